Context: an optimization exercise on an open-source flow, tuned for small area and a short achievable clock period. The choices shown serve that exercise and are no tape-out recipe.
RTL that was checked went through simulation tests only; none was proved equivalent to the original.
Order is by start time. A run may have started before the one above it ended, and the first run may already hold edits.
Some runs may be left out. An edit can pass the tests and still lose a function that they never use.
The RTL of runs 6, 7 and 10 was laid out without a check of its function.
No activity file was given, so power comes from the tool's default toggle rates.

**design/flow/config.mk**
```make
export PLATFORM = sky130hd
export DESIGN_NAME = szservo_core
export DESIGN_NICKNAME = szservo_core
export VERILOG_FILES = /design/flow/design.v
export SDC_FILE = /design/flow/constraint.sdc
export NUM_CORES = 4
export LEC_CHECK = 0
export CAP_MARGIN = 20
export CORE_MARGIN = 2
export CORE_UTILIZATION = 40
export SLEW_MARGIN = 20
```
**design/flow/constraint.sdc**
```tcl
create_clock -name core_clock -period 5.0 [get_ports {clk}]
set_input_delay 1.0000 -clock core_clock [delete_from_list [all_inputs] [get_ports {clk}]]
set_output_delay 1.0000 -clock core_clock [all_outputs]
set_load 0.01 [all_outputs]
```
**design/flow/design.v**
```verilog
module szservo_core (
    input  wire           clk,
    input  wire           rst,           
    input  wire           start,         
    input  wire           init,          
    input  wire           busy,          
    input  wire [767:0]   data,          
    output wire           ready,
    output wire           initialized,
    output wire           sclk,
    output wire           cs_n,
    output wire           sdo
);
    localparam integer C  = 32;
    localparam integer W  = 24;
    localparam integer N  = 4;
    localparam integer L  = C * W;
    localparam integer BW = (W > 1) ? $clog2(W) : 1;        
    localparam integer WW = $clog2(C + 1);                  
    localparam integer DW = (N > 1) ? $clog2(N) : 1;        
    localparam [DW-1:0] DIV_MAX  = N - 1;
    localparam [BW-1:0] BIT_MAX  = W - 1;
    localparam [WW-1:0] WORDS    = C;
    localparam [WW-1:0] ONE_WORD = 1;
    localparam [2:0] S_IDLE      = 3'd0;
    localparam [2:0] S_SETUP     = 3'd1;
    localparam [2:0] S_HOLD      = 3'd2;
    localparam [2:0] S_DELAY     = 3'd3;
    localparam [2:0] S_BUSY_LOW  = 3'd4;
    localparam [2:0] S_BUSY_HIGH = 3'd5;
    reg [2:0]    st;
    reg [DW-1:0] div_cnt;
    reg [L-1:0]  sr;
    reg [BW-1:0] bit_cnt;
    reg [WW-1:0] word_cnt;
    reg          init_latched;
    reg          initialized_r;
    wire tick         = (div_cnt == {DW{1'b0}});
    wire init_pending = (init | init_latched) & ~initialized_r;
    wire req          = start | init_pending;
    wire bit_zero     = (bit_cnt == {BW{1'b0}});
    wire word_zero    = (word_cnt == {WW{1'b0}});
    reg div_load;
    always @(*) begin
        case (st)
            S_IDLE:      div_load = req;
            S_SETUP:     div_load = 1'b1;
            S_HOLD:      div_load = 1'b1;
            S_BUSY_HIGH: div_load = busy & ~word_zero;
            default:     div_load = 1'b0;
        endcase
    end
    wire [L-1:0] load_normal = data;
    wire [L-1:0] load_init   = {data[W-1:0], {(L-W){1'b0}}};
    always @(posedge clk) begin
        if (rst) begin
            st            <= S_IDLE;
            div_cnt       <= {DW{1'b0}};
            sr            <= {L{1'b0}};
            bit_cnt       <= {BW{1'b0}};
            word_cnt      <= {WW{1'b0}};
            init_latched  <= 1'b0;
            initialized_r <= 1'b0;
        end else begin
            if (!tick)
                div_cnt <= div_cnt - 1'b1;
            else if (div_load)
                div_cnt <= DIV_MAX;
            if (init)
                init_latched <= 1'b1;
            if (tick) begin
                case (st)
                    S_IDLE: begin
                        bit_cnt <= BIT_MAX;
                        if (init_pending) begin
                            word_cnt <= ONE_WORD;
                            sr       <= load_init;
                            st       <= S_SETUP;
                        end else begin
                            word_cnt <= WORDS;
                            if (start) begin
                                sr <= load_normal;
                                st <= S_SETUP;
                            end
                        end
                    end
                    S_SETUP: begin
                        if (bit_zero)
                            st <= S_DELAY;
                        else
                            st <= S_HOLD;
                    end
                    S_HOLD: begin
                        st      <= S_SETUP;
                        bit_cnt <= bit_cnt - 1'b1;
                        sr      <= {sr[L-2:0], 1'b0};
                    end
                    S_DELAY: begin
                        st       <= S_BUSY_LOW;
                        word_cnt <= word_cnt - 1'b1;
                        sr       <= {sr[L-2:0], 1'b0};
                    end
                    S_BUSY_LOW: begin
                        if (!busy)
                            st <= S_BUSY_HIGH;
                    end
                    S_BUSY_HIGH: begin
                        if (busy) begin
                            bit_cnt <= BIT_MAX;
                            if (word_zero) begin
                                st <= S_IDLE;
                                if (init_pending)
                                    initialized_r <= 1'b1;
                            end else begin
                                st <= S_SETUP;
                            end
                        end
                    end
                    default: ;
                endcase
            end
        end
    end
    assign sclk        = (st == S_SETUP);
    assign cs_n        = ~((st == S_SETUP) | (st == S_HOLD) | (st == S_DELAY));
    assign sdo         = sr[L-1];
    assign ready       = (st == S_IDLE) & ~req;
    assign initialized = initialized_r;
endmodule
```
**design/flow/run.sh**
```bash
#!/bin/bash
# synth_recipe.tcl (not shown) runs the flow's synth.tcl, then flattens the netlist and writes it again
# the make line also repeats each setting of config.mk as NAME=value (left out here)
make -C /OpenROAD-flow-scripts/flow DESIGN_CONFIG=/design/flow/config.mk WORK_HOME=/design/flow/orfs CLKGATE_MAP_FILE= SYNTH_SCRIPT=/design/flow/synth_recipe.tcl finish
```
==> run_results.csv, run 1 <==
group,metric,value,unit
outcome,status,"no timing/DRC/antenna violations",
yosys,synth_comb_area_leader,"simple AND/OR/NAND/NOR gates",
critical_path,rr_worst_depth,6,
timing,hold_viol,0,
route,wl_per_cell,21.6,microns
timing,period_share,78.5,%
min_path,hp-start,"sr[756]",
clock_tree,cts_buffer_depth,3,
yosys,synthXorXnorAreaFrac,0.129,%
pwr,powerDensity,520,mW/mm^2
yosys,yosys.cell_types.count,47,
min_path,hp-class,"flip-flop to flip-flop",
yosys,synth_top_cell_area_share,46.4,%
clock_tree,post-cts-setup-buffers,0,
clock_tree,cts_inserted_buffers,88,
route,top_layer,"met5",
yosys,synthesis.nets,4455,
critical_path,path_class,"primary input to primary output",
critical_path,cp.required,4.00,ns
route,drc,0,
global_routing,grt_pass1_vias,30000,
yosys,ys_warn_count,1,
placed_design,place_congestion,0.833,
floorplan,die_x,295,microns
yosys,synth-adder-area-share,0.111,%
yosys,syn-cell-area,0.0339,sq mm
route,wl_met1,47300,microns
floorplan,dieHeight,295,microns
timing,finalSetupViolCount,0,
clock_tree,cts_resized,0,
route,wl,117000,microns
global_routing,grt_usage,25.5,%
timing,rsz0062_at_grt,"false",
min_path,hold_end,"sr[756]",
clock_tree,insertion_delay,0.64,ns
floorplan,die-area,0.0872,sq mm
critical_path,reg2reg_from,"st[1]",
route,drt_first_pass_iters,7,
floorplan,io_pins,778,
critical_path,startpoint,"init",
timing,slew_headroom,30.8,%
placed_design,portBuffers,777,
yosys,yosysTopAreaCell,"dfxtp_1",
yosys,synth.area.top_cells,"dfxtp_1, a221oi_1, nor3_1, nor2_1, nor3_2",
timing,skew,0.0302,ns
timing,tns,0,ns
floorplan,initial_core_util,40.5,%
layout,fillers,7766,
yosys,yosysSeqAreaShare,46.4,%
clock_tree,cts-root-buf,"clkbuf_16",
route,drtIter0Drc,2483,
clock_tree,clkSlewWorstSetupHoldPaths,0.06,ns
route,wl_met3,8000,microns
clock_tree,cts-htree-levels,3,
critical_path,cp-start-kind,"primary input",
route,antenna_left,0,
clock_tree,hold_buffers,0,
floorplan,core_area,0.0838,sq mm
route,viasPerCell,5.75,
flow_run,max_cap_violations,0,
yosys,netlist_instances,3679,
timing,finalHoldWorstSlack,0.455,ns
global_routing,grt_antenna_before_repair,68,
yosys,postSynthAreaPerCell,9.22,sq um
timing,fmax,255,MHz
critical_path,r2r_end,"sr[426]",
placed_design,dp_hpwl,77600,microns
yosys,synth-simple-area-share,25.5,%
pwr,leakagePower,15.8,nW
layout,multi_input_area,0.0161,sq mm
yosys,yosys_register_bits,786,
yosys,synth_mux_area_share,0.771,%
layout,syn_to_final_growth,32.6,%
yosys,synth-compound-area-share,20.9,%
timing,worstMarginPinSlew,1.04,ns
global_routing,grt_pass1_wl,177000,microns
pwr,peakVddDrop,408,uV
layout,fin_nets,4956,
timing,drv_slew,0,
layout,drive_above_1_share,12.2,%
layout,regArea,0.0157,sq mm
critical_path,crit_fanout,12,
global_routing,grt-ovfl-total,0,
global_routing,grt_start_max_net_pins,196,
min_path,hold_depth,2,
route,wl_met2,57700,microns
critical_path,arrival,2.92,ns
critical_path,end_kind,"primary output",
clock_tree,cts_tree,"built",
critical_path,rrSetupSlack,1.84,ns
timing,period_needed,3.92,ns
route,num_vias,31200,
clock_tree,clkSinkCount,786,
floorplan,rows,106,
[layout by cell type, fill, tap and decap left out, types with 22 or more instances in the layout]
cell,synthesis,final
nor2_2,53,53
nor2_1,629,629
a211o_1,24,24
clkdlybuf4s50_1,0,776
buf_12,0,34
nor3_2,157,157
nor3_1,589,589
mux2i_1,25,25
diode_2,0,50
nor2_4,101,101
dfxtp_1,786,786
clkbuf_1,252,26
clkbuf_8,0,22
nand2_1,28,28
a21oi_1,38,38
clkbuf_16,0,88
buf_4,17,38
a221oi_1,743,743
[kinds of logic after synthesis]
family,after synthesis
AND/OR/NAND/NOR,1583
AO/OA/AOI/OAI,831
flip-flops,786
buffers and inverters,445
multiplexers,26
XOR/XNOR,5
adder cells (fa/ha/maj),3
[cells in the mapped netlist, drive strengths merged]
cell	n
and4b	2
o211ai	1
nand4b	1
buf	186
o221ai	1
nand4	1
mux2	1
clkbuf	252
nor3b	1
nor2b	2
o21a	4
dfxtp	786
a211oi	2
a211o	24
nor4	1
inv	7
nand2	28
a311oi	3
and3	1
nor4b	1
or4bb	1
xor2	3
ha	3
or3	3
nand3b	3
o21ba	1
nand2b	5
a41oi	1
a21oi	38
o211a	1
nand3	4
o311a	2
a221oi	743
nor3	746
nor2	783
xnor2	2
o21ai	7
mux2i	25
o21bai	3
[sequential cells by signal (all words and copies together) (netlist names)]
signal / count
div_cnt: 2
bit_cnt: 5
st: 3
word_cnt: 6
init_latched: 1
sr: 768
initialized_r: 1
[where the power goes]
group / switching (mW) / internal [mW] / total [mW]
Sequential: 1.12 / 8.07 / 9.19
Combinational: 4.44 / 3.39 / 7.83
Clock: 2.66 / 3.73 / 6.39
Total: 8.22 / 15.2 / 23.4
[worst max-delay path: stages]
cell and delay (ns):
clkdlybuf4s50_1 0.44, o21ba_2 0.35, nor3_1 0.34, clkdlybuf4s50_1 0.78
[through the flow]
stage	cells	cell area (sq um)	total power [mW]	utilization (%)	setup WS (ns)
floorplan	3679	33900	15.1	-	2.08
global placement	5224	42000	17.0	50.2	0.950
detailed placement	5224	42000	17.1	50.2	1.02
CTS	5376	44900	23.6	53.5	1.02
global route	5417	45000	25.0	53.6	0.947
finish	5426	45000	23.4	53.7	1.08
[worst max-delay path by stage]
stage / endpoint / depth (start not counted) / slack [ns]
after floorplan: ready / 4 / 2.08
after global placement: ready / 4 / 0.95
after detailed placement: ready / 4 / 1.02
after CTS: ready / 4 / 1.02
after global routing: ready / 4 / 0.95
final: ready / 4 / 1.08
[per-layer routing]
metal | vias up | GRT usage (%)
met4 | 42 | 10.8
met1 | 15100 | 31.6
met2 | 857 | 41.9
met3 | 213 | 6.88
met5 | - | 0
li1 | 15000 | -
[area by class of cell]
cell class,count,area share (%)
well taps,1134,3.15
flip-flops and latches,786,35.0
repair buffers,849,19.4
diodes,50,0.278
inverters,7,0.0584
clock inverters,16,0.476
multi-input cells,2448,35.8
clock buffers,136,5.79
==> run 2: changes to the inputs <==
==> design/flow/design.v (replaced) <==
module szservo_core (
    input  wire           clk,
    input  wire           rst,           
    input  wire           start,         
    input  wire           init,          
    input  wire           busy,          
    input  wire [767:0]   data,          
    output wire           ready,
    output wire           initialized,
    output wire           sclk,
    output wire           cs_n,
    output wire           sdo
);
    localparam integer C  = 32;
    localparam integer W  = 24;
    localparam integer L  = C * W;
    localparam integer RL = 8;           
    localparam integer NR = L / RL;      
    localparam integer NG = NR / 16;     
    reg s_idle, s_setup, s_hold, s_delay, s_blo, s_bhi;
    reg csn_r;
    reg nld;                 
    reg [1:0] div_cnt;
    reg [4:0] bit_cnt;
    reg [5:0] word_cnt;
    reg       init_latched;
    reg       initialized_r;
    reg       rdy_a;         
    reg       sdo_r;
    reg       sh;            
    wire tick         = (div_cnt == 2'd0);
    wire init_pending = (init | init_latched) & ~initialized_r;
    wire req          = start | init_pending;
    wire bit_zero     = (bit_cnt == 5'd0);
    wire word_zero    = (word_cnt == 6'd0);
    wire div_load = (s_idle & req) | s_setup | s_hold | (s_bhi & busy & ~word_zero);
    wire go_setup = (s_idle & req) | s_hold | (s_bhi & busy & ~word_zero);
    wire go_hold  = s_setup & ~bit_zero;
    wire go_delay = s_setup & bit_zero;
    wire go_blo   = s_delay | (s_blo & busy);
    wire go_bhi   = (s_blo & ~busy) | (s_bhi & ~busy);
    wire go_idle  = (s_idle & ~req) | (s_bhi & busy & word_zero);
    wire n_idle   = tick ? go_idle  : s_idle;
    wire n_setup  = tick ? go_setup : s_setup;
    wire n_hold   = tick ? go_hold  : s_hold;
    wire n_delay  = tick ? go_delay : s_delay;
    wire n_initl  = init_latched | init;
    wire n_inited = initialized_r | (tick & s_bhi & busy & word_zero & init_pending);
    wire n_sh     = (div_cnt == 2'd1) & (s_hold | s_delay);
    reg  [L-1:0] rg;
    reg  [2:0]   ph;         
    wire [L-1:0] rot;
    wire [NR-1:0] tap;
    genvar gr, gi;
    generate
        for (gr = 0; gr < NR; gr = gr + 1) begin : g_ring
            for (gi = 0; gi < RL; gi = gi + 1) begin : g_bit
                assign rot[gr*RL + gi] = rg[gr*RL + ((gi + RL - 1) % RL)];
            end
            assign tap[gr] = rg[gr*RL + RL - 1];
        end
    endgenerate
    always @(posedge clk) begin
        rg <= ~((data | {L{nld}}) & (rot | {L{s_idle}}));
        ph <= s_idle ? 3'd0 : ph + 1'b1;
    end
    reg  [9:0]    f;         
    reg           fnone;     
    reg  [NG-1:0] p1;        
    reg  [2:0]    pph;       
    reg           pv;        
    reg           nb1, v1;   
    reg           nb2, v2;   
    integer g;
    always @(posedge clk) begin
        for (g = 0; g < NG; g = g + 1)
            p1[g] <= tap[g*16 + f[6:3]];
        pph <= ph;
    end
    wire fv   = ~fnone & (p1[f[9:7]] ^ ~pph[0]);
    wire hit  = fnone | (pv & (pph == ~f[2:0]));
    wire a_v  = sh ? v2 : v1;
    wire a_d  = sh ? nb2 : nb1;
    wire b_v  = sh ? 1'b0 : v2;
    wire take = hit & ~(a_v & b_v);
    always @(posedge clk) begin
        pv <= ~s_idle & ~(take & (f[2:0] == 3'd0));
        if (s_idle) begin
            nb1   <= init_pending ? data[W-2] : data[L-2];
            v1    <= 1'b1;
            v2    <= 1'b0;
            f     <= init_pending ? W - 3 : L - 3;
            fnone <= 1'b0;
        end else begin
            nb1 <= (take & ~a_v) ? fv : a_d;
            v1  <= a_v | take;
            if (take & a_v)
                nb2 <= fv;
            v2  <= b_v | (take & a_v);
            if (take) begin
                f <= f - 1'b1;
                if (f == 10'd0)
                    fnone <= 1'b1;
            end
        end
    end
    always @(posedge clk) begin
        if (rst) begin
            s_idle        <= 1'b1;
            s_setup       <= 1'b0;
            s_hold        <= 1'b0;
            s_delay       <= 1'b0;
            s_blo         <= 1'b0;
            s_bhi         <= 1'b0;
            csn_r         <= 1'b1;
            nld           <= 1'b0;
            div_cnt       <= 2'd0;
            init_latched  <= 1'b0;
            initialized_r <= 1'b0;
            rdy_a         <= 1'b1;
            sdo_r         <= 1'b0;
            sh            <= 1'b0;
        end else begin
            if (!tick)
                div_cnt <= div_cnt - 1'b1;
            else if (div_load)
                div_cnt <= 2'd3;
            init_latched  <= n_initl;
            initialized_r <= n_inited;
            s_idle  <= n_idle;
            nld     <= ~n_idle;
            s_setup <= n_setup;
            s_hold  <= n_hold;
            s_delay <= n_delay;
            csn_r   <= ~(n_setup | n_hold | n_delay);
            rdy_a   <= n_idle & ~(n_initl & ~n_inited);
            sh      <= n_sh;
            if (tick) begin
                s_blo <= go_blo;
                s_bhi <= go_bhi;
            end
            if (s_idle) begin
                if (tick)
                    sdo_r <= init_pending ? data[W-1] : (start & data[L-1]);
            end else if (sh)
                sdo_r <= nb1;
        end
    end
    always @(posedge clk) begin
        if (tick) begin
            if (s_idle | (s_bhi & busy))
                bit_cnt <= W - 1;
            else if (s_hold)
                bit_cnt <= bit_cnt - 1'b1;
            if (s_idle)
                word_cnt <= init_pending ? 6'd1 : C;
            else if (s_delay)
                word_cnt <= word_cnt - 1'b1;
        end
    end
    assign sclk        = s_setup;
    assign cs_n        = csn_r;
    assign sdo         = sdo_r;
    assign ready       = rdy_a & ~start & ~(init & ~initialized_r);
    assign initialized = initialized_r;
endmodule
--- a/design/flow/config.mk
+++ b/design/flow/config.mk
@@ -10,2 +10,3 @@
 export CORE_UTILIZATION = 40
+export SETUP_SLACK_MARGIN = 2.4
 export SLEW_MARGIN = 20
==> run 2 against run 1 <==
Worst hold slack lost 0.096 ns. Critical path depth down 1. Power is 18% lower. Clock-buffer cell count decreased by 13. Cell count decreased by 34%. Routed wire length is 26% lower. Flip-flop and latch count up 36. Non-clock buffer count shrank 55. First-iteration DRC count down 51%. Clock power grew 2%. Largest power group unchanged. Highest routed layer unchanged.
==> run_results.csv, run 2 <==
group,metric,value,unit
global_routing,grt_pass1_vias,19500,
global_routing,grt_antenna_before_repair,40,
yosys,synthesis.nets,2775,
pwr,powerDensity,544,mW/mm^2
timing,skew,0.0172,ns
route,wl,86800,microns
clock_tree,clkSlewWorstSetupHoldPaths,0.06,ns
yosys,synthTopCellsByCount,"dfxtp_1, o22ai_1, clkbuf_1, mux4_2, nor2_1",
yosys,synth-compound-area-share,21.8,%
global_routing,grt_start_max_net_pins,229,
layout,final_common_cell,"dfxtp_1",
route,viasPerCell,5.37,
timing,period_needed,2.54,ns
flow_run,max_cap_violations,0,
yosys,yosys.cell_types.count,48,
route,drc,0,
pwr,total_power,19.2,mW
yosys,async_flop_share,0,%
critical_path,crit_chain,"buf_2 > a211oi_2 > buf_2",
critical_path,cp.required,4.00,ns
layout,multi_input_area,0.00655,sq mm
layout,largest_reg_flops,768,
placed_design,portBuffers,777,
timing,period_share,50.9,%
critical_path,cp_common_cell,"buf_2",
critical_path,crit_fanout,5,
route,num_vias,19100,
yosys,synth-simple-area-share,1.71,%
timing,hold_viol,0,
yosys,synth_top_cell_area_share,66.6,%
route,antenna_left,0,
pwr,leakagePower,13.2,nW
clock_tree,cts_tree,"built",
timing,drv_slew,0,
yosys,synth_edf_count,23,
floorplan,io_pins,778,
layout,mostFrequentLayoutCells,"dfxtp_1, clkdlybuf4s50_1, o22ai_1, clkbuf_16",
min_path,hp-class,"flip-flop to flip-flop",
global_routing,grt_usage,26.9,%
layout,fillers,4892,
timing,rsz0062_at_grt,"false",
yosys,postSynthAreaPerCell,12.0,sq um
clock_tree,cts-root-buf,"clkbuf_16",
yosys,yosysSeqAreaShare,69.5,%
route,wl_per_cell,24.4,microns
placed_design,dp_hpwl,62700,microns
yosys,ys_warn_count,1,
critical_path,cp_slowest_cell,"a211oi_2",
clock_tree,cts_buffer_depth,3,
route,drt_first_pass_iters,5,
yosys,synthXorXnorAreaFrac,0.620,%
global_routing,grt_pass1_wl,125000,microns
floorplan,core_area,0.0591,sq mm
timing,worstMarginPinSlew,1.09,ns
layout,regArea,0.0167,sq mm
pwr,peakVddDrop,338,uV
floorplan,dieHeight,249,microns
critical_path,reg2reg_from,"f[3]",
floorplan,die-area,0.0620,sq mm
critical_path,r2r_end,"p1[5]",
timing,finalSetupViolCount,0,
clock_tree,insertion_delay,0.62,ns
layout,reg_top3,"rg x768, f x10",
critical_path,startpoint,"init",
global_routing,grt-ovfl-total,0,
yosys,synth-adder-area-share,0.417,%
timing,finalHoldWorstSlack,0.359,ns
floorplan,die_x,249,microns
clock_tree,cts_inserted_buffers,84,
yosys,synth_flop_cell,"dfxtp_1",
critical_path,rrSetupSlack,2.63,ns
placed_design,place_worst_setup_slack,1.56,ns
layout,largest-register,"rg",
layout,drive_above_1_share,7.10,%
timing,setup_slack,2.46,ns
placed_design,place_congestion,0.877,
yosys,synth_mux_area_share,2.77,%
critical_path,rr_worst_depth,5,
clock_tree,cts-htree-levels,3,
timing,slew_headroom,27.6,%
critical_path,endpoint,"ready",
critical_path,crit_path_max_incr_delay,0.24,ns
yosys,synth.most_common_cell,"dfxtp_1",
yosys,synth_comb_area_leader,"compound AO/OA/AOI/OAI gates",
floorplan,initial_core_util,40.6,%
yosys,syn-cell-area,0.0240,sq mm
route,drtIter0Drc,1205,
critical_path,path_class,"primary input to primary output",
timing,fmax,393,MHz
critical_path,arrival,1.54,ns
yosys,yosys_register_bits,822,
critical_path,end_kind,"primary output",
yosys,yosysTopAreaCell,"dfxtp_1",
layout,fin_nets,3470,
yosys,synth.area.top_cells,"dfxtp_1, o22ai_1, edfxtp_1, clkbuf_1, mux4_2",
floorplan,rows,89,
layout,syn_to_final_growth,46.8,%
outcome,status,"no timing/DRC/antenna violations",
critical_path,cp-start-kind,"primary input",
clock_tree,clkSinkCount,822,
timing,tns,0,ns
layout,post-route-util,59.6,%
yosys,netlist_instances,1994,
## run 2: metrics by stage
step / cells / area, sq um
after global placement: 3376 / 32300
after detailed placement: 3376 / 32300
after CTS: 3532 / 35200
after global routing: 3559 / 35200
after floorplan: 1994 / 24000
final: 3561 / 35200
## run 2: cells by family (layout without fill, tap and decap cells)
kind of cell | count (synthesis) | after routing
XOR/XNOR | 17 | 17
adder cells (fa/ha/maj) | 8 | 8
AND/OR/NAND/NOR | 83 | 83
other | 0 | 29
AO/OA/AOI/OAI | 828 | 828
multiplexers | 35 | 35
buffers and inverters | 201 | 966
flip-flops | 822 | 822
## run 2: how the worst min path moves through the flow
stage	from	to	slack, ns	cells after the start
final	ph[1]	pph[1]	0.36	0
after global routing	ph[1]	pph[1]	0.37	0
after CTS	ph[1]	pph[1]	0.36	0
after detailed placement	ph[1]	pph[1]	0.35	0
after global placement	ph[1]	pph[1]	0.34	0
after floorplan	ph[1]	pph[1]	0.33	0
## run 2: worst max-delay path: cells and delay by family
family	cells	cell delay, ns
buf+inv	2	0.31
compound gates	1	0.24
## run 2: final cells by class
class | count | share of cell area, %
antenna | 29 | 0.206
clock inverter | 33 | 1.16
timing repair buffer | 794 | 22.7
sequential | 822 | 47.4
tap | 773 | 2.74
inverter | 16 | 0.170
multi-input combinational | 971 | 18.6
clock buffer | 123 | 7.10
## run 2: report_power, final
| group | switching (mW) | total [mW] | internal [mW] | leakage (nW) |
|---|---|---|---|---|
| Sequential | 0.823 | 9.21 | 8.39 | 6.95 |
| Combinational | 1.68 | 3.45 | 1.77 | 4.80 |
| Clock | 2.62 | 6.51 | 3.90 | 1.44 |
## run 2: routing by layer
layer | global-route usage (%) | wire length [microns] | up-vias
li1 | - | - | 9093
met1 | 30.6 | 34300 | 9271
met2 | 46.9 | 43800 | 564
met3 | 8.68 | 6060 | 156
met4 | 9.97 | 2480 | 24
met5 | 0 | 161 | -
## run 2: what timing repair did
action                     in CTS  in global routing
setup endpoints to repair       5                  0
hold buffers                    0                  0
setup buffers                   0                  0
gates resized for setup        17                  0
==> run 3: changes to the inputs <==
--- a/design/flow/design.v
+++ b/design/flow/design.v
@@ -24,3 +24,2 @@
     reg [4:0] bit_cnt;
-    reg [5:0] word_cnt;
     reg       init_latched;
@@ -31,2 +30,3 @@
     wire tick         = (div_cnt == 2'd0);
+    wire word_zero;
     wire init_pending = (init | init_latched) & ~initialized_r;
@@ -34,3 +34,2 @@
     wire bit_zero     = (bit_cnt == 5'd0);
-    wire word_zero    = (word_cnt == 6'd0);
     wire div_load = (s_idle & req) | s_setup | s_hold | (s_bhi & busy & ~word_zero);
@@ -69,3 +68,2 @@
     reg  [NG-1:0] p1;        
-    reg  [2:0]    pph;       
     reg           pv;        
@@ -77,6 +75,6 @@
             p1[g] <= tap[g*16 + f[6:3]];
-        pph <= ph;
     end
-    wire fv   = ~fnone & (p1[f[9:7]] ^ ~pph[0]);
-    wire hit  = fnone | (pv & (pph == ~f[2:0]));
+    assign word_zero = fnone;
+    wire fv   = ~fnone & (p1[f[9:7]] ^ ph[0]);
+    wire hit  = fnone | (pv & (ph + f[2:0] == 3'd0));
     wire a_v  = sh ? v2 : v1;
@@ -154,6 +152,2 @@
                 bit_cnt <= bit_cnt - 1'b1;
-            if (s_idle)
-                word_cnt <= init_pending ? 6'd1 : C;
-            else if (s_delay)
-                word_cnt <= word_cnt - 1'b1;
         end
==> design/flow/flow/run.sh (new file) <==
#!/bin/bash
# Layout flow: the standard ORFS flow (standard.sh), with the port
# buffers made from the smallest buffer cell instead of the resizer's
# default choice. Every input and output port still gets its buffer.
set -euo pipefail
export BUFFER_PORTS_ARGS="-buffer_cell sky130_fd_sc_hd__buf_1"
bash standard.sh > standard_flow.log 2>&1
==> design/flow/standard.sh (new file) <==
#!/bin/bash
# synth_recipe.tcl (not shown) runs the flow's synth.tcl, then flattens the netlist and writes it again
# the make line also repeats each setting of config.mk as NAME=value (left out here)
make -C /OpenROAD-flow-scripts/flow DESIGN_CONFIG=/design/flow/config.mk WORK_HOME=/design/flow/orfs CLKGATE_MAP_FILE= SYNTH_SCRIPT=/design/flow/synth_recipe.tcl "${@:-finish}"
removed: design/flow/run.sh
==> run 3 against run 2 <==
Still clean on timing, DRC and antenna. Sequential power grew 3.1%. Utilization decreased by 8.3 points. Routed wire length down 14%. Cell count down 1.3%. Sequential share of layout area is 7.2 points higher. Synthesized cell count down 2.0%. Synthesized area is 1.4% lower. Setup slack hardly changed. Non-clock buffer count rose by 5. Register-to-register slack got worse by 0.08 ns. Critical path depth up 1. Via count decreased by 3.0%. Critical path type unchanged. Largest power group unchanged. Highest routed layer unchanged.
==> run_results.csv, run 3 <==
group,metric,value,unit
layout,stdcell_area,0.0302,sq mm
yosys,synth_edf_count,17,
placed_design,place_worst_setup_slack,2.17,ns
clock_tree,insertion_delay,0.62,ns
layout,reg_top3,"rg x768, f x10, p1 x6",
layout,drive_above_1_share,7.65,%
timing,skew,0.0229,ns
route,drt_first_pass_iters,7,
layout,final_common_cell,"dfxtp_1",
flow_run,max_cap_violations,0,
layout,syn_to_final_growth,27.5,%
yosys,synth.area.top_cells,"dfxtp_1, o22ai_1, mux4_2, clkbuf_1, edfxtp_1",
outcome,status,"no timing/DRC/antenna violations",
critical_path,path_class,"primary input to primary output",
floorplan,initial_core_util,40.2,%
yosys,ys_warn_count,1,
pwr,total_power,19.3,mW
yosys,postSynthAreaPerCell,12.1,sq um
clock_tree,cts-htree-levels,3,
timing,setup_slack,2.46,ns
yosys,netlist_instances,1955,
critical_path,crit_fanout,4,
global_routing,grt_usage,23.1,%
clock_tree,cts_tree,"built",
yosys,syn-cell-area,0.0237,sq mm
yosys,yosys.cell_types.count,50,
yosys,synthXorXnorAreaFrac,0.502,%
yosys,yosysSeqAreaShare,69.5,%
floorplan,die_x,247,microns
pwr,leakagePower,11.0,nW
critical_path,end_kind,"primary output",
timing,drv_slew,0,
yosys,async_flop_share,0,%
yosys,synth_mux_area_share,2.92,%
timing,period_needed,2.54,ns
global_routing,grt_pass1_vias,18200,
pwr,peakVddDrop,409,uV
route,wl,74900,microns
layout,post-route-util,51.3,%
floorplan,dieHeight,247,microns
global_routing,grt-ovfl-total,0,
yosys,synthTopCellsByCount,"dfxtp_1, o22ai_1, clkbuf_1, mux4_2, nor2_1",
clock_tree,cts-root-buf,"clkbuf_16",
placed_design,dp_cells,3339,
yosys,synth.most_common_cell,"dfxtp_1",
timing,worstMarginPinSlew,1.09,ns
floorplan,rows,89,
yosys,yosysTopAreaCell,"dfxtp_1",
critical_path,cp.required,4.00,ns
layout,final_cells,3514,
global_routing,grt_antenna_before_repair,20,
timing,slew_headroom,27.1,%
timing,fmax,393,MHz
route,drc,0,
clock_tree,hold_buffers,0,
clock_tree,clkSlewWorstSetupHoldPaths,0.06,ns
timing,tns,0,ns
global_routing,grt_start_max_net_pins,195,
yosys,synthesis.nets,2737,
timing,finalSetupViolCount,0,
route,wl_per_cell,21.3,microns
timing,period_share,50.9,%
floorplan,die-area,0.0611,sq mm
yosys,synth-adder-area-share,0.508,%
clock_tree,clkSinkCount,813,
route,viasPerCell,5.27,
critical_path,rrSetupSlack,2.55,ns
yosys,synth-simple-area-share,1.78,%
yosys,synth-compound-area-share,21.6,%
timing,finalHoldWorstSlack,0.397,ns
floorplan,core_area,0.0588,sq mm
route,antenna_left,0,
route,num_vias,18500,
placed_design,place_area,0.0271,sq mm
clock_tree,cts_inserted_buffers,82,
timing,rsz0062_at_grt,"false",
floorplan,io_pins,778,
yosys,synth_top_cell_area_share,67.3,%
layout,fin_nets,3434,
layout,largest_reg_flops,768,
layout,largest-register,"rg",
clock_tree,cts_buffer_depth,3,
layout,regArea,0.0165,sq mm
global_routing,grt_pass1_wl,107000,microns
yosys,synth_flop_cell,"dfxtp_1",
placed_design,portBuffers,777,
layout,fillers,5357,
critical_path,cp-start-kind,"primary input",
layout,multi_input_area,0.00647,sq mm
critical_path,arrival,1.54,ns
min_path,hp-class,"flip-flop to flip-flop",
yosys,synth_comb_area_leader,"compound AO/OA/AOI/OAI gates",
placed_design,dp_hpwl,53000,microns
placed_design,place_congestion,0.925,
route,drtIter0Drc,1168,
yosys,yosys_register_bits,813,
layout,mostFrequentLayoutCells,"dfxtp_1, buf_1, o22ai_1, clkbuf_16, mux4_2",
pwr,powerDensity,640,mW/mm^2
timing,hold_viol,0,
run 3: cell types whose count changed in the layout (fill, tap and decap cells not counted), moves of 6 or more:
cell             before  now
buf_1                 0  775
clkdlybuf4s50_1     771    0
nand2_1              23   15
a21boi_0              7    0
diode_2              29   22
a21oi_1              19   13
edfxtp_1             23   17
inv_1                16   10
run 3: worst max-delay path, cell delays in order:
cell and delay (ns):
buf_6 0.10, nor2b_4 0.12, nor3b_2 0.18, buf_2 0.15
run 3: final timing paths:
kind / startpoint / end / cells after the start
setup reg to reg: f[0] / f[3] / 6
setup / recovery: init / ready / 4
hold reg to reg: rg[133] / rg[134] / 1
hold / removal: rg[133] / rg[134] / 1
run 3: power breakdown:
| group | switching (mW) | total [mW] | leakage, nW | internal, mW |
|---|---|---|---|---|
| Combinational | 1.76 | 3.32 | 2.65 | 1.56 |
| Clock | 2.55 | 6.49 | 1.45 | 3.94 |
| Sequential | 0.984 | 9.50 | 6.87 | 8.52 |
| Total | 5.30 | 19.3 | 11.0 | 14.0 |
run 3: cell type report:
cell class	instances	share of cell area, %
diodes	22	0.183
clock inverters	33	1.49
well taps	773	3.21
multi-input cells	946	21.4
repair buffers	799	10.8
flip-flops and latches	813	54.5
inverters	10	0.124
clock buffers	118	8.23
run 3: timing repair:
item | in CTS | in global routing
setup buffers | 1 | 0
resized for setup | 3 | 6
setup endpoints to repair | 14 | 1
pin swaps | 0 | 1
endpoints found under the hold margin | 0 | 0
run 3: routing by layer:
layer	track usage, %	part of all wire (%)	routed length, microns	vias to the layer above
li1	-	-	-	8949
met1	29.0	42	31200	8800
met2	36.9	48	35800	615
met3	7.12	7.3	5460	153
met4	9.60	3.2	2380	14
met5	0	0.14	105	-
run 3: cell families after synthesis:
family | after synthesis
compound gates | 812
fa+ha+maj | 9
flops | 813
simple gates | 79
mux | 34
xor+xnor | 12
buf+inv | 196
==> run 4: changes to the inputs <==
--- a/design/flow/config.mk
+++ b/design/flow/config.mk
@@ -10,2 +10,5 @@
 export CORE_UTILIZATION = 40
+export CTS_BUF_LIST = sky130_fd_sc_hd__clkbuf_8
+export CTS_CLUSTER_DIAMETER = 60
+export CTS_CLUSTER_SIZE = 20
 export SETUP_SLACK_MARGIN = 2.4
==> run 4 against run 3 <==
Sequential share of layout area is 3.8 points higher. Power is 17% lower. Non-clock buffer count stayed put. Critical path depth stayed put. Flip-flop and latch count stayed put. Cell area is 6.5% lower. Clock skew is 0.013 ns higher. Largest power group unchanged.
==> run_results.csv, run 4 <==
group,metric,value,unit
route,num_vias,18200,
timing,period_share,51.3,%
clock_tree,cts_tree,"built",
global_routing,grt_pass1_wl,105000,microns
global_routing,grt_usage,22.6,%
layout,fin_nets,3404,
layout,largest_reg_flops,768,
pwr,leakagePower,10.0,nW
yosys,synth-simple-area-share,1.78,%
layout,mostFrequentLayoutCells,"dfxtp_1, buf_1, o22ai_1, clkbuf_8, mux4_2",
yosys,yosysTopAreaCell,"dfxtp_1",
timing,setup_slack,2.43,ns
clock_tree,cts_inserted_buffers,52,
timing,finalSetupViolCount,0,
timing,tns,0,ns
critical_path,path_class,"primary input to primary output",
yosys,synth_flop_cell,"dfxtp_1",
timing,worstMarginPinSlew,1.09,ns
route,viasPerCell,5.29,
placed_design,place_congestion,0.925,
route,antenna_left,0,
layout,drive_above_1_share,5.22,%
critical_path,cp_slowest_cell,"nor2b_2",
critical_path,cpLargestDelayFamily,"simple AND/OR/NAND/NOR gates",
yosys,netlist_instances,1955,
critical_path,cp.required,4.00,ns
yosys,synthesis.nets,2737,
clock_tree,hold_buffers,0,
timing,rsz0062_at_grt,"false",
min_path,hp-class,"flip-flop to flip-flop",
floorplan,die-area,0.0611,sq mm
yosys,synth_mux_area_share,2.92,%
clock_tree,cts_buffer_depth,3,
timing,skew,0.0362,ns
timing,period_needed,2.57,ns
yosys,yosys_register_bits,813,
clock_tree,clkSlewWorstSetupHoldPaths,0.12,ns
yosys,ys_warn_count,1,
floorplan,dieHeight,247,microns
layout,regArea,0.0165,sq mm
yosys,synth_comb_area_leader,"compound AO/OA/AOI/OAI gates",
layout,reg_top3,"rg x768, f x10, p1 x6",
floorplan,die_x,247,microns
route,drc,0,
route,wl_per_cell,21.5,microns
yosys,synthTopCellsByCount,"dfxtp_1, o22ai_1, clkbuf_1, mux4_2, nor2_1",
yosys,syn-cell-area,0.0237,sq mm
yosys,yosys.cell_types.count,50,
yosys,postSynthAreaPerCell,12.1,sq um
layout,syn_to_final_growth,19.1,%
global_routing,grt_pass1_vias,17800,
critical_path,crit_path_max_incr_delay,0.16,ns
flow_run,max_cap_violations,0,
clock_tree,cts-root-buf,"clkbuf_8",
layout,largest-register,"rg",
yosys,synth_edf_count,17,
placed_design,dp_hpwl,53000,microns
yosys,async_flop_share,0,%
timing,drv_slew,0,
yosys,synth_top_cell_area_share,67.3,%
layout,fillers,5533,
route,drt_first_pass_iters,7,
global_routing,grt_antenna_before_repair,22,
critical_path,cp-start-kind,"primary input",
yosys,synth.area.top_cells,"dfxtp_1, o22ai_1, mux4_2, clkbuf_1, edfxtp_1",
yosys,synth-adder-area-share,0.508,%
critical_path,crit_chain,"clkbuf_2 > nor2b_2 > nor3b_2 > buf_2",
clock_tree,cts-htree-levels,2,
timing,hold_viol,0,
outcome,status,"no timing/DRC/antenna violations",
timing,slew_headroom,27.4,%
critical_path,arrival,1.57,ns
global_routing,grt-ovfl-total,0,
pwr,powerDensity,569,mW/mm^2
yosys,synth.most_common_cell,"dfxtp_1",
floorplan,initial_core_util,40.2,%
critical_path,rrSetupSlack,2.54,ns
critical_path,end_kind,"primary output",
clock_tree,insertion_delay,0.67,ns
yosys,yosysSeqAreaShare,69.5,%
pwr,peakVddDrop,325,uV
route,drtIter0Drc,1136,
floorplan,io_pins,778,
critical_path,crit_buf_inv,2,
yosys,synthXorXnorAreaFrac,0.502,%
placed_design,portBuffers,777,
placed_design,place_worst_setup_slack,2.17,ns
layout,final_common_cell,"dfxtp_1",
yosys,synth-compound-area-share,21.6,%
layout,multi_input_area,0.00646,sq mm
route,wl,73700,microns
clock_tree,clkSinkCount,813,
global_routing,grt_start_max_net_pins,195,
floorplan,core_area,0.0588,sq mm
floorplan,rows,89,
timing,fmax,390,MHz
critical_path,crit_fanout,4,
-- run 4: worst reg2reg max path: cells and delay by family (launching register included) --
family | cells | cell delay (ns)
AOI/OAI and AO/OA | 2 | 0.41
xor gates and xnor gates | 1 | 0.40
DFF | 1 | 0.45
adders and majority gates | 2 | 0.61
and+or+nand+nor | 1 | 0.32
-- run 4: power by group --
group / switching (mW) / total, mW / internal (mW)
clock network: 2.09 / 3.24 / 1.15
logic: 1.75 / 3.31 / 1.55
registers: 0.982 / 9.48 / 8.50
total: 4.83 / 16.0 / 11.2
-- run 4: final timing paths --
check             cells past startpoint  startpoint     end
setup / recovery                      4        init   ready
hold / removal                        1      rg[97]  rg[98]
setup reg to reg                      6        f[0]    f[3]
hold reg to reg                       1      rg[97]  rg[98]
-- run 4: what timing repair did --
| item | CTS | global route |
|---|---|---|
| gates resized for setup | 3 | 2 |
| setup buffers | 1 | 0 |
| endpoints found under the setup margin | 14 | 1 |
-- run 4: layer usage --
metal	up-vias	part of all wire, %	GRT usage (%)
li1	8820	-	-
met1	8629	42	28.7
met2	578	47	36.0
met3	137	7.2	6.41
met4	14	3.2	9.35
met5	-	0.14	0
-- run 4: layout make-up --
| class | instances | area share [%] |
|---|---|---|
| Clock inverter | 18 | 0.692 |
| Inverter | 10 | 0.133 |
| Multi-Input combinational cell | 946 | 22.9 |
| Timing Repair Buffer | 799 | 11.5 |
| Clock buffer | 57 | 2.78 |
| Antenna cell | 20 | 0.178 |
| Sequential cell | 813 | 58.4 |
| Tap cell | 773 | 3.43 |
-- run 4: cell families after synthesis --
family	after synthesis
DFF	813
AOI/OAI and AO/OA	812
buffers and inverters	196
and+or+nand+nor	79
muxes	34
xor gates and xnor gates	12
adders and majority gates	9
-- run 4: through the flow --
| stage | hold WS (ns) | total power, mW | instance area, sq um | utilization (%) | std cells |
|---|---|---|---|---|---|
| final | 0.389 | 16.0 | 28200 | 47.9 | 3436 |
| after global routing | 0.397 | 16.9 | 28200 | 47.9 | 3430 |
| after CTS | 0.391 | 16.1 | 28100 | 47.8 | 3415 |
| after detailed placement | 0.404 | 12.9 | 27100 | 46.1 | 3339 |
| after global placement | 0.402 | 12.8 | 27100 | 46.1 | 3339 |
| after floorplan | 0.399 | 11.7 | 23700 | - | 1955 |
==> run 5: changes to the inputs <==
--- a/design/flow/config.mk
+++ b/design/flow/config.mk
@@ -10,5 +10,5 @@
 export CORE_UTILIZATION = 40
-export CTS_BUF_LIST = sky130_fd_sc_hd__clkbuf_8
-export CTS_CLUSTER_DIAMETER = 60
-export CTS_CLUSTER_SIZE = 20
+export CTS_BUF_LIST = sky130_fd_sc_hd__clkbuf_16
+export CTS_CLUSTER_DIAMETER = 100
+export CTS_CLUSTER_SIZE = 30
 export SETUP_SLACK_MARGIN = 2.4
==> run 5 against run 4 <==
Still clean on timing, DRC and antenna. Utilization grew 0.17 points. Combinational power is essentially flat. Non-clock buffer count unchanged. Via count shrank 0.28%. Critical path type unchanged. Largest cell class unchanged. Highest routed layer unchanged.
==> run_results.csv, run 5 <==
group,metric,value,unit
clock_tree,hold_buffers,0,
global_routing,grt_usage,22.5,%
timing,finalSetupViolCount,0,
timing,period_needed,2.57,ns
yosys,synth_top_cell_area_share,67.3,%
yosys,yosysTopAreaCell,"dfxtp_1",
timing,slew_headroom,26.9,%
placed_design,dp_hpwl,53000,microns
min_path,hp-class,"flip-flop to flip-flop",
critical_path,arrival,1.57,ns
critical_path,crit_fanout,4,
route,wl_per_cell,21.6,microns
route,viasPerCell,5.32,
timing,drv_slew,0,
layout,drive_above_1_share,4.36,%
timing,tns,0,ns
layout,final_common_cell,"dfxtp_1",
floorplan,rows,89,
layout,stdcell_area,0.0283,sq mm
placed_design,portBuffers,777,
layout,fillers,5518,
yosys,netlist_instances,1955,
critical_path,crit_chain,"clkbuf_2 > nor2b_2 > nor3b_2 > buf_2",
yosys,synth.area.top_cells,"dfxtp_1, o22ai_1, mux4_2, clkbuf_1, edfxtp_1",
timing,worstMarginPinSlew,1.10,ns
critical_path,cp-start-kind,"primary input",
yosys,ys_warn_count,1,
timing,rsz0062_at_grt,"false",
floorplan,die_x,247,microns
global_routing,grt_pass1_wl,104000,microns
route,num_vias,18100,
layout,final_cells,3406,
timing,setup_slack,2.43,ns
pwr,leakagePower,10.0,nW
route,antenna_left,0,
pwr,powerDensity,576,mW/mm^2
timing,skew,0.0286,ns
floorplan,dieHeight,247,microns
placed_design,place_congestion,0.925,
placed_design,place_area,0.0271,sq mm
yosys,syn-cell-area,0.0237,sq mm
critical_path,path_class,"primary input to primary output",
yosys,yosys.cell_types.count,50,
yosys,synthTopCellsByCount,"dfxtp_1, o22ai_1, clkbuf_1, mux4_2, nor2_1",
layout,fin_nets,3388,
critical_path,end_kind,"primary output",
placed_design,place_worst_setup_slack,2.17,ns
route,drt_first_pass_iters,5,
clock_tree,cts_buffer_depth,3,
floorplan,die-area,0.0611,sq mm
floorplan,initial_core_util,40.2,%
floorplan,io_pins,778,
timing,period_share,51.3,%
layout,mostFrequentLayoutCells,"dfxtp_1, buf_1, o22ai_1, clkbuf_16, mux4_2",
global_routing,grt_pass1_vias,17600,
route,wl,73600,microns
clock_tree,clkSinkCount,813,
clock_tree,cts_inserted_buffers,36,
yosys,postSynthAreaPerCell,12.1,sq um
global_routing,grt_start_max_net_pins,195,
clock_tree,insertion_delay,0.59,ns
layout,reg_top3,"rg x768, f x10, p1 x6",
clock_tree,clkSlewWorstSetupHoldPaths,0.11,ns
yosys,yosys_register_bits,813,
critical_path,cp.required,4.00,ns
yosys,synthesis.nets,2737,
global_routing,grt_antenna_before_repair,20,
layout,largest_reg_flops,768,
yosys,async_flop_share,0,%
global_routing,grt-ovfl-total,0,
layout,syn_to_final_growth,19.6,%
timing,fmax,390,MHz
outcome,status,"no timing/DRC/antenna violations",
yosys,synth_flop_cell,"dfxtp_1",
route,drtIter0Drc,1070,
pwr,peakVddDrop,378,uV
clock_tree,cts_tree,"built",
layout,largest-register,"rg",
yosys,yosysSeqAreaShare,69.5,%
timing,hold_viol,0,
critical_path,cp_slowest_cell,"nor2b_2",
critical_path,crit_path_max_incr_delay,0.16,ns
route,drc,0,
placed_design,dp_cells,3339,
yosys,synth_edf_count,17,
yosys,synth.most_common_cell,"dfxtp_1",
clock_tree,cts-root-buf,"clkbuf_16",
floorplan,core_area,0.0588,sq mm
flow_run,max_cap_violations,0,
clock_tree,cts-htree-levels,2,
run 5: cell counts after synthesis:
Identical to the previous run, type by type.
run 5: final timing paths:
check | slack [ns] | startpoint | depth (start not counted) | endpoint
setup / recovery | 2.43 | init | 4 | ready
hold reg to reg | 0.40 | rg[628] | 1 | rg[629]
hold / removal | 0.40 | rg[628] | 1 | rg[629]
setup reg to reg | 2.55 | f[0] | 6 | f[3]
run 5: timing repair:
item / CTS / global route
endpoints found under the setup margin: 12 / 1
endpoints found under the hold margin: 0 / 0
setup buffers: 1 / 0
gates resized for setup: 3 / 2
run 5: cells by family (layout without fill, tap and decap cells):
family	after synthesis	count (layout)	share of synthesized area [%]
adders and majority gates	9	9	0.508
and+or+nand+nor	79	79	1.78
DFF	813	813	69.5
other	0	17	0
buffers and inverters	196	857	3.22
AOI/OAI and AO/OA	812	812	21.6
muxes	34	34	2.92
xor gates and xnor gates	12	12	0.502
run 5: through the flow:
stage	hold slack, ns	power (mW)	util, %
4_1_cts	0.404	16.4	48.0
6_report	0.397	16.3	48.1
5_1_grt	0.399	17.1	48.1
3_5_place_dp	0.404	12.9	46.1
3_3_place_gp	0.402	12.8	46.1
2_1_floorplan	0.399	11.7	-
run 5: power by group:
group	switching, mW	internal, mW	leakage, nW
registers	0.980	8.50	6.87
logic	1.76	1.56	2.65
clock network	2.10	1.41	0.530
run 5: cell type report:
type	instances	area (sq um)	share of cell area, %
well taps	773	967	3.42
flip-flops and latches	813	16500	58.2
clock inverters	11	159	0.562
repair buffers	799	3240	11.5
multi-input cells	946	6460	22.9
inverters	10	37.5	0.133
clock buffers	37	926	3.27
diodes	17	42.5	0.150
run 5: routing by layer:
metal	vias to the layer above	part of all wire [%]	GRT usage [%]
li1	8775	-	-
met1	8656	42	28.7
met2	565	48	36.5
met3	118	7.0	6.24
met4	14	2.7	7.57
met5	-	0.14	0
run 5: worst max-delay path, delay by kind of cell:
kind | cells | cell delay, ns
buf+inv | 2 | 0.26
simple gates | 2 | 0.31
==> run 6: changes to the inputs <==
--- a/design/flow/design.v
+++ b/design/flow/design.v
@@ -26,3 +26,4 @@
     reg       initialized_r;
-    reg       rdy_a;         
+    reg       nrdy;          
+    reg       ninit;         
     reg       sdo_r;
@@ -117,3 +118,4 @@
             initialized_r <= 1'b0;
-            rdy_a         <= 1'b1;
+            nrdy          <= 1'b0;
+            ninit         <= 1'b1;
             sdo_r         <= 1'b0;
@@ -133,3 +135,4 @@
             csn_r   <= ~(n_setup | n_hold | n_delay);
-            rdy_a   <= n_idle & ~(n_initl & ~n_inited);
+            nrdy    <= ~n_idle | (n_initl & ~n_inited);
+            ninit   <= ~n_inited;
             sh      <= n_sh;
@@ -157,3 +160,3 @@
     assign sdo         = sdo_r;
-    assign ready       = rdy_a & ~start & ~(init & ~initialized_r);
+    assign ready       = ~(start | nrdy | (init & ninit));
     assign initialized = initialized_r;
--- a/design/flow/config.mk
+++ b/design/flow/config.mk
@@ -7,3 +7,3 @@
 export LEC_CHECK = 0
-export CAP_MARGIN = 20
+export CAP_MARGIN = 5
 export CORE_MARGIN = 2
@@ -13,3 +13,3 @@
 export CTS_CLUSTER_SIZE = 30
-export SETUP_SLACK_MARGIN = 2.4
-export SLEW_MARGIN = 20
+export SETUP_SLACK_MARGIN = 3.0
+export SLEW_MARGIN = 5
==> run 6 against run 5 <==
Still clean on timing, DRC and antenna. Clock skew is 0.0014 ns higher. Routed wire length increased by 2.3%. Synthesized cell count is essentially flat. Power down 2.2%. Flip-flop and latch count increased by 1.
==> run_results.csv, run 6 <==
group,metric,value,unit
outcome,status,"no timing/DRC/antenna violations",
layout,drive_above_1_share,5.12,%
critical_path,path_class,"primary input to primary output",
global_routing,grt_start_max_net_pins,175,
critical_path,crit_fanout,2,
placed_design,portBuffers,777,
floorplan,core_area,0.0588,sq mm
global_routing,grt_pass1_vias,17900,
timing,slew_headroom,42.7,%
yosys,synth-simple-area-share,1.78,%
layout,largest-register,"rg",
layout,fin_nets,3396,
route,wl,75300,microns
pwr,pwr-share-seq,58.9,%
timing,worstMarginPinSlew,0.860,ns
placed_design,dp_hpwl,54300,microns
route,drt_first_pass_iters,5,
pwr,peakVddDrop,329,uV
global_routing,grt-ovfl-total,0,
min_path,hold_depth,1,
global_routing,grt_antenna_before_repair,23,
yosys,synth-compound-area-share,21.5,%
pwr,switching_share,29.5,%
critical_path,startpoint,"init",
clock_tree,cts-root-buf,"clkbuf_16",
clock_tree,cts_tree,"built",
route,num_vias,18200,
timing,period_needed,2.43,ns
yosys,synth_mux_area_share,2.92,%
timing,period_share,48.6,%
yosys,ys_warn_count,1,
floorplan,die-area,0.0612,sq mm
route,viasPerCell,5.35,
min_path,hold_end,"rg[751]",
layout,post-route-util,48.1,%
global_routing,grt_usage,22.9,%
route,drtIter0Drc,1158,
yosys,synthesis.nets,2738,
yosys,netlist_instances,1956,
flow_run,max_cap_violations,0,
timing,tns,0,ns
floorplan,die_x,247,microns
min_path,hp-class,"flip-flop to flip-flop",
timing,finalSetupViolCount,0,
yosys,synthXorXnorAreaFrac,0.502,%
timing,rsz0062_at_grt,"true",
min_path,hp-start,"rg[750]",
clock_tree,clkSinkCount,814,
yosys,synth_flop_cell,"dfxtp_1",
route,wl_per_cell,22.1,microns
layout,largest_reg_flops,768,
pwr,p_int,11.2,mW
critical_path,cp-start-kind,"primary input",
timing,hold_viol,0,
critical_path,reg2reg_from,"f[0]",
timing,setup_slack,2.57,ns
layout,reg_top3,"rg x768, f x10, p1 x6",
timing,skew,0.0300,ns
critical_path,cp.required,4.00,ns
yosys,synth_top_cell_area_share,67.4,%
placed_design,place_congestion,0.901,
critical_path,rrSetupSlack,2.94,ns
yosys,synth.most_common_cell,"dfxtp_1",
yosys,yosys.cell_types.count,51,
route,drc,0,
yosys,async_flop_share,0,%
pwr,powerDensity,564,mW/mm^2
layout,final_common_cell,"dfxtp_1",
yosys,synthTopCellsByCount,"dfxtp_1, o22ai_1, clkbuf_1, mux4_2, nor2_1",
layout,syn_to_final_growth,19.4,%
yosys,yosysSeqAreaShare,69.5,%
clock_tree,cts_buffer_depth,3,
timing,fmax,411,MHz
layout,mostFrequentLayoutCells,"dfxtp_1, buf_1, o22ai_1, clkbuf_16, mux4_2",
yosys,synth-adder-area-share,0.507,%
critical_path,r2r_end,"f[4]",
critical_path,crit_buf_inv,2,
critical_path,crit_path_max_incr_delay,0.17,ns
route,antenna_left,0,
placed_design,place_worst_setup_slack,2.32,ns
clock_tree,clkSlewWorstSetupHoldPaths,0.11,ns
floorplan,initial_core_util,40.3,%
yosys,postSynthAreaPerCell,12.1,sq um
floorplan,rows,89,
critical_path,crit_chain,"buf_8 > a211oi_4 > buf_2",
clock_tree,hold_buffers,0,
critical_path,rr_worst_depth,6,
floorplan,io_pins,778,
clock_tree,insertion_delay,0.63,ns
clock_tree,cts_inserted_buffers,31,
pwr,p_comb_share,22.0,%
yosys,yosys_register_bits,814,
floorplan,dieHeight,247,microns
pwr,leakagePower,10.0,nW
critical_path,cpLargestDelayFamily,"buffers and inverters",
critical_path,cp_slowest_cell,"a211oi_4",
yosys,syn-cell-area,0.0237,sq mm
pwr,clock_power_share,19.1,%
yosys,yosysTopAreaCell,"dfxtp_1",
clock_tree,cts-htree-levels,1,
critical_path,arrival,1.43,ns
global_routing,grt_pass1_wl,107000,microns
timing,drv_slew,0,
pwr,power_switching,4.70,mW
yosys,synth_edf_count,17,
critical_path,end_kind,"primary output",
yosys,synth.area.top_cells,"dfxtp_1, o22ai_1, mux4_2, clkbuf_1, edfxtp_1",
yosys,synth_comb_area_leader,"compound AO/OA/AOI/OAI gates",
[run 6: timing repair]
item,in CTS,in global routing
setup buffers,11,0
pin swaps,4,10
resized for setup,28,17
cloned,1,0
setup endpoints to repair,436,26
[run 6: area by class of cell]
type / instances / area [sq um]
Sequential cell: 814 / 16500
Clock buffer: 31 / 776
Antenna cell: 17 / 42.5
Fill cell: 5549 / 30500
Multi-Input combinational cell: 947 / 6560
Inverter: 10 / 37.5
Timing Repair Buffer: 810 / 3360
Clock inverter: 4 / 37.5
Tap cell: 773 / 967
[run 6: kinds of logic (layout without fill, tap and decap cells)]
logic type,after synthesis,after routing
other,0,17
XOR/XNOR,12,12
adder cells (fa/ha/maj),9,9
multiplexers,34,34
AO/OA/AOI/OAI,812,812
buffers and inverters,196,855
AND/OR/NAND/NOR,79,80
flip-flops,814,814
[run 6: stage by stage]
| stage | instances | total power, mW | hold WS, ns | instance area, sq um |
|---|---|---|---|---|
| floorplan | 1956 | 11.7 | 0.399 | 23700 |
| global placement | 3342 | 12.8 | 0.400 | 27100 |
| detailed placement | 3342 | 12.9 | 0.404 | 27100 |
| CTS | 3389 | 16.0 | 0.404 | 28200 |
| global route | 3396 | 16.7 | 0.425 | 28200 |
| finish | 3406 | 15.9 | 0.410 | 28300 |
[run 6: metal layers]
layer | global-route usage [%] | up-vias | part of all wire (%)
met2 | 40.2 | 613 | 50
li1 | - | 8794 | -
met3 | 6.54 | 104 | 8.3
met5 | 0 | - | 0.20
met1 | 27.6 | 8697 | 40
met4 | 5.71 | 22 | 2.1
[run 6: power by group through the flow]
stage               clock (mW)  sequential [mW]  combinational, mW
CTS                       3.11             9.39               3.48
finish                    3.05             9.39               3.51
global placement             0             9.59               3.18
detailed placement           0             9.59               3.29
global route              3.34             9.56               3.84
floorplan                    0             9.07               2.62
[run 6: worst max path at each step]
stage / end / slack (ns) / cells after the start
2_1_floorplan: ready / 2.78 / 1
3_3_place_gp: p1[1] / 2.37 / 5
3_5_place_dp: p1[0] / 2.32 / 3
4_1_cts: ready / 2.54 / 3
5_1_grt: ready / 2.53 / 3
6_report: ready / 2.57 / 3
==> run 7: changes to the inputs <==
--- a/design/flow/config.mk
+++ b/design/flow/config.mk
@@ -7,3 +7,3 @@
 export LEC_CHECK = 0
-export CAP_MARGIN = 5
+export CAP_MARGIN = 20
 export CORE_MARGIN = 2
@@ -14,2 +14,2 @@
 export SETUP_SLACK_MARGIN = 3.0
-export SLEW_MARGIN = 5
+export SLEW_MARGIN = 20
==> run 7 against run 6 <==
First-iteration DRC count unchanged. Clock power about the same. Clock-buffer cell count unchanged. Setup slack unchanged. Non-clock buffer count did not move. Highest routed layer unchanged. Clock skew is the same. Cell area did not move. Maximum frequency is the same.
==> run_results.csv, run 7 <==
group,metric,value,unit
outcome,status,"no timing/DRC/antenna violations",
layout,largest-register,"rg",
yosys,async_flop_share,0,%
min_path,hp-class,"flip-flop to flip-flop",
layout,reg_top3,"rg x768, f x10, p1 x6",
timing,drv_slew,0,
layout,fin_nets,3396,
global_routing,grt_pass1_vias,17900,
route,antenna_left,0,
route,drc,0,
clock_tree,cts_buffer_depth,3,
clock_tree,insertion_delay,0.63,ns
route,wl_met1,29800,microns
yosys,synth-compound-area-share,21.5,%
global_routing,grt_start_max_net_pins,175,
layout,mostFrequentLayoutCells,"dfxtp_1, buf_1, o22ai_1, clkbuf_16, mux4_2",
clock_tree,cts-root-buf,"clkbuf_16",
timing,hold_viol,0,
yosys,yosysSeqAreaShare,69.5,%
route,wl,75300,microns
yosys,yosysTopAreaCell,"dfxtp_1",
clock_tree,cts-htree-levels,1,
critical_path,crit_fanout,2,
pwr,leakagePower,10.0,nW
route,wl_per_cell,22.1,microns
yosys,netlist_instances,1956,
yosys,synthXorXnorAreaFrac,0.502,%
critical_path,startpoint,"init",
yosys,synth-adder-area-share,0.507,%
clock_tree,clkSlewWorstSetupHoldPaths,0.11,ns
timing,tns,0,ns
yosys,synth.most_common_cell,"dfxtp_1",
route,top_layer,"met5",
timing,worstMarginPinSlew,0.860,ns
yosys,synth_top_cell_area_share,67.4,%
global_routing,grt_pass1_wl,107000,microns
timing,setup_slack,2.57,ns
floorplan,die_x,247,microns
critical_path,arrival,1.43,ns
yosys,synth_edf_count,17,
min_path,hp-start,"rg[750]",
yosys,yosys_register_bits,814,
critical_path,cp.required,4.00,ns
placed_design,place_worst_setup_slack,2.32,ns
global_routing,grt-ovfl-total,0,
floorplan,core_area,0.0588,sq mm
clock_tree,cts_inserted_buffers,31,
route,viasPerCell,5.35,
yosys,synth_flop_cell,"dfxtp_1",
clock_tree,clkSinkCount,814,
floorplan,die-area,0.0612,sq mm
yosys,synthesis.nets,2738,
global_routing,grt_usage,22.9,%
timing,finalSetupViolCount,0,
critical_path,end_kind,"primary output",
timing,period_needed,2.43,ns
floorplan,io_pins,778,
pwr,powerDensity,564,mW/mm^2
floorplan,dieHeight,247,microns
clock_tree,cts_tree,"built",
critical_path,path_class,"primary input to primary output",
yosys,yosys.cell_types.count,51,
yosys,ys_warn_count,1,
route,wl_met2,37600,microns
timing,period_share,48.6,%
yosys,synth.area.top_cells,"dfxtp_1, o22ai_1, mux4_2, clkbuf_1, edfxtp_1",
yosys,postSynthAreaPerCell,12.1,sq um
layout,fillers,5549,
placed_design,place_congestion,0.901,
layout,syn_to_final_growth,19.4,%
route,num_vias,18200,
yosys,synth_comb_area_leader,"compound AO/OA/AOI/OAI gates",
yosys,syn-cell-area,0.0237,sq mm
global_routing,grt_antenna_before_repair,23,
floorplan,initial_core_util,40.3,%
critical_path,cp-start-kind,"primary input",
yosys,synthTopCellsByCount,"dfxtp_1, o22ai_1, clkbuf_1, mux4_2, nor2_1",
yosys,synth-simple-area-share,1.78,%
route,drtIter0Drc,1158,
layout,drive_above_1_share,5.12,%
placed_design,dp_hpwl,54300,microns
route,drt_first_pass_iters,5,
critical_path,reg2reg_from,"f[0]",
yosys,synth_mux_area_share,2.92,%
pwr,peakVddDrop,329,uV
floorplan,rows,89,
timing,fmax,411,MHz
route,wl_met3,6230,microns
placed_design,portBuffers,777,
timing,skew,0.0300,ns
layout,largest_reg_flops,768,
clock_tree,hold_buffers,0,
layout,final_common_cell,"dfxtp_1",
timing,slew_headroom,42.7,%
timing,rsz0062_at_grt,"true",
flow_run,max_cap_violations,0,
run 7: cells by family (layout without fill, tap and decap cells):
kind of cell,Yosys count,in the layout
compound gates,812,812
other cells,0,17
simple gates,79,80
flops,814,814
buf+inv,196,855
mux,34,34
fa+ha+maj,9,9
xor+xnor,12,12
run 7: metrics by stage:
| stage | power [mW] | utilization, % | area, sq um | hold slack (ns) | cells |
|---|---|---|---|---|---|
| after detailed placement | 12.9 | 46.2 | 27100 | 0.404 | 3342 |
| after global routing | 16.7 | 48.0 | 28200 | 0.425 | 3396 |
| after CTS | 16.0 | 47.9 | 28200 | 0.404 | 3389 |
| after floorplan | 11.7 | - | 23700 | 0.399 | 1956 |
| after global placement | 12.8 | 46.2 | 27100 | 0.400 | 3342 |
| final | 15.9 | 48.1 | 28300 | 0.410 | 3406 |
run 7: final timing paths:
path / end / slack (ns) / cells past startpoint
worst max-delay path: ready / 2.57 / 3
worst min-delay path: rg[751] / 0.41 / 1
worst max register to register: f[4] / 2.94 / 6
worst min register to register: rg[751] / 0.41 / 1
run 7: layout make-up:
cell class | count | area (sq um) | area share, %
Timing Repair Buffer | 810 | 3360 | 11.9
Clock inverter | 4 | 37.5 | 0.133
Multi-Input combinational cell | 947 | 6560 | 23.2
Sequential cell | 814 | 16500 | 58.3
Tap cell | 773 | 967 | 3.42
Clock buffer | 31 | 776 | 2.74
Antenna cell | 17 | 42.5 | 0.151
Inverter | 10 | 37.5 | 0.133
run 7: layer usage:
metal | vias up | global-route usage (%)
met4 | 22 | 5.71
li1 | 8794 | -
met2 | 613 | 40.2
met5 | - | 0
met3 | 104 | 6.54
met1 | 8697 | 27.6
run 7: worst max-delay path, stage by stage:
cell and delay (ns):
buf_8 0.10, a211oi_4 0.17, buf_2 0.16
run 7: report_power, final:
| group | leakage [nW] | switching [mW] | internal (mW) |
|---|---|---|---|
| logic | 2.74 | 1.91 | 1.60 |
| registers | 6.88 | 0.879 | 8.51 |
| clock network | 0.405 | 1.92 | 1.13 |
| total | 10.0 | 4.70 | 11.2 |
run 7: timing repair:
action,CTS,global route
pin swaps,4,10
setup buffers,11,0
resized for setup,28,17
endpoints found under the setup margin,436,26
cloned,1,0
==> run 8: changes to the inputs <==
--- a/design/flow/design.v
+++ b/design/flow/design.v
@@ -50,3 +50,3 @@
     reg  [L-1:0] rg;
-    reg  [2:0]   ph;         
+    reg          ph0;        
     wire [L-1:0] rot;
@@ -64,3 +64,3 @@
         rg <= ~((data | {L{nld}}) & (rot | {L{s_idle}}));
-        ph <= s_idle ? 3'd0 : ph + 1'b1;
+        ph0 <= ~s_idle & ~ph0;
     end
@@ -68,2 +68,3 @@
     reg           fnone;     
+    reg  [2:0]    fq;        
     reg  [NG-1:0] p1;        
@@ -78,4 +79,4 @@
     assign word_zero = fnone;
-    wire fv   = ~fnone & (p1[f[9:7]] ^ ph[0]);
-    wire hit  = fnone | (pv & (ph + f[2:0] == 3'd0));
+    wire fv   = ~fnone & (p1[f[9:7]] ^ ph0);
+    wire hit  = fnone | (pv & (fq == 3'd0));
     wire a_v  = sh ? v2 : v1;
@@ -91,2 +92,3 @@
             f     <= init_pending ? W - 3 : L - 3;
+            fq    <= 3'd5;   
             fnone <= 1'b0;
@@ -98,2 +100,4 @@
             v2  <= b_v | (take & a_v);
+            if (!take)
+                fq <= fq + 1'b1;
             if (take) begin
==> run 8 against run 7 <==
Die area about the same. Cell count up 0.47%. Register-to-register slack better by 0.17 ns. Combinational power up 1%. Critical path depth unchanged. Sequential share of layout area down 0.31 points. Clock-buffer cell count up 6. Critical path type unchanged. Critical endpoint unchanged. Largest power group unchanged.
==> run_results.csv, run 8 <==
group,metric,value,unit
yosys,netlist_instances,1971,
pwr,leakagePower,10.2,nW
yosys,yosysTopAreaCell,"dfxtp_1",
yosys,async_flop_share,0,%
layout,fin_nets,3418,
clock_tree,hold_buffers,0,
yosys,synthTopCellsByCount,"dfxtp_1, o22ai_1, clkbuf_1, nor2_1, buf_1",
timing,period_needed,2.43,ns
critical_path,end_kind,"primary output",
global_routing,grt_usage,22.8,%
timing,period_share,48.6,%
layout,syn_to_final_growth,20.0,%
critical_path,crit_fanout,2,
layout,largest_reg_flops,768,
yosys,syn-cell-area,0.0237,sq mm
layout,drive_above_1_share,5.03,%
route,drt_first_pass_iters,5,
min_path,hp-start,"rg[6]",
critical_path,startpoint,"init",
clock_tree,cts_tree,"built",
placed_design,dp_hpwl,53600,microns
critical_path,crit_path_max_incr_delay,0.17,ns
global_routing,grt_pass1_vias,17900,
placed_design,place_congestion,0.896,
route,wl,74400,microns
critical_path,arrival,1.43,ns
timing,skew,0.0330,ns
yosys,synth.most_common_cell,"dfxtp_1",
clock_tree,cts-root-buf,"clkbuf_16",
route,drtIter0Drc,993,
floorplan,rows,89,
floorplan,initial_core_util,40.3,%
placed_design,portBuffers,777,
clock_tree,clkSinkCount,815,
clock_tree,cts_buffer_depth,3,
critical_path,cp-start-kind,"primary input",
global_routing,grt_pass1_wl,106000,microns
yosys,synth_flop_cell,"dfxtp_1",
min_path,hp-class,"flip-flop to flip-flop",
timing,fmax,412,MHz
critical_path,cpLargestDelayFamily,"buffers and inverters",
yosys,postSynthAreaPerCell,12.0,sq um
global_routing,grt_start_max_net_pins,166,
flow_run,max_cap_violations,0,
floorplan,core_area,0.0588,sq mm
route,num_vias,18300,
global_routing,grt_antenna_before_repair,11,
timing,worstMarginPinSlew,0.730,ns
floorplan,io_pins,778,
timing,rsz0062_at_grt,"true",
yosys,synthesis.nets,2752,
timing,hold_viol,0,
floorplan,dieHeight,247,microns
global_routing,grt-ovfl-total,0,
critical_path,cp_slowest_cell,"a211oi_4",
yosys,yosys_register_bits,815,
layout,largest-register,"rg",
clock_tree,cts-htree-levels,2,
route,drc,0,
timing,drv_slew,0,
yosys,synth_edf_count,17,
floorplan,die-area,0.0612,sq mm
floorplan,die_x,247,microns
critical_path,reg2reg_from,"f[9]",
yosys,synth.area.top_cells,"dfxtp_1, o22ai_1, clkbuf_1, mux4_2, edfxtp_1",
pwr,powerDensity,574,mW/mm^2
layout,post-route-util,48.4,%
critical_path,crit_buf_inv,2,
critical_path,path_class,"primary input to primary output",
route,antenna_left,0,
layout,final_common_cell,"dfxtp_1",
clock_tree,insertion_delay,0.59,ns
yosys,yosysSeqAreaShare,69.6,%
clock_tree,cts_inserted_buffers,34,
timing,slew_headroom,51.3,%
critical_path,cp.required,4.00,ns
route,viasPerCell,5.36,
yosys,ys_warn_count,1,
route,wl_per_cell,21.7,microns
pwr,peakVddDrop,389,uV
yosys,yosys.cell_types.count,47,
layout,reg_top3,"rg x768, f x10, p1 x6",
yosys,synth_top_cell_area_share,67.4,%
timing,finalSetupViolCount,0,
clock_tree,clkSlewWorstSetupHoldPaths,0.11,ns
outcome,status,"no timing/DRC/antenna violations",
layout,fillers,5495,
timing,tns,0,ns
critical_path,crit_chain,"buf_8 > a211oi_4 > buf_2",
layout,mostFrequentLayoutCells,"dfxtp_1, buf_1, o22ai_1, clkbuf_16, nor2_1",
==> run 8: report_power, final <==
part / switching (mW) / total (mW) / internal (mW) / leakage (nW)
Combinational: 1.93 / 3.55 / 1.62 / 2.82
Clock: 2.01 / 3.38 / 1.37 / 0.504
Sequential: 0.863 / 9.39 / 8.52 / 6.88
Total: 4.80 / 16.3 / 11.5 / 10.2
==> run 8: final timing paths <==
kind | endpoint | cells after the start | slack (ns)
max | ready | 3 | 2.57
min | rg[7] | 1 | 0.41
max reg2reg | nb1 | 4 | 3.11
min reg2reg | rg[7] | 1 | 0.41
==> run 8: layout make-up <==
| class | instances | area, sq um | area share [%] |
|---|---|---|---|
| diodes | 4 | 10.0 | 0.0352 |
| clock buffers | 37 | 926 | 3.26 |
| clock inverters | 7 | 82.6 | 0.290 |
| inverters | 14 | 52.6 | 0.185 |
| multi-input cells | 956 | 6470 | 22.8 |
| flip-flops and latches | 815 | 16500 | 58.0 |
| well taps | 773 | 967 | 3.40 |
| repair buffers | 816 | 3430 | 12.1 |
==> run 8: kinds of logic (layout without fill, tap and decap cells) <==
family,Yosys count,after routing,synth area share (%)
other cells,0,4,0
xor+xnor,11,11,0.407
flops,815,815,69.6
simple gates,82,82,1.81
mux,37,37,2.86
fa+ha+maj,8,8,0.422
compound gates,818,818,21.7
buf+inv,200,874,3.29
==> run 8: through the flow <==
step / std cells / power, mW / hold WS, ns / setup WS [ns] / area, sq um
after floorplan: 1971 / 11.7 / 0.397 / 2.78 / 23700
after global placement: 3360 / 12.8 / 0.401 / 2.26 / 27200
after detailed placement: 3361 / 12.9 / 0.404 / 2.46 / 27200
after CTS: 3413 / 16.4 / 0.406 / 2.53 / 28400
after global routing: 3422 / 17.1 / 0.411 / 2.55 / 28400
final: 3422 / 16.3 / 0.406 / 2.57 / 28400
==> run 8: layer usage <==
| layer | wire length, microns | vias up | global-route usage [%] | share of wire [%] |
|---|---|---|---|---|
| li1 | - | 8838 | - | - |
| met1 | 29400 | 8826 | 26.7 | 39 |
| met2 | 37900 | 580 | 41.0 | 51 |
| met3 | 5560 | 85 | 6.26 | 7.5 |
| met4 | 1450 | 14 | 5.78 | 1.9 |
| met5 | 99 | - | 0 | 0.13 |
==> run 8: repair_timing <==
item,in CTS,in global routing
setup buffers,8,5
hold endpoints to repair,0,0
resized for setup,20,6
pin swaps,1,1
endpoints found under the setup margin,67,21
==> run 8: worst register-to-register path: cells and delay by family, from the launching register on <==
| family | cells | cell delay, ns |
|---|---|---|
| muxes | 1 | 0.36 |
| DFF | 1 | 0.46 |
| AOI/OAI and AO/OA | 2 | 0.73 |
| xor gates and xnor gates | 1 | 0.16 |
==> run 9: changes to the inputs <==
--- a/design/flow/config.mk
+++ b/design/flow/config.mk
@@ -9,3 +9,3 @@
 export CORE_MARGIN = 2
-export CORE_UTILIZATION = 40
+export CORE_UTILIZATION = 60
 export CTS_BUF_LIST = sky130_fd_sc_hd__clkbuf_16
==> run 9 against run 8 <==
Synthesized cell count unchanged. Synthesized area unchanged. The run now fails in 3_2_place_iop.
==> run_results.csv, run 9 <==
group,metric,value,unit
floorplan,initial_core_util,61.0,%
yosys,synth_flop_cell,"dfxtp_1",
yosys,async_flop_share,0,%
yosys,synthTopCellsByCount,"dfxtp_1, o22ai_1, clkbuf_1, nor2_1, buf_1",
yosys,yosysTopAreaCell,"dfxtp_1",
yosys,synth.most_common_cell,"dfxtp_1",
floorplan,rows,72,
floorplan,dieHeight,203,microns
yosys,postSynthAreaPerCell,12.0,sq um
yosys,yosysSeqAreaShare,69.6,%
outcome,status,"did not finish",
outcome,haltStage,"3_2_place_iop",
yosys,netlist_instances,1971,
yosys,synth_edf_count,17,
yosys,yosys_register_bits,815,
outcome,firstError,"[ERROR PPL-0024] Number of IO pins (778) exceeds maximum number of available positions (728). Increase the die perimeter from 810.98um to 1058.08um.",
yosys,synthesis.nets,2752,
floorplan,die_x,203,microns
yosys,ys_warn_count,1,
yosys,yosys.cell_types.count,47,
yosys,synth.area.top_cells,"dfxtp_1, o22ai_1, clkbuf_1, mux4_2, edfxtp_1",
yosys,synth_top_cell_area_share,67.4,%
yosys,syn-cell-area,0.0237,sq mm
==> run 9: cell counts after synthesis <==
Identical to the previous run, type by type.
==> run 9: logic make-up after synthesis <==
logic type	after synthesis	synth area share, %
flip-flops	815	69.6
buffers and inverters	200	3.29
XOR/XNOR	11	0.407
multiplexers	37	2.86
AND/OR/NAND/NOR	82	1.81
adder cells (fa/ha/maj)	8	0.422
AO/OA/AOI/OAI	818	21.7
==> run 10: changes to the inputs <==
--- a/design/flow/design.v
+++ b/design/flow/design.v
@@ -16,5 +16,4 @@
     localparam integer L  = C * W;
-    localparam integer RL = 8;           
+    localparam integer RL = 16;          
     localparam integer NR = L / RL;      
-    localparam integer NG = NR / 16;     
     reg s_idle, s_setup, s_hold, s_delay, s_blo, s_bhi;
@@ -68,15 +67,9 @@
     reg           fnone;     
-    reg  [2:0]    fq;        
-    reg  [NG-1:0] p1;        
-    reg           pv;        
+    reg  [3:0]    fq;        
     reg           nb1, v1;   
     reg           nb2, v2;   
-    integer g;
-    always @(posedge clk) begin
-        for (g = 0; g < NG; g = g + 1)
-            p1[g] <= tap[g*16 + f[6:3]];
-    end
     assign word_zero = fnone;
-    wire fv   = ~fnone & (p1[f[9:7]] ^ ph0);
-    wire hit  = fnone | (pv & (fq == 3'd0));
+    wire fv   = ~fnone & (tap[f[9:4]] ^ ~ph0);
+    wire hit  = fnone | (fq == 4'd0);
+    wire byp  = sh & ~v1;
     wire a_v  = sh ? v2 : v1;
@@ -84,5 +77,5 @@
     wire b_v  = sh ? 1'b0 : v2;
-    wire take = hit & ~(a_v & b_v);
+    wire take = hit & (byp | ~(a_v & b_v));
+    wire put  = take & ~byp;
     always @(posedge clk) begin
-        pv <= ~s_idle & ~(take & (f[2:0] == 3'd0));
         if (s_idle) begin
@@ -92,10 +85,10 @@
             f     <= init_pending ? W - 3 : L - 3;
-            fq    <= 3'd5;   
+            fq    <= init_pending ? 4'd6 : 4'd14;    
             fnone <= 1'b0;
         end else begin
-            nb1 <= (take & ~a_v) ? fv : a_d;
-            v1  <= a_v | take;
-            if (take & a_v)
+            nb1 <= (put & ~a_v) ? fv : a_d;
+            v1  <= a_v | put;
+            if (put & a_v)
                 nb2 <= fv;
-            v2  <= b_v | (take & a_v);
+            v2  <= b_v | (put & a_v);
             if (!take)
@@ -150,3 +143,3 @@
             end else if (sh)
-                sdo_r <= nb1;
+                sdo_r <= v1 ? nb1 : fv;
         end
--- a/design/flow/config.mk
+++ b/design/flow/config.mk
@@ -9,3 +9,3 @@
 export CORE_MARGIN = 2
-export CORE_UTILIZATION = 60
+export CORE_UTILIZATION = 40
 export CTS_BUF_LIST = sky130_fd_sc_hd__clkbuf_16
==> run 10 against run 9 <==
The run now finishes clean. Synthesized area decreased by 2.0%. Synthesized cell count fell by 1.3%.
==> run_results.csv, run 10 <==
group,metric,value,unit
floorplan,core_area,0.0576,sq mm
global_routing,grt_usage,22.2,%
timing,worstMarginPinSlew,0.899,ns
global_routing,grt_antenna_before_repair,17,
layout,stdcell_area,0.0278,sq mm
pwr,peakVddDrop,336,uV
layout,drive_above_1_share,4.09,%
yosys,postSynthAreaPerCell,11.9,sq um
flow_run,max_cap_violations,0,
floorplan,initial_core_util,40.3,%
floorplan,die-area,0.0600,sq mm
yosys,async_flop_share,0,%
route,antenna_left,0,
min_path,hold_end,"rg[642]",
critical_path,arrival,1.45,ns
layout,syn_to_final_growth,19.8,%
critical_path,rrSetupSlack,2.63,ns
route,wl_per_cell,21.0,microns
pwr,leakagePower,9.95,nW
clock_tree,cts_inserted_buffers,31,
placed_design,dp_hpwl,51000,microns
critical_path,end_kind,"primary output",
yosys,synthesis.nets,2727,
critical_path,crit_buf_inv,2,
placed_design,place_congestion,0.923,
outcome,status,"no timing/DRC/antenna violations",
pwr,switching_share,29.1,%
yosys,yosysSeqAreaShare,70.6,%
clock_tree,cts_tree,"built",
critical_path,cpLargestDelayFamily,"buffers and inverters",
route,viasPerCell,5.26,
placed_design,portBuffers,777,
clock_tree,clkSlewWorstSetupHoldPaths,0.11,ns
clock_tree,cts_buffer_depth,3,
floorplan,io_pins,778,
floorplan,die_x,245,microns
clock_tree,cts-htree-levels,1,
timing,setup_slack,2.55,ns
timing,finalSetupViolCount,0,
layout,largest-register,"rg",
pwr,power_switching,4.54,mW
route,wl,71000,microns
layout,final_cells,3390,
yosys,synth_flop_cell,"dfxtp_1",
timing,slew_headroom,40.0,%
critical_path,crit_fanout,2,
critical_path,cp.required,4.00,ns
critical_path,rr_worst_depth,7,
layout,reg_top3,"rg x768, f x10, bit_cnt x5",
pwr,p_comb_share,20.8,%
yosys,yosysTopAreaCell,"dfxtp_1",
timing,fmax,409,MHz
critical_path,path_class,"primary input to primary output",
route,drc,0,
layout,mostFrequentLayoutCells,"dfxtp_1, buf_1, o22ai_1, clkbuf_16, nor2_1",
floorplan,dieHeight,245,microns
route,drt_first_pass_iters,6,
floorplan,rows,88,
clock_tree,insertion_delay,0.63,ns
clock_tree,cts-root-buf,"clkbuf_16",
global_routing,grt-ovfl-total,0,
critical_path,crit_path_max_incr_delay,0.18,ns
pwr,clock_power_share,19.8,%
timing,period_share,48.9,%
critical_path,cp-start-kind,"primary input",
critical_path,reg2reg_from,"f[4]",
min_path,hp-class,"flip-flop to flip-flop",
min_path,hp-start,"rg[641]",
yosys,synthTopCellsByCount,"dfxtp_1, o22ai_1, clkbuf_1, nor2_1, nand2_1",
global_routing,grt_start_max_net_pins,192,
placed_design,place_area,0.0266,sq mm
pwr,total_power,15.6,mW
yosys,synth.most_common_cell,"dfxtp_1",
yosys,synth_edf_count,21,
yosys,netlist_instances,1946,
critical_path,r2r_end,"sdo_r",
route,drtIter0Drc,981,
yosys,synth_top_cell_area_share,67.9,%
yosys,ys_warn_count,1,
pwr,powerDensity,562,mW/mm^2
layout,largest_reg_flops,768,
global_routing,grt_pass1_wl,103000,microns
layout,fillers,5402,
timing,drv_slew,0,
yosys,syn-cell-area,0.0232,sq mm
timing,hold_viol,0,
timing,skew,0.0214,ns
placed_design,place_worst_setup_slack,1.87,ns
critical_path,cp_slowest_cell,"a211oi_4",
clock_tree,clkSinkCount,809,
global_routing,grt_pass1_vias,17700,
critical_path,crit_chain,"buf_8 > a211oi_4 > buf_2",
timing,period_needed,2.45,ns
pwr,p_int,11.1,mW
placed_design,dp_cells,3323,
pwr,pwr-share-seq,59.5,%
yosys,synth.area.top_cells,"dfxtp_1, o22ai_1, edfxtp_1, clkbuf_1, mux4_1",
yosys,yosys.cell_types.count,45,
timing,rsz0062_at_grt,"true",
layout,fin_nets,3389,
yosys,yosys_register_bits,809,
layout,final_common_cell,"dfxtp_1",
min_path,hold_depth,1,
route,num_vias,17800,
timing,tns,0,ns
==> run 10: power by group through the flow <==
stage	logic (mW)	clock network [mW]	registers, mW
after global routing	3.57	3.39	9.47
after floorplan	2.40	0	9.01
final	3.25	3.09	9.30
after CTS	3.20	3.15	9.31
after detailed placement	3.02	0	9.49
after global placement	2.91	0	9.51
==> run 10: metrics by stage <==
step                      hold WS, ns  util [%]
after global placement          0.400      46.2
final                           0.411      48.3
after CTS                       0.413      48.1
after detailed placement        0.404      46.2
after global routing            0.422      48.3
after floorplan                 0.399         -
==> run 10: how the worst max path moves through the flow <==
| stage | cells past startpoint | from | slack (ns) | to |
|---|---|---|---|---|
| 2_1_floorplan | 1 | init | 2.78 | ready |
| 5_1_grt | 3 | init | 2.54 | ready |
| 4_1_cts | 3 | init | 2.52 | ready |
| 3_5_place_dp | 7 | f[4] | 1.87 | sdo_r |
| 6_report | 3 | init | 2.55 | ready |
| 3_3_place_gp | 7 | f[4] | 1.97 | sdo_r |
==> run 10: layout make-up <==
cell class	instances	area (sq um)	share of cell area [%]
Sequential cell	809	16400	59.0
Multi-Input combinational cell	940	6120	22.0
Timing Repair Buffer	809	3370	12.1
Tap cell	765	957	3.44
Clock buffer	31	776	2.79
Clock inverter	7	81.3	0.292
Inverter	17	63.8	0.229
Antenna cell	12	30.0	0.108
==> run 10: cells by family after synthesis <==
family | share of synthesized area (%)
AO/OA/AOI/OAI | 21.9
XOR/XNOR | 0.453
adder cells (fa/ha/maj) | 0.431
buffers and inverters | 3.22
flip-flops | 70.6
multiplexers | 1.52
AND/OR/NAND/NOR | 1.83
==> run 10: per-layer routing <==
metal,global-route usage (%),wire (microns),up-vias
li1,-,-,8707
met1,27.1,28800,8407
met2,38.8,35200,583
met3,5.30,4900,129
met4,6.76,2100,16
met5,0,103,-
==> run 10: timing repair <==
action | in CTS | in global routing
setup buffers | 16 | 1
pin swaps | 3 | 7
endpoints found under the hold margin | 0 | 0
gates resized for setup | 30 | 7
hold buffers | 0 | 0
setup endpoints to repair | 581 | 82
==> run 11: changes to the inputs <==
--- a/design/flow/design.v
+++ b/design/flow/design.v
@@ -49,3 +49,2 @@
     reg  [L-1:0] rg;
-    reg          ph0;        
     wire [L-1:0] rot;
@@ -63,3 +62,2 @@
         rg <= ~((data | {L{nld}}) & (rot | {L{s_idle}}));
-        ph0 <= ~s_idle & ~ph0;
     end
@@ -71,3 +69,3 @@
     assign word_zero = fnone;
-    wire fv   = ~fnone & (tap[f[9:4]] ^ ~ph0);
+    wire fv   = ~fnone & (tap[f[9:4]] ^ f[0]);
     wire hit  = fnone | (fq == 4'd0);
==> run 11 against run 10 <==
Synthesized cell count increased by 0.15%. First-iteration DRC count increased by 14%. Utilization is 0.45 points higher. Power grew 2.4%. Clock-buffer cell count up 6. Global-route usage barely moved. Cell area rose by 0.73%. Worst hold slack worse by 0.0048 ns. Flip-flop and latch count shrank 1. Critical path depth unchanged. Register-to-register slack got worse by 0.02 ns.
==> run_results.csv, run 11 <==
group,metric,value,unit
outcome,status,"no timing/DRC/antenna violations",
layout,reg_top3,"rg x768, f x10, bit_cnt x5",
min_path,hp-class,"flip-flop to flip-flop",
timing,drv_slew,0,
route,wl,72000,microns
global_routing,grt_antenna_before_repair,8,
floorplan,io_pins,778,
yosys,yosysTopAreaCell,"dfxtp_1",
critical_path,cp.required,4.00,ns
pwr,leakagePower,10.1,nW
critical_path,cp_slowest_cell,"a211oi_4",
layout,largest_reg_flops,768,
route,wl_per_cell,21.2,microns
clock_tree,hold_buffers,0,
timing,skew,0.0288,ns
placed_design,place_congestion,0.891,
timing,period_needed,2.43,ns
layout,drive_above_1_share,4.46,%
yosys,postSynthAreaPerCell,11.9,sq um
yosys,yosys.cell_types.count,44,
timing,slew_headroom,54.2,%
placed_design,portBuffers,777,
floorplan,rows,88,
yosys,synthTopCellsByCount,"dfxtp_1, o22ai_1, clkbuf_1, nand2_1, nor2_1",
pwr,clock_power_share,21.4,%
critical_path,startpoint,"init",
floorplan,initial_core_util,40.4,%
yosys,syn-cell-area,0.0232,sq mm
clock_tree,cts_inserted_buffers,35,
pwr,peakVddDrop,359,uV
global_routing,grt_usage,22.3,%
route,drtIter0Drc,1115,
critical_path,rrSetupSlack,2.61,ns
pwr,power_switching,4.69,mW
pwr,p_comb_share,20.9,%
timing,period_share,48.7,%
yosys,synth.most_common_cell,"dfxtp_1",
critical_path,endpoint,"ready",
global_routing,grt_pass1_vias,17800,
timing,hold_viol,0,
placed_design,place_area,0.0266,sq mm
yosys,synthesis.nets,2730,
clock_tree,cts_tree,"built",
yosys,yosysSeqAreaShare,70.6,%
route,drt_first_pass_iters,4,
yosys,yosys_register_bits,808,
critical_path,crit_chain,"buf_8 > a211oi_4 > buf_2",
pwr,pwr-share-seq,57.7,%
yosys,synth_flop_cell,"dfxtp_1",
timing,finalSetupViolCount,0,
clock_tree,clkSlewWorstSetupHoldPaths,0.11,ns
pwr,powerDensity,571,mW/mm^2
floorplan,dieHeight,245,microns
layout,largest-register,"rg",
critical_path,cp-start-kind,"primary input",
clock_tree,cts-root-buf,"clkbuf_16",
route,drc,0,
critical_path,reg2reg_from,"f[4]",
timing,rsz0062_at_grt,"true",
critical_path,crit_fanout,2,
clock_tree,cts_buffer_depth,3,
pwr,p_int,11.3,mW
layout,mostFrequentLayoutCells,"dfxtp_1, buf_1, o22ai_1, clkbuf_16, nand2_1",
critical_path,r2r_end,"sdo_r",
route,num_vias,18000,
critical_path,arrival,1.43,ns
yosys,synth.area.top_cells,"dfxtp_1, o22ai_1, edfxtp_1, clkbuf_1, mux4_1",
yosys,ys_warn_count,1,
yosys,synth_top_cell_area_share,67.9,%
critical_path,end_kind,"primary output",
pwr,total_power,16.0,mW
timing,worstMarginPinSlew,0.687,ns
yosys,async_flop_share,0,%
placed_design,dp_hpwl,50400,microns
critical_path,rr_worst_depth,7,
layout,stdcell_area,0.0280,sq mm
floorplan,die-area,0.0600,sq mm
timing,tns,0,ns
layout,fin_nets,3396,
floorplan,core_area,0.0575,sq mm
floorplan,die_x,245,microns
clock_tree,insertion_delay,0.58,ns
yosys,netlist_instances,1949,
clock_tree,clkSinkCount,808,
critical_path,path_class,"primary input to primary output",
timing,fmax,411,MHz
route,viasPerCell,5.28,
global_routing,grt_start_max_net_pins,264,
global_routing,grt_pass1_wl,103000,microns
critical_path,crit_path_max_incr_delay,0.18,ns
route,antenna_left,0,
layout,syn_to_final_growth,20.7,%
layout,final_common_cell,"dfxtp_1",
pwr,switching_share,29.3,%
yosys,synth_edf_count,21,
clock_tree,cts-htree-levels,2,
flow_run,max_cap_violations,0,
global_routing,grt-ovfl-total,0,
## run 11: changes by cell type after synthesis, moves of 2 or more
| cell | delta |
|---|---|
| buf_1 | +6 |
| nand2_1 | +6 |
| clkbuf_1 | -4 |
| nor2_1 | -3 |
| a21oi_1 | -2 |
| nor3_1 | +2 |
| or3_1 | -2 |
## run 11: cell type report
type	instances	area [sq um]
multi-input combinational	944	6120
clock buffer	37	926
fill	5428	29500
inverter	15	56.3
sequential	808	16400
timing repair buffer	811	3410
clock inverter	9	120
tap	765	957
antenna	11	27.5
## run 11: worst min-delay path by stage
stage | startpoint | to | cells past startpoint
final | rg[305] | rg[306] | 1
after global routing | rg[305] | rg[306] | 1
after global placement | rg[529] | rg[530] | 1
after floorplan | rg[99] | rg[100] | 1
after CTS | rg[238] | rg[239] | 1
after detailed placement | rg[87] | rg[88] | 1
## run 11: cell families (layout without fill, tap and decap cells)
group,after synthesis,after routing,share of synthesized area (%)
compound gates,809,809,21.8
xor+xnor,12,12,0.453
simple gates,98,98,2.04
other cells,0,11,0
buf+inv,197,872,3.22
flops,808,808,70.6
fa+ha+maj,8,8,0.431
mux,17,17,1.48
## run 11: stage by stage
step	instances	worst slack [ns]	hold slack [ns]	utilization [%]
final	3400	2.57	0.406	48.8
after global routing	3395	2.52	0.422	48.7
after CTS	3385	2.54	0.407	48.5
after detailed placement	3325	1.68	0.404	46.3
after global placement	3325	1.80	0.400	46.3
after floorplan	1949	2.76	0.399	-
## run 11: critical path: cells and delay by family
kind / cells / cell delay, ns
AOI/OAI and AO/OA: 1 / 0.18
buffers and inverters: 2 / 0.26
## run 11: power by group through the flow
stage / combinational, mW / clock [mW] / sequential, mW
2_1_floorplan: 2.40 / 0 / 9.00
3_3_place_gp: 2.97 / 0 / 9.43
3_5_place_dp: 3.06 / 0 / 9.42
4_1_cts: 3.28 / 3.52 / 9.24
5_1_grt: 3.68 / 3.74 / 9.40
6_report: 3.34 / 3.43 / 9.23
## run 11: repair_timing
item	in CTS	in global routing
pin swaps	3	2
setup buffers	14	2
cloned	0	2
resized for setup	31	6
endpoints found under the setup margin	347	55
## run 11: per-layer routing
layer	routed length, microns	vias to the layer above	global-route usage, %
met2	36000	540	38.6
met1	29300	8570	26.7
li1	-	8733	-
met4	1930	4	7.37
met3	4800	106	5.83
met5	26	-	0
==> run 12: changes to the inputs <==
--- a/design/flow/config.mk
+++ b/design/flow/config.mk
@@ -10,5 +10,5 @@
 export CORE_UTILIZATION = 40
-export CTS_BUF_LIST = sky130_fd_sc_hd__clkbuf_16
-export CTS_CLUSTER_DIAMETER = 100
-export CTS_CLUSTER_SIZE = 30
+export CTS_BUF_LIST = sky130_fd_sc_hd__clkbuf_8
+export CTS_CLUSTER_DIAMETER = 60
+export CTS_CLUSTER_SIZE = 18
 export SETUP_SLACK_MARGIN = 3.0
==> run 12 against run 11 <==
Still clean. Synthesized cell count unchanged. Clock-buffer cell count increased by 20. Via count about the same. Non-clock buffer count unchanged. Synthesized area unchanged. First-iteration DRC count decreased by 13%. Utilization decreased by 0.24 points. Worst hold slack improved by 0.0015 ns. Highest routed layer unchanged.
==> run_results.csv, run 12 <==
group,metric,value,unit
route,viasPerCell,5.24,
timing,slew_headroom,54.3,%
global_routing,grt_pass1_wl,104000,microns
pwr,total_power,15.7,mW
yosys,synthTopCellsByCount,"dfxtp_1, o22ai_1, clkbuf_1, nand2_1, nor2_1",
critical_path,cp.required,4.00,ns
floorplan,rows,88,
yosys,synthesis.nets,2730,
min_path,hp-class,"flip-flop to flip-flop",
floorplan,die_x,245,microns
critical_path,endpoint,"ready",
critical_path,end_kind,"primary output",
yosys,synth_top_cell_area_share,67.9,%
timing,worstMarginPinSlew,0.685,ns
floorplan,initial_core_util,40.4,%
pwr,leakagePower,10.0,nW
clock_tree,clkSlewWorstSetupHoldPaths,0.11,ns
placed_design,portBuffers,777,
yosys,postSynthAreaPerCell,11.9,sq um
critical_path,rrSetupSlack,2.61,ns
critical_path,r2r_end,"sdo_r",
yosys,synth.area.top_cells,"dfxtp_1, o22ai_1, edfxtp_1, clkbuf_1, mux4_1",
route,wl,72100,microns
clock_tree,cts-htree-levels,2,
route,drc,0,
pwr,powerDensity,562,mW/mm^2
yosys,yosysTopAreaCell,"dfxtp_1",
timing,period_share,49.3,%
yosys,yosys.cell_types.count,44,
critical_path,crit_path_max_incr_delay,0.21,ns
route,drtIter0Drc,973,
timing,period_needed,2.47,ns
layout,fin_nets,3415,
timing,hold_viol,0,
floorplan,io_pins,778,
floorplan,die-area,0.0600,sq mm
outcome,status,"no timing/DRC/antenna violations",
timing,tns,0,ns
global_routing,grt_usage,22.4,%
route,num_vias,18000,
yosys,ys_warn_count,1,
global_routing,grt_pass1_vias,17900,
yosys,netlist_instances,1949,
floorplan,dieHeight,245,microns
clock_tree,hold_buffers,0,
yosys,syn-cell-area,0.0232,sq mm
yosys,synth_edf_count,21,
global_routing,grt_start_max_net_pins,246,
layout,reg_top3,"rg x768, f x10, bit_cnt x5",
timing,finalSetupViolCount,0,
critical_path,crit_cells,3,
critical_path,crit_buf_inv,2,
critical_path,cp_slowest_cell,"a211oi_4",
timing,finalHoldWorstSlack,0.408,ns
placed_design,dp_hpwl,50400,microns
global_routing,grt_antenna_before_repair,9,
floorplan,core_area,0.0575,sq mm
critical_path,crit_fanout,2,
clock_tree,cts_tree,"built",
critical_path,cpLargestDelayFamily,"buffers and inverters",
critical_path,crit_chain,"buf_8 > a211oi_4 > buf_2",
critical_path,arrival,1.47,ns
layout,syn_to_final_growth,20.1,%
timing,drv_slew,0,
route,wl_per_cell,21.1,microns
layout,largest_reg_flops,768,
layout,drive_above_1_share,5.25,%
yosys,synth.most_common_cell,"dfxtp_1",
critical_path,path_class,"primary input to primary output",
global_routing,grt-ovfl-total,0,
route,antenna_left,0,
timing,skew,0.0293,ns
critical_path,cp-start-kind,"primary input",
layout,largest-register,"rg",
timing,rsz0062_at_grt,"true",
flow_run,max_cap_violations,0,
layout,final_common_cell,"dfxtp_1",
clock_tree,clkSinkCount,808,
yosys,synth_flop_cell,"dfxtp_1",
pwr,peakVddDrop,327,uV
clock_tree,cts_inserted_buffers,54,
critical_path,rr_worst_depth,7,
layout,mostFrequentLayoutCells,"dfxtp_1, buf_1, o22ai_1, clkbuf_8, nand2_1",
yosys,async_flop_share,0,%
timing,fmax,406,MHz
clock_tree,insertion_delay,0.68,ns
yosys,yosys_register_bits,808,
critical_path,reg2reg_from,"f[4]",
placed_design,place_congestion,0.891,
layout,post-route-util,48.5,%
clock_tree,cts-root-buf,"clkbuf_8",
yosys,yosysSeqAreaShare,70.6,%
route,drt_first_pass_iters,6,
clock_tree,cts_buffer_depth,3,
critical_path,startpoint,"init",
## run 12: repair_timing
| action | CTS | global route |
|---|---|---|
| gates cloned | 1 | 1 |
| resized for setup | 32 | 2 |
| hold endpoints to repair | 0 | 0 |
| setup endpoints to repair | 390 | 31 |
| setup buffers | 14 | 2 |
| pin swaps | 3 | 1 |
## run 12: routing by layer
metal / up-vias / GRT usage, % / part of all wire (%)
met5: - / 0 / 0.033
met4: 4 / 7.34 / 2.4
met3: 100 / 6.24 / 7.2
met2: 575 / 38.8 / 50
met1: 8514 / 26.8 / 40
li1: 8762 / - / -
## run 12: cell type report
type                    instances  area, sq um
well taps                     765          957
repair buffers                811         3430
clock buffers                  57          785
fillers                      5444        29600
inverters                      15         56.3
clock inverters                12          104
multi-input cells             944         6120
flip-flops and latches        808        16400
diodes                         14         35.0
## run 12: per-stage QoR
stage,instance area (sq um),setup WS (ns),std cells
4_1_cts,27800,2.54,3409
2_1_floorplan,23200,2.76,1949
6_report,27900,2.53,3426
3_3_place_gp,26600,1.80,3325
5_1_grt,27900,2.52,3419
3_5_place_dp,26600,1.68,3325
## run 12: cell families after synthesis
kind of cell / count (synthesis) / synth area share, %
AOI/OAI and AO/OA: 809 / 21.8
DFF: 808 / 70.6
buffers and inverters: 197 / 3.22
and+or+nand+nor: 98 / 2.04
muxes: 17 / 1.48
xor gates and xnor gates: 12 / 0.453
adders and majority gates: 8 / 0.431
## run 12: where the power goes
part / switching, mW / internal, mW
combinational: 1.86 / 1.49
clock: 2.01 / 1.06
sequential: 0.782 / 8.45
## run 12: worst min path at each step
stage	start	end	slack, ns	cells past startpoint
after floorplan	rg[99]	rg[100]	0.40	1
after global placement	rg[529]	rg[530]	0.40	1
after detailed placement	rg[87]	rg[88]	0.40	1
after CTS	rg[545]	rg[546]	0.41	1
after global routing	rg[737]	rg[738]	0.42	1
final	rg[707]	rg[708]	0.41	1
==> run 13: changes to the inputs <==
--- a/design/flow/config.mk
+++ b/design/flow/config.mk
@@ -10,5 +10,6 @@
 export CORE_UTILIZATION = 40
-export CTS_BUF_LIST = sky130_fd_sc_hd__clkbuf_8
-export CTS_CLUSTER_DIAMETER = 60
-export CTS_CLUSTER_SIZE = 18
+export CTS_BUF_LIST = sky130_fd_sc_hd__clkbuf_16
+export CTS_CLUSTER_DIAMETER = 100
+export CTS_CLUSTER_SIZE = 30
+export PLACE_DENSITY = 0.85
 export SETUP_SLACK_MARGIN = 3.0
==> run 13 against run 12 <==
Still clean. Highest routed layer unchanged. Sequential share of layout area is 0.17 points lower. Largest power group unchanged. Clock skew is 0.0078 ns higher. Clock-buffer cell count is 26 lower.
==> run_results.csv, run 13 <==
group,metric,value,unit
clock_tree,insertion_delay,0.65,ns
floorplan,core_area,0.0575,sq mm
layout,syn_to_final_growth,20.5,%
route,wl_met3,5110,microns
pwr,p_int,11.1,mW
critical_path,rr_worst_depth,8,
critical_path,r2r_end,"sdo_r",
yosys,synthesis.nets,2730,
min_path,hold_depth,1,
clock_tree,cts_buffer_depth,3,
route,antenna_left,0,
global_routing,grt_pass1_vias,17700,
pwr,power_switching,4.63,mW
timing,worstMarginPinSlew,0.672,ns
route,drtIter0Drc,1022,
timing,finalHoldWorstSlack,0.403,ns
route,viasPerCell,5.37,
route,top_layer,"met5",
placed_design,place_congestion,0.881,
layout,final_common_cell,"dfxtp_1",
layout,drive_above_1_share,4.75,%
pwr,leakagePower,10.1,nW
critical_path,arrival,1.51,ns
layout,reg_top3,"rg x768, f x10, bit_cnt x5",
route,num_vias,18300,
pwr,pwr-share-seq,59.3,%
global_routing,grt-ovfl-total,0,
global_routing,grt_pass1_wl,97900,microns
yosys,synth_flop_cell,"dfxtp_1",
critical_path,cp_slowest_cell,"a211oi_4",
timing,finalSetupViolCount,0,
clock_tree,cts_tree,"built",
timing,hold_viol,0,
pwr,powerDensity,562,mW/mm^2
yosys,syn-cell-area,0.0232,sq mm
outcome,status,"no timing/DRC/antenna violations",
min_path,hold_end,"rg[287]",
layout,mostFrequentLayoutCells,"dfxtp_1, buf_1, o22ai_1, buf_4, clkbuf_16",
route,wl_per_cell,20.2,microns
critical_path,crit_fanout,2,
yosys,synthTopCellsByCount,"dfxtp_1, o22ai_1, clkbuf_1, nand2_1, nor2_1",
min_path,hp-class,"flip-flop to flip-flop",
timing,slew_headroom,55.2,%
yosys,yosys_register_bits,808,
floorplan,rows,88,
pwr,p_comb_share,21.4,%
critical_path,rrSetupSlack,2.53,ns
placed_design,portBuffers,777,
yosys,synth.most_common_cell,"dfxtp_1",
pwr,clock_power_share,19.3,%
global_routing,grt_start_max_net_pins,179,
yosys,yosysSeqAreaShare,70.6,%
route,drt_first_pass_iters,5,
layout,largest-register,"rg",
floorplan,die-area,0.0600,sq mm
critical_path,cp.required,4.00,ns
clock_tree,cts_inserted_buffers,31,
floorplan,dieHeight,245,microns
pwr,peakVddDrop,390,uV
clock_tree,hold_buffers,0,
yosys,postSynthAreaPerCell,11.9,sq um
critical_path,end_kind,"primary output",
floorplan,initial_core_util,40.4,%
route,wl_met1,27400,microns
clock_tree,clkSinkCount,808,
route,drc,0,
layout,stdcell_area,0.0280,sq mm
clock_tree,clkSlewWorstSetupHoldPaths,0.11,ns
clock_tree,cts-root-buf,"clkbuf_16",
yosys,yosysTopAreaCell,"dfxtp_1",
global_routing,grt_usage,21.0,%
layout,largest_reg_flops,768,
floorplan,io_pins,778,
timing,period_share,50.3,%
layout,fin_nets,3410,
flow_run,max_cap_violations,0,
yosys,yosys.cell_types.count,44,
timing,period_needed,2.51,ns
global_routing,grt_antenna_before_repair,8,
route,wl_met2,32700,microns
timing,rsz0062_at_grt,"true",
timing,setup_slack,2.49,ns
critical_path,crit_path_max_incr_delay,0.26,ns
clock_tree,cts-htree-levels,1,
yosys,netlist_instances,1949,
timing,drv_slew,0,
yosys,synth_top_cell_area_share,67.9,%
placed_design,place_area,0.0267,sq mm
critical_path,cp-start-kind,"primary input",
critical_path,reg2reg_from,"f[4]",
yosys,synth_edf_count,21,
timing,tns,0,ns
timing,skew,0.0370,ns
layout,fillers,5037,
yosys,ys_warn_count,1,
placed_design,place_worst_setup_slack,1.65,ns
pwr,switching_share,29.4,%
yosys,async_flop_share,0,%
min_path,hp-start,"rg[286]",
critical_path,path_class,"primary input to primary output",
route,wl,68700,microns
yosys,synth.area.top_cells,"dfxtp_1, o22ai_1, edfxtp_1, clkbuf_1, mux4_1",
critical_path,crit_chain,"buf_8 > a211oi_4 > buf_6",
placed_design,dp_hpwl,48400,microns
floorplan,die_x,245,microns
timing,fmax,398,MHz
-- run 13: cell counts after synthesis --
No cell type changed its count.
-- run 13: metrics by stage --
stage | instances | power, mW | utilization [%]
2_1_floorplan | 1949 | 11.4 | -
3_3_place_gp | 3335 | 12.4 | 46.4
3_5_place_dp | 3335 | 12.6 | 46.4
4_1_cts | 3392 | 15.7 | 48.4
5_1_grt | 3404 | 16.5 | 48.6
6_report | 3409 | 15.7 | 48.6
-- run 13: area by class of cell --
type	instances	area, sq um	share of cell area, %
diodes	10	25.0	0.0895
clock buffers	31	776	2.77
clock inverters	7	56.3	0.201
inverters	15	60.1	0.215
flip-flops and latches	808	16400	58.6
well taps	765	957	3.42
multi-input cells	944	6110	21.9
repair buffers	829	3570	12.8
-- run 13: power groups by stage --
stage | Sequential (mW) | Clock, mW | Combinational [mW]
final | 9.33 | 3.03 | 3.36
after global routing | 9.47 | 3.31 | 3.67
after CTS | 9.30 | 3.10 | 3.30
after detailed placement | 9.48 | 0 | 3.08
after global placement | 9.46 | 0 | 2.98
after floorplan | 9.00 | 0 | 2.40
-- run 13: repair_timing --
action,in CTS,in global routing
resized for setup,28,10
pin swaps,1,1
gates cloned,1,1
setup buffers,18,6
setup endpoints to repair,279,32
-- run 13: how the worst max path moves through the flow --
stage	startpoint	slack (ns)	end	cells past startpoint
after floorplan	init	2.76	sdo_r	7
after global placement	f[4]	1.76	sdo_r	7
after detailed placement	f[4]	1.65	sdo_r	7
after CTS	f[4]	2.51	sdo_r	8
after global routing	f[4]	2.43	sdo_r	8
final	init	2.49	ready	3
-- run 13: layer usage --
metal,up-vias,GRT usage (%)
li1,8755,-
met1,8598,25.4
met2,763,34.5
met3,182,5.35
met4,6,11.1
met5,-,0
-- run 13: critical path, delay by kind of cell --
family,cells,cell delay (ns)
buffers and inverters,2,0.25
AOI/OAI and AO/OA,1,0.26
-- run 13: cell families (layout without fill, tap and decap cells) --
kind of cell             count (synthesis)  in the layout  share of synthesized area, %
AND/OR/NAND/NOR                         98             98                          2.04
XOR/XNOR                                12             12                         0.453
buffers and inverters                  197            882                          3.22
other                                    0             10                             0
flip-flops                             808            808                          70.6
multiplexers                            17             17                          1.48
adder cells (fa/ha/maj)                  8              8                         0.431
AO/OA/AOI/OAI                          809            809                          21.8
==> run 14: changes to the inputs <==
--- a/design/flow/design.v
+++ b/design/flow/design.v
@@ -71,3 +71,2 @@
     wire hit  = fnone | (fq == 4'd0);
-    wire byp  = sh & ~v1;
     wire a_v  = sh ? v2 : v1;
@@ -75,4 +74,3 @@
     wire b_v  = sh ? 1'b0 : v2;
-    wire take = hit & (byp | ~(a_v & b_v));
-    wire put  = take & ~byp;
+    wire take = hit & ~(a_v & b_v);
     always @(posedge clk) begin
@@ -80,13 +78,14 @@
             nb1   <= init_pending ? data[W-2] : data[L-2];
+            nb2   <= init_pending ? data[W-3] : data[L-3];
             v1    <= 1'b1;
-            v2    <= 1'b0;
-            f     <= init_pending ? W - 3 : L - 3;
-            fq    <= init_pending ? 4'd6 : 4'd14;    
+            v2    <= 1'b1;
+            f     <= init_pending ? W - 4 : L - 4;
+            fq    <= init_pending ? 4'd5 : 4'd13;    
             fnone <= 1'b0;
         end else begin
-            nb1 <= (put & ~a_v) ? fv : a_d;
-            v1  <= a_v | put;
-            if (put & a_v)
+            nb1 <= (take & ~a_v) ? fv : a_d;
+            v1  <= a_v | take;
+            if (take & a_v)
                 nb2 <= fv;
-            v2  <= b_v | (put & a_v);
+            v2  <= b_v | (take & a_v);
             if (!take)
@@ -141,3 +140,3 @@
             end else if (sh)
-                sdo_r <= v1 ? nb1 : fv;
+                sdo_r <= nb1;
         end
--- a/design/flow/config.mk
+++ b/design/flow/config.mk
@@ -13,3 +13,2 @@
 export CTS_CLUSTER_SIZE = 30
-export PLACE_DENSITY = 0.85
 export SETUP_SLACK_MARGIN = 3.0
==> run 14 against run 13 <==
Still clean. Sequential power is essentially flat. Worst hold slack lost 0.0020 ns. Cell count shrank 0.12%. Routed wire length grew 8.3%. Critical endpoint unchanged. Largest power group unchanged.
==> run_results.csv, run 14 <==
group,metric,value,unit
outcome,status,"no timing/DRC/antenna violations",
clock_tree,insertion_delay,0.57,ns
pwr,pwr-share-seq,58.0,%
layout,fillers,5419,
critical_path,arrival,1.44,ns
yosys,synth.area.top_cells,"dfxtp_1, o22ai_1, clkbuf_1, edfxtp_1, mux4_2",
clock_tree,cts_tree,"built",
route,drc,0,
floorplan,rows,88,
layout,reg_top3,"rg x768, f x10, bit_cnt x5",
yosys,yosys.cell_types.count,45,
pwr,leakagePower,10.0,nW
timing,rsz0062_at_grt,"true",
layout,final_common_cell,"dfxtp_1",
global_routing,grt_usage,23.4,%
critical_path,crit_fanout,2,
timing,worstMarginPinSlew,0.739,ns
clock_tree,cts-htree-levels,2,
yosys,yosys_register_bits,808,
placed_design,dp_cells,3320,
route,viasPerCell,5.34,
layout,syn_to_final_growth,21.1,%
clock_tree,cts_inserted_buffers,34,
pwr,p_comb_share,21.0,%
placed_design,dp_hpwl,53400,microns
layout,drive_above_1_share,4.73,%
pwr,clock_power_share,21.0,%
yosys,ys_warn_count,1,
timing,slew_headroom,50.7,%
clock_tree,clkSlewWorstSetupHoldPaths,0.11,ns
layout,largest_reg_flops,768,
yosys,async_flop_share,0,%
floorplan,die-area,0.0599,sq mm
yosys,netlist_instances,1940,
flow_run,max_cap_violations,0,
timing,period_share,48.7,%
placed_design,portBuffers,777,
critical_path,endpoint,"ready",
pwr,peakVddDrop,413,uV
placed_design,place_congestion,0.937,
placed_design,place_area,0.0266,sq mm
route,wl,74400,microns
yosys,postSynthAreaPerCell,12.0,sq um
timing,drv_slew,0,
global_routing,grt-ovfl-total,0,
yosys,yosysTopAreaCell,"dfxtp_1",
layout,regArea,0.0164,sq mm
min_path,hp-class,"flip-flop to flip-flop",
timing,period_needed,2.44,ns
critical_path,startpoint,"init",
timing,finalSetupViolCount,0,
global_routing,grt_start_max_net_pins,183,
route,drt_first_pass_iters,5,
yosys,syn-cell-area,0.0232,sq mm
timing,tns,0,ns
yosys,synthesis.nets,2721,
min_path,hp-start,"rg[549]",
critical_path,reg2reg_from,"f[4]",
critical_path,end_kind,"primary output",
layout,fin_nets,3392,
floorplan,core_area,0.0575,sq mm
route,num_vias,18200,
route,wl_per_cell,21.9,microns
pwr,switching_share,29.4,%
route,antenna_left,0,
yosys,synth.most_common_cell,"dfxtp_1",
clock_tree,cts_buffer_depth,3,
clock_tree,clkSinkCount,808,
floorplan,io_pins,778,
critical_path,path_class,"primary input to primary output",
critical_path,rr_worst_depth,7,
pwr,total_power,16.1,mW
timing,finalHoldWorstSlack,0.401,ns
critical_path,rrSetupSlack,2.73,ns
layout,final_cells,3405,
critical_path,cp.required,4.00,ns
yosys,synth_flop_cell,"dfxtp_1",
layout,multi_input_area,0.00612,sq mm
floorplan,dieHeight,245,microns
floorplan,die_x,245,microns
global_routing,grt_pass1_vias,18200,
global_routing,grt_pass1_wl,107000,microns
layout,mostFrequentLayoutCells,"dfxtp_1, buf_1, o22ai_1, clkbuf_16, nor2_1",
yosys,synthTopCellsByCount,"dfxtp_1, o22ai_1, clkbuf_1, nor2_1, edfxtp_1",
timing,fmax,410,MHz
layout,stdcell_area,0.0281,sq mm
pwr,p_int,11.4,mW
critical_path,r2r_end,"nb2",
floorplan,initial_core_util,40.4,%
yosys,synth_edf_count,21,
yosys,synth_top_cell_area_share,67.9,%
global_routing,grt_antenna_before_repair,16,
pwr,power_switching,4.73,mW
critical_path,cp-start-kind,"primary input",
clock_tree,cts-root-buf,"clkbuf_16",
timing,hold_viol,0,
pwr,powerDensity,573,mW/mm^2
route,drtIter0Drc,1029,
layout,largest-register,"rg",
timing,skew,0.0251,ns
clock_tree,hold_buffers,0,
yosys,yosysSeqAreaShare,70.6,%
==> run 14: layer usage <==
layer,vias to the layer above,global-route usage [%],wire length [microns]
met5,-,0,43
met4,6,8.57,2340
met3,120,5.54,4870
met2,585,40.1,36800
met1,8736,28.5,30400
li1,8727,-,-
==> run 14: logic make-up (layout without fill, tap and decap cells) <==
kind of cell	Yosys count	count (layout)	synth area share [%]
flip-flops	808	808	70.6
XOR/XNOR	11	11	0.415
buffers and inverters	199	880	3.32
AO/OA/AOI/OAI	814	814	21.9
other	0	19	0
multiplexers	18	18	1.51
adder cells (fa/ha/maj)	8	8	0.432
AND/OR/NAND/NOR	82	82	1.74
==> run 14: worst min path at each step <==
stage	endpoint	slack (ns)	depth (start not counted)
after floorplan	rg[100]	0.40	1
after global placement	rg[693]	0.40	1
after detailed placement	rg[509]	0.40	1
after CTS	rg[550]	0.41	1
after global routing	rg[545]	0.41	1
final	rg[550]	0.40	1
==> run 14: power by group through the flow <==
stage                     clock network, mW  logic (mW)  registers [mW]
after floorplan                           0        2.45            9.02
after global placement                    0        3.01            9.48
after detailed placement                  0        3.12            9.47
after CTS                              3.47        3.31            9.33
after global routing                   3.69        3.69            9.50
final                                  3.39        3.38            9.32
==> run 14: critical path, cell delays in order <==
cell and delay [ns]:
buf_8 0.10, a211oi_4 0.18, buf_2 0.16
==> run 14: stage by stage <==
step	setup slack [ns]	utilization (%)
finish	2.56	48.9
CTS	2.52	48.6
detailed placement	2.27	46.4
global placement	2.32	46.4
global route	2.54	48.8
floorplan	2.78	-
==> run 14: what timing repair did <==
item / CTS / global route
pin swaps: 6 / 5
setup endpoints to repair: 213 / 169
setup buffers: 16 / 2
cloned: 1 / 1
resized for setup: 33 / 11
==> run 14: area by class of cell <==
class / instances / area share (%)
antenna: 19 / 0.169
sequential: 808 / 58.4
timing repair buffer: 817 / 12.4
multi-input combinational: 933 / 21.8
tap: 765 / 3.41
clock buffer: 37 / 3.30
clock inverter: 9 / 0.321
inverter: 17 / 0.227
==> run 15: changes to the inputs <==
--- a/design/flow/config.mk
+++ b/design/flow/config.mk
@@ -10,5 +10,5 @@
 export CORE_UTILIZATION = 40
-export CTS_BUF_LIST = sky130_fd_sc_hd__clkbuf_16
-export CTS_CLUSTER_DIAMETER = 100
-export CTS_CLUSTER_SIZE = 30
+export CTS_BUF_LIST = sky130_fd_sc_hd__clkbuf_8
+export CTS_CLUSTER_DIAMETER = 50
+export CTS_CLUSTER_SIZE = 16
 export SETUP_SLACK_MARGIN = 3.0
==> run 15 against run 14 <==
Still clean. Routed wire length is 0.87% higher. Synthesized cell count stayed put. Critical path depth stayed put. Worst hold slack worse by 0.0038 ns. Via count is 1.2% higher. Sequential share of layout area is 1.1 points lower. Maximum frequency is 0.87% lower. Synthesized area stayed put. Die area stayed put. Clock power is about 20% higher. Combinational power hardly changed. Largest cell class unchanged.
==> run_results.csv, run 15 <==
group,metric,value,unit
layout,largest_reg_flops,768,
yosys,synthTopCellsByCount,"dfxtp_1, o22ai_1, clkbuf_1, nor2_1, edfxtp_1",
global_routing,grt_antenna_before_repair,14,
yosys,synthesis.nets,2721,
clock_tree,cts-htree-levels,3,
outcome,status,"no timing/DRC/antenna violations",
clock_tree,clkSlewWorstSetupHoldPaths,0.10,ns
timing,worstMarginPinSlew,0.796,ns
layout,post-route-util,49.8,%
floorplan,rows,88,
yosys,synth_flop_cell,"dfxtp_1",
floorplan,initial_core_util,40.4,%
timing,tns,0,ns
layout,largest-register,"rg",
clock_tree,clkSinkCount,808,
layout,fin_nets,3433,
critical_path,cp.required,4.00,ns
pwr,powerDensity,587,mW/mm^2
floorplan,die-area,0.0599,sq mm
floorplan,dieHeight,245,microns
layout,reg_top3,"rg x768, f x10, bit_cnt x5",
yosys,yosysSeqAreaShare,70.6,%
global_routing,grt_usage,23.7,%
yosys,synth.most_common_cell,"dfxtp_1",
clock_tree,cts_tree,"built",
global_routing,grt_pass1_wl,109000,microns
route,viasPerCell,5.29,
route,drt_first_pass_iters,5,
yosys,yosysTopAreaCell,"dfxtp_1",
pwr,peakVddDrop,313,uV
route,num_vias,18400,
clock_tree,cts_inserted_buffers,72,
yosys,async_flop_share,0,%
yosys,yosys.cell_types.count,45,
clock_tree,insertion_delay,0.67,ns
clock_tree,cts_buffer_depth,3,
pwr,switching_share,30.0,%
placed_design,portBuffers,777,
critical_path,crit_path_max_incr_delay,0.16,ns
pwr,p_comb_share,20.1,%
layout,syn_to_final_growth,23.3,%
yosys,yosys_register_bits,808,
critical_path,cp_common_cell,"buf_2",
critical_path,end_kind,"primary output",
route,drtIter0Drc,996,
yosys,synth_top_cell_area_share,67.9,%
pwr,leakagePower,10.3,nW
clock_tree,hold_buffers,0,
flow_run,max_cap_violations,0,
global_routing,grt-ovfl-total,0,
min_path,hp-class,"flip-flop to flip-flop",
layout,final_cells,3478,
layout,drive_above_1_share,7.34,%
placed_design,dp_cells,3320,
route,antenna_left,0,
pwr,pwr-share-seq,55.6,%
yosys,ys_warn_count,1,
timing,period_share,49.2,%
pwr,p_int,11.8,mW
placed_design,place_congestion,0.937,
floorplan,io_pins,778,
yosys,synth.area.top_cells,"dfxtp_1, o22ai_1, clkbuf_1, edfxtp_1, mux4_2",
critical_path,crit_chain,"buf_2 > a211oi_4 > buf_2",
route,wl_per_cell,21.6,microns
floorplan,die_x,245,microns
pwr,clock_power_share,24.3,%
timing,finalSetupViolCount,0,
yosys,synth_edf_count,21,
yosys,netlist_instances,1940,
critical_path,crit_fanout,5,
critical_path,arrival,1.46,ns
placed_design,dp_hpwl,53400,microns
critical_path,cp-start-kind,"primary input",
floorplan,core_area,0.0575,sq mm
layout,mostFrequentLayoutCells,"dfxtp_1, buf_1, o22ai_1, clkbuf_8",
layout,final_common_cell,"dfxtp_1",
timing,drv_slew,0,
timing,hold_viol,0,
timing,skew,0.0296,ns
yosys,postSynthAreaPerCell,12.0,sq um
timing,period_needed,2.46,ns
global_routing,grt_start_max_net_pins,183,
timing,fmax,407,MHz
critical_path,path_class,"primary input to primary output",
pwr,power_switching,5.03,mW
critical_path,cp_slowest_cell,"buf_2",
timing,rsz0062_at_grt,"true",
timing,slew_headroom,46.9,%
yosys,syn-cell-area,0.0232,sq mm
route,wl,75100,microns
global_routing,grt_pass1_vias,18500,
route,drc,0,
clock_tree,cts-root-buf,"clkbuf_8",
run 15: cell counts after synthesis:
No cell type changed its count.
run 15: final timing paths:
| path | from | endpoint | slack, ns | cells after the start |
|---|---|---|---|---|
| worst max-delay path | start | ready | 2.54 | 3 |
| worst min-delay path | rg[361] | rg[362] | 0.40 | 1 |
| worst max register to register | f[4] | nb2 | 2.69 | 8 |
| worst min register to register | rg[361] | rg[362] | 0.40 | 1 |
run 15: final cells by class:
| class | instances | area [sq um] |
|---|---|---|
| antenna | 17 | 42.5 |
| sequential | 808 | 16400 |
| clock buffer | 77 | 1060 |
| multi-input combinational | 933 | 6120 |
| inverter | 17 | 63.8 |
| tap | 765 | 957 |
| fill | 5376 | 28900 |
| clock inverter | 41 | 453 |
| timing repair buffer | 820 | 3500 |
run 15: layer usage:
metal  track usage [%]  wire length (microns)  vias to the layer above
met5                 0                     41                        -
met4              8.97                   1970                        6
met3              6.05                   4890                      129
met2              40.6                  37600                      627
met1              28.6                  30600                     8784
li1                  -                      -                     8845
run 15: power groups by stage:
stage               combinational, mW  clock [mW]  sequential [mW]
floorplan                        2.45           0             9.02
global placement                 3.01           0             9.48
detailed placement               3.12           0             9.47
CTS                              3.30        4.18             9.33
global route                     3.69        4.43             9.50
finish                           3.38        4.08             9.33
run 15: metrics by stage:
stage          worst slack, ns  area (sq um)  power [mW]  hold WS [ns]
2_1_floorplan             2.78         23200        11.5         0.399
3_3_place_gp              2.32         26600        12.5         0.400
3_5_place_dp              2.27         26600        12.6         0.404
4_1_cts                   2.52         28500        16.8         0.397
5_1_grt                   2.52         28600        17.6         0.414
6_report                  2.54         28600        16.8         0.397
run 15: kinds of logic after synthesis:
group                      count (synthesis)  synth area share [%]
muxes                                     18                  1.51
buffers and inverters                    199                  3.32
DFF                                      808                  70.6
adders and majority gates                  8                 0.432
and+or+nand+nor                           82                  1.74
xor gates and xnor gates                  11                 0.415
AOI/OAI and AO/OA                        814                  21.9
run 15: worst max-delay path, delay by kind of cell:
kind / cells / cell delay, ns
AO/OA/AOI/OAI: 1 / 0.15
buffers and inverters: 2 / 0.31
run 15: timing repair:
action                     CTS  global route
pin swaps                    5             3
gates resized for setup     30            13
setup endpoints to repair  267           170
gates cloned                 1             1
setup buffers               17             4
==> run 16: changes to the inputs <==
--- a/design/flow/config.mk
+++ b/design/flow/config.mk
@@ -10,5 +10,6 @@
 export CORE_UTILIZATION = 40
-export CTS_BUF_LIST = sky130_fd_sc_hd__clkbuf_8
-export CTS_CLUSTER_DIAMETER = 50
-export CTS_CLUSTER_SIZE = 16
+export CTS_BUF_LIST = sky130_fd_sc_hd__clkbuf_16
+export CTS_CLUSTER_DIAMETER = 100
+export CTS_CLUSTER_SIZE = 30
+export GPL_TIMING_DRIVEN = 0
 export SETUP_SLACK_MARGIN = 3.0
==> run 16 against run 15 <==
Critical endpoint unchanged. Via count is 2.7% higher. Still clean on timing, DRC and antenna. Largest cell class unchanged. Register-to-register slack worse by 0.07 ns. Cell count is 2.1% higher. Clock-buffer cell count is 46 lower.
==> run_results.csv, run 16 <==
group,metric,value,unit
outcome,status,"no timing/DRC/antenna violations",
yosys,synth.area.top_cells,"dfxtp_1, o22ai_1, clkbuf_1, edfxtp_1, mux4_2",
placed_design,dp_hpwl,63100,microns
layout,drive_above_1_share,5.39,%
floorplan,core_area,0.0575,sq mm
floorplan,initial_core_util,40.4,%
critical_path,path_class,"primary input to primary output",
critical_path,reg2reg_from,"f[4]",
critical_path,crit_buf_inv,2,
yosys,async_flop_share,0,%
min_path,hp-start,"rg[254]",
layout,largest_reg_flops,768,
clock_tree,clkSinkCount,808,
timing,drv_slew,0,
global_routing,grt_antenna_before_repair,23,
timing,period_needed,2.45,ns
layout,final_cells,3551,
clock_tree,clkSlewWorstSetupHoldPaths,0.11,ns
critical_path,crit_fanout,3,
yosys,ys_warn_count,1,
layout,fin_nets,3541,
clock_tree,insertion_delay,0.64,ns
critical_path,crit_path_max_incr_delay,0.17,ns
critical_path,arrival,1.45,ns
timing,tns,0,ns
critical_path,crit_chain,"buf_6 > a211oi_4 > buf_2",
clock_tree,cts_inserted_buffers,31,
timing,worstMarginPinSlew,0.660,ns
layout,largest-register,"rg",
placed_design,place_congestion,0.995,
pwr,leakagePower,10.1,nW
layout,post-route-util,49.3,%
yosys,yosysTopAreaCell,"dfxtp_1",
yosys,yosys.cell_types.count,45,
critical_path,cp-start-kind,"primary input",
route,wl_per_cell,22.5,microns
critical_path,cp_slowest_cell,"a211oi_4",
timing,skew,0.0171,ns
floorplan,die-area,0.0599,sq mm
critical_path,end_kind,"primary output",
placed_design,place_area,0.0271,sq mm
pwr,powerDensity,563,mW/mm^2
critical_path,rrSetupSlack,2.62,ns
yosys,synth_top_cell_area_share,67.9,%
layout,final_common_cell,"dfxtp_1",
layout,mostFrequentLayoutCells,"dfxtp_1, buf_1, o22ai_1, clkbuf_1, clkbuf_2",
floorplan,dieHeight,245,microns
global_routing,grt-ovfl-total,0,
global_routing,grt_pass1_wl,115000,microns
timing,slew_headroom,56.0,%
yosys,synth_flop_cell,"dfxtp_1",
placed_design,place_worst_setup_slack,2.29,ns
yosys,syn-cell-area,0.0232,sq mm
global_routing,grt_usage,25.4,%
critical_path,r2r_end,"nb1",
placed_design,dp_cells,3482,
global_routing,grt_start_max_net_pins,32,
global_routing,grt_pass1_vias,18900,
yosys,netlist_instances,1940,
yosys,synthesis.nets,2721,
yosys,synth_edf_count,21,
floorplan,die_x,245,microns
critical_path,cp.required,4.00,ns
timing,finalSetupViolCount,0,
route,viasPerCell,5.32,
flow_run,max_cap_violations,0,
timing,hold_viol,0,
critical_path,rr_worst_depth,8,
timing,rsz0062_at_grt,"true",
yosys,synth.most_common_cell,"dfxtp_1",
route,drc,0,
yosys,yosys_register_bits,808,
timing,setup_slack,2.55,ns
clock_tree,cts-root-buf,"clkbuf_16",
route,wl,79800,microns
timing,fmax,409,MHz
yosys,postSynthAreaPerCell,12.0,sq um
min_path,hold_end,"rg[255]",
floorplan,rows,88,
route,drt_first_pass_iters,5,
min_path,hp-class,"flip-flop to flip-flop",
placed_design,portBuffers,777,
route,num_vias,18900,
pwr,peakVddDrop,356,uV
layout,reg_top3,"rg x768, f x10, bit_cnt x5",
route,antenna_left,0,
yosys,yosysSeqAreaShare,70.6,%
floorplan,io_pins,778,
clock_tree,cts-htree-levels,1,
clock_tree,cts_buffer_depth,3,
critical_path,crit_cells,3,
timing,period_share,48.9,%
layout,stdcell_area,0.0283,sq mm
clock_tree,cts_tree,"built",
yosys,synthTopCellsByCount,"dfxtp_1, o22ai_1, clkbuf_1, nor2_1, edfxtp_1",
critical_path,cpLargestDelayFamily,"buffers and inverters",
min_path,hold_depth,1,
layout,syn_to_final_growth,22.1,%
route,drtIter0Drc,1026,
## run 16: stage by stage
step,hold slack (ns),power [mW]
3_3_place_gp,0.401,12.6
5_1_grt,0.425,16.7
6_report,0.413,15.9
4_1_cts,0.414,15.9
2_1_floorplan,0.399,11.5
3_5_place_dp,0.404,12.8
## run 16: layer usage
layer	global-route usage, %	vias up	part of all wire (%)
li1	-	9040	-
met1	31.3	9090	41
met2	44.4	641	50
met3	5.53	104	6.7
met4	7.30	14	2.1
met5	0	-	0.12
## run 16: what timing repair did
item,CTS,global route
setup buffers,8,2
pin swaps,3,8
hold buffers,0,0
setup endpoints to repair,720,300
resized for setup,56,85
## run 16: worst max path at each step
stage	endpoint	slack (ns)	startpoint
final	ready	2.55	init
after global routing	nb2	2.48	f[4]
after CTS	nb1	2.54	f[4]
after detailed placement	rg[630]	2.29	s_idle
after global placement	rg[630]	2.35	nld
after floorplan	ready	2.78	init
## run 16: cell families (layout without fill, tap and decap cells)
| group | count (synthesis) | count (layout) | synth area share, % |
|---|---|---|---|
| compound gates | 814 | 814 | 21.9 |
| xor+xnor | 11 | 11 | 0.415 |
| fa+ha+maj | 8 | 8 | 0.432 |
| buf+inv | 199 | 1024 | 3.32 |
| flops | 808 | 808 | 70.6 |
| mux | 18 | 18 | 1.51 |
| other cells | 0 | 21 | 0 |
| simple gates | 82 | 82 | 1.74 |
## run 16: area by class of cell
class	instances	area, sq um
diodes	21	52.6
multi-input cells	933	6170
inverters	17	63.8
fillers	5408	29200
clock buffers	31	776
flip-flops and latches	808	16400
clock inverters	7	52.6
repair buffers	787	3050
plain buffers	182	797
well taps	765	957
## run 16: where the power goes
part | internal, mW | switching, mW | total [mW]
logic | 1.55 | 2.10 | 3.66
registers | 8.45 | 0.750 | 9.20
clock network | 1.14 | 1.94 | 3.07
total | 11.1 | 4.79 | 15.9
==> run 17: changes to the inputs <==
--- a/design/flow/config.mk
+++ b/design/flow/config.mk
@@ -12,4 +12,3 @@
 export CTS_CLUSTER_DIAMETER = 100
-export CTS_CLUSTER_SIZE = 30
-export GPL_TIMING_DRIVEN = 0
+export CTS_CLUSTER_SIZE = 32
 export SETUP_SLACK_MARGIN = 3.0
==> run 17 against run 16 <==
Synthesized area did not move. Critical path depth unchanged. Global-route usage is 2.2 points lower. First-iteration DRC count rose by 11%. Utilization down 0.57 points. Routed wire length down 7.1%. Sequential share of layout area increased by 0.71 points. Sequential power grew 1%. Cell count down 4.3%. Maximum frequency up 0.19%. Synthesized cell count is the same. Critical endpoint unchanged. Highest routed layer unchanged.
==> run_results.csv, run 17 <==
group,metric,value,unit
outcome,status,"no timing/DRC/antenna violations",
layout,syn_to_final_growth,20.6,%
clock_tree,clkSinkCount,808,
timing,setup_slack,2.56,ns
critical_path,crit_fanout,2,
layout,largest-register,"rg",
layout,largest_reg_flops,768,
critical_path,cp.required,4.00,ns
timing,drv_slew,0,
clock_tree,cts-root-buf,"clkbuf_16",
layout,final_cells,3398,
yosys,async_flop_share,0,%
route,drt_first_pass_iters,5,
clock_tree,cts-htree-levels,1,
pwr,total_power,15.9,mW
yosys,yosys_register_bits,808,
layout,reg_top3,"rg x768, f x10, bit_cnt x5",
global_routing,met3_usage,5.08,%
global_routing,busiest_layer,"met2",
global_routing,grt_pass1_vias,18100,
yosys,yosysTopAreaCell,"dfxtp_1",
route,drc,0,
placed_design,portBuffers,777,
layout,mostFrequentLayoutCells,"dfxtp_1, buf_1, o22ai_1, clkbuf_16, nor2_1",
route,viasPerCell,5.34,
critical_path,end_kind,"primary output",
yosys,synth.most_common_cell,"dfxtp_1",
timing,worstMarginPinSlew,0.782,ns
timing,period_needed,2.44,ns
clock_tree,clkSlewWorstSetupHoldPaths,0.11,ns
clock_tree,cts_buffer_depth,3,
min_path,hp-class,"flip-flop to flip-flop",
placed_design,dp_hpwl,53400,microns
layout,post-route-util,48.7,%
floorplan,die-area,0.0599,sq mm
pwr,peakVddDrop,395,uV
floorplan,die_x,245,microns
yosys,postSynthAreaPerCell,12.0,sq um
placed_design,dp_cells,3320,
yosys,netlist_instances,1940,
route,wl_per_cell,21.8,microns
critical_path,arrival,1.44,ns
clock_tree,insertion_delay,0.63,ns
placed_design,place_congestion,0.937,
global_routing,grt_start_max_net_pins,183,
route,num_vias,18100,
yosys,yosys.cell_types.count,45,
layout,drive_above_1_share,4.70,%
global_routing,grt_antenna_before_repair,15,
flow_run,max_cap_violations,0,
yosys,synth_edf_count,21,
timing,hold_viol,0,
floorplan,core_area,0.0575,sq mm
critical_path,path_class,"primary input to primary output",
yosys,yosysSeqAreaShare,70.6,%
timing,period_share,48.8,%
yosys,synth_flop_cell,"dfxtp_1",
yosys,synthesis.nets,2721,
yosys,synth_top_cell_area_share,67.9,%
yosys,ys_warn_count,1,
global_routing,gr-usage-met1,28.5,%
timing,fmax,410,MHz
timing,rsz0062_at_grt,"true",
clock_tree,cts_tree,"built",
route,wl,74200,microns
critical_path,cp-start-kind,"primary input",
timing,finalSetupViolCount,0,
global_routing,use_met2,40.4,%
floorplan,initial_core_util,40.4,%
layout,fin_nets,3389,
timing,skew,0.0285,ns
clock_tree,cts_inserted_buffers,30,
floorplan,dieHeight,245,microns
floorplan,rows,88,
yosys,synthTopCellsByCount,"dfxtp_1, o22ai_1, clkbuf_1, nor2_1, edfxtp_1",
layout,final_common_cell,"dfxtp_1",
timing,slew_headroom,47.9,%
global_routing,grt_usage,23.2,%
global_routing,grt-ovfl-total,0,
pwr,leakagePower,9.98,nW
clock_tree,hold_buffers,0,
global_routing,grt_pass1_wl,107000,microns
yosys,synth.area.top_cells,"dfxtp_1, o22ai_1, clkbuf_1, edfxtp_1, mux4_2",
floorplan,io_pins,778,
route,antenna_left,0,
pwr,powerDensity,567,mW/mm^2
timing,tns,0,ns
yosys,syn-cell-area,0.0232,sq mm
placed_design,place_worst_setup_slack,2.27,ns
route,drtIter0Drc,1139,
[run 17: cell counts after synthesis]
No cell type changed its count.
[run 17: critical path, stage by stage]
cell,delay [ns]
buf_8,0.10
a211oi_4,0.18
buf_2,0.16
[run 17: where the power goes]
group,switching [mW],leakage (nW),total (mW),internal [mW]
logic,1.86,2.71,3.40,1.54
registers,0.870,6.84,9.33,8.46
clock network,1.95,0.439,3.14,1.20
total,4.67,9.98,15.9,11.2
[run 17: logic make-up (layout without fill, tap and decap cells)]
kind of cell,Yosys count,after routing,share of synthesized area [%]
muxes,18,18,1.51
and+or+nand+nor,82,82,1.74
AOI/OAI and AO/OA,814,814,21.9
xor gates and xnor gates,11,11,0.415
other,0,17,0
adders and majority gates,8,8,0.432
buffers and inverters,199,875,3.32
DFF,808,808,70.6
[run 17: routing by layer]
| layer | part of all wire [%] | vias up | routed length [microns] |
|---|---|---|---|
| met4 | 2.5 | 6 | 1860 |
| li1 | - | 8716 | - |
| met2 | 50 | 577 | 37200 |
| met5 | 0.057 | - | 42 |
| met1 | 41 | 8738 | 30300 |
| met3 | 6.5 | 101 | 4830 |
[run 17: final cells by class]
type / count / area [sq um]
fillers: 5431 / 29500
clock inverters: 9 / 105
clock buffers: 31 / 776
repair buffers: 818 / 3490
multi-input cells: 933 / 6150
well taps: 765 / 957
diodes: 17 / 42.5
flip-flops and latches: 808 / 16400
inverters: 17 / 63.8
[run 17: through the flow]
step / cell area, sq um / hold WS, ns
final: 28000 / 0.398
after global routing: 28000 / 0.402
after CTS: 27800 / 0.404
after detailed placement: 26600 / 0.404
after global placement: 26600 / 0.400
after floorplan: 23200 / 0.399
[run 17: repair_timing]
action                                  CTS  global route
pin swaps                                 6             6
resized for setup                        34            17
endpoints found under the setup margin  216           169
setup buffers                            16             3
gates cloned                              1             1
[run 17: path summary, 6_finish.rpt]
path / from / endpoint / slack (ns) / cells after the start
worst max-delay path: init / ready / 2.56 / 3
worst min-delay path: rg[544] / rg[545] / 0.40 / 1
worst max register to register: f[4] / nb2 / 2.73 / 7
worst min register to register: rg[544] / rg[545] / 0.40 / 1
==> run 18: changes to the inputs <==
--- a/design/flow/config.mk
+++ b/design/flow/config.mk
@@ -12,4 +12,4 @@
 export CTS_CLUSTER_DIAMETER = 100
-export CTS_CLUSTER_SIZE = 32
-export SETUP_SLACK_MARGIN = 3.0
+export CTS_CLUSTER_SIZE = 30
+export SETUP_SLACK_MARGIN = 2.65
 export SLEW_MARGIN = 20
==> run 18 against run 17 <==
Largest cell class unchanged. Cell count decreased by 0.12%. Highest routed layer unchanged. First-iteration DRC count increased by 2.1%. Combinational power decreased by 5%.
==> run_results.csv, run 18 <==
group,metric,value,unit
yosys,yosysTopAreaCell,"dfxtp_1",
timing,worstMarginPinSlew,1.27,ns
timing,hold_viol,0,
layout,drive_above_1_share,3.91,%
layout,fin_nets,3380,
timing,drv_slew,0,
placed_design,dp_hpwl,53500,microns
critical_path,end_kind,"primary output",
timing,tns,0,ns
pwr,powerDensity,577,mW/mm^2
critical_path,cp.required,4.00,ns
layout,largest-register,"rg",
timing,slew_headroom,15.6,%
yosys,synth.area.top_cells,"dfxtp_1, o22ai_1, clkbuf_1, edfxtp_1, mux4_2",
yosys,synth_edf_count,21,
yosys,synth_flop_cell,"dfxtp_1",
pwr,peakVddDrop,407,uV
timing,setup_slack,2.58,ns
route,wl,74900,microns
route,viasPerCell,5.32,
yosys,yosys_register_bits,808,
min_path,hp-class,"flip-flop to flip-flop",
global_routing,grt_start_max_net_pins,249,
yosys,synth.most_common_cell,"dfxtp_1",
global_routing,grt_antenna_before_repair,23,
route,num_vias,18100,
clock_tree,cts_inserted_buffers,36,
floorplan,die-area,0.0599,sq mm
clock_tree,cts_tree,"built",
floorplan,io_pins,778,
timing,finalHoldWorstSlack,0.408,ns
critical_path,rrSetupSlack,2.68,ns
critical_path,path_class,"primary input to primary output",
floorplan,initial_core_util,40.4,%
yosys,yosys.cell_types.count,45,
floorplan,core_area,0.0575,sq mm
clock_tree,clkSinkCount,808,
yosys,async_flop_share,0,%
layout,largest_reg_flops,768,
critical_path,cp-start-kind,"primary input",
global_routing,grt-ovfl-total,0,
timing,rsz0062_at_grt,"true",
placed_design,portBuffers,777,
timing,period_needed,2.42,ns
yosys,syn-cell-area,0.0232,sq mm
outcome,status,"no timing/DRC/antenna violations",
timing,skew,0.0407,ns
yosys,netlist_instances,1940,
timing,fmax,413,MHz
flow_run,max_cap_violations,0,
floorplan,rows,88,
global_routing,grt_usage,23.4,%
global_routing,grt_pass1_vias,17700,
timing,period_share,48.4,%
global_routing,grt_pass1_wl,107000,microns
critical_path,crit_fanout,2,
yosys,yosysSeqAreaShare,70.6,%
placed_design,place_worst_setup_slack,2.26,ns
clock_tree,clkSlewWorstSetupHoldPaths,0.11,ns
route,wl_per_cell,22.1,microns
clock_tree,insertion_delay,0.58,ns
route,drt_first_pass_iters,5,
route,antenna_left,0,
yosys,postSynthAreaPerCell,12.0,sq um
layout,final_common_cell,"dfxtp_1",
yosys,synthesis.nets,2721,
clock_tree,cts-htree-levels,2,
yosys,synth_top_cell_area_share,67.9,%
clock_tree,cts_buffer_depth,3,
layout,mostFrequentLayoutCells,"dfxtp_1, buf_1, o22ai_1, clkbuf_16, nor2_1",
floorplan,die_x,245,microns
timing,finalSetupViolCount,0,
route,drtIter0Drc,1163,
critical_path,arrival,1.42,ns
route,drc,0,
yosys,ys_warn_count,1,
floorplan,dieHeight,245,microns
layout,reg_top3,"rg x768, f x10, bit_cnt x5",
placed_design,place_congestion,0.914,
layout,syn_to_final_growth,20.3,%
pwr,leakagePower,9.93,nW
clock_tree,cts-root-buf,"clkbuf_16",
yosys,synthTopCellsByCount,"dfxtp_1, o22ai_1, clkbuf_1, nor2_1, edfxtp_1",
==> run 18: cell counts after synthesis <==
Identical to the previous run, type by type.
==> run 18: final timing paths <==
path,startpoint,to,depth (start not counted)
worst max-delay path,init,ready,3
worst min-delay path,rg[167],rg[168],1
worst max register to register,f[4],nb2,7
worst min register to register,rg[167],rg[168],1
==> run 18: final cells by class <==
type | instances | area, sq um
inverter | 17 | 63.8
timing repair buffer | 803 | 3280
fill | 5443 | 29600
tap | 765 | 957
clock buffer | 37 | 926
antenna | 19 | 47.5
multi-input combinational | 933 | 6070
sequential | 808 | 16400
clock inverter | 12 | 163
==> run 18: per-layer routing <==
layer / track usage [%] / routed length [microns]
met5: 0 / 99
met4: 7.48 / 1940
met3: 5.97 / 5230
met2: 39.6 / 36900
met1: 29.2 / 30800
==> run 18: cells by family after synthesis <==
logic type / synth area share (%)
AO/OA/AOI/OAI: 21.9
XOR/XNOR: 0.415
adder cells (fa/ha/maj): 0.432
buffers and inverters: 3.32
flip-flops: 70.6
multiplexers: 1.51
AND/OR/NAND/NOR: 1.74
==> run 18: report_power, final <==
part | leakage [nW] | total, mW | switching [mW] | internal (mW)
Sequential | 6.83 | 9.37 | 0.913 | 8.46
Clock | 0.539 | 3.50 | 2.09 | 1.41
Combinational | 2.56 | 3.23 | 1.78 | 1.45
==> run 18: critical path, cell delays in order <==
cell and delay (ns):
buf_8 0.10, a211oi_2 0.17, buf_2 0.16
==> run 18: what timing repair did <==
| action | in CTS | in global routing |
|---|---|---|
| endpoints found under the setup margin | 8 | 7 |
| cloned | 1 | 0 |
| pin swaps | 3 | 5 |
| resized for setup | 13 | 9 |
| setup buffers | 9 | 3 |
| hold buffers | 0 | 0 |
==> run 18: metrics by stage <==
stage | cell area (sq um) | cells | utilization [%] | power (mW)
final | 27900 | 3394 | 48.6 | 16.1
after global routing | 27900 | 3387 | 48.5 | 16.9
after CTS | 27800 | 3372 | 48.4 | 16.2
after detailed placement | 26600 | 3313 | 46.2 | 12.6
after global placement | 26600 | 3313 | 46.2 | 12.5
after floorplan | 23200 | 1940 | - | 11.4
==> run 19: changes to the inputs <==
==> design/flow/flow/run.sh (replaced) <==
#!/bin/bash
# Layout flow: the standard ORFS flow (standard.sh), with
# - the port buffers made from the smallest buffer cell instead of the
#   resizer's default choice (every input and output port still gets one);
# - clock tree synthesis without dummy balancing loads.
set -euo pipefail
export BUFFER_PORTS_ARGS="-buffer_cell sky130_fd_sc_hd__buf_1"
export CTS_ARGS="-sink_clustering_enable -repair_clock_nets -sink_clustering_size 30 -sink_clustering_max_diameter 100 -buf_list sky130_fd_sc_hd__clkbuf_16 -dont_use_dummy_load"
bash standard.sh > standard_flow.log 2>&1
--- a/design/flow/config.mk
+++ b/design/flow/config.mk
@@ -13,3 +13,3 @@
 export CTS_CLUSTER_SIZE = 30
-export SETUP_SLACK_MARGIN = 2.65
+export SETUP_SLACK_MARGIN = 3.0
 export SLEW_MARGIN = 20
==> run 19 against run 18 <==
Cell count about the same. Combinational power increased by 5%. Critical path type unchanged. Synthesized area unchanged. Register-to-register slack about the same. Synthesized cell count unchanged. Clock skew increased by 0.012 ns. Via count increased by 0.74%. Die area unchanged. Largest power group unchanged. Cell area increased by 0.20%.
==> run_results.csv, run 19 <==
group,metric,value,unit
min_path,hp-class,"flip-flop to flip-flop",
flow_run,max_cap_violations,0,
placed_design,portBuffers,777,
timing,period_needed,2.44,ns
critical_path,cp_slowest_cell,"a211oi_4",
clock_tree,cts_buffer_depth,3,
layout,fin_nets,3396,
timing,tns,0,ns
yosys,synth_mux_area_share,1.51,%
critical_path,crit_buf_inv,2,
floorplan,io_pins,778,
timing,finalSetupViolCount,0,
critical_path,rrSetupSlack,2.69,ns
pwr,clock_power_share,19.9,%
clock_tree,cts_tree,"built",
yosys,async_flop_share,0,%
timing,setup_slack,2.56,ns
critical_path,startpoint,"init",
floorplan,die-area,0.0599,sq mm
pwr,leakagePower,9.97,nW
timing,hold_viol,0,
yosys,syn-cell-area,0.0232,sq mm
yosys,yosysTopAreaCell,"dfxtp_1",
yosys,synth_top_cell_area_share,67.9,%
floorplan,die_x,245,microns
yosys,ys_warn_count,1,
route,num_vias,18200,
yosys,synth.area.top_cells,"dfxtp_1, o22ai_1, clkbuf_1, edfxtp_1, mux4_2",
clock_tree,cts_inserted_buffers,34,
timing,period_share,48.8,%
clock_tree,clkSinkCount,808,
layout,syn_to_final_growth,20.5,%
route,viasPerCell,5.35,
pwr,power_switching,4.63,mW
yosys,yosys_register_bits,808,
critical_path,end_kind,"primary output",
placed_design,place_congestion,0.937,
yosys,synth-adder-area-share,0.432,%
pwr,p_comb_share,21.3,%
route,wl,74400,microns
yosys,synth-simple-area-share,1.74,%
floorplan,dieHeight,245,microns
route,drtIter0Drc,1055,
clock_tree,hold_buffers,0,
pwr,pwr-share-seq,58.8,%
pwr,p_int,11.2,mW
timing,skew,0.0528,ns
critical_path,arrival,1.44,ns
layout,largest-register,"rg",
critical_path,crit_fanout,2,
global_routing,grt_pass1_vias,18200,
yosys,synth-compound-area-share,21.9,%
route,drc,0,
floorplan,core_area,0.0575,sq mm
timing,rsz0062_at_grt,"true",
pwr,peakVddDrop,415,uV
timing,slew_headroom,49.4,%
layout,mostFrequentLayoutCells,"dfxtp_1, buf_1, o22ai_1, clkbuf_16, buf_4",
critical_path,crit_chain,"buf_8 > a211oi_4 > buf_2",
clock_tree,insertion_delay,0.57,ns
yosys,synth_flop_cell,"dfxtp_1",
global_routing,grt_antenna_before_repair,17,
critical_path,cp.required,4.00,ns
pwr,switching_share,29.2,%
critical_path,path_class,"primary input to primary output",
route,wl_per_cell,21.9,microns
critical_path,reg2reg_from,"f[4]",
yosys,synthesis.nets,2721,
critical_path,cpLargestDelayFamily,"buffers and inverters",
yosys,yosysSeqAreaShare,70.6,%
critical_path,crit_path_max_incr_delay,0.18,ns
critical_path,cp-start-kind,"primary input",
yosys,synth.most_common_cell,"dfxtp_1",
clock_tree,cts-htree-levels,2,
layout,stdcell_area,0.0280,sq mm
timing,worstMarginPinSlew,0.759,ns
layout,final_common_cell,"dfxtp_1",
clock_tree,cts-root-buf,"clkbuf_16",
layout,post-route-util,48.6,%
outcome,status,"no timing/DRC/antenna violations",
layout,largest_reg_flops,768,
layout,reg_top3,"rg x768, f x10, bit_cnt x5",
layout,drive_above_1_share,4.63,%
floorplan,rows,88,
placed_design,place_worst_setup_slack,2.27,ns
placed_design,dp_hpwl,53400,microns
global_routing,grt-ovfl-total,0,
yosys,netlist_instances,1940,
global_routing,grt_start_max_net_pins,183,
timing,finalHoldWorstSlack,0.365,ns
yosys,synth_comb_area_leader,"compound AO/OA/AOI/OAI gates",
yosys,synthXorXnorAreaFrac,0.415,%
yosys,postSynthAreaPerCell,12.0,sq um
timing,fmax,410,MHz
timing,drv_slew,0,
floorplan,initial_core_util,40.4,%
route,antenna_left,0,
yosys,synthTopCellsByCount,"dfxtp_1, o22ai_1, clkbuf_1, nor2_1, edfxtp_1",
global_routing,grt_usage,23.4,%
clock_tree,clkSlewWorstSetupHoldPaths,0.10,ns
global_routing,grt_pass1_wl,108000,microns
yosys,synth_edf_count,21,
route,drt_first_pass_iters,6,
min_path,hp-start,"rg[544]",
pwr,powerDensity,567,mW/mm^2
placed_design,place_area,0.0266,sq mm
yosys,yosys.cell_types.count,45,
run 19: cell counts after synthesis:
Identical to the previous run, type by type.
run 19: area by class of cell:
class	count	area, sq um
diodes	19	47.5
well taps	765	957
flip-flops and latches	808	16400
inverters	17	63.8
clock buffers	34	851
multi-input cells	933	6130
fillers	5417	29500
repair buffers	821	3510
run 19: cells by family after synthesis:
logic type / after synthesis
AOI/OAI and AO/OA: 814
xor gates and xnor gates: 11
adders and majority gates: 8
buffers and inverters: 199
DFF: 808
muxes: 18
and+or+nand+nor: 82
run 19: timing repair:
item / 4_1_cts / 5_1_grt
gates resized for setup: 37 / 9
gates cloned: 1 / 1
endpoints found under the setup margin: 200 / 166
setup buffers: 21 / 1
pin swaps: 6 / 4
run 19: power by group through the flow:
stage          clock [mW]  combinational (mW)  sequential [mW]
3_5_place_dp            0                3.12             9.47
3_3_place_gp            0                3.01             9.48
5_1_grt              3.45                3.70             9.50
6_report             3.15                3.38             9.32
2_1_floorplan           0                2.45             9.02
4_1_cts              3.24                3.33             9.32
run 19: layer usage:
layer  track usage (%)  up-vias  part of all wire, %
li1                  -     8728                    -
met1              28.3     8762                   41
met2              40.3      568                   49
met3              5.72      120                  6.6
met4              8.61        6                  3.2
met5                 0        -                0.050
run 19: final timing paths:
path                                end  depth (start not counted)
worst min-delay path            rg[545]                          1
worst max-delay path              ready                          3
worst max register to register      nb2                          7
worst min register to register  rg[545]                          1
run 19: stage by stage:
stage                     power, mW  instances
after floorplan                11.5       1940
after global placement         12.5       3320
after detailed placement       12.6       3320
after CTS                      15.9       3376
after global routing           16.6       3388
final                          15.9       3397
==> run 20: changes to the inputs <==
--- a/design/flow/config.mk
+++ b/design/flow/config.mk
@@ -13,3 +13,3 @@
 export CTS_CLUSTER_SIZE = 30
-export SETUP_SLACK_MARGIN = 3.0
+export SETUP_SLACK_MARGIN = 2.8
 export SLEW_MARGIN = 20
==> run 20 against run 19 <==
Still clean. Synthesized area stayed put. Routed wire length is 1.3% lower. Flip-flop and latch count stayed put. Utilization is 0.37 points lower. Sequential power hardly changed. First-iteration DRC count is 10% higher. Cell count hardly changed. Critical path depth stayed put. Via count is 0.70% lower. Critical path type unchanged.
==> run_results.csv, run 20 <==
group,metric,value,unit
critical_path,path_class,"primary input to primary output",
pwr,switching_share,29.1,%
route,drc,0,
critical_path,crit_buf_inv,2,
yosys,syn-cell-area,0.0232,sq mm
pwr,peakVddDrop,378,uV
timing,period_needed,2.43,ns
pwr,p_int,11.2,mW
layout,fin_nets,3384,
timing,slew_headroom,26.5,%
critical_path,cp_slowest_cell,"a211oi_4",
pwr,leakagePower,9.85,nW
route,wl_per_cell,21.6,microns
timing,tns,0,ns
pwr,p_comb_share,20.8,%
global_routing,grt-ovfl-total,0,
layout,mostFrequentLayoutCells,"dfxtp_1, buf_1, o22ai_1, clkbuf_16, nor2_1",
yosys,synth.area.top_cells,"dfxtp_1, o22ai_1, clkbuf_1, edfxtp_1, mux4_2",
yosys,netlist_instances,1940,
yosys,synth_flop_cell,"dfxtp_1",
layout,syn_to_final_growth,19.6,%
yosys,synth_top_cell_area_share,67.9,%
yosys,yosysSeqAreaShare,70.6,%
critical_path,rr_worst_depth,7,
timing,fmax,412,MHz
clock_tree,cts-root-buf,"clkbuf_16",
min_path,hold_depth,1,
route,viasPerCell,5.32,
layout,final_common_cell,"dfxtp_1",
flow_run,max_cap_violations,0,
critical_path,cpLargestDelayFamily,"buffers and inverters",
min_path,hold_end,"rg[497]",
timing,skew,0.0544,ns
yosys,synth.most_common_cell,"dfxtp_1",
yosys,yosysTopAreaCell,"dfxtp_1",
route,drt_first_pass_iters,5,
global_routing,grt_usage,23.1,%
yosys,ys_warn_count,1,
critical_path,end_kind,"primary output",
layout,fillers,5377,
critical_path,cp.required,4.00,ns
yosys,postSynthAreaPerCell,12.0,sq um
floorplan,die-area,0.0599,sq mm
pwr,power_switching,4.60,mW
timing,finalHoldWorstSlack,0.371,ns
yosys,synthTopCellsByCount,"dfxtp_1, o22ai_1, clkbuf_1, nor2_1, edfxtp_1",
clock_tree,cts_buffer_depth,3,
timing,finalSetupViolCount,0,
layout,largest_reg_flops,768,
critical_path,cp-start-kind,"primary input",
route,num_vias,18100,
clock_tree,cts_tree,"built",
timing,drv_slew,0,
yosys,yosys.cell_types.count,45,
global_routing,grt_antenna_before_repair,23,
layout,drive_above_1_share,3.81,%
critical_path,arrival,1.43,ns
critical_path,crit_fanout,2,
pwr,powerDensity,569,mW/mm^2
placed_design,portBuffers,777,
pwr,pwr-share-seq,59.1,%
placed_design,dp_hpwl,52700,microns
min_path,hp-class,"flip-flop to flip-flop",
layout,largest-register,"rg",
route,antenna_left,0,
floorplan,dieHeight,245,microns
clock_tree,cts-htree-levels,2,
global_routing,grt_start_max_net_pins,221,
clock_tree,clkSlewWorstSetupHoldPaths,0.11,ns
floorplan,rows,88,
global_routing,grt_pass1_wl,105000,microns
yosys,synthesis.nets,2721,
critical_path,r2r_end,"nb2",
critical_path,crit_path_max_incr_delay,0.17,ns
min_path,hp-start,"rg[496]",
global_routing,grt_pass1_vias,17900,
layout,reg_top3,"rg x768, f x10, bit_cnt x5",
clock_tree,clkSinkCount,808,
outcome,status,"no timing/DRC/antenna violations",
critical_path,rrSetupSlack,2.66,ns
placed_design,place_congestion,0.905,
yosys,synth_edf_count,21,
critical_path,reg2reg_from,"f[4]",
timing,worstMarginPinSlew,1.10,ns
critical_path,crit_chain,"buf_8 > a211oi_4 > buf_2",
clock_tree,cts_inserted_buffers,35,
timing,hold_viol,0,
route,wl,73400,microns
timing,rsz0062_at_grt,"true",
clock_tree,insertion_delay,0.57,ns
clock_tree,hold_buffers,0,
timing,period_share,48.5,%
floorplan,core_area,0.0575,sq mm
floorplan,io_pins,778,
yosys,async_flop_share,0,%
floorplan,die_x,245,microns
route,drtIter0Drc,1162,
yosys,yosys_register_bits,808,
floorplan,initial_core_util,40.4,%
pwr,clock_power_share,20.1,%
==> run 20: cell counts after synthesis <==
No cell type changed its count.
==> run 20: kinds of logic (layout without fill, tap and decap cells) <==
logic type	count (synthesis)	in the layout	synth area share [%]
AO/OA/AOI/OAI	814	814	21.9
AND/OR/NAND/NOR	82	82	1.74
multiplexers	18	18	1.51
adder cells (fa/ha/maj)	8	8	0.432
XOR/XNOR	11	11	0.415
other	0	28	0
flip-flops	808	808	70.6
buffers and inverters	199	860	3.32
==> run 20: power by group through the flow <==
stage               Sequential (mW)  Clock (mW)  Combinational [mW]
floorplan                      9.01           0                2.44
finish                         9.33        3.18                3.28
global placement               9.51           0                2.97
CTS                            9.35        3.28                3.24
global route                   9.50        3.51                3.61
detailed placement             9.51           0                3.07
==> run 20: through the flow <==
step	utilization, %	instances	power, mW	area [sq um]	setup slack [ns]
2_1_floorplan	-	1940	11.5	23200	2.78
3_3_place_gp	46.3	3318	12.5	26600	2.13
3_5_place_dp	46.3	3318	12.6	26600	2.10
4_1_cts	48.1	3365	15.9	27600	2.57
5_1_grt	48.2	3379	16.6	27700	2.55
6_report	48.3	3394	15.8	27700	2.57
==> run 20: cell type report <==
| type | instances | area (sq um) | area share [%] |
|---|---|---|---|
| antenna | 28 | 70.1 | 0.253 |
| clock buffer | 35 | 876 | 3.16 |
| multi-input combinational | 933 | 6090 | 22.0 |
| tap | 765 | 957 | 3.45 |
| inverter | 17 | 63.8 | 0.230 |
| sequential | 808 | 16400 | 59.1 |
| timing repair buffer | 808 | 3290 | 11.9 |
==> run 20: routing by layer <==
layer	vias up	global-route usage (%)	wire, microns
li1	8713	-	-
met1	8593	27.9	29300
met2	606	38.8	36200
met3	135	6.31	5430
met4	10	9.72	2470
met5	-	0	61
==> run 20: timing repair <==
action	CTS	global route
pin swaps	1	3
setup buffers	12	1
setup endpoints to repair	20	22
resized for setup	19	4
==> run 20: worst max path at each step <==
stage,slack [ns],depth (start not counted),from,endpoint
after floorplan,2.78,1,init,ready
after global placement,2.13,6,f[4],nb2
after detailed placement,2.10,6,f[4],nb2
after CTS,2.57,3,init,ready
after global routing,2.55,7,f[4],nb2
final,2.57,3,init,ready
==> run 21: changes to the inputs <==
--- a/design/flow/config.mk
+++ b/design/flow/config.mk
@@ -13,3 +13,3 @@
 export CTS_CLUSTER_SIZE = 30
-export SETUP_SLACK_MARGIN = 2.8
+export SETUP_SLACK_MARGIN = 2.65
 export SLEW_MARGIN = 20
==> run 21 against run 20 <==
Sequential share of layout area rose by 0.062 points. First-iteration DRC count rose by 0.77%. Cell area fell by 0.11%. Clock skew rose by 0.024 ns. Register-to-register slack barely moved. Utilization fell by 0.054 points. Synthesized area did not move. Routed wire length rose by 2.0%. Critical path type unchanged. Largest cell class unchanged.
==> run_results.csv, run 21 <==
group,metric,value,unit
outcome,status,"no timing/DRC/antenna violations",
yosys,synthesis.nets,2721,
route,viasPerCell,5.34,
route,num_vias,18000,
timing,finalSetupViolCount,0,
yosys,synth_edf_count,21,
yosys,postSynthAreaPerCell,12.0,sq um
layout,fin_nets,3380,
placed_design,portBuffers,777,
global_routing,grt-ovfl-total,0,
timing,rsz0062_at_grt,"true",
clock_tree,hold_buffers,0,
global_routing,grt_antenna_before_repair,23,
timing,hold_viol,0,
placed_design,place_worst_setup_slack,2.26,ns
layout,reg_top3,"rg x768, f x10, bit_cnt x5",
timing,slew_headroom,21.4,%
clock_tree,clkSinkCount,808,
timing,period_needed,2.42,ns
min_path,hp-class,"flip-flop to flip-flop",
layout,final_common_cell,"dfxtp_1",
timing,fmax,413,MHz
min_path,hold_depth,1,
critical_path,cp_slowest_cell,"a211oi_2",
route,drtIter0Drc,1171,
yosys,ys_warn_count,1,
yosys,async_flop_share,0,%
timing,drv_slew,0,
clock_tree,insertion_delay,0.58,ns
timing,tns,0,ns
layout,regArea,0.0164,sq mm
route,wl_per_cell,22.1,microns
layout,drive_above_1_share,3.58,%
critical_path,cp.required,4.00,ns
global_routing,grt_start_max_net_pins,249,
placed_design,place_congestion,0.914,
route,drt_first_pass_iters,5,
critical_path,cp-start-kind,"primary input",
route,wl,74900,microns
floorplan,die_x,245,microns
layout,mostFrequentLayoutCells,"dfxtp_1, buf_1, o22ai_1, clkbuf_16, nor2_1",
layout,fillers,5453,
layout,largest_reg_flops,768,
critical_path,arrival,1.42,ns
yosys,synth.area.top_cells,"dfxtp_1, o22ai_1, clkbuf_1, edfxtp_1, mux4_2",
critical_path,reg2reg_from,"f[4]",
critical_path,crit_chain,"buf_8 > a211oi_2 > buf_2",
global_routing,grt_usage,23.4,%
yosys,synth_flop_cell,"dfxtp_1",
timing,skew,0.0788,ns
yosys,syn-cell-area,0.0232,sq mm
min_path,hp-start,"rg[167]",
clock_tree,clkSlewWorstSetupHoldPaths,0.11,ns
layout,syn_to_final_growth,19.5,%
yosys,synthTopCellsByCount,"dfxtp_1, o22ai_1, clkbuf_1, nor2_1, edfxtp_1",
pwr,peakVddDrop,400,uV
layout,multi_input_area,0.00607,sq mm
global_routing,grt_pass1_vias,17600,
flow_run,max_cap_violations,0,
clock_tree,cts_inserted_buffers,36,
floorplan,die-area,0.0599,sq mm
yosys,yosys.cell_types.count,45,
min_path,hold_end,"rg[168]",
yosys,synth_top_cell_area_share,67.9,%
clock_tree,cts_tree,"built",
clock_tree,cts_buffer_depth,3,
yosys,yosysTopAreaCell,"dfxtp_1",
floorplan,initial_core_util,40.4,%
global_routing,grt_pass1_wl,107000,microns
critical_path,path_class,"primary input to primary output",
pwr,powerDensity,572,mW/mm^2
yosys,synth.most_common_cell,"dfxtp_1",
critical_path,end_kind,"primary output",
timing,setup_slack,2.58,ns
critical_path,rrSetupSlack,2.67,ns
timing,worstMarginPinSlew,1.18,ns
clock_tree,cts-htree-levels,2,
yosys,yosysSeqAreaShare,70.6,%
critical_path,crit_path_max_incr_delay,0.16,ns
placed_design,dp_hpwl,53500,microns
layout,largest-register,"rg",
critical_path,crit_fanout,2,
route,drc,0,
pwr,leakagePower,9.84,nW
floorplan,io_pins,778,
clock_tree,cts-root-buf,"clkbuf_16",
floorplan,core_area,0.0575,sq mm
layout,final_cells,3381,
floorplan,rows,88,
critical_path,r2r_end,"nb2",
floorplan,dieHeight,245,microns
placed_design,dp_cells,3313,
yosys,yosys_register_bits,808,
critical_path,rr_worst_depth,7,
yosys,netlist_instances,1940,
timing,period_share,48.4,%
route,antenna_left,0,
[run 21: final cells by class]
class / count / area share [%]
antenna: 19 / 0.172
clock buffer: 36 / 3.25
inverter: 17 / 0.230
multi-input combinational: 933 / 21.9
sequential: 808 / 59.1
tap: 765 / 3.45
timing repair buffer: 803 / 11.8
[run 21: kinds of logic (layout without fill, tap and decap cells)]
logic type,count (synthesis),count (layout),synth area share (%)
mux,18,18,1.51
simple gates,82,82,1.74
xor+xnor,11,11,0.415
other cells,0,19,0
flops,808,808,70.6
buf+inv,199,856,3.32
fa+ha+maj,8,8,0.432
compound gates,814,814,21.9
[run 21: critical path: cells and delay by family]
kind	cells	cell delay [ns]
compound gates	1	0.16
buf+inv	2	0.26
[run 21: layer usage]
metal,GRT usage [%],wire length [microns],vias to the layer above
met3,5.96,5140,115
met2,39.6,37100,535
met1,29.2,30800,8687
met5,0,99,-
met4,7.46,1750,18
li1,-,-,8692
[run 21: how the worst max path moves through the flow]
stage                     cells past startpoint  from     to  slack (ns)
after floorplan                               1  init  ready        2.67
after global placement                        6  f[4]    nb2        2.40
after detailed placement                      6  f[4]    nb2        2.26
after CTS                                     3  init  ready        2.54
after global routing                          3  init  ready        2.56
final                                         3  init  ready        2.58
[run 21: power breakdown]
part / switching [mW] / total, mW / internal [mW]
Sequential: 0.911 / 9.37 / 8.46
Clock: 1.94 / 3.24 / 1.30
Combinational: 1.78 / 3.23 / 1.45
Total: 4.63 / 15.8 / 11.2
[run 21: what timing repair did]
action	4_1_cts	5_1_grt
pin swaps	3	5
gates cloned	1	0
endpoints found under the setup margin	9	12
resized for setup	13	9
setup buffers	9	3
hold endpoints to repair	0	0
[run 21: per-stage QoR]
stage	total power, mW	utilization (%)	hold WS [ns]	cell area (sq um)
finish	15.8	48.2	0.361	27700
CTS	15.9	48.1	0.369	27600
floorplan	11.4	-	0.399	23200
global placement	12.5	46.2	0.401	26600
global route	16.7	48.2	0.368	27700
detailed placement	12.6	46.2	0.404	26600
==> run 22: changes to the inputs <==
--- a/design/flow/flow/run.sh
+++ b/design/flow/flow/run.sh
@@ -7,3 +7,3 @@
 export BUFFER_PORTS_ARGS="-buffer_cell sky130_fd_sc_hd__buf_1"
-export CTS_ARGS="-sink_clustering_enable -repair_clock_nets -sink_clustering_size 30 -sink_clustering_max_diameter 100 -buf_list sky130_fd_sc_hd__clkbuf_16 -dont_use_dummy_load"
+export CTS_ARGS="-sink_clustering_enable -repair_clock_nets -sink_clustering_size 32 -sink_clustering_max_diameter 100 -buf_list sky130_fd_sc_hd__clkbuf_16 -dont_use_dummy_load"
 bash standard.sh > standard_flow.log 2>&1
--- a/design/flow/config.mk
+++ b/design/flow/config.mk
@@ -12,3 +12,3 @@
 export CTS_CLUSTER_DIAMETER = 100
-export CTS_CLUSTER_SIZE = 30
+export CTS_CLUSTER_SIZE = 32
 export SETUP_SLACK_MARGIN = 2.65
==> run 22 against run 21 <==
Worst hold slack better by 0.0055 ns. Largest power group unchanged. Utilization fell by 0.052 points. Still clean. Sequential power hardly changed. Cell count is essentially flat. Critical path depth unchanged. Clock power decreased by 3%.
==> run_results.csv, run 22 <==
group,metric,value,unit
min_path,hp-class,"flip-flop to flip-flop",
route,drtIter0Drc,1041,
global_routing,grt_usage,23.3,%
timing,setup_slack,2.58,ns
yosys,synth.area.top_cells,"dfxtp_1, o22ai_1, clkbuf_1, edfxtp_1, mux4_2",
layout,largest_reg_flops,768,
yosys,synth_top_cell_area_share,67.9,%
pwr,powerDensity,569,mW/mm^2
clock_tree,clkSlewWorstSetupHoldPaths,0.11,ns
global_routing,grt_antenna_before_repair,21,
yosys,synthTopCellsByCount,"dfxtp_1, o22ai_1, clkbuf_1, nor2_1, edfxtp_1",
timing,finalHoldWorstSlack,0.367,ns
yosys,ys_warn_count,1,
timing,skew,0.0752,ns
layout,drive_above_1_share,3.54,%
timing,drv_slew,0,
clock_tree,cts_inserted_buffers,34,
placed_design,dp_hpwl,53500,microns
timing,worstMarginPinSlew,1.12,ns
timing,period_share,48.4,%
layout,largest-register,"rg",
layout,regArea,0.0164,sq mm
floorplan,dieHeight,245,microns
layout,fillers,5439,
critical_path,cp-start-kind,"primary input",
timing,rsz0062_at_grt,"true",
yosys,postSynthAreaPerCell,12.0,sq um
yosys,synth.most_common_cell,"dfxtp_1",
timing,tns,0,ns
floorplan,initial_core_util,40.4,%
placed_design,place_worst_setup_slack,2.26,ns
yosys,syn-cell-area,0.0232,sq mm
route,drc,0,
global_routing,grt-ovfl-total,0,
outcome,status,"no timing/DRC/antenna violations",
layout,multi_input_area,0.00607,sq mm
layout,syn_to_final_growth,19.4,%
floorplan,core_area,0.0575,sq mm
yosys,yosys.cell_types.count,45,
route,viasPerCell,5.30,
route,wl,74600,microns
flow_run,max_cap_violations,0,
route,antenna_left,0,
clock_tree,cts-htree-levels,2,
floorplan,rows,88,
timing,hold_viol,0,
global_routing,grt_start_max_net_pins,249,
critical_path,end_kind,"primary output",
layout,fin_nets,3379,
route,drt_first_pass_iters,5,
clock_tree,hold_buffers,0,
yosys,yosysTopAreaCell,"dfxtp_1",
clock_tree,clkSinkCount,808,
yosys,yosysSeqAreaShare,70.6,%
timing,slew_headroom,25.1,%
critical_path,path_class,"primary input to primary output",
critical_path,arrival,1.42,ns
layout,mostFrequentLayoutCells,"dfxtp_1, buf_1, o22ai_1, clkbuf_16, nor2_1",
clock_tree,insertion_delay,0.58,ns
clock_tree,cts_tree,"built",
pwr,leakagePower,9.82,nW
clock_tree,cts_buffer_depth,3,
global_routing,grt_pass1_vias,17600,
layout,reg_top3,"rg x768, f x10, bit_cnt x5",
global_routing,grt_pass1_wl,106000,microns
critical_path,cp.required,4.00,ns
timing,finalSetupViolCount,0,
floorplan,die_x,245,microns
floorplan,io_pins,778,
yosys,synth_edf_count,21,
timing,period_needed,2.42,ns
clock_tree,cts-root-buf,"clkbuf_16",
yosys,synthesis.nets,2721,
critical_path,crit_fanout,2,
yosys,netlist_instances,1940,
route,num_vias,17900,
yosys,synth_flop_cell,"dfxtp_1",
placed_design,portBuffers,777,
timing,fmax,413,MHz
floorplan,die-area,0.0599,sq mm
placed_design,place_congestion,0.914,
yosys,async_flop_share,0,%
route,wl_per_cell,22.1,microns
layout,final_common_cell,"dfxtp_1",
pwr,peakVddDrop,334,uV
yosys,yosys_register_bits,808,
run 22: cell counts after synthesis:
No cell type changed its count.
run 22: worst max-delay path, cell delays in order:
cell,delay [ns]
buf_8,0.10
a211oi_2,0.17
buf_2,0.16
run 22: final timing paths:
check | from | end | cells past startpoint | slack (ns)
worst max-delay path | init | ready | 3 | 2.58
worst min-delay path | rg[169] | rg[170] | 1 | 0.37
worst max register to register | f[4] | nb2 | 7 | 2.65
worst min register to register | rg[169] | rg[170] | 1 | 0.37
run 22: cells by family (layout without fill, tap and decap cells):
kind of cell             Yosys count  after routing  share of synthesized area [%]
AO/OA/AOI/OAI                    814            814                           21.9
XOR/XNOR                          11             11                          0.415
adder cells (fa/ha/maj)            8              8                          0.432
buffers and inverters            199            855                           3.32
flip-flops                       808            808                           70.6
multiplexers                      18             18                           1.51
other                              0             19                              0
AND/OR/NAND/NOR                   82             82                           1.74
run 22: layout make-up:
| cell class | count | area share (%) |
|---|---|---|
| Antenna cell | 19 | 0.172 |
| Clock buffer | 34 | 3.07 |
| Inverter | 17 | 0.230 |
| Multi-Input combinational cell | 933 | 21.9 |
| Sequential cell | 808 | 59.2 |
| Tap cell | 765 | 3.46 |
| Timing Repair Buffer | 804 | 11.9 |
run 22: power breakdown:
group	internal, mW	switching [mW]	leakage (nW)
sequential	8.46	0.911	6.83
clock	1.24	1.90	0.419
combinational	1.46	1.78	2.57
run 22: repair_timing:
item,CTS,global route
resized for setup,18,4
gates cloned,1,0
setup buffers,12,1
pin swaps,4,7
setup endpoints to repair,9,9
run 22: per-layer routing:
metal | routed length [microns] | global-route usage [%] | vias to the layer above
met5 | 101 | 0 | -
met4 | 1520 | 7.12 | 16
met3 | 4970 | 5.95 | 97
met2 | 37100 | 39.5 | 530
met1 | 30900 | 29.1 | 8593
li1 | - | - | 8688
run 22: metrics by stage:
step           std cells  util (%)  total power [mW]  area, sq um
6_report            3380      48.2              15.7        27700
5_1_grt             3372      48.1              16.6        27700
4_1_cts             3360      48.0              15.8        27600
3_5_place_dp        3313      46.2              12.6        26600
3_3_place_gp        3313      46.2              12.5        26600
2_1_floorplan       1940         -              11.4        23200
==> run 23: changes to the inputs <==
--- a/design/flow/flow/run.sh
+++ b/design/flow/flow/run.sh
@@ -7,3 +7,3 @@
 export BUFFER_PORTS_ARGS="-buffer_cell sky130_fd_sc_hd__buf_1"
-export CTS_ARGS="-sink_clustering_enable -repair_clock_nets -sink_clustering_size 32 -sink_clustering_max_diameter 100 -buf_list sky130_fd_sc_hd__clkbuf_16 -dont_use_dummy_load"
+export CTS_ARGS="-sink_clustering_enable -repair_clock_nets -sink_clustering_size 30 -sink_clustering_max_diameter 60 -buf_list sky130_fd_sc_hd__clkbuf_16 -dont_use_dummy_load"
 bash standard.sh > standard_flow.log 2>&1
--- a/design/flow/config.mk
+++ b/design/flow/config.mk
@@ -11,4 +11,4 @@
 export CTS_BUF_LIST = sky130_fd_sc_hd__clkbuf_16
-export CTS_CLUSTER_DIAMETER = 100
-export CTS_CLUSTER_SIZE = 32
+export CTS_CLUSTER_DIAMETER = 60
+export CTS_CLUSTER_SIZE = 30
 export SETUP_SLACK_MARGIN = 2.65
==> run 23 against run 22 <==
Synthesized area unchanged. Utilization increased by 0.52 points. Sequential share of layout area shrank 0.63 points. Critical path depth did not move. Still clean. Critical path type unchanged. Non-clock buffer count shrank 1. Largest power group unchanged.
==> run_results.csv, run 23 <==
group,metric,value,unit
route,num_vias,18000,
floorplan,core_area,0.0575,sq mm
floorplan,rows,88,
layout,regArea,0.0164,sq mm
floorplan,dieHeight,245,microns
global_routing,grt_pass1_wl,107000,microns
placed_design,place_area,0.0266,sq mm
timing,drv_slew,0,
floorplan,die-area,0.0599,sq mm
route,drtIter0Drc,1054,
layout,fillers,5407,
clock_tree,clkSinkCount,808,
yosys,synth_top_cell_area_share,67.9,%
timing,rsz0062_at_grt,"true",
route,viasPerCell,5.31,
timing,tns,0,ns
yosys,postSynthAreaPerCell,12.0,sq um
timing,finalSetupViolCount,0,
yosys,ys_warn_count,1,
global_routing,grt_pass1_vias,17700,
clock_tree,cts_inserted_buffers,47,
critical_path,end_kind,"primary output",
pwr,powerDensity,582,mW/mm^2
clock_tree,hold_buffers,0,
layout,fin_nets,3391,
layout,multi_input_area,0.00607,sq mm
timing,period_share,48.3,%
layout,post-route-util,48.7,%
yosys,yosysSeqAreaShare,70.6,%
global_routing,grt_antenna_before_repair,19,
clock_tree,clkSlewWorstSetupHoldPaths,0.09,ns
layout,largest_reg_flops,768,
clock_tree,cts-root-buf,"clkbuf_16",
floorplan,initial_core_util,40.4,%
timing,fmax,414,MHz
placed_design,place_congestion,0.914,
global_routing,grt_usage,23.4,%
pwr,leakagePower,9.97,nW
timing,slew_headroom,20.8,%
yosys,synth_edf_count,21,
timing,worstMarginPinSlew,1.19,ns
global_routing,grt-ovfl-total,0,
critical_path,arrival,1.42,ns
floorplan,die_x,245,microns
clock_tree,insertion_delay,0.60,ns
route,wl_met3,5000,microns
route,drc,0,
timing,skew,0.0536,ns
layout,drive_above_1_share,4.03,%
placed_design,dp_cells,3313,
clock_tree,cts-htree-levels,2,
yosys,async_flop_share,0,%
yosys,synthesis.nets,2721,
route,antenna_left,0,
yosys,yosys_register_bits,808,
timing,hold_viol,0,
critical_path,cp.required,4.00,ns
layout,largest-register,"rg",
timing,setup_slack,2.58,ns
layout,final_cells,3391,
yosys,synth.most_common_cell,"dfxtp_1",
layout,final_common_cell,"dfxtp_1",
clock_tree,cts_buffer_depth,3,
placed_design,portBuffers,777,
critical_path,path_class,"primary input to primary output",
pwr,peakVddDrop,404,uV
min_path,hp-class,"flip-flop to flip-flop",
route,wl_met2,36900,microns
route,drt_first_pass_iters,4,
route,top_layer,"met5",
layout,stdcell_area,0.0280,sq mm
floorplan,io_pins,778,
placed_design,place_worst_setup_slack,2.26,ns
layout,reg_top3,"rg x768, f x10, bit_cnt x5",
yosys,yosysTopAreaCell,"dfxtp_1",
yosys,syn-cell-area,0.0232,sq mm
outcome,status,"no timing/DRC/antenna violations",
layout,mostFrequentLayoutCells,"dfxtp_1, buf_1, o22ai_1, clkbuf_16, nor2_1",
yosys,yosys.cell_types.count,45,
placed_design,dp_hpwl,53500,microns
global_routing,grt_start_max_net_pins,249,
route,wl,74900,microns
yosys,synth.area.top_cells,"dfxtp_1, o22ai_1, clkbuf_1, edfxtp_1, mux4_2",
layout,syn_to_final_growth,20.6,%
route,wl_met1,31000,microns
critical_path,cp-start-kind,"primary input",
timing,period_needed,2.42,ns
route,wl_per_cell,22.1,microns
clock_tree,cts_tree,"built",
yosys,synthTopCellsByCount,"dfxtp_1, o22ai_1, clkbuf_1, nor2_1, edfxtp_1",
yosys,synth_flop_cell,"dfxtp_1",
yosys,netlist_instances,1940,
critical_path,crit_fanout,2,
flow_run,max_cap_violations,0,
==> run 23: changes by cell type in the layout (fill, tap and decap cells not counted) <==
cell	before	now
mux4_1	2	1
diode_2	19	18
buf_12	11	10
clkbuf_16	34	47
mux4_2	10	11
==> run 23: report_power, final <==
part           switching [mW]  internal (mW)
clock network            2.00           1.67
logic                    1.78           1.45
registers               0.913           8.47
==> run 23: kinds of logic after synthesis <==
family | Yosys count | share of synthesized area (%)
AO/OA/AOI/OAI | 814 | 21.9
XOR/XNOR | 11 | 0.415
adder cells (fa/ha/maj) | 8 | 0.432
buffers and inverters | 199 | 3.32
flip-flops | 808 | 70.6
multiplexers | 18 | 1.51
AND/OR/NAND/NOR | 82 | 1.74
==> run 23: path summary, 6_finish.rpt <==
check,start,end,slack [ns],cells past startpoint
min,rg[308],rg[309],0.38,1
max,init,ready,2.58,3
min reg2reg,rg[308],rg[309],0.38,1
max reg2reg,f[4],nb1,2.67,7
==> run 23: per-stage QoR <==
| step | hold slack, ns | power, mW |
|---|---|---|
| CTS | 0.387 | 16.3 |
| floorplan | 0.399 | 11.4 |
| global placement | 0.401 | 12.5 |
| global route | 0.392 | 17.1 |
| detailed placement | 0.404 | 12.6 |
| finish | 0.378 | 16.3 |
==> run 23: final cells by class <==
type | instances | area share (%)
clock buffers | 47 | 4.20
well taps | 765 | 3.42
diodes | 18 | 0.161
inverters | 17 | 0.228
flip-flops and latches | 808 | 58.6
repair buffers | 803 | 11.7
multi-input cells | 933 | 21.7
==> run 23: what timing repair did <==
item,4_1_cts,5_1_grt
cloned,1,0
pin swaps,2,6
endpoints found under the setup margin,9,6
setup buffers,9,3
gates resized for setup,16,7
==> run 23: per-layer routing <==
metal | GRT usage, % | vias up
met1 | 29.2 | 8589
li1 | - | 8714
met2 | 39.4 | 562
met3 | 6.00 | 126
met4 | 7.96 | 18
met5 | 0 | -
==> run 23: worst max-delay path, cell delays in order <==
cell and delay, ns:
buf_8 0.10, a211oi_2 0.16, buf_2 0.16
==> run 24: changes to the inputs <==
--- a/design/flow/flow/run.sh
+++ b/design/flow/flow/run.sh
@@ -7,3 +7,3 @@
 export BUFFER_PORTS_ARGS="-buffer_cell sky130_fd_sc_hd__buf_1"
-export CTS_ARGS="-sink_clustering_enable -repair_clock_nets -sink_clustering_size 30 -sink_clustering_max_diameter 60 -buf_list sky130_fd_sc_hd__clkbuf_16 -dont_use_dummy_load"
+export CTS_ARGS="-sink_clustering_enable -repair_clock_nets -sink_clustering_size 30 -sink_clustering_max_diameter 100 -buf_list sky130_fd_sc_hd__clkbuf_16 -dont_use_dummy_load -tree_buf sky130_fd_sc_hd__clkbuf_8"
 bash standard.sh > standard_flow.log 2>&1
--- a/design/flow/config.mk
+++ b/design/flow/config.mk
@@ -11,3 +11,3 @@
 export CTS_BUF_LIST = sky130_fd_sc_hd__clkbuf_16
-export CTS_CLUSTER_DIAMETER = 60
+export CTS_CLUSTER_DIAMETER = 100
 export CTS_CLUSTER_SIZE = 30
==> run 24 against run 23 <==
Die area unchanged. Clock-buffer cell count down 11. Clock power down 12%. Setup slack worse by 0.0019 ns. Critical endpoint unchanged. Still clean on timing, DRC and antenna. Critical path depth unchanged. Clock skew up 0.025 ns. First-iteration DRC count up 11%. Largest cell class unchanged. Sequential power about the same.
==> run_results.csv, run 24 <==
group,metric,value,unit
outcome,status,"no timing/DRC/antenna violations",
critical_path,crit_cells,3,
critical_path,r2r_end,"nb2",
flow_run,max_cap_violations,0,
critical_path,crit_chain,"buf_8 > a211oi_2 > buf_2",
yosys,synth.most_common_cell,"dfxtp_1",
critical_path,crit_buf_inv,2,
route,antenna_left,0,
layout,fin_nets,3380,
layout,largest-register,"rg",
floorplan,die_x,245,microns
timing,fmax,413,MHz
global_routing,grt_usage,23.4,%
critical_path,reg2reg_from,"f[4]",
route,wl,74900,microns
critical_path,rr_worst_depth,7,
global_routing,grt_pass1_vias,17600,
critical_path,crit_path_max_incr_delay,0.16,ns
clock_tree,cts-root-buf,"clkbuf_16",
global_routing,grt_start_max_net_pins,249,
timing,rsz0062_at_grt,"true",
pwr,powerDensity,572,mW/mm^2
yosys,yosys.cell_types.count,45,
critical_path,path_class,"primary input to primary output",
timing,skew,0.0788,ns
timing,slew_headroom,21.4,%
yosys,async_flop_share,0,%
floorplan,initial_core_util,40.4,%
yosys,syn-cell-area,0.0232,sq mm
route,drt_first_pass_iters,5,
route,drtIter0Drc,1171,
yosys,netlist_instances,1940,
clock_tree,clkSinkCount,808,
yosys,synth_mux_area_share,1.51,%
timing,tns,0,ns
yosys,yosysSeqAreaShare,70.6,%
timing,drv_slew,0,
clock_tree,clkSlewWorstSetupHoldPaths,0.11,ns
yosys,postSynthAreaPerCell,12.0,sq um
floorplan,rows,88,
placed_design,dp_hpwl,53500,microns
critical_path,endpoint,"ready",
layout,syn_to_final_growth,19.5,%
critical_path,startpoint,"init",
yosys,synth-adder-area-share,0.432,%
yosys,synth_top_cell_area_share,67.9,%
critical_path,cp.required,4.00,ns
yosys,synthesis.nets,2721,
layout,drive_above_1_share,3.58,%
timing,period_needed,2.42,ns
yosys,synth_flop_cell,"dfxtp_1",
timing,finalHoldWorstSlack,0.361,ns
clock_tree,cts-htree-levels,2,
yosys,synthTopCellsByCount,"dfxtp_1, o22ai_1, clkbuf_1, nor2_1, edfxtp_1",
yosys,ys_warn_count,1,
min_path,hp-class,"flip-flop to flip-flop",
global_routing,grt_antenna_before_repair,23,
layout,reg_top3,"rg x768, f x10, bit_cnt x5",
placed_design,place_congestion,0.914,
clock_tree,cts_inserted_buffers,36,
route,drc,0,
layout,mostFrequentLayoutCells,"dfxtp_1, buf_1, o22ai_1, clkbuf_16, nor2_1",
yosys,synth-compound-area-share,21.9,%
layout,final_cells,3381,
yosys,yosysTopAreaCell,"dfxtp_1",
layout,post-route-util,48.2,%
floorplan,die-area,0.0599,sq mm
layout,fillers,5453,
timing,period_share,48.4,%
clock_tree,insertion_delay,0.58,ns
yosys,synthXorXnorAreaFrac,0.415,%
global_routing,grt_pass1_wl,107000,microns
critical_path,rrSetupSlack,2.67,ns
timing,worstMarginPinSlew,1.18,ns
pwr,peakVddDrop,400,uV
layout,largest_reg_flops,768,
yosys,synth_edf_count,21,
timing,finalSetupViolCount,0,
global_routing,grt-ovfl-total,0,
route,viasPerCell,5.34,
timing,hold_viol,0,
yosys,synth-simple-area-share,1.74,%
critical_path,arrival,1.42,ns
placed_design,dp_cells,3313,
pwr,leakagePower,9.84,nW
clock_tree,cts_tree,"built",
floorplan,core_area,0.0575,sq mm
clock_tree,cts_buffer_depth,3,
layout,final_common_cell,"dfxtp_1",
floorplan,dieHeight,245,microns
pwr,total_power,15.8,mW
critical_path,cpLargestDelayFamily,"buffers and inverters",
yosys,synth_comb_area_leader,"compound AO/OA/AOI/OAI gates",
floorplan,io_pins,778,
critical_path,end_kind,"primary output",
route,wl_per_cell,22.1,microns
yosys,synth.area.top_cells,"dfxtp_1, o22ai_1, clkbuf_1, edfxtp_1, mux4_2",
critical_path,crit_fanout,2,
critical_path,cp-start-kind,"primary input",
yosys,yosys_register_bits,808,
route,num_vias,18000,
critical_path,cp_slowest_cell,"a211oi_2",
placed_design,portBuffers,777,
[run 24: cell counts after synthesis]
Identical to the previous run, type by type.
[run 24: power breakdown]
group | total [mW] | internal [mW] | switching (mW)
sequential | 9.37 | 8.46 | 0.911
combinational | 3.23 | 1.45 | 1.78
clock | 3.24 | 1.30 | 1.94
[run 24: logic make-up (layout without fill, tap and decap cells)]
family,count (synthesis),count (layout)
other cells,0,19
compound gates,814,814
mux,18,18
fa+ha+maj,8,8
flops,808,808
buf+inv,199,856
xor+xnor,11,11
simple gates,82,82
[run 24: per-stage QoR]
step           area [sq um]  setup slack, ns
2_1_floorplan         23200             2.67
3_3_place_gp          26600             2.40
3_5_place_dp          26600             2.26
4_1_cts               27600             2.54
5_1_grt               27700             2.56
6_report              27700             2.58
[run 24: repair_timing]
action,CTS,global route
gates cloned,1,0
setup buffers,9,3
hold buffers,0,0
pin swaps,3,5
setup endpoints to repair,9,12
gates resized for setup,13,9
[run 24: cell type report]
type	instances	area, sq um	area share (%)
multi-input cells	933	6070	21.9
repair buffers	803	3280	11.8
clock buffers	36	901	3.25
flip-flops and latches	808	16400	59.1
well taps	765	957	3.45
diodes	19	47.5	0.172
inverters	17	63.8	0.230
[run 24: worst min-delay path by stage]
stage,startpoint,endpoint,cells past startpoint
2_1_floorplan,rg[99],rg[100],1
3_3_place_gp,rg[421],rg[422],1
3_5_place_dp,rg[473],rg[474],1
4_1_cts,rg[167],rg[168],1
5_1_grt,rg[169],rg[170],1
6_report,rg[167],rg[168],1
[run 24: layer usage]
metal  track usage, %  share of wire [%]  vias up
met1             29.2                 41     8687
met2             39.6                 50      535
met3             5.96                6.9      115
li1                 -                  -     8692
met4             7.46                2.3       18
met5                0               0.13        -
[run 24: worst register-to-register path: stages (launching register included)]
cell and delay, ns:
edfxtp_1 0.44, buf_12 0.15, mux4_2 0.51, mux2i_2 0.20, nor3b_2 0.08, o31ai_2 0.29
mux2i_2 0.31, a32oi_1 0.08
==> run 25: changes to the inputs <==
==> design/flow/flow/run.sh (replaced) <==
#!/bin/bash
# Layout flow: the standard ORFS flow (standard.sh), with
# - the port buffers made from the smallest buffer cell instead of the
#   resizer's default choice (every input and output port still gets one);
# - clock tree synthesis without dummy balancing loads.
set -euo pipefail
export BUFFER_PORTS_ARGS="-buffer_cell sky130_fd_sc_hd__buf_1"
export CTS_ARGS="-sink_clustering_enable -repair_clock_nets -sink_clustering_size 30 -sink_clustering_max_diameter 100 -buf_list {sky130_fd_sc_hd__clkbuf_8 sky130_fd_sc_hd__clkbuf_16} -sink_clustering_buffer sky130_fd_sc_hd__clkbuf_16 -dont_use_dummy_load"
bash standard.sh > standard_flow.log 2>&1
==> run 25 against run 24 <==
First-iteration DRC count stayed put. Via count stayed put. Setup slack stayed put. Die area stayed put. Critical path type unchanged. Critical endpoint unchanged.
==> run_results.csv, run 25 <==
group,metric,value,unit
floorplan,initial_core_util,40.4,%
yosys,yosysTopAreaCell,"dfxtp_1",
placed_design,dp_hpwl,53500,microns
layout,drive_above_1_share,3.58,%
layout,regArea,0.0164,sq mm
layout,reg_top3,"rg x768, f x10, bit_cnt x5",
route,viasPerCell,5.34,
yosys,ys_warn_count,1,
timing,setup_slack,2.58,ns
timing,drv_slew,0,
timing,period_share,48.4,%
yosys,synthesis.nets,2721,
clock_tree,cts_tree,"built",
route,drt_first_pass_iters,5,
global_routing,grt_antenna_before_repair,23,
layout,mostFrequentLayoutCells,"dfxtp_1, buf_1, o22ai_1, clkbuf_16, nor2_1",
clock_tree,clkSlewWorstSetupHoldPaths,0.11,ns
critical_path,rr_worst_depth,7,
min_path,hp-class,"flip-flop to flip-flop",
critical_path,cp.required,4.00,ns
yosys,syn-cell-area,0.0232,sq mm
layout,final_common_cell,"dfxtp_1",
pwr,leakagePower,9.84,nW
clock_tree,cts_buffer_depth,3,
clock_tree,clkSinkCount,808,
critical_path,crit_path_max_incr_delay,0.16,ns
critical_path,cp_slowest_cell,"a211oi_2",
clock_tree,hold_buffers,0,
pwr,powerDensity,572,mW/mm^2
timing,rsz0062_at_grt,"true",
layout,largest_reg_flops,768,
placed_design,place_congestion,0.914,
critical_path,arrival,1.42,ns
yosys,async_flop_share,0,%
yosys,synth_top_cell_area_share,67.9,%
layout,multi_input_area,0.00607,sq mm
critical_path,crit_fanout,2,
critical_path,rrSetupSlack,2.67,ns
clock_tree,cts_inserted_buffers,36,
layout,fin_nets,3380,
placed_design,portBuffers,777,
critical_path,path_class,"primary input to primary output",
pwr,peakVddDrop,400,uV
outcome,status,"no timing/DRC/antenna violations",
yosys,synthTopCellsByCount,"dfxtp_1, o22ai_1, clkbuf_1, nor2_1, edfxtp_1",
yosys,synth_edf_count,21,
route,drtIter0Drc,1171,
layout,fillers,5453,
clock_tree,cts-root-buf,"clkbuf_16",
layout,final_cells,3381,
flow_run,max_cap_violations,0,
layout,largest-register,"rg",
critical_path,end_kind,"primary output",
floorplan,die_x,245,microns
layout,syn_to_final_growth,19.5,%
placed_design,dp_cells,3313,
yosys,netlist_instances,1940,
timing,finalSetupViolCount,0,
timing,period_needed,2.42,ns
yosys,yosys.cell_types.count,45,
placed_design,place_worst_setup_slack,2.26,ns
global_routing,grt_pass1_wl,107000,microns
yosys,synth_flop_cell,"dfxtp_1",
critical_path,crit_chain,"buf_8 > a211oi_2 > buf_2",
global_routing,grt_pass1_vias,17600,
floorplan,dieHeight,245,microns
floorplan,rows,88,
yosys,synth.area.top_cells,"dfxtp_1, o22ai_1, clkbuf_1, edfxtp_1, mux4_2",
yosys,yosysSeqAreaShare,70.6,%
floorplan,core_area,0.0575,sq mm
route,num_vias,18000,
floorplan,die-area,0.0599,sq mm
clock_tree,cts-htree-levels,2,
timing,hold_viol,0,
global_routing,grt_usage,23.4,%
timing,tns,0,ns
timing,skew,0.0788,ns
critical_path,cp-start-kind,"primary input",
route,wl,74900,microns
yosys,postSynthAreaPerCell,12.0,sq um
global_routing,grt_start_max_net_pins,249,
route,drc,0,
timing,slew_headroom,21.4,%
timing,fmax,413,MHz
timing,worstMarginPinSlew,1.18,ns
pwr,total_power,15.8,mW
critical_path,crit_cells,3,
yosys,yosys_register_bits,808,
global_routing,grt-ovfl-total,0,
floorplan,io_pins,778,
min_path,hold_depth,1,
route,wl_per_cell,22.1,microns
clock_tree,insertion_delay,0.58,ns
yosys,synth.most_common_cell,"dfxtp_1",
route,antenna_left,0,
critical_path,cpLargestDelayFamily,"buffers and inverters",
critical_path,crit_buf_inv,2,
## run 25: cell counts in the layout (fill, tap and decap cells not counted)
Identical to the previous run, type by type.
## run 25: power breakdown
group / switching (mW) / leakage [nW] / internal (mW)
Combinational: 1.78 / 2.56 / 1.45
Sequential: 0.911 / 6.83 / 8.46
Clock: 1.94 / 0.444 / 1.30
Total: 4.63 / 9.84 / 11.2
## run 25: timing repair
action	4_1_cts	5_1_grt
cloned	1	0
pin swaps	3	5
setup buffers	9	3
setup endpoints to repair	9	12
gates resized for setup	13	9
## run 25: path summary, 6_finish.rpt
kind | from | endpoint
max reg2reg | f[4] | nb2
max | init | ready
min reg2reg | rg[167] | rg[168]
min | rg[167] | rg[168]
## run 25: stage by stage
step | hold slack [ns] | util [%] | cell area (sq um)
floorplan | 0.399 | - | 23200
global placement | 0.401 | 46.2 | 26600
detailed placement | 0.404 | 46.2 | 26600
CTS | 0.369 | 48.1 | 27600
global route | 0.368 | 48.2 | 27700
finish | 0.361 | 48.2 | 27700
## run 25: final cells by class
cell class | instances | area share, %
flip-flops and latches | 808 | 59.1
well taps | 765 | 3.45
repair buffers | 803 | 11.8
inverters | 17 | 0.230
clock buffers | 36 | 3.25
multi-input cells | 933 | 21.9
diodes | 19 | 0.172
## run 25: metal layers
metal | track usage, % | part of all wire (%) | wire length (microns)
met1 | 29.2 | 41 | 30800
met2 | 39.6 | 50 | 37100
met3 | 5.96 | 6.9 | 5140
met4 | 7.46 | 2.3 | 1750
met5 | 0 | 0.13 | 99
## run 25: cell families after synthesis
logic type / share of synthesized area [%]
flops: 70.6
fa+ha+maj: 0.432
compound gates: 21.9
buf+inv: 3.32
mux: 1.51
simple gates: 1.74
xor+xnor: 0.415
==> run 26: changes to the inputs <==
==> design/flow/flow/run.sh (replaced) <==
#!/bin/bash
# Layout flow: the standard ORFS flow (standard.sh), with
# - the port buffers made from the smallest buffer cell instead of the
#   resizer's default choice (every input and output port still gets one);
# - clock tree synthesis without dummy balancing loads.
set -euo pipefail
export BUFFER_PORTS_ARGS="-buffer_cell sky130_fd_sc_hd__buf_1"
export CTS_ARGS="-sink_clustering_enable -repair_clock_nets -sink_clustering_size 30 -sink_clustering_max_diameter 100 -buf_list sky130_fd_sc_hd__clkbuf_16 -dont_use_dummy_load"
bash standard.sh > standard_flow.log 2>&1
--- a/design/flow/config.mk
+++ b/design/flow/config.mk
@@ -13,2 +13,3 @@
 export CTS_CLUSTER_SIZE = 30
+export PLACE_DENSITY = 0.5
 export SETUP_SLACK_MARGIN = 2.65
==> run 26 against run 25 <==
Clock skew fell by 0.028 ns. Via count down 0.75%. Flip-flop and latch count did not move. Synthesized area is the same. Power shrank 0.65%. Combinational power about the same. Cell count is 0.18% higher. Largest cell class unchanged. Cell area fell by 0.11%. Register-to-register slack improved by 0.07 ns. Die area unchanged.
==> run_results.csv, run 26 <==
group,metric,value,unit
outcome,status,"no timing/DRC/antenna violations",
pwr,powerDensity,569,mW/mm^2
global_routing,grt_start_max_net_pins,236,
timing,tns,0,ns
critical_path,cpLargestDelayFamily,"buffers and inverters",
critical_path,crit_buf_inv,2,
layout,drive_above_1_share,3.69,%
timing,period_share,48.9,%
yosys,synth-simple-area-share,1.74,%
global_routing,grt_pass1_vias,17700,
floorplan,die_x,245,microns
critical_path,cp.required,4.00,ns
pwr,peakVddDrop,288,uV
critical_path,crit_cells,3,
yosys,async_flop_share,0,%
clock_tree,cts_inserted_buffers,34,
floorplan,core_area,0.0575,sq mm
yosys,synthTopCellsByCount,"dfxtp_1, o22ai_1, clkbuf_1, nor2_1, edfxtp_1",
layout,stdcell_area,0.0277,sq mm
layout,largest_reg_flops,768,
placed_design,dp_hpwl,56500,microns
clock_tree,cts-root-buf,"clkbuf_16",
yosys,yosys.cell_types.count,45,
layout,fin_nets,3383,
yosys,synth_edf_count,21,
critical_path,rr_worst_depth,7,
route,drt_first_pass_iters,5,
yosys,yosys_register_bits,808,
clock_tree,clkSinkCount,808,
critical_path,cp-start-kind,"primary input",
yosys,netlist_instances,1940,
timing,hold_viol,0,
placed_design,place_area,0.0266,sq mm
route,antenna_left,0,
pwr,total_power,15.7,mW
global_routing,grt_antenna_before_repair,30,
floorplan,initial_core_util,40.4,%
layout,final_common_cell,"dfxtp_1",
timing,finalSetupViolCount,0,
floorplan,io_pins,778,
clock_tree,clkSlewWorstSetupHoldPaths,0.11,ns
yosys,synth.area.top_cells,"dfxtp_1, o22ai_1, clkbuf_1, edfxtp_1, mux4_2",
floorplan,die-area,0.0599,sq mm
yosys,ys_warn_count,1,
critical_path,end_kind,"primary output",
critical_path,cp_slowest_cell,"a211oi_2",
floorplan,dieHeight,245,microns
critical_path,crit_fanout,3,
floorplan,rows,88,
yosys,synth_top_cell_area_share,67.9,%
placed_design,place_congestion,0.878,
yosys,synth-adder-area-share,0.432,%
timing,period_needed,2.45,ns
critical_path,crit_chain,"buf_8 > a211oi_2 > buf_2",
yosys,yosysTopAreaCell,"dfxtp_1",
route,num_vias,17900,
route,drc,0,
yosys,synth_comb_area_leader,"compound AO/OA/AOI/OAI gates",
yosys,synth-compound-area-share,21.9,%
layout,reg_top3,"rg x768, f x10, bit_cnt x5",
yosys,synth_mux_area_share,1.51,%
layout,largest-register,"rg",
yosys,syn-cell-area,0.0232,sq mm
placed_design,portBuffers,777,
min_path,hold_depth,1,
layout,mostFrequentLayoutCells,"dfxtp_1, buf_1, o22ai_1, clkbuf_16, nor2_1",
critical_path,arrival,1.45,ns
yosys,synthesis.nets,2721,
route,wl_per_cell,23.0,microns
pwr,leakagePower,9.83,nW
layout,post-route-util,48.2,%
yosys,synth_flop_cell,"dfxtp_1",
route,drtIter0Drc,1152,
timing,rsz0062_at_grt,"true",
timing,skew,0.0509,ns
timing,drv_slew,0,
yosys,synthXorXnorAreaFrac,0.415,%
layout,syn_to_final_growth,19.4,%
clock_tree,cts_tree,"built",
flow_run,max_cap_violations,0,
yosys,yosysSeqAreaShare,70.6,%
timing,slew_headroom,28.4,%
yosys,synth.most_common_cell,"dfxtp_1",
route,wl,77900,microns
min_path,hp-class,"flip-flop to flip-flop",
timing,worstMarginPinSlew,1.07,ns
clock_tree,insertion_delay,0.59,ns
yosys,postSynthAreaPerCell,12.0,sq um
critical_path,crit_path_max_incr_delay,0.18,ns
timing,setup_slack,2.55,ns
route,viasPerCell,5.29,
placed_design,place_worst_setup_slack,2.35,ns
global_routing,grt_usage,24.5,%
timing,fmax,409,MHz
global_routing,grt-ovfl-total,0,
global_routing,grt_pass1_wl,110000,microns
clock_tree,cts_buffer_depth,3,
clock_tree,cts-htree-levels,2,
critical_path,path_class,"primary input to primary output",
run 26: cell counts after synthesis:
No cell type changed its count.
run 26: final cells by class:
class	count	area (sq um)
flip-flops and latches	808	16400
well taps	765	957
fillers	5607	29800
clock buffers	34	851
diodes	22	55.1
multi-input cells	933	6070
repair buffers	808	3300
inverters	17	63.8
run 26: path summary, 6_finish.rpt:
kind	start	endpoint	slack (ns)
hold reg to reg	rg[328]	rg[329]	0.36
hold / removal	rg[328]	rg[329]	0.36
setup / recovery	init	ready	2.55
setup reg to reg	f[4]	nb1	2.74
run 26: routing by layer:
metal / track usage [%] / routed length (microns) / vias to the layer above
met5: 0 / 145 / -
met4: 6.81 / 1580 / 22
met3: 6.31 / 5100 / 92
met2: 42.2 / 39000 / 473
met1: 30.2 / 32000 / 8618
li1: - / - / 8707
run 26: what timing repair did:
action                                  in CTS  in global routing
endpoints found under the setup margin       6                 92
setup buffers                               10                  5
hold buffers                                 0                  0
pin swaps                                    1                  3
resized for setup                            8                 15
hold endpoints to repair                     0                  0
run 26: worst reg2reg max path, delay by kind of cell, from the launching register on:
family                 cells  cell delay [ns]
AO/OA/AOI/OAI              2             0.36
multiplexers               3             1.02
flip-flops                 1             0.39
AND/OR/NAND/NOR            1             0.06
buffers and inverters      1             0.13
run 26: power breakdown:
part | internal, mW | switching, mW | leakage [nW]
clock network | 1.24 | 1.93 | 0.419
logic | 1.45 | 1.77 | 2.57
registers | 8.46 | 0.896 | 6.83
run 26: cells by family (layout without fill, tap and decap cells):
group	count (synthesis)	in the layout
fa+ha+maj	8	8
compound gates	814	814
buf+inv	199	859
simple gates	82	82
flops	808	808
other cells	0	22
xor+xnor	11	11
mux	18	18
run 26: stage by stage:
step	cells	hold WS, ns
floorplan	1940	0.399
CTS	3360	0.362
finish	3387	0.364
global route	3378	0.382
global placement	3316	0.401
detailed placement	3316	0.404
==> run 27: changes to the inputs <==
--- a/design/flow/config.mk
+++ b/design/flow/config.mk
@@ -13,3 +13,3 @@
 export CTS_CLUSTER_SIZE = 30
-export PLACE_DENSITY = 0.5
+export PLACE_DENSITY = 0.7
 export SETUP_SLACK_MARGIN = 2.65
==> run 27 against run 26 <==
Still clean. Combinational power up 1%. Utilization about the same. Register-to-register slack got worse by 0.15 ns. Routed wire length decreased by 8.7%. Clock power rose by 4%. Clock skew rose by 0.016 ns. Maximum frequency rose by 1.1%. Sequential share of layout area hardly changed. Critical path type unchanged. Highest routed layer unchanged.
==> run_results.csv, run 27 <==
group,metric,value,unit
critical_path,path_class,"primary input to primary output",
placed_design,dp_cells,3315,
pwr,switching_share,29.1,%
layout,syn_to_final_growth,19.3,%
yosys,synth-adder-area-share,0.432,%
floorplan,die_x,245,microns
route,drt_first_pass_iters,5,
critical_path,cp.required,4.00,ns
clock_tree,cts_inserted_buffers,38,
layout,final_cells,3367,
timing,finalSetupViolCount,0,
flow_run,max_cap_violations,0,
clock_tree,cts-htree-levels,2,
pwr,pwr-share-seq,58.8,%
critical_path,cp_slowest_cell,"a211oi_2",
pwr,leakagePower,9.83,nW
yosys,yosysTopAreaCell,"dfxtp_1",
global_routing,grt_pass1_vias,17800,
yosys,postSynthAreaPerCell,12.0,sq um
route,antenna_left,0,
placed_design,portBuffers,777,
timing,fmax,413,MHz
global_routing,grt_start_max_net_pins,212,
global_routing,grt_usage,22.3,%
pwr,p_comb_share,20.5,%
pwr,powerDensity,574,mW/mm^2
layout,drive_above_1_share,3.47,%
layout,final_common_cell,"dfxtp_1",
yosys,syn-cell-area,0.0232,sq mm
min_path,hp-class,"flip-flop to flip-flop",
pwr,power_switching,4.63,mW
route,wl_per_cell,21.1,microns
critical_path,crit_path_max_incr_delay,0.17,ns
floorplan,rows,88,
placed_design,place_congestion,0.931,
clock_tree,cts_buffer_depth,3,
yosys,synth_edf_count,21,
yosys,synth_comb_area_leader,"compound AO/OA/AOI/OAI gates",
layout,mostFrequentLayoutCells,"dfxtp_1, buf_1, o22ai_1, clkbuf_16, nor2_1",
timing,drv_slew,0,
layout,largest_reg_flops,768,
critical_path,rr_worst_depth,7,
yosys,synth.area.top_cells,"dfxtp_1, o22ai_1, clkbuf_1, edfxtp_1, mux4_2",
timing,worstMarginPinSlew,1.05,ns
pwr,clock_power_share,20.7,%
timing,rsz0062_at_grt,"true",
yosys,synth_flop_cell,"dfxtp_1",
floorplan,die-area,0.0599,sq mm
timing,tns,0,ns
clock_tree,insertion_delay,0.58,ns
floorplan,core_area,0.0575,sq mm
clock_tree,clkSlewWorstSetupHoldPaths,0.11,ns
layout,largest-register,"rg",
yosys,async_flop_share,0,%
floorplan,dieHeight,245,microns
placed_design,place_worst_setup_slack,2.07,ns
clock_tree,cts_tree,"built",
timing,period_share,48.4,%
yosys,synthTopCellsByCount,"dfxtp_1, o22ai_1, clkbuf_1, nor2_1, edfxtp_1",
critical_path,crit_fanout,2,
clock_tree,hold_buffers,0,
critical_path,arrival,1.42,ns
yosys,yosys_register_bits,808,
route,drc,0,
yosys,synth_mux_area_share,1.51,%
yosys,synth-simple-area-share,1.74,%
yosys,yosys.cell_types.count,45,
min_path,hold_depth,1,
yosys,synth.most_common_cell,"dfxtp_1",
yosys,ys_warn_count,1,
floorplan,initial_core_util,40.4,%
global_routing,grt_antenna_before_repair,9,
placed_design,dp_hpwl,51100,microns
floorplan,io_pins,778,
route,viasPerCell,5.32,
global_routing,grt-ovfl-total,0,
yosys,synth_top_cell_area_share,67.9,%
critical_path,cp-start-kind,"primary input",
yosys,synthXorXnorAreaFrac,0.415,%
timing,hold_viol,0,
timing,slew_headroom,30.1,%
layout,reg_top3,"rg x768, f x10, bit_cnt x5",
outcome,status,"no timing/DRC/antenna violations",
pwr,peakVddDrop,416,uV
pwr,p_int,11.3,mW
critical_path,end_kind,"primary output",
yosys,synthesis.nets,2721,
timing,setup_slack,2.58,ns
yosys,netlist_instances,1940,
route,wl,71100,microns
critical_path,crit_chain,"buf_8 > a211oi_2 > buf_2",
global_routing,grt_pass1_wl,103000,microns
yosys,yosysSeqAreaShare,70.6,%
clock_tree,cts-root-buf,"clkbuf_16",
timing,finalHoldWorstSlack,0.329,ns
yosys,synth-compound-area-share,21.9,%
route,num_vias,17900,
timing,skew,0.0669,ns
clock_tree,clkSinkCount,808,
route,drtIter0Drc,1077,
layout,fin_nets,3379,
timing,period_needed,2.42,ns
## run 27: cell count changes in the layout (fill, tap and decap cells not counted), moves of 2 or more
cell | before | now
buf_12 | 9 | 7
clkbuf_16 | 34 | 38
buf_6 | 3 | 1
diode_2 | 22 | 6
buf_4 | 19 | 15
## run 27: kinds of logic after synthesis
kind of cell | after synthesis
buffers and inverters | 199
AO/OA/AOI/OAI | 814
AND/OR/NAND/NOR | 82
flip-flops | 808
multiplexers | 18
adder cells (fa/ha/maj) | 8
XOR/XNOR | 11
## run 27: critical path, delay by kind of cell
family,cells,cell delay (ns)
AOI/OAI and AO/OA,1,0.17
buffers and inverters,2,0.25
## run 27: per-layer routing
metal / part of all wire, % / vias to the layer above / track usage (%)
met5: 0.090 / - / 0
met3: 7.3 / 144 / 5.78
met4: 3.1 / 10 / 7.89
li1: - / 8676 / -
met2: 49 / 588 / 37.5
met1: 41 / 8502 / 27.6
## run 27: final cells by class
cell class / instances / area, sq um
Antenna cell: 6 / 15.0
Clock buffer: 38 / 951
Fill cell: 5387 / 29800
Inverter: 17 / 63.8
Multi-Input combinational cell: 933 / 6080
Sequential cell: 808 / 16400
Tap cell: 765 / 957
Timing Repair Buffer: 800 / 3220
## run 27: final timing paths
| check | startpoint | to | slack, ns |
|---|---|---|---|
| max | init | ready | 2.58 |
| min reg2reg | rg[161] | rg[162] | 0.33 |
| max reg2reg | f[4] | nb2 | 2.59 |
| min | rg[161] | rg[162] | 0.33 |
## run 27: power by group through the flow
stage / logic (mW) / registers [mW] / clock network [mW]
after global routing: 3.57 / 9.50 / 3.60
after global placement: 2.99 / 9.46 / 0
after floorplan: 2.44 / 9.01 / 0
after CTS: 3.23 / 9.33 / 3.37
after detailed placement: 3.11 / 9.48 / 0
final: 3.26 / 9.34 / 3.29
## run 27: through the flow
stage / power, mW / area (sq um) / util (%)
6_report: 15.9 / 27700 / 48.1
5_1_grt: 16.7 / 27700 / 48.1
4_1_cts: 15.9 / 27600 / 48.1
3_5_place_dp: 12.6 / 26600 / 46.2
3_3_place_gp: 12.4 / 26600 / 46.2
2_1_floorplan: 11.4 / 23200 / -
## run 27: repair_timing
item | CTS | global route
setup buffers | 8 | 0
setup endpoints to repair | 4 | 7
resized for setup | 15 | 7
cloned | 0 | 0
pin swaps | 3 | 3

[separate check: timing with driven ports]
The flow's constraints put no driver on any port. The routed layouts listed below were extracted and timed again, unchanged, in two steps.
Step 1 sets driving cells, clkbuf_16 on the clock port and buf_2 on the other inputs (assumed; they add their load-dependent delay and slew).
Step 2 moves the port delays by t, midway between the first and last clock arrival at a register: inputs arrive t later, outputs are due t later. That takes back most of the time a late clock gives input paths.
a / b / c = no drivers / after step 1 / after step 2; a / b = the first two.
| run | t, ns | slack for setup (ns) | worst setup path after step 2 |
|---|---|---|---|
| run 1 | 0.696 | 1.075 / 1.020 / 1.020 | input to output |
| run 2 | 0.678 | 2.457 / 2.414 / 2.414 | input to output |
| run 3 | 0.668 | 2.456 / 2.422 / 2.422 | input to output |
| run 4 | 0.708 | 2.434 / 2.409 / 2.409 | input to output |
| run 5 | 0.633 | 2.434 / 2.409 / 2.409 | input to output |
| run 6 | 0.677 | 2.569 / 2.528 / 2.528 | input to output |
| run 7 | 0.677 | 2.569 / 2.528 / 2.528 | input to output |
| run 8 | 0.639 | 2.572 / 2.532 / 2.532 | input to output |
| run 10 | 0.684 | 2.554 / 2.515 / 2.515 | input to output |
| run 11 | 0.633 | 2.566 / 2.524 / 2.314 | input to register |
| run 12 | 0.728 | 2.534 / 2.492 / 2.335 | input to register |
| run 13 | 0.693 | 2.487 / 2.438 / 2.437 | input to register |
| run 14 | 0.623 | 2.563 / 2.508 / 2.508 | input to output |
| run 15 | 0.712 | 2.542 / 2.507 / 2.507 | input to output |
| run 16 | 0.684 | 2.555 / 2.511 / 2.511 | input to output |
| run 17 | 0.678 | 2.559 / 2.504 / 2.504 | input to output |
| run 18 | 0.623 | 2.581 / 2.538 / 2.515 | input to register |
| run 19 | 0.609 | 2.560 / 2.508 / 2.508 | input to output |
| run 20 | 0.605 | 2.575 / 2.529 / 2.470 | input to register |
| run 21 | 0.605 | 2.581 / 2.538 / 2.519 | input to register |
| run 22 | 0.611 | 2.578 / 2.534 / 2.408 | input to register |
| run 23 | 0.640 | 2.583 / 2.538 / 2.478 | input to register |
| run 24 | 0.605 | 2.581 / 2.538 / 2.519 | input to register |
| run 25 | 0.605 | 2.581 / 2.538 / 2.519 | input to register |
| run 26 | 0.619 | 2.553 / 2.512 / 2.512 | input to output |
| run 27 | 0.606 | 2.581 / 2.538 / 2.511 | input to register |
After both steps setup and hold are still met in every run listed. For run 11, which loses most, drivers alone change the setup slack by -0.042 ns; drivers and shift together by -0.252 ns.
